This design comes from an exercise in tuning for small area, a short achievable clock period and few clock cycles on the open sky130 flow, not from production work. Only simulation tests tie the RTL to the original design; equivalence was not proved. The runs stand in the order in which they began. Some may have run side by side, so a run need not build on the results above it, and the first need not be the original design. The series may have gaps, and a smaller design here may also do less where the tests do not look.

### run.sh
#!/bin/bash
# synth_recipe.tcl (not shown) runs the flow's synth.tcl, then flattens the netlist and writes it again
# the make line also repeats each setting of config.mk as NAME=value (left out here)
make -C /OpenROAD-flow-scripts/flow DESIGN_CONFIG=/design/flow/config.mk WORK_HOME=/design/flow/orfs CLKGATE_MAP_FILE= SYNTH_SCRIPT=/design/flow/synth_recipe.tcl finish
### config.mk
export PLATFORM = sky130hd
export DESIGN_NAME = pct_powmod
export DESIGN_NICKNAME = pct_powmod
export VERILOG_FILES = /design/flow/design.v
export SDC_FILE = /design/flow/constraint.sdc
export NUM_CORES = 4
export LEC_CHECK = 0
export CAP_MARGIN = 20
export CORE_MARGIN = 2
export CORE_UTILIZATION = 35
export SLEW_MARGIN = 20
### constraint.sdc
create_clock -name core_clock -period 11.0 [get_ports {clk}]
set_input_delay 2.2000 -clock core_clock [delete_from_list [all_inputs] [get_ports {clk}]]
set_output_delay 2.2000 -clock core_clock [all_outputs]
set_load 0.01 [all_outputs]
### design.v
module pct_powmod #(
    parameter W = 128
) (
    input  wire         clk,
    input  wire         rst,         
    input  wire         start,       
    input  wire         base_neg,
    input  wire [W-1:0] base,
    input  wire         exp_neg,
    input  wire [W-1:0] expo,
    input  wire         mod_neg,
    input  wire [W-1:0] modulus,
    output wire         ready,
    output reg          done,        
    output reg  [W-1:0] result,
    output reg          err
);
    localparam CW = $clog2(W + 1);
    localparam [2:0] S_IDLE = 3'd0,
                     S_RED  = 3'd1,    
                     S_SKIP = 3'd2,    
                     S_NEXT = 3'd3,    
                     S_SQR  = 3'd4,    
                     S_MUL  = 3'd5,    
                     S_FIN  = 3'd6;    
    reg [2:0]    state;
    reg [W-1:0]  m_r;         
    reg [W-1:0]  bm_r;        
    reg [W-1:0]  e_r;         
    reg [CW-1:0] ecnt;        
    reg [W-1:0]  res;         
    reg [W-1:0]  mm_a;        
    reg [W-1:0]  mm_b;        
    reg [W-1:0]  acc;         
    reg [CW-1:0] mcnt;        
    assign ready = (state == S_IDLE);
    wire [W+1:0] t    = {1'b0, acc, 1'b0} + (mm_a[W-1] ? {2'b00, mm_b} : {(W+2){1'b0}});
    wire [W+2:0] t_m  = {1'b0, t} - {3'b000, m_r};
    wire [W+2:0] t_2m = {1'b0, t} - {2'b00, m_r, 1'b0};
    wire [W-1:0] acc_next = !t_2m[W+2] ? t_2m[W-1:0] :
                            !t_m[W+2]  ? t_m[W-1:0]  : t[W-1:0];
    wire         mm_last = (mcnt == 1);
    wire in_err = (base_neg && base != 0) || (exp_neg && expo != 0) ||
                  mod_neg || modulus == 0;
    always @(posedge clk) begin
        if (rst) begin
            state  <= S_IDLE;
            done   <= 1'b0;
            err    <= 1'b0;
            result <= {W{1'b0}};
        end else begin
            done <= 1'b0;
            case (state)
            S_IDLE: begin
                if (start) begin
                    m_r  <= modulus;
                    e_r  <= expo;
                    ecnt <= W[CW-1:0];
                    if (in_err) begin
                        err    <= 1'b1;
                        result <= {W{1'b0}};
                        state  <= S_FIN;
                    end else if (expo == 0) begin
                        err    <= 1'b0;
                        result <= {{(W-1){1'b0}}, 1'b1};
                        state  <= S_FIN;
                    end else begin
                        err   <= 1'b0;
                        mm_a  <= base;
                        mm_b  <= {{(W-1){1'b0}}, 1'b1};
                        acc   <= {W{1'b0}};
                        mcnt  <= W[CW-1:0];
                        state <= S_RED;
                    end
                end
            end
            S_FIN: begin
                done  <= 1'b1;
                state <= S_IDLE;
            end
            S_RED: begin
                acc  <= acc_next;
                mm_a <= mm_a << 1;
                mcnt <= mcnt - 1'b1;
                if (mm_last) begin
                    bm_r  <= acc_next;
                    res   <= acc_next;
                    state <= S_SKIP;
                end
            end
            S_SKIP: begin
                e_r  <= e_r << 1;
                ecnt <= ecnt - 1'b1;
                if (e_r[W-1])
                    state <= S_NEXT;
            end
            S_NEXT: begin
                if (ecnt == 0) begin
                    result <= res;
                    done   <= 1'b1;
                    state  <= S_IDLE;
                end else begin
                    mm_a  <= res;
                    mm_b  <= res;
                    acc   <= {W{1'b0}};
                    mcnt  <= W[CW-1:0];
                    state <= S_SQR;
                end
            end
            S_SQR: begin
                acc  <= acc_next;
                mm_a <= mm_a << 1;
                mcnt <= mcnt - 1'b1;
                if (mm_last) begin
                    res <= acc_next;
                    if (e_r[W-1]) begin
                        mm_a  <= acc_next;
                        mm_b  <= bm_r;
                        acc   <= {W{1'b0}};
                        mcnt  <= W[CW-1:0];
                        state <= S_MUL;
                    end else begin
                        e_r   <= e_r << 1;
                        ecnt  <= ecnt - 1'b1;
                        state <= S_NEXT;
                    end
                end
            end
            S_MUL: begin
                acc  <= acc_next;
                mm_a <= mm_a << 1;
                mcnt <= mcnt - 1'b1;
                if (mm_last) begin
                    res   <= acc_next;
                    e_r   <= e_r << 1;
                    ecnt  <= ecnt - 1'b1;
                    state <= S_NEXT;
                end
            end
            default: state <= S_IDLE;
            endcase
        end
    end
endmodule
==> out/summary.txt, run 1 <==
Crit. End Element -> flip-flop
Clk Latency, worst-skew pair -> 0.82 ns
Die W -> 448 um
Tot GR Track Use -> 30.2%
Cells on worst reg2reg path -> 29
Detailed-route DRC error count -> 0
CTS root buf -> clkbuf_16
Cell row count -> 163
Share of layout cells above drive strength 1 -> 5.49%
Reg clk slew, reported paths -> 0.06 ns
Initial antenna violation count -> 19
Initial Utilization -> 35.1%
Worst r2r src -> mm_a[127]$_DFFE_PP_
Hold/Removal Path Class -> flip-flop to flip-flop
Critical path startpoint -> mm_a[127]$_DFFE_PP_
Area Overhead vs Synth -> 17.8%
Global routing's busiest layer -> met1
Final period utilization -> 92.2%
CTS resizes -> 0
Total global routing overflow -> 0
R2R setup slack -> 0.86 ns
Number of port buffers -> 520
Ys async rst share -> 0%
Least-Margin Pin Slew -> 1.15 ns
Post-route ant nets -> 0
Met1 usage -> 49.2%
Nets -> 8,516
Yosys top cell by area -> edfxtp_1
Vias in the first global route -> 58,400
Synth Register Bits -> 1,045
Top cells by area, synth -> edfxtp_1 40%, ha_1 7.0%, a21oi_1 6.0%, nand2_1 4.1%, dfxtp_1 3.9%
Worst rel slew slack -> 20.8%
Period minus WS final -> 10.14 ns
Critical Path RT -> 11.67 ns
Met2 Resource Use GR -> 39.1%
Crit start category -> flip-flop
Seq/Total Area, Yosys -> 43.5%
CP arrival -> 10.81 ns
WHS Path Cells -> 2
Yosys top cell area share -> 39.6%
Die Span Y -> 448 um
Final Hold Fails -> 0
Gate Count Post-Synth -> 7,375
CP endpoint -> mm_a[63]$_DFFE_PP_
CP max-delay cell -> xor2_1
Setup bufs post-CTS -> 0
Cell mode on critical path -> a21oi_1
Longest Clk Path Bufs -> 3
Filler cells -> 19,400
Status -> no timing/DRC/antenna violations
Dpl hpwl -> 250,000 um
Number of setup violations in the final report -> 0
CTS tree -> built
First-pass iteration count of the detailed router -> 9
Maxcap violations -> 0
Slowest stage delay, CP -> 0.90 ns
Max Transition Viols Final -> 0
Number of enable flip-flop cells after synthesis -> 912
WL final -> 314,000 um
Num CTS Buffers -> 114
Critical path class -> flip-flop to flip-flop
Routed vias -> 64,000
Die area -> 201,000 um2
Largest net degree at the start of global routing -> 212
Synthesized cell area -> 69,100 um2
Ports -> 521
Hold_buf cts -> 0
Fin util -> 41.3%
Core area -> 197,000 um2
First-pass GRT wire length -> 437,000 um
Total area of sequential cells -> 30,000 um2
Unrepaired setup endpoints after global routing -> false
Mean post-synth cell area -> 9.37 um2
CTS sink count -> 1,045
DR WL/cell -> 30.0 um
Worst Path Max Fanout -> 47
Grt met3 use -> 7.06%
YS warnings -> 1
Worst R2R End -> mm_a[63]$_DFFE_PP_
Footprint of the multi-input gates -> 36,300 um2
Netlist cell types -> 92
Syn_nets -> 8,155
1st-iter DRT viols -> 9,700
H-tree lvl count -> 3
Clock skew -> 0.0680 ns
Ys flop type -> edfxtp_1
Vias per cell -> 6.10
Max Clk Rate -> 98.6 MHz
Gpl congestion -> 1.00
-- critical path: cells and delay by family (launching register included) --
family                     cells  cell delay [ns]
DFF                            1             0.58
xor gates and xnor gates       1             0.90
buffers and inverters          4             1.04
AOI/OAI and AO/OA             19             5.92
adders and majority gates      2             0.97
and+or+nand+nor                3             0.49
-- area by class of cell --
cell class / instances / area share, %
flip-flops and latches: 1045 / 36.9
clock inverters: 59 / 0.754
repair buffers: 694 / 8.25
diodes: 14 / 0.0431
clock buffers: 154 / 3.91
inverters: 305 / 1.41
well taps: 2640 / 4.06
multi-input cells: 5576 / 44.6
-- sequential cells by signal, summed over array words and instances, names as in the netlist --
register,cells
mcnt,8
mm_a,128
ecnt,8
result,128
done,1
bm_r,128
m_r,128
res,128
acc,128
state,3
e_r,128
mm_b,128
err,1
-- synth_stat cells, types with 29 or more instances --
cell,instances
a211oi_1,54
a21boi_0,33
a21o_1,164
a21oi_1,824
a221o_1,43
a222oi_1,82
a22o_1,286
a31oi_1,47
and2_1,236
buf_2,29
clkbuf_1,391
dfxtp_1,133
edfxtp_1,912
ha_1,387
inv_1,304
mux2i_1,71
nand2_1,746
nand2b_1,31
nand3_1,197
nand4_1,220
nor2_1,444
nor2b_1,35
nor3_1,121
nor4_1,143
o211ai_1,39
o21a_1,89
o21ai_0,361
o21ai_1,57
o21bai_1,122
o31ai_1,38
or3_1,37
xnor2_1,225
xor2_1,146
-- cell usage in the layout, fill, tap and decap left out, types with 27 or more instances in the layout --
cell type        netlist  layout
o31ai_1               38      38
and3_1                28      27
buf_4                  2     159
clkbuf_16              0     117
or3_1                 37      37
nand2b_1              31      31
a31oi_1               47      47
xor2_1               146     146
nor2b_1               35      34
and2_1               236     233
o21a_1                89      89
a222oi_1              82      82
ha_1                 387     387
o211ai_1              39      39
nand4_1              220     220
nand3_1              197     196
clkdlybuf4s50_1        0     519
o21ai_0              361     360
o21ai_1               57      56
nor3_1               121     121
dfxtp_1              133     133
mux2i_1               71      70
o21bai_1             122     122
a21boi_0              33      33
a21oi_1              824     823
xnor2_1              225     225
inv_1                304     304
a22o_1               286     286
nor2_1               444     440
edfxtp_1             912     912
a221o_1               43      43
a21o_1               164     163
a211oi_1              54      53
nor4_1               143     140
nand2_1              746     746
-- cells by family (layout without fill, tap and decap cells) --
family	count (synthesis)	in the layout	synth area share [%]
compound gates	2434	2434	23.2
simple gates	2303	2303	16.1
flops	1045	1045	43.5
buf+inv	754	1212	4.23
fa+ha+maj	390	390	7.10
xor+xnor	371	371	4.70
mux	78	78	1.15
other cells	0	14	0
-- metal layers --
layer | share of wire (%) | up-vias
met5 | 0.017 | -
met4 | 2.2 | 8
met3 | 12 | 293
met2 | 38 | 3542
li1 | - | 28600
met1 | 48 | 31500
-- metrics by stage --
stage / setup slack, ns / hold slack [ns] / TNS [ns] / std cells / instance area (um2)
3_5_place_dp: 1.23 / 0.444 / 0 / 10300 / 77500
6_report: 0.856 / 0.451 / 0 / 10500 / 81300
2_1_floorplan: -0.973 / 0.476 / -124.52 / 7375 / 69100
3_3_place_gp: 0.998 / 0.440 / 0 / 10300 / 77500
5_1_grt: 0.582 / 0.464 / 0 / 10500 / 81300
4_1_cts: 1.17 / 0.452 / 0 / 10500 / 81300
-- worst min-delay path by stage --
stage / to / startpoint
floorplan: result[107]$_SDFFE_PP0P_ / result[107]$_SDFFE_PP0P_
detailed placement: result[56]$_SDFFE_PP0P_ / result[56]$_SDFFE_PP0P_
global route: result[70]$_SDFFE_PP0P_ / result[70]$_SDFFE_PP0P_
CTS: result[14]$_SDFFE_PP0P_ / result[14]$_SDFFE_PP0P_
global placement: result[23]$_SDFFE_PP0P_ / result[23]$_SDFFE_PP0P_
finish: result[31]$_SDFFE_PP0P_ / result[31]$_SDFFE_PP0P_
Testbench counts, summed over its fixed seeds: cycles 1,987,240.
Power of run 1 is not shown: the default activity estimate is doubtful for this run.
==> run 2, diff against run 1 <==
==> design.v (replaced) <==
module pct_powmod #(
    parameter W = 128
) (
    input  wire         clk,
    input  wire         rst,         
    input  wire         start,       
    input  wire         base_neg,
    input  wire [W-1:0] base,
    input  wire         exp_neg,
    input  wire [W-1:0] expo,
    input  wire         mod_neg,
    input  wire [W-1:0] modulus,
    output wire         ready,
    output reg          done,        
    output wire [W-1:0] result,
    output reg          err
);
    localparam RW = W + 2;           
    localparam XW = W + 3;           
    localparam [2:0] S_IDLE = 3'd0,
                     S_PREP = 3'd1,  
                     S_INIT = 3'd2,  
                     S_RUN  = 3'd3,  
                     S_CPA  = 3'd4,  
                     S_FIXR = 3'd5,  
                     S_FIXC = 3'd6,  
                     S_SHR  = 3'd7;  
    localparam [1:0] MD_BRED = 2'd0, MD_SQR = 2'd1, MD_MUL = 2'd2;
    reg [2:0]    state;
    reg [1:0]    mode;
    reg          fl_bn, fl_en, fl_mn;
    reg [W-1:0]  m_r;                
    reg [6:0]    sh;                 
    reg [W-1:0]  e_r;                
    reg [7:0]    ecnt;               
    reg [W:0]    bm;                 
    reg [W:0]    res;                
    reg [RW-1:0] s_r, c_r;           
    reg          dg1, dg2;           
    reg [8:0]    pos;            
    assign ready  = (state == S_IDLE);
    assign result = res[W-1:0];
    wire [W:0]    opb  = (mode == MD_MUL || mode == MD_BRED) && state != S_FIXR ? bm : res;
    wire [XW-1:0] bext = {{(XW-W-1){opb[W]}}, opb};
    wire          dc   = m_r[W-2];
    wire          fixr = (state == S_FIXR);
    function [2:0] qsel;             
        input signed [4:0] est;
        input              dcl;
        begin
            if (est >= (dcl ? 5'sd4 : 5'sd3))        qsel = 3'b011;
            else if (est >= 5'sd1)                    qsel = 3'b101;
            else if (est >= -5'sd2)                   qsel = 3'b000;
            else if (est >= (dcl ? -5'sd5 : -5'sd4))  qsel = 3'b100;
            else                                      qsel = 3'b010;
        end
    endfunction
    wire [XW-1:0] a1b  = dg1 ? bext : {XW{1'b0}};
    wire [XW-1:0] x1s  = {s_r, 1'b0};
    wire [XW-1:0] x1c  = {c_r, 1'b0};
    wire [XW-1:0] sx1  = x1s ^ x1c ^ a1b;
    wire [XW-1:0] cx1  = {((x1s & x1c) | (x1s & a1b) | (x1c & a1b)), 1'b0};
    wire [4:0]    est1 = sx1[XW-1:XW-5] + cx1[XW-1:XW-5];
    wire [2:0]    q1r  = qsel(est1, dc);
    wire [2:0]    q1   = fixr ? 3'b000 : q1r;
    wire [RW-1:0] mq1  = (({RW{q1[2]}} & {2'b00, m_r}) | ({RW{q1[1]}} & {1'b0, m_r, 1'b0}))
                         ^ {RW{q1[0]}};
    wire [RW-1:0] s1   = sx1[RW-1:0] ^ cx1[RW-1:0] ^ mq1;
    wire [RW-1:0] c1   = {((sx1[RW-2:0] & cx1[RW-2:0]) | (sx1[RW-2:0] & mq1[RW-2:0]) |
                           (cx1[RW-2:0] & mq1[RW-2:0])), q1[0]};
    wire [XW-1:0] a2b  = dg2 ? bext : {XW{1'b0}};
    wire [XW-1:0] x2s  = {s1, 1'b0};
    wire [XW-1:0] x2c  = {c1, 1'b0};
    wire [XW-1:0] sx2  = x2s ^ x2c ^ a2b;
    wire [XW-1:0] cx2  = {((x2s & x2c) | (x2s & a2b) | (x2c & a2b)), 1'b0};
    wire [4:0]    est2 = sx2[XW-1:XW-5] + cx2[XW-1:XW-5];
    wire [2:0]    q2r  = qsel(est2, dc);
    wire [2:0]    q2   = fixr ? {1'b1, 1'b0, ~res[W]} : q2r;
    wire [RW-1:0] mq2  = (({RW{q2[2]}} & {2'b00, m_r}) | ({RW{q2[1]}} & {1'b0, m_r, 1'b0}))
                         ^ {RW{q2[0]}};
    wire [RW-1:0] s2   = sx2[RW-1:0] ^ cx2[RW-1:0] ^ mq2;
    wire [RW-1:0] c2   = {((sx2[RW-2:0] & cx2[RW-2:0]) | (sx2[RW-2:0] & mq2[RW-2:0]) |
                           (cx2[RW-2:0] & mq2[RW-2:0])), q2[0]};
    wire          cin = (state == S_PREP);
    wire [RW-1:0] cpa = s_r + c_r + {{(RW-1){1'b0}}, cin};
    wire          bred = (mode == MD_BRED);
    wire [8:0]    pos2 = pos - 9'd1;
    wire          dig1 = bred ? (pos == 9'd0)  : res[pos[7:0]];
    wire          dig2 = bred ? (pos2 == 9'd0) : res[pos2[7:0]];
    wire [8:0]    lim = bred ? 9'd0 - {2'b00, sh} : {2'b00, sh};
    wire [8:0]    p0  = bred ? (sh[0] ? 9'd0 : 9'd1) : (sh[0] ? 9'd128 : 9'd127);
    wire          sgn_a = !bred && res[W];
    wire [8:0]    p0m1 = p0 - 9'd1;
    wire          idig1 = bred ? (p0 == 9'd0)   : res[p0[7:0]];
    wire          idig2 = bred ? (p0m1 == 9'd0) : res[p0m1[7:0]];
    wire in_err = (fl_bn && bm != 0) || (fl_en && e_r != 0) || fl_mn || m_r == 0;
    wire [7:0] ecnt_m1 = ecnt - 8'd1;
    always @(posedge clk) begin
        if (state == S_RUN || state == S_FIXR) begin
            s_r <= s2;
            c_r <= c2;
        end else if (state == S_INIT && sgn_a) begin
            s_r <= ~bext[RW-1:0];
            c_r <= {{(RW-1){1'b0}}, 1'b1};
        end else begin
            s_r <= {RW{1'b0}};
            c_r <= {RW{1'b0}};
        end
        if (rst) begin
            state <= S_IDLE;
            done  <= 1'b0;
            err   <= 1'b0;
        end else begin
            done <= 1'b0;
            case (state)
            S_IDLE: begin
                if (start) begin
                    m_r   <= modulus;
                    e_r   <= expo;
                    bm    <= {1'b0, base};
                    fl_bn <= base_neg;
                    fl_en <= exp_neg;
                    fl_mn <= mod_neg;
                    sh    <= 7'd0;
                    ecnt  <= 8'd128;
                    mode  <= MD_BRED;
                    state <= S_PREP;
                end
            end
            S_PREP: begin
                if (in_err) begin
                    err   <= 1'b1;
                    done  <= 1'b1;
                    state <= S_IDLE;
                end else if (e_r == 0) begin
                    err   <= 1'b0;
                    res   <= cpa[W:0];           
                    done  <= 1'b1;
                    state <= S_IDLE;
                end else begin
                    err <= 1'b0;
                    if (!m_r[W-1]) begin
                        m_r <= m_r << 1;
                        sh  <= sh + 7'd1;
                    end
                    if (!m_r[W-1] || !e_r[W-1]) begin
                        if (!e_r[W-1]) begin
                            e_r  <= e_r << 1;
                            ecnt <= ecnt_m1;
                        end
                    end else begin
                        e_r   <= e_r << 1;
                        ecnt  <= ecnt_m1;
                        state <= S_INIT;
                    end
                end
            end
            S_INIT: begin
                dg1   <= idig1;
                dg2   <= idig2;
                pos   <= p0 - 9'd2;
                state <= S_RUN;
            end
            S_RUN: begin
                dg1 <= dig1;
                dg2 <= dig2;
                pos <= pos - 9'd2;
                if (pos == lim - 9'd1)
                    state <= S_CPA;
            end
            S_CPA: begin
                res <= cpa[W:0];
                if (bred)
                    bm <= cpa[W:0];
                if (mode == MD_SQR && e_r[W-1]) begin
                    mode  <= MD_MUL;
                    state <= S_INIT;
                end else begin
                    if (!bred) begin
                        e_r  <= e_r << 1;
                        ecnt <= ecnt_m1;
                    end
                    mode <= MD_SQR;
                    if ((bred ? ecnt : ecnt_m1) == 8'd0) begin
                        dg1   <= 1'b0;
                        dg2   <= 1'b1;
                        state <= S_FIXR;
                    end else
                        state <= S_INIT;
                end
            end
            S_FIXR: begin
                state <= S_FIXC;
            end
            S_FIXC: begin
                if (res[W] || !cpa[W])
                    res <= cpa[W:0];
                if (sh == 7'd0) begin
                    done  <= 1'b1;
                    state <= S_IDLE;
                end else
                    state <= S_SHR;
            end
            S_SHR: begin
                res <= {1'b0, res[W:1]};
                sh  <= sh - 7'd1;
                if (sh == 7'd1) begin
                    done  <= 1'b1;
                    state <= S_IDLE;
                end
            end
            endcase
        end
    end
endmodule
==> out/summary.txt, run 2 <==
Final Hold Slack -> 0.560 ns (+0.109 ns)
Initial Utilization -> 35.2% (+0.064 points)
Critical path class -> flip-flop to flip-flop
YS warnings -> 1 (unchanged)
CTS resizes -> 0 (unchanged)
Slowest stage delay, CP -> 0.59 ns (-0.31 ns)
CTS root buf -> clkbuf_16
WHS Path Cells -> 1 (-1)
Routed vias -> 52,000 (-19%)
Final period utilization -> 90.9% (-1.3 points)
Crit start category -> flip-flop
Core area -> 180,000 um2 (-8.4%)
Gate Count Post-Synth -> 6,564 (-11%)
DR WL/cell -> 26.4 um (-12%)
Die area -> 185,000 um2 (-8.1%)
Num CTS Buffers -> 100 (-12%)
Die Span Y -> 430 um (-4.1%)
Largest net degree at the start of global routing -> 176 (-17%)
Total global routing overflow -> 0 (unchanged)
Max Clk Rate -> 100 MHz (+1.4%)
Top cells by area, synth -> edfxtp_1 26%, fa_1 16%, dfxtp_1 8.4%, nand2_1 6.3%, o21ai_0 4.8%
Gpl congestion -> 0.985 (-1.7%)
R2R setup slack -> 1.0 ns (+0.14 ns)
Count leader, synth -> nand2_1
Netlist cell types -> 82 (-11%)
Leading cell type in the layout, fill and taps excluded -> nand2_1
Nets -> 7,779 (-8.7%)
CTS sink count -> 810 (-22%)
Synth Register Bits -> 810 (-22%)
Unrepaired setup endpoints after global routing -> false
Vias in the first global route -> 52,700 (-9.9%)
WL final -> 242,000 um (-23%)
Max Transition Viols Final -> 0 (unchanged)
Number of port buffers -> 520 (unchanged)
Worst R2R End -> s_r[69]$_DFF_P_
Tot GR Track Use -> 25.7% (-4.5 points)
Synth top cells by count -> 1,069 x nand2_1, 614 x o21ai_0, 590 x inv_1
Maxcap violations -> 0 (unchanged)
Design area -> 73,400 um2 (-9.8%)
Number of setup violations in the final report -> 0 (unchanged)
Syn_nets -> 7,630 (-6.4%)
Placed Area -> 69,900 um2 (-9.8%)
DP Cell Count -> 8,981 (-12%)
Period minus WS final -> 10.00 ns (-0.142 ns)
Ys flop type -> edfxtp_1
Final Hold Fails -> 0 (unchanged)
Critical Path RT -> 11.60 ns (-0.07 ns)
Worst Path Max Fanout -> 80 (+70%)
Number of enable flip-flop cells after synthesis -> 545 (-40%)
Area Overhead vs Synth -> 15.7%
Mean post-synth cell area -> 9.66 um2 (+3.1%)
Die W -> 430 um (-4.1%)
Least-Margin Pin Slew -> 1.23 ns (+0.0756 ns)
Clock skew -> 0.0446 ns (-0.0234 ns)
CTS tree -> built
Setup TNS -> 0 ns (unchanged)
Status -> no timing/DRC/antenna violations
Crit. End Element -> flip-flop
Hold/Removal Path Class -> flip-flop to flip-flop
H-tree lvl count -> 3 (unchanged)
Hold_buf cts -> 0 (unchanged)
Most frequent cells in the layout -> 1,068 x nand2_1, 614 x o21ai_0, 588 x inv_1
Cell mode on critical path -> fa_1
CP arrival -> 10.60 ns (-0.21 ns)
Worst rel slew slack -> 17.2% (-3.6 points)
1st-iter DRT viols -> 4,808 (-50%)
Largest registers -> c_r x130, s_r x130
Min-Delay Endpoint -> e_r[2]$_DFFE_PP_
Synthesized cell area -> 63,400 um2 (-8.2%)
First-pass GRT wire length -> 356,000 um (-18%)
Seq/Total Area, Yosys -> 34.2% (-9.3 points)
Initial antenna violation count -> 24 (+5)
Vias per cell -> 5.67 (-7.0%)
CP max-delay cell -> buf_4
Reg clk slew, reported paths -> 0.07 ns (about the same)
Clk Latency, worst-skew pair -> 0.75 ns (-0.07 ns)
Yosys top cell area share -> 25.8% (-14 points)
Worst r2r src -> state[0]$_SDFFE_PP0P_
Filler-free cell count of the finished design -> 9,171 (-13%)
Filler cells -> 17,700 (-8.9%)
Post-route ant nets -> 0 (unchanged)
Dpl hpwl -> 185,000 um (-26%)
Min-delay src -> e_r[1]$_DFFE_PP_
First-pass iteration count of the detailed router -> 6 (-3)
Yosys top cell by area -> edfxtp_1
Share of layout cells above drive strength 1 -> 7.30% (+1.8 points)
Ports -> 521 (unchanged)
Cells on worst reg2reg path -> 36 (+24%)
Cell row count -> 156 (-4.3%)
Ys async rst share -> 0% (unchanged)
Detailed-route DRC error count -> 0 (unchanged)
Longest Clk Path Bufs -> 3 (unchanged)
Setup bufs post-CTS -> 0 (unchanged)
==> run 2: final cells by class <==
class / instances / area [um2] / area share, %
clock inverters: 64 / 742 / 1.01
well taps: 2370 / 2970 / 4.04
inverters: 590 / 2220 / 3.03
multi-input cells: 4610 / 37200 / 50.6
clock buffers: 122 / 2680 / 3.65
flip-flops and latches: 810 / 21700 / 29.5
diodes: 4 / 10.0 / 0.0136
repair buffers: 601 / 5920 / 8.07
==> run 2: per-stage QoR <==
stage / util (%) / worst slack, ns
CTS: 40.7 / 1.06
detailed placement: 38.8 / 1.08
global route: 40.7 / 0.462
global placement: 38.8 / 1.27
finish: 40.7 / 0.999
floorplan: - / 0.575
==> run 2: layer usage <==
layer / vias to the layer above / share of wire (%) / GRT usage, %
met1: 26000 / 38 / 31.8
met2: 2499 / 45 / 40.2
li1: 22900 / - / -
met4: 36 / 8.7 / 19.2
met5: - / 0.098 / 0
met3: 605 / 7.6 / 4.57
==> run 2: cell families after synthesis <==
group,Yosys count,synth area share [%]
multiplexers,221,5.39
AND/OR/NAND/NOR,1775,12.6
buffers and inverters,1144,7.65
flip-flops,810,34.2
AO/OA/AOI/OAI,1506,14.7
adder cells (fa/ha/maj),676,19.4
XOR/XNOR,432,6.01
==> run 2: critical path, delay by kind of cell (launching register included) <==
kind,cells,cell delay (ns)
buffers and inverters,6,1.55
muxes,1,0.34
adders and majority gates,8,3.36
and+or+nand+nor,11,2.16
AOI/OAI and AO/OA,7,0.86
DFF,1,0.33
xor gates and xnor gates,3,0.76
==> run 2: worst max-delay path by stage <==
| stage | startpoint | endpoint | slack (ns) |
|---|---|---|---|
| 2_1_floorplan | rst | m_r[0]$_DFFE_PP_ | 0.57 |
| 3_3_place_gp | state[0]$_SDFFE_PP0P_ | s_r[44]$_DFF_P_ | 1.27 |
| 3_5_place_dp | state[0]$_SDFFE_PP0P_ | s_r[41]$_DFF_P_ | 1.08 |
| 4_1_cts | state[0]$_SDFFE_PP0P_ | s_r[32]$_DFF_P_ | 1.06 |
| 5_1_grt | state[0]$_SDFFE_PP0P_ | s_r[41]$_DFF_P_ | 0.46 |
| 6_report | state[0]$_SDFFE_PP0P_ | s_r[69]$_DFF_P_ | 1.0 |
Testbench counts for the RTL of run 2, summed over its fixed seeds: cycles 1,014,592.
Power of run 2 is not shown: default switching activity piles up to over one toggle a cycle in this logic, so the estimate is an artifact.
==> run 3, diff against run 2 <==
--- a/design.v
+++ b/design.v
@@ -29,4 +29,6 @@
     reg [2:0]    state;
     reg [1:0]    mode;
+    reg          asel;               
+    reg          fix;                
     reg          fl_bn, fl_en, fl_mn;
     reg [W-1:0]  m_r;                
@@ -38,61 +40,219 @@
     reg [RW-1:0] s_r, c_r;           
     reg          dg1, dg2;           
-    reg [8:0]    pos;            
+    reg [2:0]    q1_r;               
+    reg [8:0]    pos;                
     assign ready  = (state == S_IDLE);
     assign result = res[W-1:0];
-    wire [W:0]    opb  = (mode == MD_MUL || mode == MD_BRED) && state != S_FIXR ? bm : res;
-    wire [XW-1:0] bext = {{(XW-W-1){opb[W]}}, opb};
+    wire [XW-1:0] bext = {{(XW-W-1){res[W]}}, res};
+    wire [W:0]    opa  = asel ? bm : res;
     wire          dc   = m_r[W-2];
-    wire          fixr = (state == S_FIXR);
-    function [2:0] qsel;             
-        input signed [4:0] est;
-        input              dcl;
+    function [2:0] qsel;
+        input [4:0] sx, cx;
+        input       dcl;
+        reg c0, c1, c2, c3, c4, s0, s1, s2, s3, s4, dc, o1, o2, on;
+        reg new_n15, new_n16, new_n17, new_n18, new_n19, new_n20, new_n21, new_n22, new_n23, new_n24, new_n25, new_n26, new_n27, new_n28, new_n29, new_n30, new_n31, new_n32, new_n33, new_n34, new_n35, new_n36, new_n37, new_n38, new_n39, new_n40, new_n41, new_n42, new_n43, new_n44, new_n45, new_n46, new_n47, new_n48, new_n49, new_n50, new_n51, new_n52, new_n53, new_n54, new_n55, new_n56, new_n57, new_n58, new_n59, new_n60, new_n61, new_n62, new_n63, new_n64, new_n65, new_n66, new_n67, new_n68, new_n69, new_n70, new_n71, new_n72, new_n73, new_n74, new_n75, new_n76, new_n77, new_n78, new_n80, new_n81, new_n82, new_n83, new_n84, new_n85, new_n86, new_n87, new_n88, new_n89, new_n90, new_n91, new_n92, new_n93, new_n94, new_n95, new_n96, new_n97, new_n98, new_n100, new_n101, new_n102, new_n103, new_n104, new_n105, new_n106, new_n107, new_n108, new_n109, new_n110, new_n111, new_n112, new_n113;
         begin
-            if (est >= (dcl ? 5'sd4 : 5'sd3))        qsel = 3'b011;
-            else if (est >= 5'sd1)                    qsel = 3'b101;
-            else if (est >= -5'sd2)                   qsel = 3'b000;
-            else if (est >= (dcl ? -5'sd5 : -5'sd4))  qsel = 3'b100;
-            else                                      qsel = 3'b010;
+            {c4, c3, c2, c1, c0} = cx;
+            {s4, s3, s2, s1, s0} = sx;
+            dc = dcl;
+            new_n15 = ~c2 & ~s2;
+            new_n16 = ~c1 & ~s1;
+            new_n17 = c1 & s1;
+            new_n18 = c0 & s0;
+            new_n19 = ~new_n17 & ~new_n18;
+            new_n20 = ~new_n16 & ~new_n19;
+            new_n21 = new_n15 & ~new_n20;
+            new_n22 = c3 & s3;
+            new_n23 = c2 & s2;
+            new_n24 = ~c0 & ~s0;
+            new_n25 = ~new_n23 & ~new_n24;
+            new_n26 = ~c3 & ~s3;
+            new_n27 = ~new_n15 & ~new_n26;
+            new_n28 = new_n17 & ~new_n25;
+            new_n29 = new_n27 & new_n28;
+            new_n30 = ~new_n22 & ~new_n29;
+            new_n31 = ~new_n21 & ~new_n30;
+            new_n32 = ~new_n15 & ~new_n18;
+            new_n33 = new_n16 & ~new_n23;
+            new_n34 = ~new_n32 & new_n33;
+            new_n35 = ~s3 & new_n34;
+            new_n36 = ~new_n16 & ~new_n24;
+            new_n37 = ~new_n17 & ~new_n36;
+            new_n38 = new_n23 & ~new_n37;
+            new_n39 = ~s3 & ~new_n38;
+            new_n40 = ~new_n34 & ~new_n39;
+            new_n41 = ~c3 & ~new_n40;
+            new_n42 = ~new_n31 & ~new_n35;
+            new_n43 = ~new_n41 & new_n42;
+            new_n44 = ~c4 & ~s4;
+            new_n45 = c4 & s4;
+            new_n46 = ~new_n44 & ~new_n45;
+            new_n47 = ~new_n43 & new_n46;
+            new_n48 = c3 & new_n38;
+            new_n49 = s3 & ~new_n48;
+            new_n50 = ~c3 & new_n15;
+            new_n51 = ~new_n20 & new_n50;
+            new_n52 = ~s3 & ~new_n51;
+            new_n53 = new_n16 & new_n24;
+            new_n54 = new_n17 & new_n18;
+            new_n55 = ~new_n53 & ~new_n54;
+            new_n56 = ~new_n52 & new_n55;
+            new_n57 = ~new_n49 & new_n56;
+            new_n58 = ~new_n46 & ~new_n57;
+            new_n59 = ~new_n27 & new_n54;
+            new_n60 = ~new_n22 & ~new_n23;
+            new_n61 = new_n53 & ~new_n60;
+            new_n62 = ~dc & ~new_n24;
+            new_n63 = ~new_n18 & new_n62;
+            new_n64 = ~new_n22 & new_n46;
+            new_n65 = ~s2 & new_n24;
+            new_n66 = new_n64 & new_n65;
+            new_n67 = ~new_n15 & ~new_n23;
+            new_n68 = s2 & new_n18;
+            new_n69 = ~new_n26 & new_n68;
+            new_n70 = new_n46 & new_n69;
+            new_n71 = ~new_n63 & ~new_n67;
+            new_n72 = ~new_n66 & new_n71;
+            new_n73 = ~new_n70 & new_n72;
+            new_n74 = ~new_n16 & ~new_n17;
+            new_n75 = ~new_n73 & new_n74;
+            new_n76 = ~new_n59 & ~new_n61;
+            new_n77 = ~new_n75 & new_n76;
+            new_n78 = ~new_n58 & new_n77;
+            o1 = ~new_n47 & new_n78;
+            new_n80 = ~dc & new_n19;
+            new_n81 = new_n38 & ~new_n80;
+            new_n82 = new_n26 & new_n81;
+            new_n83 = ~new_n16 & new_n62;
+            new_n84 = new_n21 & ~new_n83;
+            new_n85 = new_n22 & new_n84;
+            new_n86 = ~new_n21 & ~new_n38;
+            new_n87 = dc & new_n19;
+            new_n88 = new_n36 & new_n87;
+            new_n89 = ~new_n86 & ~new_n88;
+            new_n90 = ~new_n22 & ~new_n26;
+            new_n91 = ~new_n89 & new_n90;
+            new_n92 = new_n46 & ~new_n82;
+            new_n93 = ~new_n85 & new_n92;
+            new_n94 = ~new_n91 & new_n93;
+            new_n95 = new_n22 & new_n81;
+            new_n96 = new_n26 & new_n84;
+            new_n97 = ~new_n46 & ~new_n95;
+            new_n98 = ~new_n96 & new_n97;
+            o2 = new_n94 | new_n98;
+            new_n100 = ~new_n15 & new_n20;
+            new_n101 = ~new_n46 & new_n60;
+            new_n102 = ~new_n100 & new_n101;
+            new_n103 = new_n17 & ~new_n24;
+            new_n104 = ~new_n23 & ~new_n103;
+            new_n105 = ~new_n15 & new_n46;
+            new_n106 = ~new_n53 & new_n105;
+            new_n107 = ~new_n104 & new_n106;
+            new_n108 = ~new_n102 & ~new_n107;
+            new_n109 = ~new_n26 & ~new_n108;
+            new_n110 = new_n15 & new_n53;
+            new_n111 = ~new_n26 & ~new_n46;
+            new_n112 = ~new_n64 & ~new_n110;
+            new_n113 = ~new_n111 & new_n112;
+            on = new_n109 | new_n113;
+            qsel = {o1, o2, on};
+        end
+    endfunction
+    function [RW-1:0] mqf;
+        input [2:0]   q;
+        input [W-1:0] m;
+        begin
+            mqf = (({RW{q[2]}} & {2'b00, m}) | ({RW{q[1]}} & {1'b0, m, 1'b0}))
+                  ^ {RW{q[0]}};
+        end
+    endfunction
+    function [XW-1:0] csa_s;
+        input [XW-1:0] a, b, c;
+        csa_s = a ^ b ^ c;
+    endfunction
+    function [XW-1:0] csa_c;
+        input [XW-1:0] a, b, c;
+        csa_c = {((a & b) | (a & c) | (b & c)), 1'b0} ;
+    endfunction
+    function [2:0] qnext;
+        input [RW-1:0] s, c;
+        input [XW-1:0] ab;
+        input          dcl;
+        reg   [XW-1:0] sx, cx;
+        begin
+            sx = csa_s({s, 1'b0}, {c, 1'b0}, ab);
+            cx = csa_c({s, 1'b0}, {c, 1'b0}, ab);
+            qnext = qsel(sx[XW-1:XW-5], cx[XW-1:XW-5], dcl);
         end
     endfunction
     wire [XW-1:0] a1b  = dg1 ? bext : {XW{1'b0}};
-    wire [XW-1:0] x1s  = {s_r, 1'b0};
-    wire [XW-1:0] x1c  = {c_r, 1'b0};
-    wire [XW-1:0] sx1  = x1s ^ x1c ^ a1b;
-    wire [XW-1:0] cx1  = {((x1s & x1c) | (x1s & a1b) | (x1c & a1b)), 1'b0};
-    wire [4:0]    est1 = sx1[XW-1:XW-5] + cx1[XW-1:XW-5];
-    wire [2:0]    q1r  = qsel(est1, dc);
-    wire [2:0]    q1   = fixr ? 3'b000 : q1r;
-    wire [RW-1:0] mq1  = (({RW{q1[2]}} & {2'b00, m_r}) | ({RW{q1[1]}} & {1'b0, m_r, 1'b0}))
-                         ^ {RW{q1[0]}};
-    wire [RW-1:0] s1   = sx1[RW-1:0] ^ cx1[RW-1:0] ^ mq1;
-    wire [RW-1:0] c1   = {((sx1[RW-2:0] & cx1[RW-2:0]) | (sx1[RW-2:0] & mq1[RW-2:0]) |
-                           (cx1[RW-2:0] & mq1[RW-2:0])), q1[0]};
+    wire [XW-1:0] sx1  = csa_s({s_r, 1'b0}, {c_r, 1'b0}, a1b);
+    wire [XW-1:0] cx1  = csa_c({s_r, 1'b0}, {c_r, 1'b0}, a1b);
+    wire [RW-1:0] mq1  = mqf(q1_r, m_r);
+    wire [XW-1:0] s1x  = csa_s({1'b0, sx1[RW-1:0]}, {1'b0, cx1[RW-1:0]}, {1'b0, mq1});
+    wire [XW-1:0] c1x  = csa_c({1'b0, sx1[RW-1:0]}, {1'b0, cx1[RW-1:0]}, {1'b0, mq1});
+    wire [RW-1:0] s1   = s1x[RW-1:0];
+    wire [RW-1:0] c1   = {c1x[RW-1:1], q1_r[0]};
     wire [XW-1:0] a2b  = dg2 ? bext : {XW{1'b0}};
-    wire [XW-1:0] x2s  = {s1, 1'b0};
-    wire [XW-1:0] x2c  = {c1, 1'b0};
-    wire [XW-1:0] sx2  = x2s ^ x2c ^ a2b;
-    wire [XW-1:0] cx2  = {((x2s & x2c) | (x2s & a2b) | (x2c & a2b)), 1'b0};
-    wire [4:0]    est2 = sx2[XW-1:XW-5] + cx2[XW-1:XW-5];
-    wire [2:0]    q2r  = qsel(est2, dc);
-    wire [2:0]    q2   = fixr ? {1'b1, 1'b0, ~res[W]} : q2r;
-    wire [RW-1:0] mq2  = (({RW{q2[2]}} & {2'b00, m_r}) | ({RW{q2[1]}} & {1'b0, m_r, 1'b0}))
-                         ^ {RW{q2[0]}};
-    wire [RW-1:0] s2   = sx2[RW-1:0] ^ cx2[RW-1:0] ^ mq2;
-    wire [RW-1:0] c2   = {((sx2[RW-2:0] & cx2[RW-2:0]) | (sx2[RW-2:0] & mq2[RW-2:0]) |
-                           (cx2[RW-2:0] & mq2[RW-2:0])), q2[0]};
+    wire [XW-1:0] sx2  = csa_s({s1, 1'b0}, {c1, 1'b0}, a2b);
+    wire [XW-1:0] cx2  = csa_c({s1, 1'b0}, {c1, 1'b0}, a2b);
+    wire [2:0]    q2r  = qsel(sx2[XW-1:XW-5], cx2[XW-1:XW-5], dc);
+    wire [2:0]    q2   = fix ? {1'b1, 1'b0, ~res[W]} : q2r;
+    wire [RW-1:0] mq2  = mqf(q2, m_r);
+    wire [XW-1:0] s2x  = csa_s({1'b0, sx2[RW-1:0]}, {1'b0, cx2[RW-1:0]}, {1'b0, mq2});
+    wire [XW-1:0] c2x  = csa_c({1'b0, sx2[RW-1:0]}, {1'b0, cx2[RW-1:0]}, {1'b0, mq2});
+    wire [RW-1:0] s2   = s2x[RW-1:0];
+    wire [RW-1:0] c2   = {c2x[RW-1:1], q2[0]};
     wire          cin = (state == S_PREP);
-    wire [RW-1:0] cpa = s_r + c_r + {{(RW-1){1'b0}}, cin};
+    function [RW-1:0] bkadd;
+        input [RW-1:0] a, b;
+        input          ci;
+        reg   [RW:0]   g, p;
+        integer        d, i;
+        begin
+            g = {a & b, ci};
+            p = {a ^ b, 1'b0};
+            for (d = 1; d <= RW; d = d * 2)
+                for (i = 2 * d - 1; i <= RW; i = i + 2 * d) begin
+                    g[i] = g[i] | (p[i] & g[i - d]);
+                    p[i] = p[i] & p[i - d];
+                end
+            for (d = 1 << $clog2(RW); d >= 1; d = d / 2)
+                for (i = 3 * d - 1; i <= RW; i = i + 2 * d) begin
+                    g[i] = g[i] | (p[i] & g[i - d]);
+                    p[i] = p[i] & p[i - d];
+                end
+            bkadd = (a ^ b) ^ g[RW-1:0];
+        end
+    endfunction
+    wire [RW-1:0] cpa = bkadd(s_r, c_r, cin);
     wire          bred = (mode == MD_BRED);
     wire [8:0]    pos2 = pos - 9'd1;
-    wire          dig1 = bred ? (pos == 9'd0)  : res[pos[7:0]];
-    wire          dig2 = bred ? (pos2 == 9'd0) : res[pos2[7:0]];
-    wire [8:0]    lim = bred ? 9'd0 - {2'b00, sh} : {2'b00, sh};
-    wire [8:0]    p0  = bred ? (sh[0] ? 9'd0 : 9'd1) : (sh[0] ? 9'd128 : 9'd127);
-    wire          sgn_a = !bred && res[W];
+    wire          dig1 = bred ? (pos == 9'd0)  : opa[pos[7:0]];
+    wire          dig2 = bred ? (pos2 == 9'd0) : opa[pos2[7:0]];
+    wire [8:0]    lim  = bred ? 9'd0 - {2'b00, sh} : {2'b00, sh};
+    wire [8:0]    p0   = bred ? (sh[0] ? 9'd0 : 9'd1) : (sh[0] ? 9'd128 : 9'd127);
+    wire          sgn_a = !bred && opa[W];
     wire [8:0]    p0m1 = p0 - 9'd1;
-    wire          idig1 = bred ? (p0 == 9'd0)   : res[p0[7:0]];
-    wire          idig2 = bred ? (p0m1 == 9'd0) : res[p0m1[7:0]];
-    wire in_err = (fl_bn && bm != 0) || (fl_en && e_r != 0) || fl_mn || m_r == 0;
+    wire          idig1 = bred ? (p0 == 9'd0)   : opa[p0[7:0]];
+    wire          idig2 = bred ? (p0m1 == 9'd0) : opa[p0m1[7:0]];
+    wire [XW-1:0] n1b  = dig1 ? bext : {XW{1'b0}};
+    wire [2:0]    qn_p2 = qnext(csa_s(sx2, cx2, {1'b0, mqf(3'b011, m_r)}),
+                                csa_c(sx2, cx2, {1'b0, mqf(3'b011, m_r)}) | 1'b1, n1b, dc);
+    wire [2:0]    qn_p1 = qnext(csa_s(sx2, cx2, {1'b0, mqf(3'b101, m_r)}),
+                                csa_c(sx2, cx2, {1'b0, mqf(3'b101, m_r)}) | 1'b1, n1b, dc);
+    wire [2:0]    qn_z  = qnext(csa_s(sx2, cx2, {XW{1'b0}}),
+                                csa_c(sx2, cx2, {XW{1'b0}}), n1b, dc);
+    wire [2:0]    qn_m1 = qnext(csa_s(sx2, cx2, {1'b0, mqf(3'b100, m_r)}),
+                                csa_c(sx2, cx2, {1'b0, mqf(3'b100, m_r)}), n1b, dc);
+    wire [2:0]    qn_m2 = qnext(csa_s(sx2, cx2, {1'b0, mqf(3'b010, m_r)}),
+                                csa_c(sx2, cx2, {1'b0, mqf(3'b010, m_r)}), n1b, dc);
+    wire [2:0]    qn   = q2r[1] ? (q2r[0] ? qn_p2 : qn_m2) :
+                         q2r[2] ? (q2r[0] ? qn_p1 : qn_m1) : qn_z;
+    wire [RW-1:0] s_init = sgn_a ? ~bext[RW-1:0] : {RW{1'b0}};
+    wire [RW-1:0] c_init = {{(RW-1){1'b0}}, sgn_a};
+    wire [XW-1:0] i1b  = idig1 ? bext : {XW{1'b0}};
+    wire [2:0]    qi   = qnext(s_init, c_init, i1b, dc);
+    wire in_err = (fl_bn && res != 0) || (fl_en && e_r != 0) || fl_mn || m_r == 0;
     wire [7:0] ecnt_m1 = ecnt - 8'd1;
     always @(posedge clk) begin
@@ -100,7 +260,7 @@
             s_r <= s2;
             c_r <= c2;
-        end else if (state == S_INIT && sgn_a) begin
-            s_r <= ~bext[RW-1:0];
-            c_r <= {{(RW-1){1'b0}}, 1'b1};
+        end else if (state == S_INIT) begin
+            s_r <= s_init;
+            c_r <= c_init;
         end else begin
             s_r <= {RW{1'b0}};
@@ -118,5 +278,5 @@
                     m_r   <= modulus;
                     e_r   <= expo;
-                    bm    <= {1'b0, base};
+                    res   <= {1'b0, base};
                     fl_bn <= base_neg;
                     fl_en <= exp_neg;
@@ -125,4 +285,6 @@
                     ecnt  <= 8'd128;
                     mode  <= MD_BRED;
+                    asel  <= 1'b0;
+                    fix   <= 1'b0;
                     state <= S_PREP;
                 end
@@ -159,11 +321,13 @@
                 dg1   <= idig1;
                 dg2   <= idig2;
+                q1_r  <= qi;
                 pos   <= p0 - 9'd2;
                 state <= S_RUN;
             end
             S_RUN: begin
-                dg1 <= dig1;
-                dg2 <= dig2;
-                pos <= pos - 9'd2;
+                dg1  <= dig1;
+                dg2  <= dig2;
+                q1_r <= qn;
+                pos  <= pos - 9'd2;
                 if (pos == lim - 9'd1)
                     state <= S_CPA;
@@ -175,4 +339,5 @@
                 if (mode == MD_SQR && e_r[W-1]) begin
                     mode  <= MD_MUL;
+                    asel  <= 1'b1;
                     state <= S_INIT;
                 end else begin
@@ -182,7 +347,10 @@
                     end
                     mode <= MD_SQR;
+                    asel <= 1'b0;
                     if ((bred ? ecnt : ecnt_m1) == 8'd0) begin
                         dg1   <= 1'b0;
                         dg2   <= 1'b1;
+                        q1_r  <= 3'b000;
+                        fix   <= 1'b1;
                         state <= S_FIXR;
                     end else
@@ -191,4 +359,5 @@
             end
             S_FIXR: begin
+                fix   <= 1'b0;
                 state <= S_FIXC;
             end
--- a/config.mk
+++ b/config.mk
@@ -9,3 +9,4 @@
 export CORE_MARGIN = 2
 export CORE_UTILIZATION = 35
+export SETUP_SLACK_MARGIN = 5
 export SLEW_MARGIN = 20
==> out/summary.txt, run 3 <==
Status -> no timing/DRC/antenna violations
Placed Area -> 71,700 um2 (+2.6%)
Period minus WS final -> 5.90 ns (-4.10 ns)
First-pass iteration count of the detailed router -> 8 (+2)
Gate Count Post-Synth -> 6,255 (-4.7%)
Largest net degree at the start of global routing -> 128 (-27%)
Most frequent cells in the layout -> 738 x nand2_1, 734 x inv_1, 605 x fa_1
WL final -> 249,000 um (+2.9%)
Yosys top cell area share -> 25.4% (-0.42 points)
Ys async rst share -> 0% (unchanged)
Design area -> 77,000 um2 (+5.0%)
Number of setup violations in the final report -> 0 (unchanged)
Mean post-synth cell area -> 10.4 um2 (+7.4%)
R2R setup slack -> 5.10 ns (+4.10 ns)
Total area of sequential cells -> 21,800 um2 (+0.40%)
Worst path depth -> 20 (-44%)
Nets -> 7,753 (-0.33%)
Cell mode on critical path -> fa_1
Final Hold Fails -> 0 (unchanged)
Share of layout cells above drive strength 1 -> 8.54% (+1.2 points)
Total global routing overflow -> 0 (unchanged)
Die Span Y -> 435 um (+1.2%)
Initial antenna violation count -> 17 (-29%)
Seq/Total Area, Yosys -> 33.5% (-0.67 points)
Synth Register Bits -> 812 (+0.25%)
DP Cell Count -> 8,848 (-1.5%)
Netlist cell types -> 99 (+21%)
Max Clk Rate -> 169 MHz (+69%)
Setup TNS -> 0 ns (unchanged)
Delay-heaviest family, CP -> adder cells
CTS tree -> built
CP endpoint -> q1_r[2]$_DFFE_PP_
1st-iter DRT viols -> 6,108 (+27%)
Die area -> 189,000 um2 (+2.4%)
Footprint of the multi-input gates -> 38,600 um2 (+3.9%)
Core area -> 185,000 um2 (+2.5%)
Syn_nets -> 7,446 (-2.4%)
Hold/Removal Path Class -> flip-flop to flip-flop
YS warnings -> 1 (unchanged)
Count leader, synth -> nand2_1
Ys flop type -> edfxtp_1
CTS root buf -> clkbuf_16
Top cells by area, synth -> edfxtp_1 25%, fa_1 19%, dfxtp_1 8.1%, xnor2_1 4.7%, nand2_1 4.3%
Post-route ant nets -> 0 (unchanged)
Worst rel slew slack -> 15.5% (-1.7 points)
Clk Latency, worst-skew pair -> 0.76 ns (about the same)
Synth top cells by count -> 739 x nand2_1, 736 x inv_1, 614 x fa_1
Critical path, cell by cell -> clkbuf_16, and2_1, fa_1, inv_1, fa_1, inv_1, fa_2, fa_1, inv_2, fa_2, nand3b_1, a21oi_2, or2_4, nor4_4, o21ai_2, or3_4, a2111oi_4, a31oi_1, o2111ai_1, o31a_1
Yosys top cell by area -> edfxtp_1
CTS sink count -> 812 (+0.25%)
Dpl hpwl -> 173,000 um (-6.4%)
DR WL/cell -> 27.3 um (+3.2%)
Filler-free cell count of the finished design -> 9,145 (-0.28%)
Critical path startpoint -> dg1$_DFFE_PP_
CP arrival -> 6.50 ns (-4.10 ns)
Die W -> 435 um (+1.2%)
Clock skew -> 0.0496 ns (+0.00504 ns)
Hold_buf cts -> 0 (unchanged)
Cell row count -> 158 (+1.3%)
Reg clk slew, reported paths -> 0.06 ns (about the same)
First-pass GRT wire length -> 361,000 um (+1.4%)
Detailed-route DRC error count -> 0 (unchanged)
Gpl congestion -> 0.941 (-4.4%)
Routed vias -> 52,400 (+0.74%)
Worst Path Max Fanout -> 8 (-90%)
Initial Utilization -> 35.1% (about the same)
Number of port buffers -> 520 (unchanged)
Crit start category -> flip-flop
Maxcap violations -> 0 (unchanged)
Critical Path RT -> 11.59 ns (about the same)
CP max-delay cell -> fa_1
Leading cell type in the layout, fill and taps excluded -> nand2_1
Number of enable flip-flop cells after synthesis -> 549 (+0.73%)
Longest Clk Path Bufs -> 3 (unchanged)
Num CTS Buffers -> 100 (unchanged)
Worst R2R End -> q1_r[2]$_DFFE_PP_
Crit path buffers/inverters -> 4 (-2)
Worst r2r src -> dg1$_DFFE_PP_
Unrepaired setup endpoints after global routing -> true
H-tree lvl count -> 3 (unchanged)
Crit. End Element -> flip-flop
Ports -> 521 (unchanged)
Synthesized cell area -> 64,900 um2 (+2.4%)
Tot GR Track Use -> 25.4% (-0.29 points)
Vias in the first global route -> 52,800 (+0.21%)
Max Transition Viols Final -> 0 (unchanged)
Cells on worst reg2reg path -> 20 (-44%)
Filler cells -> 17,700 (+0.21%)
Final period utilization -> 53.7% (-37 points)
Vias per cell -> 5.73 (+1.0%)
Critical path class -> flip-flop to flip-flop
Slowest stage delay, CP -> 0.55 ns (-0.04 ns)
Area Overhead vs Synth -> 18.6%
Least-Margin Pin Slew -> 1.26 ns (+0.0251 ns)
run 3: cell types whose count changed in the layout (fill, tap and decap cells not counted), sizes merged, moves of 107 or more:
cell and delta:
a21oi -116, and3 -128, nand2 -326, xor2 -180
a221o +134, inv +150, mux2 -107, and2 +146
xnor2 +114, o21ai -314
run 3: kinds of logic (layout without fill, tap and decap cells):
group	Yosys count	count (layout)	synth area share, %
flops	812	812	33.5
compound gates	1312	1312	14.5
fa+ha+maj	803	803	22.6
xor+xnor	369	369	5.05
other cells	0	15	0
simple gates	1550	1556	11.2
mux	183	183	5.15
buf+inv	1226	1615	8.03
run 3: worst min path at each step:
stage | slack [ns] | startpoint | to | cells past startpoint
floorplan | 0.52 | err$_SDFFE_PP0P_ | err$_SDFFE_PP0P_ | 2
global placement | 0.55 | e_r[13]$_DFFE_PP_ | e_r[14]$_DFFE_PP_ | 1
detailed placement | 0.55 | e_r[89]$_DFFE_PP_ | e_r[90]$_DFFE_PP_ | 1
CTS | 0.56 | e_r[89]$_DFFE_PP_ | e_r[90]$_DFFE_PP_ | 1
global route | 0.55 | res[122]$_DFFE_PP_ | s_r[122]$_DFF_P_ | 1
finish | 0.53 | res[122]$_DFFE_PP_ | s_r[122]$_DFF_P_ | 1
run 3: per-stage QoR:
| step | setup WS (ns) | hold slack (ns) | util [%] |
|---|---|---|---|
| floorplan | 4.11 | 0.520 | - |
| global placement | 3.04 | 0.547 | 38.8 |
| detailed placement | 3.41 | 0.551 | 38.8 |
| CTS | 4.96 | 0.561 | 41.3 |
| global route | 4.96 | 0.552 | 41.7 |
| finish | 5.10 | 0.530 | 41.7 |
run 3: worst register-to-register path: cells and delay by family, from the launching register on:
family | cells | cell delay, ns
fa+ha+maj | 5 | 2.56
flops | 1 | 0.45
buf+inv | 4 | 0.35
simple gates | 5 | 1.36
compound gates | 6 | 1.02
run 3: what timing repair did:
item                                    CTS  global route
endpoints found under the setup margin  510           346
endpoints found under the hold margin     0             0
setup buffers                            30            32
pin swaps                                10            18
gates cloned                             17            11
resized for setup                        84            57
run 3: final cells by class:
class                      count  area share, %
multi-input combinational   4223           50.1
sequential                   812           28.2
timing repair buffer         682           9.33
tap                         2480           4.03
inverter                     743           3.67
clock buffer                 136           3.51
clock inverter                54           1.07
antenna                       15         0.0487
run 3: layer usage:
metal  part of all wire (%)  up-vias  global-route usage, %  wire length [um]
li1                       -    22300                      -                 -
met1                     38    26400                   32.1             95300
met2                     45     2957                   39.6            112000
met3                    8.2      743                   4.05             20500
met4                    8.5        6                   18.5             21300
met5                  0.016        -                      0                39
Testbench counts for the RTL of run 3, summed over its fixed seeds: cycles 1,014,592.
Power of run 3 is not shown: the default activity estimate is doubtful for this run.
==> run 4, diff against run 3 <==
--- a/design.v
+++ b/design.v
@@ -25,5 +25,5 @@
                      S_FIXR = 3'd5,  
                      S_FIXC = 3'd6,  
-                     S_SHR  = 3'd7;  
+                     S_ONE  = 3'd7;  
     localparam [1:0] MD_BRED = 2'd0, MD_SQR = 2'd1, MD_MUL = 2'd2;
     reg [2:0]    state;
@@ -31,4 +31,6 @@
     reg          asel;               
     reg          fix;                
+    reg          copy;               
+    reg          uns;                
     reg          fl_bn, fl_en, fl_mn;
     reg [W-1:0]  m_r;                
@@ -198,5 +200,5 @@
     wire [XW-1:0] cx2  = csa_c({s1, 1'b0}, {c1, 1'b0}, a2b);
     wire [2:0]    q2r  = qsel(sx2[XW-1:XW-5], cx2[XW-1:XW-5], dc);
-    wire [2:0]    q2   = fix ? {1'b1, 1'b0, ~res[W]} : q2r;
+    wire [2:0]    q2   = fix ? {!copy, 1'b0, !copy && !res[W]} : q2r;
     wire [RW-1:0] mq2  = mqf(q2, m_r);
     wire [XW-1:0] s2x  = csa_s({1'b0, sx2[RW-1:0]}, {1'b0, cx2[RW-1:0]}, {1'b0, mq2});
@@ -204,5 +206,5 @@
     wire [RW-1:0] s2   = s2x[RW-1:0];
     wire [RW-1:0] c2   = {c2x[RW-1:1], q2[0]};
-    wire          cin = (state == S_PREP);
+    wire          cin = (state == S_PREP) || (state == S_ONE);
     function [RW-1:0] bkadd;
         input [RW-1:0] a, b;
@@ -227,4 +229,5 @@
     endfunction
     wire [RW-1:0] cpa = bkadd(s_r, c_r, cin);
+    wire [7:0]    ecnt_m1 = ecnt - 8'd1;
     wire          bred = (mode == MD_BRED);
     wire [8:0]    pos2 = pos - 9'd1;
@@ -233,5 +236,4 @@
     wire [8:0]    lim  = bred ? 9'd0 - {2'b00, sh} : {2'b00, sh};
     wire [8:0]    p0   = bred ? (sh[0] ? 9'd0 : 9'd1) : (sh[0] ? 9'd128 : 9'd127);
-    wire          sgn_a = !bred && opa[W];
     wire [8:0]    p0m1 = p0 - 9'd1;
     wire          idig1 = bred ? (p0 == 9'd0)   : opa[p0[7:0]];
@@ -250,15 +252,22 @@
     wire [2:0]    qn   = q2r[1] ? (q2r[0] ? qn_p2 : qn_m2) :
                          q2r[2] ? (q2r[0] ? qn_p1 : qn_m1) : qn_z;
-    wire [RW-1:0] s_init = sgn_a ? ~bext[RW-1:0] : {RW{1'b0}};
-    wire [RW-1:0] c_init = {{(RW-1){1'b0}}, sgn_a};
     wire [XW-1:0] i1b  = idig1 ? bext : {XW{1'b0}};
-    wire [2:0]    qi   = qnext(s_init, c_init, i1b, dc);
+    wire [2:0]    qi   = qnext({RW{1'b0}}, {RW{1'b0}}, i1b, dc);
+    wire          nxt_mul = (mode == MD_SQR) && e_r[W-1];
+    wire [W:0]    a_new  = nxt_mul ? bm : cpa[W:0];
+    wire [XW-1:0] cext   = {{(XW-W-1){cpa[W]}}, cpa[W:0]};
+    wire          sgn_n  = a_new[W];
+    wire          ndig1  = sh[0] ? a_new[W]   : a_new[W-1];
+    wire          ndig2  = sh[0] ? a_new[W-1] : a_new[W-2];
+    wire [RW-1:0] s_init = sgn_n ? ~cext[RW-1:0] : {RW{1'b0}};
+    wire [RW-1:0] c_init = {{(RW-1){1'b0}}, sgn_n};
+    wire [2:0]    qc     = qnext(s_init, c_init, ndig1 ? cext : {XW{1'b0}}, dc);
+    wire          nxt_fix = uns || (!nxt_mul && ((bred ? ecnt : ecnt_m1) == 8'd0));
     wire in_err = (fl_bn && res != 0) || (fl_en && e_r != 0) || fl_mn || m_r == 0;
-    wire [7:0] ecnt_m1 = ecnt - 8'd1;
     always @(posedge clk) begin
         if (state == S_RUN || state == S_FIXR) begin
             s_r <= s2;
             c_r <= c2;
-        end else if (state == S_INIT) begin
+        end else if (state == S_CPA && !nxt_fix) begin
             s_r <= s_init;
             c_r <= c_init;
@@ -287,4 +296,6 @@
                     asel  <= 1'b0;
                     fix   <= 1'b0;
+                    copy  <= 1'b0;
+                    uns   <= 1'b0;
                     state <= S_PREP;
                 end
@@ -337,23 +348,22 @@
                 if (bred)
                     bm <= cpa[W:0];
-                if (mode == MD_SQR && e_r[W-1]) begin
-                    mode  <= MD_MUL;
-                    asel  <= 1'b1;
-                    state <= S_INIT;
+                if (!nxt_mul && !bred) begin
+                    e_r  <= e_r << 1;
+                    ecnt <= ecnt_m1;
+                end
+                mode <= nxt_mul ? MD_MUL : MD_SQR;
+                asel <= nxt_mul;
+                if (nxt_fix) begin
+                    dg1   <= 1'b0;
+                    dg2   <= 1'b1;
+                    q1_r  <= 3'b000;
+                    fix   <= 1'b1;
+                    state <= S_FIXR;
                 end else begin
-                    if (!bred) begin
-                        e_r  <= e_r << 1;
-                        ecnt <= ecnt_m1;
-                    end
-                    mode <= MD_SQR;
-                    asel <= 1'b0;
-                    if ((bred ? ecnt : ecnt_m1) == 8'd0) begin
-                        dg1   <= 1'b0;
-                        dg2   <= 1'b1;
-                        q1_r  <= 3'b000;
-                        fix   <= 1'b1;
-                        state <= S_FIXR;
-                    end else
-                        state <= S_INIT;
+                    dg1   <= ndig1;
+                    dg2   <= ndig2;
+                    q1_r  <= qc;
+                    pos   <= (sh[0] ? 9'd128 : 9'd127) - 9'd2;
+                    state <= S_RUN;
                 end
             end
@@ -363,20 +373,28 @@
             end
             S_FIXC: begin
-                if (res[W] || !cpa[W])
-                    res <= cpa[W:0];
-                if (sh == 7'd0) begin
-                    done  <= 1'b1;
-                    state <= S_IDLE;
-                end else
-                    state <= S_SHR;
-            end
-            S_SHR: begin
-                res <= {1'b0, res[W:1]};
-                sh  <= sh - 7'd1;
-                if (sh == 7'd1) begin
-                    done  <= 1'b1;
-                    state <= S_IDLE;
+                if (copy) begin
+                    bm    <= cpa[W:0];
+                    copy  <= 1'b0;
+                    state <= S_ONE;
+                end else begin
+                    if (res[W] || !cpa[W])
+                        res <= cpa[W:0];
+                    if (uns || sh == 7'd0) begin
+                        done  <= 1'b1;
+                        state <= S_IDLE;
+                    end else begin
+                        copy  <= 1'b1;
+                        fix   <= 1'b1;
+                        state <= S_FIXR;
+                    end
                 end
             end
+            S_ONE: begin
+                res   <= cpa[W:0];           
+                mode  <= MD_MUL;
+                asel  <= 1'b1;
+                uns   <= 1'b1;
+                state <= S_INIT;
+            end
             endcase
         end
==> out/summary.txt, run 4 <==
Nets -> 7,694 (-0.76%)
Longest Clk Path Bufs -> 3 (unchanged)
Die Span Y -> 432 um (-0.59%)
Yosys top cell by area -> edfxtp_1
Count leader, synth -> nand2_1
Filler-free cell count of the finished design -> 8,987 (-1.7%)
DP Cell Count -> 8,578 (-3.1%)
Hold_buf cts -> 0 (unchanged)
Die W -> 432 um (-0.59%)
Post-route ant nets -> 0 (unchanged)
Share of layout cells above drive strength 1 -> 18.0% (+9.4 points)
Ys flop type -> edfxtp_1
Clk Latency, worst-skew pair -> 0.75 ns (about the same)
Slowest stage delay, CP -> 0.58 ns (+0.03 ns)
H-tree lvl count -> 3 (unchanged)
Total global routing overflow -> 0 (unchanged)
Critical path class -> flip-flop to flip-flop
Netlist cell types -> 95 (-4.0%)
Vias per cell -> 5.82 (+1.5%)
Die area -> 187,000 um2 (-1.2%)
WL final -> 268,000 um (+7.3%)
CP arrival -> 8.35 ns (+1.85 ns)
Setup ws final -> 3.25 ns (-1.85 ns)
CTS root buf -> clkbuf_16
Synthesized cell area -> 64,200 um2 (-1.2%)
Max Clk Rate -> 129 MHz (-24%)
Cell row count -> 157 (-0.63%)
Delay-heaviest family, CP -> compound AO/OA/AOI/OAI gates
Leading cell type in the layout, fill and taps excluded -> nand2_1
Initial Utilization -> 35.1% (about the same)
Core area -> 183,000 um2 (-1.2%)
Initial antenna violation count -> 23 (+6)
Maxcap violations -> 0 (unchanged)
Period minus WS final -> 7.75 ns (+1.85 ns)
Num CTS Buffers -> 94 (-6.0%)
Dpl ws -> 1.65 ns (-1.76 ns)
Worst Path Max Fanout -> 4 (-4)
Critical Path RT -> 11.59 ns (about the same)
Routed vias -> 52,300 (-0.21%)
First-pass iteration count of the detailed router -> 8 (unchanged)
CTS tree -> built
Crit. End Element -> flip-flop
Unrepaired setup endpoints after global routing -> true
CTS sink count -> 814 (+0.25%)
Yosys top cell area share -> 25.8% (+0.40 points)
Synth top cells by count -> 728 x nand2_1, 678 x inv_1, 614 x fa_1
Synth Register Bits -> 814 (+0.25%)
Area Overhead vs Synth -> 24.6%
Vias in the first global route -> 52,400 (-0.72%)
Tot GR Track Use -> 27.1% (+1.7 points)
Number of enable flip-flop cells after synthesis -> 551 (+0.36%)
Status -> no timing/DRC/antenna violations
Hold/Removal Path Class -> flip-flop to flip-flop
Gpl congestion -> 0.949 (+0.85%)
Worst rel slew slack -> 15.2% (-0.32 points)
Setup TNS -> 0 ns (unchanged)
Largest net degree at the start of global routing -> 101 (-21%)
Crit path buffers/inverters -> 6 (+2)
DR WL/cell -> 29.8 um (+9.2%)
Seq/Total Area, Yosys -> 34.0% (+0.49 points)
CP max-delay cell -> fa_2
Final Hold Fails -> 0 (unchanged)
Crit start category -> flip-flop
Fin util -> 43.8% (+2.1 points)
Ports -> 521 (unchanged)
Number of setup violations in the final report -> 0 (unchanged)
Most frequent cells in the layout -> 725 x nand2_1, 668 x inv_1, 551 x edfxtp_1
Final period utilization -> 70.5% (+17 points)
Dpl hpwl -> 178,000 um (+2.9%)
Top cells by area, synth -> edfxtp_1 26%, fa_1 19%, dfxtp_1 8.2%, nand2_1 4.3%, mux4_2 4.2%
Reg clk slew, reported paths -> 0.07 ns (about the same)
Clock skew -> 0.0397 ns (-0.00997 ns)
Syn_nets -> 7,249 (-2.6%)
1st-iter DRT viols -> 6,136 (+0.46%)
Cell mode on critical path -> inv_2
Max Transition Viols Final -> 0 (unchanged)
First-pass GRT wire length -> 370,000 um (+2.4%)
Least-Margin Pin Slew -> 1.26 ns (+0.00476 ns)
YS warnings -> 1 (unchanged)
Detailed-route DRC error count -> 0 (unchanged)
Ys async rst share -> 0% (unchanged)
Gate Count Post-Synth -> 6,060 (-3.1%)
Number of port buffers -> 520 (unchanged)
Mean post-synth cell area -> 10.6 um2 (+2.0%)
==> run 4: cell types whose count changed in the layout (fill, tap and decap cells not counted), moves of 77 or more <==
cell,before,now
xnor2_1,343,196
and2_1,154,19
a221o_1,138,4
xor2_1,17,145
and3_1,9,126
fa_1,605,493
fa_2,9,121
o21ai_0,303,197
mux2_2,16,119
o21ai_2,3,106
a22oi_1,276,194
a22oi_2,1,78
==> run 4: cells by family after synthesis <==
family                   count (synthesis)  share of synthesized area, %
XOR/XNOR                               382                          5.26
AO/OA/AOI/OAI                         1181                          12.5
buffers and inverters                 1153                          7.70
AND/OR/NAND/NOR                       1422                          10.4
flip-flops                             814                          34.0
multiplexers                           307                          7.34
adder cells (fa/ha/maj)                801                          22.8
==> run 4: final timing paths <==
| kind | end | cells after the start | start | slack (ns) |
|---|---|---|---|---|
| worst min-delay path | err$_SDFFE_PP0P_ | 2 | err$_SDFFE_PP0P_ | 0.50 |
| worst max-delay path | q1_r[2]$_DFFE_PP_ | 36 | state[0]$_SDFFE_PP0P_ | 3.25 |
| worst min register to register | err$_SDFFE_PP0P_ | 2 | err$_SDFFE_PP0P_ | 0.50 |
| worst max register to register | q1_r[2]$_DFFE_PP_ | 36 | state[0]$_SDFFE_PP0P_ | 3.25 |
==> run 4: final cells by class <==
class                           count  area [um2]
Clock inverter                     39         418
Clock buffer                      138        2780
Inverter                          683        2600
Multi-Input combinational cell   4102       39800
Timing Repair Buffer              810        9530
Fill cell                       17000      103000
Antenna cell                       16        40.0
Sequential cell                   814       21800
Tap cell                         2385        2980
==> run 4: what timing repair did <==
action,CTS,global route
setup buffers,83,60
setup endpoints to repair,546,449
gates cloned,47,23
pin swaps,54,179
gates resized for setup,265,492
==> run 4: worst min-delay path: stages (launching register included) <==
cell and delay [ns]:
dfxtp_1 0.31, nor2_1 0.10, a211oi_1 0.05
==> run 4: metrics by stage <==
stage               cell area, um2  hold WS, ns
global route                 79900        0.552
detailed placement           71000        0.494
global placement             71000        0.503
CTS                          76900        0.503
floorplan                    64600        0.517
finish                       80000        0.502
==> run 4: per-layer routing <==
metal	wire, um	track usage [%]
met1	100000	33.9
met2	121000	42.1
met3	25300	5.68
met4	21500	18.8
met5	56	0
Testbench counts for the RTL of run 4, summed over its fixed seeds: cycles 999,228.
Power of run 4 is not shown: the default activity estimate is doubtful for this run.
==> run 5, diff against run 4 <==
--- a/design.v
+++ b/design.v
@@ -41,6 +41,6 @@
     reg [W:0]    res;                
     reg [RW-1:0] s_r, c_r;           
+    reg [2:0]    qp;                 
     reg          dg1, dg2;           
-    reg [2:0]    q1_r;               
     reg [8:0]    pos;                
     assign ready  = (state == S_IDLE);
@@ -161,10 +161,12 @@
         end
     endfunction
-    function [RW-1:0] mqf;
+    function [XW-1:0] mq2f;
         input [2:0]   q;
         input [W-1:0] m;
+        reg   [RW-1:0] t;
         begin
-            mqf = (({RW{q[2]}} & {2'b00, m}) | ({RW{q[1]}} & {1'b0, m, 1'b0}))
-                  ^ {RW{q[0]}};
+            t = (({RW{q[2]}} & {2'b00, m}) | ({RW{q[1]}} & {1'b0, m, 1'b0}))
+                ^ {RW{q[0]}};
+            mq2f = {t, 1'b0};
         end
     endfunction
@@ -175,35 +177,44 @@
     function [XW-1:0] csa_c;
         input [XW-1:0] a, b, c;
-        csa_c = {((a & b) | (a & c) | (b & c)), 1'b0} ;
+        csa_c = {((a & b) | (a & c) | (b & c)), 1'b0};
     endfunction
-    function [2:0] qnext;
-        input [RW-1:0] s, c;
-        input [XW-1:0] ab;
+    function [2:0] qof;
+        input [XW-1:0] s, c;
         input          dcl;
-        reg   [XW-1:0] sx, cx;
-        begin
-            sx = csa_s({s, 1'b0}, {c, 1'b0}, ab);
-            cx = csa_c({s, 1'b0}, {c, 1'b0}, ab);
-            qnext = qsel(sx[XW-1:XW-5], cx[XW-1:XW-5], dcl);
-        end
+        qof = qsel(s[XW-1:XW-5], c[XW-1:XW-5], dcl);
+    endfunction
+    function [2:0] pickq;
+        input [2:0] q;
+        input [2:0] vp2, vp1, vz, vm1, vm2;
+        pickq = q[1] ? (q[0] ? vp2 : vm2) : q[2] ? (q[0] ? vp1 : vm1) : vz;
     endfunction
     wire [XW-1:0] a1b  = dg1 ? bext : {XW{1'b0}};
-    wire [XW-1:0] sx1  = csa_s({s_r, 1'b0}, {c_r, 1'b0}, a1b);
-    wire [XW-1:0] cx1  = csa_c({s_r, 1'b0}, {c_r, 1'b0}, a1b);
-    wire [RW-1:0] mq1  = mqf(q1_r, m_r);
-    wire [XW-1:0] s1x  = csa_s({1'b0, sx1[RW-1:0]}, {1'b0, cx1[RW-1:0]}, {1'b0, mq1});
-    wire [XW-1:0] c1x  = csa_c({1'b0, sx1[RW-1:0]}, {1'b0, cx1[RW-1:0]}, {1'b0, mq1});
-    wire [RW-1:0] s1   = s1x[RW-1:0];
-    wire [RW-1:0] c1   = {c1x[RW-1:1], q1_r[0]};
+    wire [XW-1:0] mq0  = mq2f(qp, m_r);
+    wire [XW-1:0] u_s  = csa_s({s_r, 1'b0}, {c_r, 1'b0}, mq0);
+    wire [XW-1:0] u_c  = csa_c({s_r, 1'b0}, {c_r, 1'b0}, mq0) | {{(XW-2){1'b0}}, qp[0], 1'b0};
+    wire [XW-1:0] x1_s = csa_s(u_s, u_c, a1b);
+    wire [XW-1:0] x1_c = csa_c(u_s, u_c, a1b);
+    wire [2:0]    q1r  = qof(x1_s, x1_c, dc);
+    wire [2:0]    q1   = fix ? {!copy, 1'b0, !copy && !res[W]} : q1r;
     wire [XW-1:0] a2b  = dg2 ? bext : {XW{1'b0}};
-    wire [XW-1:0] sx2  = csa_s({s1, 1'b0}, {c1, 1'b0}, a2b);
-    wire [XW-1:0] cx2  = csa_c({s1, 1'b0}, {c1, 1'b0}, a2b);
-    wire [2:0]    q2r  = qsel(sx2[XW-1:XW-5], cx2[XW-1:XW-5], dc);
-    wire [2:0]    q2   = fix ? {!copy, 1'b0, !copy && !res[W]} : q2r;
-    wire [RW-1:0] mq2  = mqf(q2, m_r);
-    wire [XW-1:0] s2x  = csa_s({1'b0, sx2[RW-1:0]}, {1'b0, cx2[RW-1:0]}, {1'b0, mq2});
-    wire [XW-1:0] c2x  = csa_c({1'b0, sx2[RW-1:0]}, {1'b0, cx2[RW-1:0]}, {1'b0, mq2});
-    wire [RW-1:0] s2   = s2x[RW-1:0];
-    wire [RW-1:0] c2   = {c2x[RW-1:1], q2[0]};
+    wire [XW-1:0] y2_s = csa_s({x1_s[XW-2:0], 1'b0}, {x1_c[XW-2:0], 1'b0}, a2b);
+    wire [XW-1:0] y2_c = csa_c({x1_s[XW-2:0], 1'b0}, {x1_c[XW-2:0], 1'b0}, a2b);
+    wire [XW-1:0] mq1  = mq2f(q1, m_r);
+    wire [XW-1:0] x2_s = csa_s(y2_s, y2_c, mq1);
+    wire [XW-1:0] x2_c = csa_c(y2_s, y2_c, mq1) | {{(XW-2){1'b0}}, q1[0], 1'b0};
+    function [2:0] q2of;
+        input [XW-1:0] ys, yc;
+        input [2:0]    q;
+        input [W-1:0]  m;
+        input          dcl;
+        q2of = qof(csa_s(ys, yc, mq2f(q, m)),
+                   csa_c(ys, yc, mq2f(q, m)) | {{(XW-2){1'b0}}, q[0], 1'b0}, dcl);
+    endfunction
+    wire [2:0]    q2   = pickq(q1r,
+                               q2of(y2_s, y2_c, 3'b011, m_r, dc),
+                               q2of(y2_s, y2_c, 3'b101, m_r, dc),
+                               q2of(y2_s, y2_c, 3'b000, m_r, dc),
+                               q2of(y2_s, y2_c, 3'b100, m_r, dc),
+                               q2of(y2_s, y2_c, 3'b010, m_r, dc));
     wire          cin = (state == S_PREP) || (state == S_ONE);
     function [RW-1:0] bkadd;
@@ -228,48 +239,36 @@
         end
     endfunction
-    wire [RW-1:0] cpa = bkadd(s_r, c_r, cin);
+    wire [RW-1:0] cpa  = bkadd(s_r, c_r, 1'b0);
+    wire [W:0]    half = {cpa[W+1:2], cpa[1] | cin};
     wire [7:0]    ecnt_m1 = ecnt - 8'd1;
     wire          bred = (mode == MD_BRED);
+    function dsel;
+        input [8:0] p;
+        input       br;
+        input [W:0] a;
+        dsel = br ? (p == 9'd0) : !p[8] && a[p[7:0]];
+    endfunction
     wire [8:0]    pos2 = pos - 9'd1;
-    wire          dig1 = bred ? (pos == 9'd0)  : opa[pos[7:0]];
-    wire          dig2 = bred ? (pos2 == 9'd0) : opa[pos2[7:0]];
+    wire          dig1 = dsel(pos, bred, opa);
+    wire          dig2 = dsel(pos2, bred, opa);
     wire [8:0]    lim  = bred ? 9'd0 - {2'b00, sh} : {2'b00, sh};
-    wire [8:0]    p0   = bred ? (sh[0] ? 9'd0 : 9'd1) : (sh[0] ? 9'd128 : 9'd127);
-    wire [8:0]    p0m1 = p0 - 9'd1;
-    wire          idig1 = bred ? (p0 == 9'd0)   : opa[p0[7:0]];
-    wire          idig2 = bred ? (p0m1 == 9'd0) : opa[p0m1[7:0]];
-    wire [XW-1:0] n1b  = dig1 ? bext : {XW{1'b0}};
-    wire [2:0]    qn_p2 = qnext(csa_s(sx2, cx2, {1'b0, mqf(3'b011, m_r)}),
-                                csa_c(sx2, cx2, {1'b0, mqf(3'b011, m_r)}) | 1'b1, n1b, dc);
-    wire [2:0]    qn_p1 = qnext(csa_s(sx2, cx2, {1'b0, mqf(3'b101, m_r)}),
-                                csa_c(sx2, cx2, {1'b0, mqf(3'b101, m_r)}) | 1'b1, n1b, dc);
-    wire [2:0]    qn_z  = qnext(csa_s(sx2, cx2, {XW{1'b0}}),
-                                csa_c(sx2, cx2, {XW{1'b0}}), n1b, dc);
-    wire [2:0]    qn_m1 = qnext(csa_s(sx2, cx2, {1'b0, mqf(3'b100, m_r)}),
-                                csa_c(sx2, cx2, {1'b0, mqf(3'b100, m_r)}), n1b, dc);
-    wire [2:0]    qn_m2 = qnext(csa_s(sx2, cx2, {1'b0, mqf(3'b010, m_r)}),
-                                csa_c(sx2, cx2, {1'b0, mqf(3'b010, m_r)}), n1b, dc);
-    wire [2:0]    qn   = q2r[1] ? (q2r[0] ? qn_p2 : qn_m2) :
-                         q2r[2] ? (q2r[0] ? qn_p1 : qn_m1) : qn_z;
-    wire [XW-1:0] i1b  = idig1 ? bext : {XW{1'b0}};
-    wire [2:0]    qi   = qnext({RW{1'b0}}, {RW{1'b0}}, i1b, dc);
+    wire [8:0]    p0   = bred ? (sh[0] ? 9'd1 : 9'd0) : (sh[0] ? 9'd127 : 9'd128);
+    wire          idig1 = dsel(p0, bred, opa);
+    wire          idig2 = dsel(p0 - 9'd1, bred, opa);
     wire          nxt_mul = (mode == MD_SQR) && e_r[W-1];
-    wire [W:0]    a_new  = nxt_mul ? bm : cpa[W:0];
-    wire [XW-1:0] cext   = {{(XW-W-1){cpa[W]}}, cpa[W:0]};
+    wire [W:0]    a_new  = nxt_mul ? bm : half;
+    wire [RW-1:0] hext   = {{(RW-W-1){half[W]}}, half};
     wire          sgn_n  = a_new[W];
-    wire          ndig1  = sh[0] ? a_new[W]   : a_new[W-1];
-    wire          ndig2  = sh[0] ? a_new[W-1] : a_new[W-2];
-    wire [RW-1:0] s_init = sgn_n ? ~cext[RW-1:0] : {RW{1'b0}};
-    wire [RW-1:0] c_init = {{(RW-1){1'b0}}, sgn_n};
-    wire [2:0]    qc     = qnext(s_init, c_init, ndig1 ? cext : {XW{1'b0}}, dc);
+    wire          ndig1  = sh[0] ? a_new[W-1] : a_new[W];
+    wire          ndig2  = sh[0] ? a_new[W-2] : a_new[W-1];
     wire          nxt_fix = uns || (!nxt_mul && ((bred ? ecnt : ecnt_m1) == 8'd0));
     wire in_err = (fl_bn && res != 0) || (fl_en && e_r != 0) || fl_mn || m_r == 0;
     always @(posedge clk) begin
         if (state == S_RUN || state == S_FIXR) begin
-            s_r <= s2;
-            c_r <= c2;
-        end else if (state == S_CPA && !nxt_fix) begin
-            s_r <= s_init;
-            c_r <= c_init;
+            s_r <= x2_s[RW-1:0];
+            c_r <= x2_c[RW-1:0];
+        end else if (state == S_CPA && !nxt_fix && sgn_n) begin
+            s_r <= ~hext;
+            c_r <= {{(RW-1){1'b0}}, 1'b1};
         end else begin
             s_r <= {RW{1'b0}};
@@ -308,5 +307,5 @@
                 end else if (e_r == 0) begin
                     err   <= 1'b0;
-                    res   <= cpa[W:0];           
+                    res   <= half;               
                     done  <= 1'b1;
                     state <= S_IDLE;
@@ -332,20 +331,20 @@
                 dg1   <= idig1;
                 dg2   <= idig2;
-                q1_r  <= qi;
+                qp    <= 3'b000;
                 pos   <= p0 - 9'd2;
                 state <= S_RUN;
             end
             S_RUN: begin
-                dg1  <= dig1;
-                dg2  <= dig2;
-                q1_r <= qn;
-                pos  <= pos - 9'd2;
-                if (pos == lim - 9'd1)
+                dg1 <= dig1;
+                dg2 <= dig2;
+                qp  <= q2;
+                pos <= pos - 9'd2;
+                if (pos == lim - 9'd2)
                     state <= S_CPA;
             end
             S_CPA: begin
-                res <= cpa[W:0];
+                res <= half;
                 if (bred)
-                    bm <= cpa[W:0];
+                    bm <= half;
                 if (!nxt_mul && !bred) begin
                     e_r  <= e_r << 1;
@@ -354,8 +353,8 @@
                 mode <= nxt_mul ? MD_MUL : MD_SQR;
                 asel <= nxt_mul;
+                qp   <= 3'b000;
                 if (nxt_fix) begin
-                    dg1   <= 1'b0;
-                    dg2   <= 1'b1;
-                    q1_r  <= 3'b000;
+                    dg1   <= 1'b1;
+                    dg2   <= 1'b0;
                     fix   <= 1'b1;
                     state <= S_FIXR;
@@ -363,6 +362,5 @@
                     dg1   <= ndig1;
                     dg2   <= ndig2;
-                    q1_r  <= qc;
-                    pos   <= (sh[0] ? 9'd128 : 9'd127) - 9'd2;
+                    pos   <= (sh[0] ? 9'd127 : 9'd128) - 9'd2;
                     state <= S_RUN;
                 end
@@ -374,10 +372,10 @@
             S_FIXC: begin
                 if (copy) begin
-                    bm    <= cpa[W:0];
+                    bm    <= half;
                     copy  <= 1'b0;
                     state <= S_ONE;
                 end else begin
-                    if (res[W] || !cpa[W])
-                        res <= cpa[W:0];
+                    if (res[W] || !half[W])
+                        res <= half;
                     if (uns || sh == 7'd0) begin
                         done  <= 1'b1;
@@ -391,5 +389,5 @@
             end
             S_ONE: begin
-                res   <= cpa[W:0];           
+                res   <= half;               
                 mode  <= MD_MUL;
                 asel  <= 1'b1;
==> out/summary.txt, run 5 <==
Status -> no timing/DRC/antenna violations
Synthesized cell area -> 62,700 um2 (-2.3%)
R2R setup slack -> 5.10 ns (+1.86 ns)
Min-Delay Endpoint -> err$_SDFFE_PP0P_
Num CTS Buffers -> 100 (+6.4%)
Gpl congestion -> 0.939 (-1.0%)
Routed vias -> 48,900 (-6.5%)
CP arrival -> 6.43 ns (-1.92 ns)
Largest registers -> c_r x130, s_r x130
CTS tree -> built
YS warnings -> 1 (unchanged)
Number of setup violations in the final report -> 0 (unchanged)
Delay-heaviest family, CP -> adder cells
Netlist cell types -> 79 (-17%)
Cells on worst reg2reg path -> 18 (-50%)
Yosys top cell by area -> edfxtp_1
WHS Path Cells -> 2 (unchanged)
Mean post-synth cell area -> 10.6 um2 (about the same)
Critical path, cell by cell -> clkbuf_16, a22oi_1, xnor2_1, fa_1, inv_1, fa_1, inv_1, fa_2, ha_1, a21oi_1, nor2b_2, nor2_1, o21ai_0, or2_2, mux2i_1, a221oi_1, o21ai_0, a311oi_2
Die Span Y -> 427 um (-1.1%)
Ports -> 521 (unchanged)
CP max-delay cell -> ha_1
Count leader, synth -> nand2_1
Crit. End Element -> flip-flop
Setup TNS -> 0 ns (unchanged)
Syn_nets -> 7,090 (-2.2%)
CTS sink count -> 816 (+0.25%)
Ys async rst share -> 0% (unchanged)
Largest net degree at the start of global routing -> 131 (+30%)
Worst rel slew slack -> 21.4% (+6.2 points)
Design area -> 73,500 um2 (-8.1%)
Number of port buffers -> 520 (unchanged)
Seq/Total Area, Yosys -> 34.9% (+0.87 points)
Die area -> 183,000 um2 (-2.3%)
Max Transition Viols Final -> 0 (unchanged)
Yosys top cell area share -> 26.4% (+0.61 points)
Detailed-route DRC error count -> 0 (unchanged)
Post-route ant nets -> 0 (unchanged)
Worst R2R End -> qp[1]$_SDFFCE_PP0P_
Clk Latency, worst-skew pair -> 0.75 ns (about the same)
Final period utilization -> 53.6% (-17 points)
Initial antenna violation count -> 26 (+13%)
Maxcap violations -> 0 (unchanged)
Gate Count Post-Synth -> 5,924 (-2.2%)
Worst Path Max Fanout -> 18 (+14)
1st-iter DRT viols -> 4,929 (-20%)
Share of layout cells above drive strength 1 -> 8.60% (-9.4 points)
Vias in the first global route -> 49,700 (-5.2%)
Leading cell type in the layout, fill and taps excluded -> nand2_1
Synth top cells by count -> 729 x nand2_1, 667 x inv_1, 593 x fa_1
Most frequent cells in the layout -> 726 x nand2_1, 666 x inv_1, 588 x fa_1
First-pass iteration count of the detailed router -> 7 (-1)
Total global routing overflow -> 0 (unchanged)
Dpl hpwl -> 167,000 um (-6.2%)
Longest Clk Path Bufs -> 3 (unchanged)
Hold/Removal Path Class -> flip-flop to flip-flop
H-tree lvl count -> 3 (unchanged)
Critical path class -> flip-flop to flip-flop
DR WL/cell -> 27.2 um (-8.7%)
Initial Utilization -> 35.2% (+0.049 points)
Worst r2r src -> qp[2]$_SDFFCE_PP0P_
Min-delay src -> err$_SDFFE_PP0P_
First-pass GRT wire length -> 336,000 um (-9.1%)
Cell row count -> 155 (-1.3%)
Core area -> 178,000 um2 (-2.4%)
Die W -> 427 um (-1.1%)
Reg clk slew, reported paths -> 0.06 ns (about the same)
Slowest stage delay, CP -> 0.81 ns (+0.23 ns)
Critical Path RT -> 11.53 ns (-0.06 ns)
Area Overhead vs Synth -> 17.2%
Vias per cell -> 5.67 (-2.6%)
Final Hold Fails -> 0 (unchanged)
Placed Area -> 69,300 um2 (-2.5%)
Clock skew -> 0.0461 ns (+0.00641 ns)
CTS root buf -> clkbuf_16
Unrepaired setup endpoints after global routing -> true
Tot GR Track Use -> 24.9% (-2.2 points)
WL final -> 235,000 um (-12%)
Period minus WS final -> 5.90 ns (-1.86 ns)
Number of enable flip-flop cells after synthesis -> 551 (unchanged)
Top cells by area, synth -> edfxtp_1 26%, fa_1 19%, dfxtp_1 8.5%, mux4_2 4.9%, nand2_1 4.4%
Synth Register Bits -> 816 (+0.25%)
Max Clk Rate -> 170 MHz (+31%)
Ys flop type -> edfxtp_1
Crit path buffers/inverters -> 3 (-3)
Least-Margin Pin Slew -> 1.18 ns (-0.0817 ns)
Worst path depth -> 18 (-50%)
Nets -> 7,349 (-4.5%)
Hold_buf cts -> 0 (unchanged)
Crit start category -> flip-flop
-- run 5: changes by cell type after synthesis, moves of 16 or more --
cell      delta
xor2_1      -41
a31oi_1     -22
mux2_2      -47
mux2i_1     -19
xnor2_1     +41
fa_1        -21
clkbuf_1    -17
mux4_2      +16
a21oi_1     +39
nor2_1      +42
-- run 5: cell families after synthesis --
logic type / after synthesis / share of synthesized area [%]
AO/OA/AOI/OAI: 1156 / 12.3
XOR/XNOR: 381 / 5.34
adder cells (fa/ha/maj): 781 / 22.7
buffers and inverters: 1137 / 7.72
flip-flops: 816 / 34.9
multiplexers: 258 / 6.96
AND/OR/NAND/NOR: 1395 / 10.2
-- run 5: worst register-to-register path: cells and delay by family, from the launching register on --
kind                     cells  cell delay (ns)
AO/OA/AOI/OAI                6             1.80
XOR/XNOR                     1             0.11
adder cells (fa/ha/maj)      4             2.34
buffers and inverters        3             0.35
flip-flops                   1             0.43
multiplexers                 1             0.06
AND/OR/NAND/NOR              3             0.62
-- run 5: worst max path at each step --
stage                        start             endpoint  slack [ns]
6_report       qp[2]$_SDFFCE_PP0P_  qp[1]$_SDFFCE_PP0P_        5.10
5_1_grt        qp[2]$_SDFFCE_PP0P_      s_r[83]$_DFF_P_        4.90
4_1_cts        qp[2]$_SDFFCE_PP0P_  qp[1]$_SDFFCE_PP0P_        5.01
3_5_place_dp   qp[2]$_SDFFCE_PP0P_      s_r[72]$_DFF_P_        3.59
3_3_place_gp   qp[2]$_SDFFCE_PP0P_      s_r[68]$_DFF_P_        3.77
2_1_floorplan                  rst     m_r[0]$_DFFE_PP_        3.82
-- run 5: area by class of cell --
class	count	area (um2)
diodes	5	12.5
clock buffers	135	2820
clock inverters	53	546
fillers	17000	105000
inverters	669	2520
multi-input cells	3974	36400
flip-flops and latches	816	21900
well taps	2355	2950
repair buffers	622	6380
-- run 5: repair_timing --
item	in CTS	in global routing
setup endpoints to repair	368	364
pin swaps	2	5
gates cloned	5	8
gates resized for setup	26	31
setup buffers	11	13
-- run 5: through the flow --
stage,util [%],setup slack [ns],cells,hold WS (ns)
finish,41.2,5.10,8629,0.509
global route,41.2,4.90,8625,0.524
CTS,40.9,5.01,8601,0.508
detailed placement,38.9,3.59,8397,0.487
global placement,38.9,3.77,8395,0.486
floorplan,-,3.82,5924,0.498
-- run 5: metal layers --
layer / wire (um) / share of wire [%] / vias to the layer above / track usage (%)
li1: - / - / 21000 / -
met4: 18700 / 8.0 / 36 / 17.0
met3: 21400 / 9.1 / 615 / 4.89
met5: 241 / 0.10 / - / 0
met1: 88500 / 38 / 24500 / 31.1
met2: 106000 / 45 / 2675 / 38.9
Testbench counts for the RTL of run 5, summed over its fixed seeds: cycles 1,014,592.
Power of run 5 is left out: the tool's default activity adds up to more than one toggle a clock period on the data nets, which glitch-free logic cannot reach.
==> run 6, diff against run 5 <==
--- a/config.mk
+++ b/config.mk
@@ -8,5 +8,7 @@
 export CAP_MARGIN = 20
 export CORE_MARGIN = 2
-export CORE_UTILIZATION = 35
+export CORE_UTILIZATION = 55
+export CTS_CLUSTER_DIAMETER = 60
+export CTS_CLUSTER_SIZE = 20
 export SETUP_SLACK_MARGIN = 5
 export SLEW_MARGIN = 20
==> out/summary.txt, run 6 <==
Syn_nets -> 7,090 (unchanged)
Clk Latency, worst-skew pair -> 0.72 ns (-0.03 ns)
Period minus WS final -> 6.04 ns (+0.141 ns)
Worst Path Max Fanout -> 47 (+29)
Dpl hpwl -> 148,000 um (-11%)
Design area -> 72,100 um2 (-1.8%)
Yosys top cell area share -> 26.4% (unchanged)
DR WL/cell -> 27.5 um (+1.2%)
First-pass GRT wire length -> 315,000 um (-6.5%)
Critical path startpoint -> res[7]$_DFFE_PP_
Critical Path RT -> 11.32 ns (-0.21 ns)
Core area -> 113,000 um2 (-37%)
Least-Margin Pin Slew -> 1.34 ns (+0.162 ns)
Number of port buffers -> 520 (unchanged)
Worst r2r src -> res[7]$_DFFE_PP_
Maxcap violations -> 0 (unchanged)
Final Hold Fails -> 0 (unchanged)
Ys flop type -> edfxtp_1
Hold_buf cts -> 0 (unchanged)
Initial Utilization -> 55.6% (+20 points)
Share of layout cells above drive strength 1 -> 8.73% (+0.13 points)
Synth top cells by count -> 729 x nand2_1, 667 x inv_1, 593 x fa_1
Vias in the first global route -> 48,800 (-1.7%)
Leading cell type in the layout, fill and taps excluded -> nand2_1
Clock skew -> 0.0458 ns (-0.000280 ns)
Crit path buffers/inverters -> 2 (-1)
Critical path class -> flip-flop to flip-flop
Hold/Removal Path Class -> flip-flop to flip-flop
CTS tree -> built
Placed Area -> 68,200 um2 (-1.6%)
Ys async rst share -> 0% (unchanged)
Yosys top cell by area -> edfxtp_1
Max Transition Viols Final -> 0 (unchanged)
Number of enable flip-flop cells after synthesis -> 551 (unchanged)
Status -> no timing/DRC/antenna violations
Worst rel slew slack -> 10.6% (-11 points)
Cells on worst reg2reg path -> 10 (-8)
Final period utilization -> 54.9% (+1.3 points)
CTS sink count -> 816 (unchanged)
Vias per cell -> 6.29 (+11%)
Top cells by area, synth -> edfxtp_1 26%, fa_1 19%, dfxtp_1 8.5%, mux4_2 4.9%, nand2_1 4.4%
Synth Register Bits -> 816 (unchanged)
Gate Count Post-Synth -> 5,924 (unchanged)
Setup TNS -> 0 ns (unchanged)
Max Clk Rate -> 166 MHz (-2.3%)
Initial antenna violation count -> 12 (-54%)
R2R setup slack -> 4.96 ns (-0.14 ns)
Synthesized cell area -> 62,700 um2 (unchanged)
First-pass iteration count of the detailed router -> 6 (-1)
Die W -> 342 um (-20%)
Ports -> 521 (unchanged)
Filler cells -> 9,334 (-45%)
Detailed-route DRC error count -> 0 (unchanged)
Critical path, cell by cell -> nor4_1, nand4_1, nor3_1, nand3_1, a221o_1, or3b_2, o21ai_0, nor4b_4, buf_4, buf_4
Gpl congestion -> 0.937 (-0.23%)
CTS root buf -> clkbuf_16
1st-iter DRT viols -> 5,496 (+12%)
Count leader, synth -> nand2_1
Die Span Y -> 342 um (-20%)
Die area -> 117,000 um2 (-36%)
Number of setup violations in the final report -> 0 (unchanged)
Slowest stage delay, CP -> 0.96 ns (+0.15 ns)
Routed vias -> 48,800 (-0.15%)
CP arrival -> 6.36 ns (-0.07 ns)
Tot GR Track Use -> 36.1% (+11 points)
Delay-heaviest family, CP -> simple AND/OR/NAND/NOR gates
H-tree lvl count -> 3 (unchanged)
Reg clk slew, reported paths -> 0.07 ns (about the same)
CP max-delay cell -> nor4_1
Crit. End Element -> flip-flop
Num CTS Buffers -> 96 (-4.0%)
Nets -> 7,342 (-0.095%)
Cell mode on critical path -> buf_4
Mean post-synth cell area -> 10.6 um2 (unchanged)
Seq/Total Area, Yosys -> 34.9% (unchanged)
WHS Path Cells -> 2 (unchanged)
Post-route ant nets -> 0 (unchanged)
YS warnings -> 1 (unchanged)
Worst path depth -> 10 (-8)
Netlist cell types -> 79 (unchanged)
Longest Clk Path Bufs -> 3 (unchanged)
WL final -> 214,000 um (-8.9%)
Worst R2R End -> m_r[56]$_DFFE_PP_
Most frequent cells in the layout -> 725 x nand2_1, 666 x inv_1, 590 x fa_1
Crit start category -> flip-flop
Total global routing overflow -> 0 (unchanged)
Unrepaired setup endpoints after global routing -> true
Largest net degree at the start of global routing -> 130 (-0.76%)
Area Overhead vs Synth -> 15.0%
CP endpoint -> m_r[56]$_DFFE_PP_
Final Hold Slack -> 0.533 ns (+0.0231 ns)
Cell row count -> 123 (-21%)
Largest registers -> c_r x130, s_r x130
## run 6: cell counts after synthesis
Identical to the previous run, type by type.
## run 6: timing repair
action,4_1_cts,5_1_grt
endpoints found under the setup margin,261,258
pin swaps,2,2
gates resized for setup,13,35
setup buffers,11,11
cloned,2,6
## run 6: layout make-up
cell class / count / area (um2) / area share (%)
Clock buffer: 101 / 2430 / 3.37
Sequential cell: 816 / 21900 / 30.3
Inverter: 669 / 2520 / 3.49
Clock inverter: 78 / 915 / 1.27
Multi-Input combinational cell: 3978 / 36400 / 50.5
Tap cell: 1500 / 1880 / 2.60
Antenna cell: 7 / 17.5 / 0.0243
Timing Repair Buffer: 615 / 6100 / 8.46
## run 6: metal layers
metal	vias to the layer above	global-route usage [%]	routed length, um
met5	-	0	8
li1	21000	-	-
met4	2	13.9	9330
met1	24600	50.1	84300
met2	2783	55.6	97100
met3	458	8.05	23000
## run 6: per-stage QoR
stage	utilization [%]	setup WS, ns	cells
detailed placement	60.5	3.06	7548
global route	63.9	4.98	7763
floorplan	-	3.82	5924
CTS	63.6	4.97	7740
finish	63.9	4.96	7764
global placement	60.5	3.32	7548
## run 6: worst reg2reg max path, delay by kind of cell, from the launching register on
kind / cells / cell delay, ns
AO/OA/AOI/OAI: 2 / 0.66
buffers and inverters: 2 / 1.39
flip-flops: 1 / 0.56
AND/OR/NAND/NOR: 6 / 2.98
## run 6: worst min path at each step
| stage | startpoint | endpoint | slack (ns) |
|---|---|---|---|
| global placement | err$_SDFFE_PP0P_ | err$_SDFFE_PP0P_ | 0.54 |
| global route | err$_SDFFE_PP0P_ | err$_SDFFE_PP0P_ | 0.56 |
| floorplan | sh[0]$_SDFFCE_PN0P_ | pos[0]$_DFFE_PP_ | 0.50 |
| finish | err$_SDFFE_PP0P_ | err$_SDFFE_PP0P_ | 0.53 |
| detailed placement | err$_SDFFE_PP0P_ | err$_SDFFE_PP0P_ | 0.51 |
| CTS | err$_SDFFE_PP0P_ | err$_SDFFE_PP0P_ | 0.53 |
## run 6: cell families after synthesis
family	share of synthesized area, %
DFF	34.9
buffers and inverters	7.72
muxes	6.96
AOI/OAI and AO/OA	12.3
and+or+nand+nor	10.2
xor gates and xnor gates	5.34
adders and majority gates	22.7
Power of run 6 is left out for the same reason.
==> run 7, diff against run 6 <==
==> flow/run.sh (new file) <==
#!/bin/bash
set -euo pipefail
export SETUP_SLACK_MARGIN=6
export BUFFER_PORTS_ARGS="-buffer_cell sky130_fd_sc_hd__buf_1"
bash standard.sh > standard.log 2>&1
==> standard.sh (new file) <==
#!/bin/bash
# synth_recipe.tcl (not shown) runs the flow's synth.tcl, then flattens the netlist and writes it again
# the make line also repeats each setting of config.mk as NAME=value (left out here)
make -C /OpenROAD-flow-scripts/flow DESIGN_CONFIG=/design/flow/config.mk WORK_HOME=/design/flow/orfs CLKGATE_MAP_FILE= SYNTH_SCRIPT=/design/flow/synth_recipe.tcl "${@:-finish}"
--- a/config.mk
+++ b/config.mk
@@ -8,7 +8,4 @@
 export CAP_MARGIN = 20
 export CORE_MARGIN = 2
-export CORE_UTILIZATION = 55
-export CTS_CLUSTER_DIAMETER = 60
-export CTS_CLUSTER_SIZE = 20
-export SETUP_SLACK_MARGIN = 5
+export CORE_UTILIZATION = 35
 export SLEW_MARGIN = 20
removed: run.sh
==> out/summary.txt, run 7 <==
Ports -> 521 (unchanged)
Num CTS Buffers -> 102 (+6.3%)
Number of setup violations in the final report -> 0 (unchanged)
WL final -> 240,000 um (+13%)
Top cells by area, synth -> edfxtp_1 26%, fa_1 19%, dfxtp_1 8.5%, mux4_2 4.9%, nand2_1 4.4%
Critical Path RT -> 11.66 ns (+0.34 ns)
First-pass iteration count of the detailed router -> 6 (unchanged)
Die area -> 183,000 um2 (+56%)
Ys async rst share -> 0% (unchanged)
Crit path buffers/inverters -> 7 (+5)
Clk Latency, worst-skew pair -> 0.75 ns (+0.03 ns)
Gpl congestion -> 0.931 (-0.67%)
Period minus WS final -> 5.33 ns (-0.708 ns)
Final period utilization -> 48.5% (-6.4 points)
Initial antenna violation count -> 20 (+8)
Total area of sequential cells -> 21,900 um2 (unchanged)
Seq/Total Area, Yosys -> 34.9% (unchanged)
Design area -> 73,900 um2 (+2.5%)
Status -> no timing/DRC/antenna violations
Largest registers -> c_r x130, s_r x130
Core area -> 178,000 um2 (+58%)
Longest Clk Path Bufs -> 3 (unchanged)
Clock skew -> 0.0612 ns (+0.0154 ns)
Final Hold Fails -> 0 (unchanged)
Tot GR Track Use -> 25.6% (-11 points)
Leading cell type in the layout, fill and taps excluded -> nand2_1
Largest net degree at the start of global routing -> 173 (+33%)
First-pass GRT wire length -> 344,000 um (+9.3%)
Initial Utilization -> 35.2% (-20 points)
Min-Delay Endpoint -> err$_SDFFE_PP0P_
Min-delay src -> err$_SDFFE_PP0P_
CTS tree -> built
Share of layout cells above drive strength 1 -> 16.9% (+8.2 points)
Unrepaired setup endpoints after global routing -> true
Cell row count -> 155 (+26%)
Mean post-synth cell area -> 10.6 um2 (unchanged)
Setup TNS -> 0 ns (unchanged)
Ys flop type -> edfxtp_1
CP max-delay cell -> fa_2
Detailed-route DRC error count -> 0 (unchanged)
Worst R2R End -> s_r[66]$_DFF_P_
Fin util -> 41.5% (-22 points)
Total global routing overflow -> 0 (unchanged)
Area Overhead vs Synth -> 17.9%
Reg clk slew, reported paths -> 0.06 ns (about the same)
Least-Margin Pin Slew -> 1.34 ns (-0.00519 ns)
Number of port buffers -> 520 (unchanged)
Routed vias -> 50,000 (+2.5%)
Hold/Removal Path Class -> flip-flop to flip-flop
Yosys top cell area share -> 26.4% (unchanged)
Worst r2r src -> qp[1]$_SDFFCE_PP0P_
Footprint of the multi-input gates -> 38,400 um2 (+5.5%)
H-tree lvl count -> 3 (unchanged)
Crit. End Element -> flip-flop
Vias per cell -> 5.72 (-9.0%)
Filler cells -> 17,000 (+82%)
Crit start category -> flip-flop
Placed Area -> 66,700 um2 (-2.2%)
Worst Path Max Fanout -> 8 (-83%)
Maxcap violations -> 0 (unchanged)
Count leader, synth -> nand2_1
Number of enable flip-flop cells after synthesis -> 551 (unchanged)
Synth Register Bits -> 816 (unchanged)
Die Span Y -> 427 um (+25%)
Slowest stage delay, CP -> 0.59 ns (-0.37 ns)
Critical path, cell by cell -> buf_12, a22oi_2, xnor2_1, fa_1, inv_2, fa_2, inv_2, ha_4, nor2_4, o21ai_2, or3_1, o31a_1, a211o_1, a222oi_1, buf_4, mux2_8, buf_12, buf_12, buf_16, a22oi_2, xor2_2, fa_2, nand2_1, o21ai_1
Gate Count Post-Synth -> 5,924 (unchanged)
WHS Path Cells -> 2 (unchanged)
CTS root buf -> clkbuf_16
Max Transition Viols Final -> 0 (unchanged)
Synthesized cell area -> 62,700 um2 (unchanged)
Cells on worst reg2reg path -> 24 (+14)
Worst rel slew slack -> 10.3% (-0.34 points)
Most frequent cells in the layout -> 724 x nand2_1, 652 x inv_1, 551 x edfxtp_1
Hold_buf cts -> 0 (unchanged)
Cell mode on critical path -> buf_12
CP arrival -> 5.99 ns (-0.37 ns)
Max Clk Rate -> 188 MHz (+13%)
1st-iter DRT viols -> 5,425 (-1.3%)
Delay-heaviest family, CP -> adder cells
Worst path depth -> 24 (+14)
Yosys top cell by area -> edfxtp_1
CTS sink count -> 816 (unchanged)
Dpl hpwl -> 169,000 um (+14%)
DR WL/cell -> 27.5 um (about the same)
YS warnings -> 1 (unchanged)
Nets -> 7,460 (+1.6%)
Syn_nets -> 7,090 (unchanged)
Netlist cell types -> 79 (unchanged)
Critical path class -> flip-flop to flip-flop
R2R setup slack -> 5.67 ns (+0.71 ns)
Post-route ant nets -> 0 (unchanged)
Die W -> 427 um (+25%)
Vias in the first global route -> 50,000 (+2.5%)
Synth top cells by count -> 729 x nand2_1, 667 x inv_1, 593 x fa_1
## run 7: cell counts after synthesis
No cell type changed its count.
## run 7: per-stage QoR
step                setup WS (ns)  instances  hold WS (ns)
floorplan                    3.82       5924         0.498
global placement             3.62       8403         0.483
detailed placement           3.46       8404         0.482
CTS                          5.81       8690         0.494
global route                 5.54       8739         0.527
finish                       5.67       8743         0.494
## run 7: what timing repair did
item                       4_1_cts  5_1_grt
setup buffers                   77       36
setup endpoints to repair      590      509
gates resized for setup        189      272
cloned                          17       10
pin swaps                       49       64
## run 7: worst reg2reg max path: stages, from the launching register on
cell and delay (ns):
edfxtp_1 0.44, buf_12 0.17, a22oi_2 0.13, xnor2_1 0.11, fa_1 0.51, inv_2 0.05
fa_2 0.59, inv_2 0.06, ha_4 0.17, nor2_4 0.13, o21ai_2 0.08, or3_1 0.30
o31a_1 0.12, a211o_1 0.23, a222oi_1 0.27, buf_4 0.20, mux2_8 0.21, buf_12 0.16
buf_12 0.16, buf_16 0.17, a22oi_2 0.11, xor2_2 0.17, fa_2 0.54, nand2_1 0.05
o21ai_1 0.11
## run 7: area by class of cell
cell class / instances / area share [%]
flip-flops and latches: 816 / 29.6
diodes: 6 / 0.0203
inverters: 669 / 3.43
well taps: 2355 / 3.99
clock inverters: 65 / 1.09
clock buffers: 127 / 3.75
multi-input cells: 3977 / 52.0
repair buffers: 728 / 6.16
## run 7: worst max path at each step
| stage | from | end | slack (ns) |
|---|---|---|---|
| 5_1_grt | qp[1]$_SDFFCE_PP0P_ | s_r[25]$_DFF_P_ | 5.54 |
| 4_1_cts | qp[1]$_SDFFCE_PP0P_ | qp[2]$_SDFFCE_PP0P_ | 5.81 |
| 2_1_floorplan | rst | m_r[0]$_DFFE_PP_ | 3.82 |
| 3_5_place_dp | qp[0]$_SDFFCE_PP0P_ | s_r[74]$_DFF_P_ | 3.46 |
| 6_report | qp[1]$_SDFFCE_PP0P_ | s_r[66]$_DFF_P_ | 5.67 |
| 3_3_place_gp | qp[0]$_SDFFCE_PP0P_ | s_r[7]$_DFF_P_ | 3.62 |
## run 7: logic make-up (layout without fill, tap and decap cells)
logic type      count (synthesis)  in the layout  share of synthesized area [%]
simple gates                 1395           1395                           10.2
xor+xnor                      381            381                           5.34
mux                           258            262                           6.96
compound gates               1156           1158                           12.3
other cells                     0              6                              0
flops                         816            816                           34.9
buf+inv                      1137           1589                           7.72
fa+ha+maj                     781            781                           22.7
## run 7: metal layers
layer  wire [um]  global-route usage [%]
met1       91800                    32.4
met2      107000                    39.1
met3       21400                    5.36
met4       19600                    17.8
met5         129                       0
Power of run 7 is left out for the same reason.
==> run 8, diff against run 7 <==
==> flow/run.sh (replaced) <==
#!/bin/bash
set -euo pipefail
export SETUP_SLACK_MARGIN=6.5
export BUFFER_PORTS_ARGS="-buffer_cell sky130_fd_sc_hd__buf_1"
bash standard.sh > standard.log 2>&1
==> out/summary.txt, run 8 <==
Largest net degree at the start of global routing -> 160 (-7.5%)
Worst Path Max Fanout -> 6 (-2)
Routed vias -> 50,300 (+0.56%)
YS warnings -> 1 (unchanged)
WL final -> 247,000 um (+2.6%)
Reg clk slew, reported paths -> 0.06 ns (about the same)
Filler cells -> 16,900 (-0.74%)
Longest Clk Path Bufs -> 3 (unchanged)
Synthesized cell area -> 62,700 um2 (unchanged)
CTS sink count -> 816 (unchanged)
Min-delay src -> err$_SDFFE_PP0P_
DP Cell Count -> 8,394 (-0.12%)
Slowest stage delay, CP -> 0.56 ns (-0.03 ns)
Top cells by area, synth -> edfxtp_1 26%, fa_1 19%, dfxtp_1 8.5%, mux4_2 4.9%, nand2_1 4.4%
Leading cell type in the layout, fill and taps excluded -> nand2_1
CTS root buf -> clkbuf_16
Simple-gate share of the synthesized area -> 10.2% (unchanged)
Initial Utilization -> 35.2% (unchanged)
Vias in the first global route -> 50,600 (+1.1%)
Min-Delay Endpoint -> err$_SDFFE_PP0P_
Netlist cell types -> 79 (unchanged)
Die Span Y -> 427 um (unchanged)
Initial antenna violation count -> 16 (-20%)
First-pass iteration count of the detailed router -> 6 (unchanged)
Worst r2r src -> qp[2]$_SDFFCE_PP0P_
Period minus WS final -> 5.30 ns (-0.0333 ns)
Placed Area -> 66,600 um2 (-0.13%)
Number of setup violations in the final report -> 0 (unchanged)
Worst R2R End -> s_r[37]$_DFF_P_
Final period utilization -> 48.2% (-0.30 points)
CP max-delay cell -> fa_1
H-tree lvl count -> 3 (unchanged)
Critical path, cell by cell -> buf_12, a22oi_2, xnor2_1, fa_1, inv_1, fa_1, inv_2, ha_4, nor2_4, o21ai_4, or3_1, o31a_1, a211o_1, a222oi_1, buf_4, buf_6, buf_12, mux2_8, buf_12, a22oi_2, xor2_1, fa_2, nand2_1, o21ai_1
Vias per cell -> 5.73 (+0.10%)
CP arrival -> 5.94 ns (-0.05 ns)
Worst rel slew slack -> 17.9% (+7.6 points)
Cell mode on critical path -> buf_12
Total global routing overflow -> 0 (unchanged)
Mean post-synth cell area -> 10.6 um2 (unchanged)
Die W -> 427 um (unchanged)
Die area -> 183,000 um2 (unchanged)
Yosys top cell area share -> 26.4% (unchanged)
Delay-heaviest family, CP -> adder cells
Design area -> 74,700 um2 (+1.2%)
Syn_nets -> 7,090 (unchanged)
Filler-free cell count of the finished design -> 8,783 (+0.46%)
Detailed-route DRC error count -> 0 (unchanged)
R2R setup slack -> 5.70 ns (+0.03 ns)
Crit. End Element -> flip-flop
DR WL/cell -> 28.1 um (+2.1%)
1st-iter DRT viols -> 4,972 (-8.4%)
Hold/Removal Path Class -> flip-flop to flip-flop
Main combinational cell family by area after synthesis -> adder cells
Ys flop type -> edfxtp_1
Final Hold Fails -> 0 (unchanged)
Ports -> 521 (unchanged)
Yosys top cell by area -> edfxtp_1
Unrepaired setup endpoints after global routing -> true
Number of port buffers -> 520 (unchanged)
Ys async rst share -> 0% (unchanged)
Number of enable flip-flop cells after synthesis -> 551 (unchanged)
Most frequent cells in the layout -> 718 x nand2_1, 652 x inv_1, 551 x edfxtp_1
First-pass GRT wire length -> 354,000 um (+2.8%)
Multiplexer area fraction after synthesis -> 6.96% (unchanged)
Count leader, synth -> nand2_1
Critical path class -> flip-flop to flip-flop
Core area -> 178,000 um2 (unchanged)
Seq/Total Area, Yosys -> 34.9% (unchanged)
Max Clk Rate -> 189 MHz (+0.63%)
Share of layout cells above drive strength 1 -> 18.6% (+1.6 points)
Clk Latency, worst-skew pair -> 0.76 ns (about the same)
Tot GR Track Use -> 26.5% (+0.93 points)
Least-Margin Pin Slew -> 1.23 ns (-0.104 ns)
Cells on worst reg2reg path -> 24 (unchanged)
Area Overhead vs Synth -> 19.2%
Gate Count Post-Synth -> 5,924 (unchanged)
Critical Path RT -> 11.65 ns (about the same)
Synth Register Bits -> 816 (unchanged)
Hold_buf cts -> 0 (unchanged)
Post-route ant nets -> 0 (unchanged)
Setup TNS -> 0 ns (unchanged)
Gpl congestion -> 0.940 (+1.0%)
WHS Path Cells -> 2 (unchanged)
Synth top cells by count -> 729 x nand2_1, 667 x inv_1, 593 x fa_1
Maxcap violations -> 0 (unchanged)
Cell row count -> 155 (unchanged)
CTS tree -> built
Max Transition Viols Final -> 0 (unchanged)
Crit start category -> flip-flop
XOR/XNOR Fraction of Synth Area -> 5.34% (unchanged)
Clock skew -> 0.0459 ns (-0.0153 ns)
Status -> no timing/DRC/antenna violations
Nets -> 7,506 (+0.62%)
Compound-Gate Fraction of Synth Area -> 12.3% (unchanged)
Synthesized-area fraction occupied by adder cells -> 22.7% (unchanged)
Crit path buffers/inverters -> 7 (unchanged)
Largest registers -> c_r x130, s_r x130
Dpl hpwl -> 165,000 um (-2.1%)
Num CTS Buffers -> 98 (-3.9%)
[run 8: cell count changes in the layout (fill, tap and decap cells not counted), moves of 7 or more]
cell,delta
buf_12,+7
ha_1,-13
nor4_4,+7
ha_4,+12
clkbuf_16,-10
dfxtp_2,+10
buf_4,+34
dfxtp_1,-16
[run 8: final cells by class]
class | instances | area [um2] | area share (%)
diodes | 5 | 12.5 | 0.0167
clock buffers | 129 | 2700 | 3.61
clock inverters | 54 | 622 | 0.832
inverters | 669 | 2530 | 3.39
multi-input cells | 3983 | 39000 | 52.2
flip-flops and latches | 816 | 21900 | 29.3
well taps | 2355 | 2950 | 3.94
repair buffers | 772 | 5010 | 6.70
[run 8: routing by layer]
layer	up-vias	part of all wire [%]	global-route usage, %
li1	21300	-	-
met1	25300	37	32.7
met2	2895	44	40.2
met3	745	9.3	5.96
met4	18	9.6	20.5
met5	-	0.049	0
[run 8: worst max path at each step]
| stage | slack, ns | start | to | cells past startpoint |
|---|---|---|---|---|
| finish | 5.70 | qp[2]$_SDFFCE_PP0P_ | s_r[37]$_DFF_P_ | 24 |
| global route | 5.51 | qp[2]$_SDFFCE_PP0P_ | s_r[37]$_DFF_P_ | 24 |
| CTS | 5.86 | qp[2]$_SDFFCE_PP0P_ | s_r[32]$_DFF_P_ | 24 |
| detailed placement | 3.42 | qp[0]$_SDFFCE_PP0P_ | s_r[53]$_DFF_P_ | 19 |
| global placement | 3.51 | qp[0]$_SDFFCE_PP0P_ | s_r[53]$_DFF_P_ | 19 |
| floorplan | 3.82 | rst | m_r[0]$_DFFE_PP_ | 2 |
[run 8: cells by family (layout without fill, tap and decap cells)]
family          after synthesis  after routing
mux                         258            267
other cells                   0              5
fa+ha+maj                   781            781
flops                       816            816
xor+xnor                    381            381
buf+inv                    1137           1624
simple gates               1395           1395
compound gates             1156           1159
[run 8: worst min-delay path, cell delays in order, from the launching register on]
cell and delay, ns:
dfxtp_1 0.31, nor2_1 0.10, nor3_1 0.05
[run 8: per-stage QoR]
stage                     utilization, %  setup slack [ns]  hold slack, ns
final                               41.9              5.70           0.506
after global routing                41.9              5.51           0.528
after CTS                           41.1              5.86           0.507
after detailed placement            37.4              3.42           0.497
after global placement              37.4              3.51           0.482
after floorplan                        -              3.82           0.498
[run 8: repair_timing]
action / in CTS / in global routing
cloned: 32 / 3
setup buffers: 113 / 52
endpoints found under the hold margin: 0 / 0
pin swaps: 72 / 90
setup endpoints to repair: 791 / 619
gates resized for setup: 290 / 274
Power of run 8 is left out for the same reason.
==> run 9, diff against run 8 <==
==> flow/run.sh (replaced) <==
#!/bin/bash
set -euo pipefail
export SETUP_SLACK_MARGIN=6
export BUFFER_PORTS_ARGS="-buffer_cell sky130_fd_sc_hd__buf_1"
bash standard.sh > standard.log 2>&1
--- a/config.mk
+++ b/config.mk
@@ -8,4 +8,5 @@
 export CAP_MARGIN = 20
 export CORE_MARGIN = 2
-export CORE_UTILIZATION = 35
+export CORE_UTILIZATION = 50
+export CTS_BUF_LIST = sky130_fd_sc_hd__clkbuf_8
 export SLEW_MARGIN = 20
==> out/summary.txt, run 9 <==
Ports -> 521 (unchanged)
CP arrival -> 6.09 ns (+0.15 ns)
Number of setup violations in the final report -> 0 (unchanged)
First-pass iteration count of the detailed router -> 8 (+2)
Critical Path RT -> 11.76 ns (+0.11 ns)
Crit start category -> flip-flop
Footprint of the multi-input gates -> 38,500 um2 (-1.3%)
Largest net degree at the start of global routing -> 106 (-34%)
Hold/Removal Path Class -> flip-flop to flip-flop
Total area of sequential cells -> 21,900 um2 (-0.16%)
Synth Register Bits -> 816 (unchanged)
Initial antenna violation count -> 14 (-2)
Die area -> 128,000 um2 (-30%)
CP max-delay cell -> fa_2
Post-route ant nets -> 0 (unchanged)
Max Transition Viols Final -> 0 (unchanged)
Status -> no timing/DRC/antenna violations
Cell row count -> 129 (-17%)
Multiplexer area fraction after synthesis -> 6.96% (unchanged)
Final Hold Fails -> 0 (unchanged)
Final Hold Slack -> 0.491 ns (-0.0149 ns)
First-pass GRT wire length -> 336,000 um (-5.0%)
Maxcap violations -> 0 (unchanged)
Placed Area -> 65,700 um2 (-1.4%)
Number of enable flip-flop cells after synthesis -> 551 (unchanged)
Longest Clk Path Bufs -> 3 (unchanged)
Period minus WS final -> 5.34 ns (+0.0383 ns)
Gate Count Post-Synth -> 5,924 (unchanged)
Crit path buffers/inverters -> 7 (unchanged)
Worst rel slew slack -> 17.9% (about the same)
Die Span Y -> 358 um (-16%)
Largest registers -> c_r x130, s_r x130
XOR/XNOR Fraction of Synth Area -> 5.34% (unchanged)
Most frequent cells in the layout -> 725 x nand2_1, 710 x inv_1, 551 x edfxtp_1
Ys async rst share -> 0% (unchanged)
Max Clk Rate -> 187 MHz (-0.72%)
DR WL/cell -> 28.7 um (+2.1%)
Vias per cell -> 6.25 (+9.0%)
Detailed-route DRC error count -> 0 (unchanged)
Crit. End Element -> flip-flop
Seq/Total Area, Yosys -> 34.9% (unchanged)
Design area -> 72,600 um2 (-2.9%)
1st-iter DRT viols -> 5,672 (+14%)
Nets -> 7,516 (+0.13%)
Total global routing overflow -> 0 (unchanged)
YS warnings -> 1 (unchanged)
Delay-heaviest family, CP -> adder cells
Slowest stage delay, CP -> 0.54 ns (-0.02 ns)
Least-Margin Pin Slew -> 1.22 ns (-0.00900 ns)
Reg clk slew, reported paths -> 0.07 ns (about the same)
Leading cell type in the layout, fill and taps excluded -> nand2_1
Ys flop type -> edfxtp_1
Routed vias -> 50,700 (+0.83%)
CTS sink count -> 816 (unchanged)
Compound-Gate Fraction of Synth Area -> 12.3% (unchanged)
WL final -> 233,000 um (-5.6%)
Share of layout cells above drive strength 1 -> 17.5% (-1.1 points)
Main combinational cell family by area after synthesis -> adder cells
Critical path, cell by cell -> buf_6, a22oi_2, xnor2_1, fa_1, inv_2, fa_2, inv_2, ha_4, nor2_4, o21ai_4, or3_1, o31a_1, a211o_1, a222oi_1, buf_4, mux2_8, buf_12, buf_12, clkbuf_16, a22oi_2, xor2_1, fa_2, nand2_1, o21ai_1
Core area -> 124,000 um2 (-30%)
CTS tree -> built
Simple-gate share of the synthesized area -> 10.2% (unchanged)
Netlist cell types -> 79 (unchanged)
Number of port buffers -> 520 (unchanged)
DP Cell Count -> 7,674 (-8.6%)
Count leader, synth -> nand2_1
H-tree lvl count -> 4 (+1)
Area Overhead vs Synth -> 15.7%
Filler cells -> 10,700 (-36%)
Gpl congestion -> 0.917 (-2.4%)
Num CTS Buffers -> 155 (+58%)
Hold_buf cts -> 0 (unchanged)
Clk Latency, worst-skew pair -> 0.95 ns (+0.19 ns)
CTS root buf -> clkbuf_8
Yosys top cell by area -> edfxtp_1
Yosys top cell area share -> 26.4% (unchanged)
Filler-free cell count of the finished design -> 8,122 (-7.5%)
Synth top cells by count -> 729 x nand2_1, 667 x inv_1, 593 x fa_1
Synthesized cell area -> 62,700 um2 (unchanged)
Final period utilization -> 48.5% (+0.35 points)
Synthesized-area fraction occupied by adder cells -> 22.7% (unchanged)
Tot GR Track Use -> 35.8% (+9.3 points)
Critical path class -> flip-flop to flip-flop
Dpl hpwl -> 150,000 um (-9.2%)
Initial Utilization -> 50.5% (+15 points)
Mean post-synth cell area -> 10.6 um2 (unchanged)
Setup TNS -> 0 ns (unchanged)
Clock skew -> 0.0860 ns (+0.0401 ns)
Syn_nets -> 7,090 (unchanged)
Vias in the first global route -> 50,500 (-0.27%)
Unrepaired setup endpoints after global routing -> true
Top cells by area, synth -> edfxtp_1 26%, fa_1 19%, dfxtp_1 8.5%, mux4_2 4.9%, nand2_1 4.4%
Die W -> 358 um (-16%)
Worst Path Max Fanout -> 4 (-2)
## run 9: logic make-up after synthesis
family	count (synthesis)
AND/OR/NAND/NOR	1395
AO/OA/AOI/OAI	1156
buffers and inverters	1137
flip-flops	816
adder cells (fa/ha/maj)	781
XOR/XNOR	381
multiplexers	258
## run 9: area by class of cell
class	instances	share of cell area [%]
antenna	10	0.0345
clock buffer	175	3.32
clock inverter	107	0.955
inverter	669	3.49
multi-input combinational	3984	53.1
sequential	816	30.1
tap	1637	2.82
timing repair buffer	724	6.16
## run 9: worst register-to-register path: cells and delay by family, from the launching register on
family | cells | cell delay (ns)
DFF | 1 | 0.48
AOI/OAI and AO/OA | 7 | 1.03
and+or+nand+nor | 3 | 0.50
adders and majority gates | 4 | 1.69
xor gates and xnor gates | 2 | 0.33
buffers and inverters | 7 | 0.93
muxes | 1 | 0.22
## run 9: path summary, 6_finish.rpt
| path | from | end | slack, ns | cells after the start |
|---|---|---|---|---|
| hold / removal | err$_SDFFE_PP0P_ | err$_SDFFE_PP0P_ | 0.49 | 2 |
| setup / recovery | m_r[124]$_DFFE_PP_ | s_r[50]$_DFF_P_ | 5.66 | 24 |
| hold reg to reg | err$_SDFFE_PP0P_ | err$_SDFFE_PP0P_ | 0.49 | 2 |
| setup reg to reg | m_r[124]$_DFFE_PP_ | s_r[50]$_DFF_P_ | 5.66 | 24 |
## run 9: per-stage QoR
stage	worst slack [ns]	util (%)
2_1_floorplan	3.82	-
3_3_place_gp	3.54	52.9
3_5_place_dp	3.36	52.9
4_1_cts	5.81	57.4
5_1_grt	5.52	58.5
6_report	5.66	58.5
## run 9: what timing repair did
action	in CTS	in global routing
gates resized for setup	195	247
setup endpoints to repair	693	439
setup buffers	91	28
cloned	25	8
pin swaps	64	57
## run 9: per-layer routing
metal / global-route usage, % / up-vias / routed length (um)
li1: - / 21400 / -
met1: 47.7 / 25700 / 90400
met2: 54.4 / 3034 / 104000
met3: 9.51 / 615 / 25500
met4: 17.4 / 8 / 12400
met5: 0 / - / 53
Power of run 9 is left out for the same reason.
==> run 10, diff against run 9 <==
--- a/design.v
+++ b/design.v
@@ -191,8 +191,8 @@
     wire [XW-1:0] a1b  = dg1 ? bext : {XW{1'b0}};
     wire [XW-1:0] mq0  = mq2f(qp, m_r);
-    wire [XW-1:0] u_s  = csa_s({s_r, 1'b0}, {c_r, 1'b0}, mq0);
-    wire [XW-1:0] u_c  = csa_c({s_r, 1'b0}, {c_r, 1'b0}, mq0) | {{(XW-2){1'b0}}, qp[0], 1'b0};
-    wire [XW-1:0] x1_s = csa_s(u_s, u_c, a1b);
-    wire [XW-1:0] x1_c = csa_c(u_s, u_c, a1b);
+    wire [XW-1:0] u_s  = csa_s({s_r, 1'b0}, {c_r, 1'b0}, a1b);
+    wire [XW-1:0] u_c  = csa_c({s_r, 1'b0}, {c_r, 1'b0}, a1b);
+    wire [XW-1:0] x1_s = csa_s(u_s, u_c, mq0);
+    wire [XW-1:0] x1_c = csa_c(u_s, u_c, mq0) | {{(XW-2){1'b0}}, qp[0], 1'b0};
     wire [2:0]    q1r  = qof(x1_s, x1_c, dc);
     wire [2:0]    q1   = fix ? {!copy, 1'b0, !copy && !res[W]} : q1r;
--- a/config.mk
+++ b/config.mk
@@ -8,5 +8,4 @@
 export CAP_MARGIN = 20
 export CORE_MARGIN = 2
-export CORE_UTILIZATION = 50
-export CTS_BUF_LIST = sky130_fd_sc_hd__clkbuf_8
+export CORE_UTILIZATION = 35
 export SLEW_MARGIN = 20
==> out/summary.txt, run 10 <==
Clock skew -> 0.0633 ns (-0.0227 ns)
Worst path depth -> 15 (-38%)
WL final -> 248,000 um (+6.7%)
Final period utilization -> 46.2% (-2.3 points)
Count leader, synth -> nand2_1
Unrepaired setup endpoints after global routing -> true
Nets -> 7,656 (+1.9%)
Seq/Total Area, Yosys -> 34.2% (-0.62 points)
Core area -> 181,000 um2 (+46%)
Worst rel slew slack -> 21.2% (+3.3 points)
Largest net degree at the start of global routing -> 114 (+7.5%)
Die area -> 186,000 um2 (+45%)
Top sig layer -> met5
Leading cell type in the layout, fill and taps excluded -> nand2_1
Max Clk Rate -> 197 MHz (+5.0%)
CP endpoint -> qp[1]$_SDFFCE_PP0P_
CTS tree -> built
Mean post-synth cell area -> 10.4 um2 (-1.8%)
CTS sink count -> 816 (unchanged)
Ys flop type -> edfxtp_1
Critical path class -> flip-flop to flip-flop
Vias in the first global route -> 51,500 (+2.0%)
First-pass iteration count of the detailed router -> 6 (-2)
Longest Clk Path Bufs -> 3 (unchanged)
Crit. End Element -> flip-flop
Ports -> 521 (unchanged)
Die W -> 431 um (+20%)
Largest registers -> c_r x130, s_r x130
Top cells by area, synth -> edfxtp_1 26%, fa_1 19%, dfxtp_1 8.3%, nand2_1 5.2%, mux4_2 4.5%
Post-route ant nets -> 0 (unchanged)
R2R setup slack -> 5.92 ns (+0.26 ns)
Area Overhead vs Synth -> 14.5%
Hold/Removal Path Class -> flip-flop to flip-flop
DR WL/cell -> 27.8 um (-3.1%)
Detailed-route DRC error count -> 0 (unchanged)
Delay-heaviest family, CP -> XOR/XNOR gates
Least-Margin Pin Slew -> 1.18 ns (-0.0406 ns)
Synthesized cell area -> 63,800 um2 (+1.8%)
Clk Latency, worst-skew pair -> 0.77 ns (-0.18 ns)
Slowest stage delay, CP -> 0.93 ns (+0.39 ns)
Worst Path Max Fanout -> 11 (+7)
Die Span Y -> 431 um (+20%)
YS warnings -> 1 (unchanged)
Total global routing overflow -> 0 (unchanged)
Most frequent cells in the layout -> 875 x nand2_1, 691 x inv_1, 568 x fa_1
Syn_nets -> 7,310 (+3.1%)
Period minus WS final -> 5.08 ns (-0.256 ns)
Maxcap violations -> 0 (unchanged)
Met3 WL post-DR -> 24,300 um (-4.5%)
Synth Register Bits -> 816 (unchanged)
First-pass GRT wire length -> 352,000 um (+4.9%)
Critical Path RT -> 11.49 ns (-0.27 ns)
Initial Utilization -> 35.3% (-15 points)
Synth top cells by count -> 879 x nand2_1, 703 x inv_1, 593 x fa_1
Status -> no timing/DRC/antenna violations
Number of setup violations in the final report -> 0 (unchanged)
Routed vias -> 51,300 (+1.1%)
Netlist cell types -> 88 (+11%)
Worst R2R End -> qp[1]$_SDFFCE_PP0P_
Gpl congestion -> 0.948 (+3.4%)
M1 WL -> 93,400 um (+3.4%)
1st-iter DRT viols -> 5,554 (-2.1%)
Num CTS Buffers -> 98 (-37%)
Gate Count Post-Synth -> 6,144 (+3.7%)
CP arrival -> 5.57 ns (-0.52 ns)
Crit start category -> flip-flop
Cell row count -> 156 (+21%)
Max Transition Viols Final -> 0 (unchanged)
Number of enable flip-flop cells after synthesis -> 551 (unchanged)
Share of layout cells above drive strength 1 -> 12.2% (-5.3 points)
Final Hold Fails -> 0 (unchanged)
Critical path startpoint -> dg1$_DFFE_PP_
Tot GR Track Use -> 25.7% (-10 points)
Met2 Wirelength -> 110,000 um (+5.0%)
Ys async rst share -> 0% (unchanged)
CTS root buf -> clkbuf_16
Hold_buf cts -> 0 (unchanged)
Cell mode on critical path -> inv_1
Number of port buffers -> 520 (unchanged)
CP max-delay cell -> xor2_1
Yosys top cell by area -> edfxtp_1
Vias per cell -> 5.73 (-8.2%)
Reg clk slew, reported paths -> 0.07 ns (about the same)
Critical path, cell by cell -> buf_12, and2_1, fa_1, inv_1, fa_2, inv_1, ha_1, xnor2_1, xnor2_2, xor2_1, mux2i_1, a32oi_1, and3_1, a21oi_2, o22ai_2
Dpl hpwl -> 173,000 um (+15%)
Setup TNS -> 0 ns (unchanged)
Worst r2r src -> dg1$_DFFE_PP_
Yosys top cell area share -> 25.9% (-0.47 points)
H-tree lvl count -> 3 (-1)
Crit path buffers/inverters -> 3 (-4)
Initial antenna violation count -> 18 (+4)
Cells on worst reg2reg path -> 15 (-38%)
[run 10: what timing repair did]
action,4_1_cts,5_1_grt
pin swaps,23,50
setup buffers,35,45
cloned,17,14
resized for setup,150,116
setup endpoints to repair,698,394
[run 10: cell families (layout without fill, tap and decap cells)]
family,count (synthesis),after routing,share of synthesized area [%]
other,0,4,0
buffers and inverters,1186,1615,8.16
multiplexers,183,184,5.40
AO/OA/AOI/OAI,1214,1214,13.4
adder cells (fa/ha/maj),781,781,22.3
flip-flops,816,816,34.2
XOR/XNOR,377,377,5.24
AND/OR/NAND/NOR,1587,1587,11.4
[run 10: layout make-up]
cell class,instances,area [um2]
Clock buffer,115,2550
Multi-Input combinational cell,4143,37900
Sequential cell,816,21900
Timing Repair Buffer,723,4420
Fill cell,17500,108000
Antenna cell,4,10.0
Inverter,707,2700
Timing Repair inverter,1,8.76
Tap cell,2370,2970
Clock inverter,69,754
[run 10: worst min path at each step]
stage	cells after the start	to	slack (ns)	from
2_1_floorplan	0	pos[0]$_DFFE_PP_	0.45	sh[0]$_SDFFCE_PN0P_
3_3_place_gp	2	err$_SDFFE_PP0P_	0.49	err$_SDFFE_PP0P_
3_5_place_dp	2	err$_SDFFE_PP0P_	0.48	err$_SDFFE_PP0P_
4_1_cts	2	err$_SDFFE_PP0P_	0.50	err$_SDFFE_PP0P_
5_1_grt	2	err$_SDFFE_PP0P_	0.53	err$_SDFFE_PP0P_
6_report	2	err$_SDFFE_PP0P_	0.50	err$_SDFFE_PP0P_
[run 10: stage by stage]
step                util (%)  cell area [um2]  cells  hold WS, ns  setup slack (ns)
finish                  40.4            73100   8948        0.499              5.92
global route            40.4            73100   8945        0.533              5.76
CTS                     39.7            71900   8885        0.497              5.87
detailed placement      37.1            67200   8649        0.485              3.64
global placement        37.1            67100   8648        0.490              3.80
floorplan                  -            63900   6144        0.452              3.47
[run 10: per-layer routing]
| metal | vias up | GRT usage (%) |
|---|---|---|
| met5 | - | 0 |
| met4 | 26 | 18.4 |
| met3 | 697 | 5.81 |
| met2 | 2790 | 39.4 |
| met1 | 25900 | 31.9 |
| li1 | 21900 | - |
[run 10: tightest hold or removal path, stage by stage, from the launching register on]
cell     delay (ns)
dfxtp_1        0.31
nor2_1         0.10
nor3_1         0.05
Testbench counts for the RTL of run 10, summed over its fixed seeds: cycles 1,014,592.
Power of run 10 is not shown: the default activity estimate is doubtful for this run.
==> run 11, diff against run 10 <==
--- a/config.mk
+++ b/config.mk
@@ -8,4 +8,6 @@
 export CAP_MARGIN = 20
 export CORE_MARGIN = 2
-export CORE_UTILIZATION = 35
+export CORE_UTILIZATION = 50
+export CTS_BUF_LIST = sky130_fd_sc_hd__clkbuf_8
+export PLACE_DENSITY = 0.7
 export SLEW_MARGIN = 20
==> out/summary.txt, run 11 <==
Status -> no timing/DRC/antenna violations
Yosys top cell area share -> 25.9% (unchanged)
Hold/Removal Path Class -> flip-flop to flip-flop
CP max-delay cell -> fa_2
Longest Clk Path Bufs -> 3 (unchanged)
WL final -> 238,000 um (-4.2%)
Total global routing overflow -> 0 (unchanged)
Reg clk slew, reported paths -> 0.06 ns (about the same)
Number of setup violations in the final report -> 0 (unchanged)
Max Transition Viols Final -> 0 (unchanged)
Filler-free cell count of the finished design -> 8,295 (-7.3%)
Maxcap violations -> 0 (unchanged)
Number of port buffers -> 520 (unchanged)
Number of enable flip-flop cells after synthesis -> 551 (unchanged)
H-tree lvl count -> 4 (+1)
Vias per cell -> 6.35 (+11%)
Max Clk Rate -> 195 MHz (-0.95%)
CTS tree -> built
Clk Latency, worst-skew pair -> 0.91 ns (+0.14 ns)
Crit start category -> flip-flop
Clock skew -> 0.0474 ns (-0.0159 ns)
Leading cell type in the layout, fill and taps excluded -> nand2_1
DP Cell Count -> 7,915 (-8.5%)
Crit. End Element -> flip-flop
Total area of sequential cells -> 21,900 um2 (unchanged)
Seq/Total Area, Yosys -> 34.2% (unchanged)
Synthesized cell area -> 63,800 um2 (unchanged)
Core area -> 127,000 um2 (-30%)
Slowest stage delay, CP -> 0.59 ns (-0.34 ns)
CTS sink count -> 816 (unchanged)
Ports -> 521 (unchanged)
Die Span Y -> 361 um (-16%)
Worst rel slew slack -> 20.6% (-0.61 points)
Critical Path RT -> 11.78 ns (+0.29 ns)
Gpl congestion -> 0.968 (+2.1%)
Unrepaired setup endpoints after global routing -> true
Final period utilization -> 46.6% (+0.44 points)
Worst Path Max Fanout -> 8 (-3)
Critical path class -> flip-flop to flip-flop
Footprint of the multi-input gates -> 37,600 um2 (-0.54%)
Fin util -> 55.9% (+16 points)
Detailed-route DRC error count -> 0 (unchanged)
Least-Margin Pin Slew -> 1.19 ns (+0.00913 ns)
Dpl hpwl -> 160,000 um (-7.7%)
WHS Path Cells -> 2 (unchanged)
Setup TNS -> 0 ns (unchanged)
DR WL/cell -> 28.7 um (+3.4%)
Routed vias -> 52,700 (+2.7%)
Filler cells -> 11,100 (-37%)
Num CTS Buffers -> 152 (+55%)
Synth top cells by count -> 879 x nand2_1, 703 x inv_1, 593 x fa_1
Period minus WS final -> 5.13 ns (+0.0486 ns)
Top cells by area, synth -> edfxtp_1 26%, fa_1 19%, dfxtp_1 8.3%, nand2_1 5.2%, mux4_2 4.5%
Ys async rst share -> 0% (unchanged)
R2R setup slack -> 5.87 ns (-0.05 ns)
Critical path, cell by cell -> and2_4, fa_1, inv_2, fa_2, buf_6, ha_4, o21bai_4, nand4_1, a221oi_1, a41oi_2, or2_4, mux2i_4, buf_12, clkbuf_16, clkbuf_16, a22oi_1, xor2_1, fa_1, nand2_1, o21ai_0
Initial Utilization -> 50.2% (+15 points)
Worst path depth -> 20 (+5)
Final Hold Slack -> 0.513 ns (+0.0141 ns)
Die W -> 361 um (-16%)
Post-route ant nets -> 0 (unchanged)
Die area -> 131,000 um2 (-30%)
Largest registers -> c_r x130, s_r x130
Yosys top cell by area -> edfxtp_1
Syn_nets -> 7,310 (unchanged)
Largest net degree at the start of global routing -> 135 (+18%)
Cells on worst reg2reg path -> 20 (+5)
Tot GR Track Use -> 34.4% (+8.7 points)
Initial antenna violation count -> 21 (+3)
Gate Count Post-Synth -> 6,144 (unchanged)
First-pass iteration count of the detailed router -> 8 (+2)
CTS root buf -> clkbuf_8
1st-iter DRT viols -> 6,803 (+22%)
YS warnings -> 1 (unchanged)
Delay-heaviest family, CP -> adder cells
CP arrival -> 5.91 ns (+0.34 ns)
Vias in the first global route -> 51,800 (+0.68%)
Crit path buffers/inverters -> 5 (+2)
Area Overhead vs Synth -> 11.4%
Final Hold Fails -> 0 (unchanged)
Netlist cell types -> 88 (unchanged)
First-pass GRT wire length -> 334,000 um (-5.1%)
Mean post-synth cell area -> 10.4 um2 (unchanged)
Synth Register Bits -> 816 (unchanged)
Most frequent cells in the layout -> 875 x nand2_1, 748 x inv_1, 578 x fa_1
Cell row count -> 131 (-16%)
Share of layout cells above drive strength 1 -> 11.6% (-0.62 points)
Count leader, synth -> nand2_1
Ys flop type -> edfxtp_1
Nets -> 7,662 (+0.078%)
run 11: final cells by class:
| class | instances | share of cell area, % |
|---|---|---|
| Multi-Input combinational cell | 4144 | 52.9 |
| Sequential cell | 816 | 30.7 |
| Timing Repair Buffer | 674 | 5.54 |
| Inverter | 707 | 3.79 |
| Clock buffer | 163 | 3.15 |
| Tap cell | 1662 | 2.92 |
| Clock inverter | 116 | 0.862 |
| Antenna cell | 12 | 0.0422 |
| Timing Repair inverter | 1 | 0.0123 |
run 11: worst register-to-register path: stages, from the launching register on:
cell	delay [ns]
edfxtp_1	0.49
and2_4	0.19
fa_1	0.51
inv_2	0.05
fa_2	0.59
buf_6	0.12
ha_4	0.18
o21bai_4	0.18
nand4_1	0.14
a221oi_1	0.34
a41oi_2	0.09
or2_4	0.28
mux2i_4	0.23
buf_12	0.17
clkbuf_16	0.22
clkbuf_16	0.24
a22oi_1	0.10
xor2_1	0.21
fa_1	0.55
nand2_1	0.04
o21ai_0	0.09
run 11: cells by family (layout without fill, tap and decap cells):
group                      count (synthesis)  after routing  share of synthesized area (%)
xor gates and xnor gates                 377            377                           5.24
adders and majority gates                781            781                           22.3
AOI/OAI and AO/OA                       1214           1214                           13.4
other                                      0             12                              0
and+or+nand+nor                         1587           1589                           11.4
muxes                                    183            183                           5.40
DFF                                      816            816                           34.2
buffers and inverters                   1186           1661                           8.16
run 11: per-stage QoR:
stage	area [um2]	worst slack [ns]
floorplan	63900	3.47
global placement	66100	5.05
detailed placement	66100	4.94
CTS	69700	5.97
global route	71100	5.79
finish	71100	5.87
run 11: path summary, 6_finish.rpt:
path | start | to
setup / recovery | dg1$_DFFE_PP_ | s_r[4]$_DFF_P_
setup reg to reg | dg1$_DFFE_PP_ | s_r[4]$_DFF_P_
hold / removal | err$_SDFFE_PP0P_ | err$_SDFFE_PP0P_
hold reg to reg | err$_SDFFE_PP0P_ | err$_SDFFE_PP0P_
run 11: metal layers:
metal | part of all wire, % | global-route usage (%)
met4 | 6.7 | 20.3
met1 | 36 | 43.6
met3 | 14 | 11.2
met5 | 0.042 | 0
met2 | 43 | 51.5
run 11: what timing repair did:
action	CTS	global route
cloned	5	30
setup buffers	28	25
hold buffers	0	0
resized for setup	96	130
pin swaps	17	59
setup endpoints to repair	679	498
Power of run 11 is not shown: the default activity estimate is doubtful for this run.
==> run 12, diff against run 11 <==
==> flow/run.sh (replaced) <==
#!/bin/bash
set -euo pipefail
export SETUP_SLACK_MARGIN=6.5
export BUFFER_PORTS_ARGS="-buffer_cell sky130_fd_sc_hd__buf_1"
bash standard.sh > standard.log 2>&1
==> out/summary.txt, run 12 <==
Status -> no timing/DRC/antenna violations
Synthesized cell area -> 63,800 um2 (unchanged)
Leading cell type in the layout, fill and taps excluded -> nand2_1
Number of enable flip-flop cells after synthesis -> 551 (unchanged)
Cell mode on critical path -> inv_2
H-tree lvl count -> 4 (unchanged)
Clk Latency, worst-skew pair -> 0.91 ns (about the same)
Area Overhead vs Synth -> 14.1%
Worst Path Max Fanout -> 5 (-3)
Vias in the first global route -> 52,500 (+1.3%)
Design area -> 72,900 um2 (+2.4%)
Longest Clk Path Bufs -> 3 (unchanged)
Worst R2R End -> qp[2]$_SDFFCE_PP0P_
Die Span Y -> 361 um (unchanged)
Setup TNS -> 0 ns (unchanged)
Crit start category -> flip-flop
Netlist cell types -> 88 (unchanged)
Ys async rst share -> 0% (unchanged)
Met2 Wirelength -> 101,000 um (-1.8%)
M1 WL -> 86,800 um (+1.8%)
CP max-delay cell -> fa_2
Ys flop type -> edfxtp_1
Die W -> 361 um (unchanged)
Num CTS Buffers -> 153 (+0.66%)
CTS tree -> built
YS warnings -> 1 (unchanged)
Worst r2r src -> dg1$_DFFE_PP_
Max Transition Viols Final -> 0 (unchanged)
Largest registers -> c_r x130, s_r x130
Worst rel slew slack -> 19.2% (-1.3 points)
Gpl congestion -> 0.953 (-1.6%)
Filler-free cell count of the finished design -> 8,379 (+1.0%)
Yosys top cell area share -> 25.9% (unchanged)
Most frequent cells in the layout -> 873 x nand2_1, 734 x inv_1, 551 x edfxtp_1
CTS root buf -> clkbuf_8
Dpl hpwl -> 159,000 um (-0.11%)
Synth top cells by count -> 879 x nand2_1, 703 x inv_1, 593 x fa_1
Final period utilization -> 46.4% (-0.20 points)
Period minus WS final -> 5.11 ns (-0.0217 ns)
Core area -> 127,000 um2 (unchanged)
Ports -> 521 (unchanged)
Crit. End Element -> flip-flop
Gate Count Post-Synth -> 6,144 (unchanged)
CTS sink count -> 816 (unchanged)
Hold/Removal Path Class -> flip-flop to flip-flop
Met3 WL post-DR -> 31,100 um (-6.8%)
Critical path, cell by cell -> and2_4, fa_1, inv_1, fa_1, inv_2, fa_2, inv_2, fa_2, inv_2, ha_4, a2111oi_4, or2_4, nand2_1, maj3_1, a32oi_1, nor4_1, a311oi_1, o22ai_1
DP Cell Count -> 7,924 (+0.11%)
Cell row count -> 131 (unchanged)
Yosys top cell by area -> edfxtp_1
Least-Margin Pin Slew -> 1.21 ns (+0.0201 ns)
Nets -> 7,747 (+1.1%)
Max Clk Rate -> 196 MHz (+0.43%)
First-pass GRT wire length -> 342,000 um (+2.4%)
Top sig layer -> met5
Seq/Total Area, Yosys -> 34.2% (unchanged)
Critical path startpoint -> dg1$_DFFE_PP_
First-pass iteration count of the detailed router -> 9 (+1)
Post-route ant nets -> 0 (unchanged)
Maxcap violations -> 0 (unchanged)
Syn_nets -> 7,310 (unchanged)
Critical path class -> flip-flop to flip-flop
Delay-heaviest family, CP -> adder cells
Detailed-route DRC error count -> 0 (unchanged)
Mean post-synth cell area -> 10.4 um2 (unchanged)
Worst path depth -> 18 (-10%)
DR WL/cell -> 28.1 um (-2.1%)
Vias per cell -> 6.29 (-1.0%)
Clock skew -> 0.0567 ns (+0.00935 ns)
CP endpoint -> qp[2]$_SDFFCE_PP0P_
Critical Path RT -> 11.61 ns (-0.17 ns)
Crit path buffers/inverters -> 4 (-1)
Number of port buffers -> 520 (unchanged)
Fin util -> 57.3% (+1.4 points)
Number of setup violations in the final report -> 0 (unchanged)
Initial Utilization -> 50.2% (unchanged)
Synth Register Bits -> 816 (unchanged)
1st-iter DRT viols -> 6,223 (-8.5%)
Largest net degree at the start of global routing -> 127 (-5.9%)
Slowest stage delay, CP -> 0.61 ns (+0.02 ns)
Count leader, synth -> nand2_1
Reg clk slew, reported paths -> 0.06 ns (about the same)
Die area -> 131,000 um2 (unchanged)
Cells on worst reg2reg path -> 18 (-10%)
Final Hold Fails -> 0 (unchanged)
Tot GR Track Use -> 35.3% (+0.95 points)
R2R setup slack -> 5.89 ns (+0.02 ns)
Share of layout cells above drive strength 1 -> 14.2% (+2.6 points)
Top cells by area, synth -> edfxtp_1 26%, fa_1 19%, dfxtp_1 8.3%, nand2_1 5.2%, mux4_2 4.5%
CP arrival -> 5.71 ns (-0.20 ns)
Total global routing overflow -> 0 (unchanged)
WL final -> 235,000 um (-1.1%)
Placed Area -> 66,200 um2 (+0.19%)
Unrepaired setup endpoints after global routing -> true
Initial antenna violation count -> 14 (-33%)
Routed vias -> 52,700 (+0.0057%)
run 12: changes by cell type in the layout (fill, tap and decap cells not counted), sizes merged:
| cell | change |
|---|---|
| inv | -6 |
| bufbuf | +6 |
| clkbuf | -6 |
| diode | -7 |
| clkinv | +2 |
| bufinv | +2 |
| buf | +92 |
| clkinvlp | +1 |
run 12: layer usage:
| layer | track usage [%] | up-vias |
|---|---|---|
| li1 | - | 22100 |
| met1 | 45.2 | 26100 |
| met2 | 52.4 | 3684 |
| met3 | 11.4 | 781 |
| met4 | 21.2 | 14 |
| met5 | 0 | - |
run 12: per-stage QoR:
| step | setup WS [ns] | hold slack, ns |
|---|---|---|
| after floorplan | 3.47 | 0.452 |
| after global placement | 4.38 | 0.488 |
| after detailed placement | 4.29 | 0.481 |
| after CTS | 6.00 | 0.493 |
| after global routing | 5.80 | 0.512 |
| final | 5.89 | 0.489 |
run 12: worst min-delay path, stage by stage, from the launching register on:
cell,delay (ns)
dfxtp_1,0.31
nor2_1,0.09
nor3_1,0.04
run 12: area by class of cell:
type / count / area (um2)
Clock buffer: 172 / 2370
Antenna cell: 5 / 12.5
Sequential cell: 816 / 21900
Tap cell: 1662 / 2080
Timing Repair inverter: 2 / 17.5
Fill cell: 10700 / 54300
Clock inverter: 114 / 663
Inverter: 707 / 2690
Multi-Input combinational cell: 4144 / 38200
Timing Repair Buffer: 757 / 5000
run 12: repair_timing:
| item | 4_1_cts | 5_1_grt |
|---|---|---|
| pin swaps | 47 | 38 |
| setup buffers | 84 | 40 |
| endpoints found under the setup margin | 744 | 604 |
| hold buffers | 0 | 0 |
| resized for setup | 260 | 83 |
| gates cloned | 32 | 7 |
run 12: kinds of logic after synthesis:
family / after synthesis / share of synthesized area, %
buffers and inverters: 1186 / 8.16
muxes: 183 / 5.40
AOI/OAI and AO/OA: 1214 / 13.4
xor gates and xnor gates: 377 / 5.24
and+or+nand+nor: 1587 / 11.4
adders and majority gates: 781 / 22.3
DFF: 816 / 34.2
run 12: worst min path at each step:
stage,startpoint,end,slack (ns),depth (start not counted)
2_1_floorplan,sh[0]$_SDFFCE_PN0P_,pos[0]$_DFFE_PP_,0.45,0
3_3_place_gp,err$_SDFFE_PP0P_,err$_SDFFE_PP0P_,0.49,2
3_5_place_dp,err$_SDFFE_PP0P_,err$_SDFFE_PP0P_,0.48,2
4_1_cts,err$_SDFFE_PP0P_,err$_SDFFE_PP0P_,0.49,2
5_1_grt,err$_SDFFE_PP0P_,err$_SDFFE_PP0P_,0.51,2
6_report,err$_SDFFE_PP0P_,err$_SDFFE_PP0P_,0.49,2
Power of run 12 is not shown: the default activity estimate is doubtful for this run.
==> run 13, diff against run 12 <==
==> flow/run.sh (replaced) <==
#!/bin/bash
set -euo pipefail
export SETUP_SLACK_MARGIN=6
export BUFFER_PORTS_ARGS="-buffer_cell sky130_fd_sc_hd__buf_1"
export ADDER_MAP_FILE=
bash standard.sh > standard.log 2>&1
==> out/summary.txt, run 13 <==
Status -> no timing/DRC/antenna violations
1st-iter DRT viols -> 7,632 (+23%)
Number of setup violations in the final report -> 0 (unchanged)
Netlist cell types -> 108 (+23%)
Die area -> 135,000 um2 (+3.4%)
Crit start category -> flip-flop
CTS sink count -> 816 (unchanged)
Ys async rst share -> 0% (unchanged)
Worst Path Max Fanout -> 88 (+83)
Largest net degree at the start of global routing -> 135 (+6.3%)
Unrepaired setup endpoints after global routing -> true
Count leader, synth -> xnor2_1
CP arrival -> 5.59 ns (-0.12 ns)
Yosys top cell by area -> edfxtp_1
H-tree lvl count -> 4 (unchanged)
First-pass iteration count of the detailed router -> 9 (unchanged)
DR WL/cell -> 26.6 um (-5.3%)
Share of layout cells above drive strength 1 -> 11.3% (-2.9 points)
Largest registers -> c_r x130, s_r x130
Ports -> 521 (unchanged)
Number of enable flip-flop cells after synthesis -> 551 (unchanged)
Num CTS Buffers -> 155 (+1.3%)
Gate Count Post-Synth -> 7,045 (+15%)
Hold/Removal Path Class -> flip-flop to flip-flop
Most frequent cells in the layout -> 976 x xnor2_1, 894 x nand2_1, 562 x nor2_1
Vias per cell -> 6.42 (+2.1%)
Longest Clk Path Bufs -> 3 (unchanged)
Final period utilization -> 45.3% (-1.1 points)
Final Hold Fails -> 0 (unchanged)
WL final -> 245,000 um (+4.2%)
Seq/Total Area, Yosys -> 33.1% (-1.1 points)
Die W -> 367 um (+1.7%)
Clock skew -> 0.103 ns (+0.0466 ns)
Mean post-synth cell area -> 9.37 um2 (-9.8%)
Critical Path RT -> 11.61 ns (about the same)
Crit. End Element -> flip-flop
Number of port buffers -> 520 (unchanged)
Cell row count -> 133 (+1.5%)
Synthesized cell area -> 66,000 um2 (+3.5%)
Core area -> 131,000 um2 (+3.2%)
Post-route ant nets -> 0 (unchanged)
Tot GR Track Use -> 34.2% (-1.1 points)
Max Clk Rate -> 201 MHz (+2.4%)
Filler cells -> 11,600 (+8.7%)
YS warnings -> 1 (unchanged)
Total area of sequential cells -> 21,900 um2 (about the same)
Leading cell type in the layout, fill and taps excluded -> xnor2_1
Footprint of the multi-input gates -> 41,200 um2 (+7.9%)
Initial Utilization -> 50.3% (+0.11 points)
Routed vias -> 59,200 (+12%)
Nets -> 7,722 (-0.32%)
Setup TNS -> 0 ns (unchanged)
Period minus WS final -> 4.98 ns (-0.122 ns)
Critical path class -> flip-flop to flip-flop
Detailed-route DRC error count -> 0 (unchanged)
Top cells by area, synth -> edfxtp_1 25%, xnor2_1 13%, dfxtp_1 8.0%, maj3_1 5.8%, xor2_1 5.3%
First-pass GRT wire length -> 353,000 um (+3.2%)
Gpl congestion -> 0.984 (+3.2%)
Clk Latency, worst-skew pair -> 0.98 ns (+0.07 ns)
Initial antenna violation count -> 14 (unchanged)
Worst rel slew slack -> 13.6% (-5.7 points)
Yosys top cell area share -> 25.1% (-0.87 points)
Max Transition Viols Final -> 0 (unchanged)
Die Span Y -> 367 um (+1.7%)
Synth Register Bits -> 816 (unchanged)
Synth top cells by count -> 985 x xnor2_1, 899 x nand2_1, 570 x nor2_1
Vias in the first global route -> 56,300 (+7.1%)
Maxcap violations -> 0 (unchanged)
Reg clk slew, reported paths -> 0.06 ns (about the same)
CTS root buf -> clkbuf_8
Syn_nets -> 7,435 (+1.7%)
Hold_buf cts -> 0 (unchanged)
CTS tree -> built
Area Overhead vs Synth -> 10.0%
Dpl hpwl -> 165,000 um (+3.8%)
Total global routing overflow -> 0 (unchanged)
Least-Margin Pin Slew -> 1.29 ns (+0.0768 ns)
Ys flop type -> edfxtp_1
[run 13: changes by cell type after synthesis, sizes merged, moves of 100 or more]
cell	before	now
xnor2	193	993
fa	593	0
maj3	5	493
inv	706	224
nor2	191	573
o21ai	378	124
xor2	182	403
ha	183	0
nand3b	4	133
and3	138	17
a31oi	30	130
[run 13: routing by layer]
layer	global-route usage (%)	vias to the layer above	part of all wire [%]	wire length (um)
li1	-	25900	-	-
met1	45.8	28600	39	94900
met2	51.2	3881	43	106000
met3	8.42	765	12	30500
met4	17.7	20	5.6	13800
met5	0	-	0.051	125
[run 13: worst paths after layout]
path	from	endpoint	slack, ns	cells past startpoint
worst min register to register	err$_SDFFE_PP0P_	err$_SDFFE_PP0P_	0.46	2
worst max register to register	m_r[81]$_DFFE_PP_	e_r[91]$_DFFE_PP_	6.02	11
worst max-delay path	m_r[81]$_DFFE_PP_	e_r[91]$_DFFE_PP_	6.02	11
worst min-delay path	err$_SDFFE_PP0P_	err$_SDFFE_PP0P_	0.46	2
[run 13: through the flow]
step / util [%] / cells / hold slack [ns] / worst slack, ns / instance area [um2]
5_1_grt: 55.3 / 9219 / 0.497 / 5.90 / 72600
2_1_floorplan: - / 7045 / 0.424 / 5.13 / 66100
3_5_place_dp: 52.0 / 8873 / 0.455 / 4.45 / 68300
4_1_cts: 54.8 / 9186 / 0.464 / 6.00 / 71900
6_report: 55.3 / 9221 / 0.463 / 6.02 / 72700
3_3_place_gp: 52.0 / 8873 / 0.453 / 4.56 / 68300
[run 13: cell families (layout without fill, tap and decap cells)]
family	Yosys count	in the layout	share of synthesized area, %
simple gates	2077	2077	14.2
flops	816	816	33.1
compound gates	1289	1293	14.3
other cells	0	3	0
buf+inv	745	1158	5.35
fa+ha+maj	493	493	7.69
mux	205	205	5.85
xor+xnor	1420	1421	19.5
[run 13: timing repair]
item                                    in CTS  in global routing
endpoints found under the setup margin     662                509
pin swaps                                    3                  5
setup buffers                               13                 20
resized for setup                           67                 61
gates cloned                                12                 11
endpoints found under the hold margin        0                  0
[run 13: layout make-up]
cell class / instances / area share (%)
timing repair buffer: 645 / 4.95
inverter: 225 / 1.17
sequential: 816 / 30.1
clock buffer: 169 / 3.20
multi-input combinational: 5489 / 56.7
clock inverter: 119 / 0.854
tap: 1755 / 3.02
antenna: 3 / 0.0103
[run 13: worst max-delay path: stages, from the launching register on]
cell	delay (ns)
edfxtp_1	0.52
nor4_1	0.92
nand4_1	0.42
nor4_1	1.05
a221o_1	0.31
a21oi_1	0.06
nand2b_1	0.21
and2_4	0.30
nand3b_1	0.20
nor2_4	0.04
buf_6	0.24
buf_16	0.29
Power of run 13 is not shown: the default activity estimate is doubtful for this run.
==> run 14, diff against run 13 <==
--- a/design.v
+++ b/design.v
@@ -41,4 +41,6 @@
     reg [W:0]    res;                
     reg [RW-1:0] s_r, c_r;           
+    reg          first;              
+    reg          sgn;                
     reg [2:0]    qp;                 
     reg          dg1, dg2;           
@@ -191,6 +193,8 @@
     wire [XW-1:0] a1b  = dg1 ? bext : {XW{1'b0}};
     wire [XW-1:0] mq0  = mq2f(qp, m_r);
-    wire [XW-1:0] u_s  = csa_s({s_r, 1'b0}, {c_r, 1'b0}, a1b);
-    wire [XW-1:0] u_c  = csa_c({s_r, 1'b0}, {c_r, 1'b0}, a1b);
+    wire [RW-1:0] xs_in = first ? (sgn ? ~bext[RW-1:0] : {RW{1'b0}}) : s_r;
+    wire [RW-1:0] xc_in = first ? {{(RW-1){1'b0}}, sgn} : c_r;
+    wire [XW-1:0] u_s  = csa_s({xs_in, 1'b0}, {xc_in, 1'b0}, a1b);
+    wire [XW-1:0] u_c  = csa_c({xs_in, 1'b0}, {xc_in, 1'b0}, a1b);
     wire [XW-1:0] x1_s = csa_s(u_s, u_c, mq0);
     wire [XW-1:0] x1_c = csa_c(u_s, u_c, mq0) | {{(XW-2){1'b0}}, qp[0], 1'b0};
@@ -258,5 +262,4 @@
     wire          nxt_mul = (mode == MD_SQR) && e_r[W-1];
     wire [W:0]    a_new  = nxt_mul ? bm : half;
-    wire [RW-1:0] hext   = {{(RW-W-1){half[W]}}, half};
     wire          sgn_n  = a_new[W];
     wire          ndig1  = sh[0] ? a_new[W-1] : a_new[W];
@@ -265,18 +268,16 @@
     wire in_err = (fl_bn && res != 0) || (fl_en && e_r != 0) || fl_mn || m_r == 0;
     always @(posedge clk) begin
-        if (state == S_RUN || state == S_FIXR) begin
-            s_r <= x2_s[RW-1:0];
-            c_r <= x2_c[RW-1:0];
-        end else if (state == S_CPA && !nxt_fix && sgn_n) begin
-            s_r <= ~hext;
-            c_r <= {{(RW-1){1'b0}}, 1'b1};
-        end else begin
-            s_r <= {RW{1'b0}};
-            c_r <= {RW{1'b0}};
-        end
+        s_r <= x2_s[RW-1:0];
+        c_r <= x2_c[RW-1:0];
         if (rst) begin
             state <= S_IDLE;
             done  <= 1'b0;
             err   <= 1'b0;
+            first <= 1'b1;
+            sgn   <= 1'b0;
+            dg1   <= 1'b0;
+            dg2   <= 1'b0;
+            qp    <= 3'b000;
+            fix   <= 1'b0;
         end else begin
             done <= 1'b0;
@@ -332,11 +333,14 @@
                 dg2   <= idig2;
                 qp    <= 3'b000;
+                first <= 1'b1;
+                sgn   <= 1'b0;
                 pos   <= p0 - 9'd2;
                 state <= S_RUN;
             end
             S_RUN: begin
-                dg1 <= dig1;
-                dg2 <= dig2;
-                qp  <= q2;
+                dg1   <= dig1;
+                dg2   <= dig2;
+                qp    <= q2;
+                first <= 1'b0;
                 pos <= pos - 9'd2;
                 if (pos == lim - 9'd2)
@@ -354,7 +358,9 @@
                 asel <= nxt_mul;
                 qp   <= 3'b000;
+                first <= 1'b1;
                 if (nxt_fix) begin
                     dg1   <= 1'b1;
                     dg2   <= 1'b0;
+                    sgn   <= 1'b0;
                     fix   <= 1'b1;
                     state <= S_FIXR;
@@ -362,4 +368,5 @@
                     dg1   <= ndig1;
                     dg2   <= ndig2;
+                    sgn   <= sgn_n;
                     pos   <= (sh[0] ? 9'd127 : 9'd128) - 9'd2;
                     state <= S_RUN;
@@ -368,4 +375,5 @@
             S_FIXR: begin
                 fix   <= 1'b0;
+                dg1   <= 1'b0;
                 state <= S_FIXC;
             end
@@ -384,4 +392,5 @@
                         copy  <= 1'b1;
                         fix   <= 1'b1;
+                        dg1   <= 1'b1;
                         state <= S_FIXR;
                     end
==> flow/run.sh (replaced) <==
#!/bin/bash
set -euo pipefail
export SETUP_SLACK_MARGIN=6
export BUFFER_PORTS_ARGS="-buffer_cell sky130_fd_sc_hd__buf_1"
bash standard.sh > standard.log 2>&1
==> out/summary.txt, run 14 <==
Status -> no timing/DRC/antenna violations
Nets -> 7,501 (-2.9%)
Least-Margin Pin Slew -> 1.19 ns (-0.0949 ns)
First-pass iteration count of the detailed router -> 6 (-3)
Area Overhead vs Synth -> 11.1%
WHS Path Cells -> 1 (-1)
CTS sink count -> 817 (+0.12%)
Clk Latency, worst-skew pair -> 0.95 ns (-0.03 ns)
Gpl congestion -> 0.985 (+0.14%)
Cell row count -> 130 (-2.3%)
WL final -> 230,000 um (-6.3%)
Seq/Total Area, Yosys -> 34.6% (+1.5 points)
Design area -> 70,100 um2 (-3.6%)
Gate Count Post-Synth -> 5,976 (-15%)
Critical Path RT -> 11.77 ns (+0.16 ns)
Placed Area -> 65,300 um2 (-4.3%)
Min-delay src -> e_r[97]$_DFFE_PP_
Unrepaired setup endpoints after global routing -> true
Vias in the first global route -> 51,200 (-9.0%)
Count leader, synth -> nand2_1
Synth top cells by count -> 732 x nand2_1, 661 x inv_1, 593 x fa_1
Post-route ant nets -> 0 (unchanged)
YS warnings -> 1 (unchanged)
H-tree lvl count -> 4 (unchanged)
Vias per cell -> 6.29 (-2.0%)
CTS tree -> built
Clock skew -> 0.0810 ns (-0.0223 ns)
Die Span Y -> 359 um (-2.2%)
R2R setup slack -> 5.91 ns (-0.10 ns)
First-pass GRT wire length -> 335,000 um (-5.3%)
Max Transition Viols Final -> 0 (unchanged)
Worst rel slew slack -> 20.5% (+6.9 points)
Cells on worst reg2reg path -> 15 (+4)
Tot GR Track Use -> 35.0% (+0.76 points)
Number of setup violations in the final report -> 0 (unchanged)
Yosys top cell by area -> edfxtp_1
Netlist cell types -> 80 (-26%)
Initial Utilization -> 50.3% (about the same)
Longest Clk Path Bufs -> 3 (unchanged)
Top cells by area, synth -> edfxtp_1 26%, fa_1 19%, dfxtp_1 8.6%, mux4_2 5.3%, nand2_1 4.4%
Period minus WS final -> 5.09 ns (+0.105 ns)
Crit start category -> flip-flop
Final Hold Fails -> 0 (unchanged)
Share of layout cells above drive strength 1 -> 10.1% (-1.3 points)
1st-iter DRT viols -> 6,408 (-16%)
Critical path class -> flip-flop to flip-flop
Dpl hpwl -> 160,000 um (-3.2%)
Die W -> 359 um (-2.2%)
Initial antenna violation count -> 37 (+23)
CP arrival -> 5.86 ns (+0.27 ns)
Routed vias -> 51,100 (-14%)
Total global routing overflow -> 0 (unchanged)
Ports -> 521 (unchanged)
Reg with most FFs -> s_r
Worst r2r src -> m_r[123]$_DFFE_PP_
Final period utilization -> 46.3% (+0.95 points)
Ys async rst share -> 0% (unchanged)
Synthesized cell area -> 63,100 um2 (-4.5%)
Detailed-route DRC error count -> 0 (unchanged)
Mean post-synth cell area -> 10.6 um2 (+13%)
Number of enable flip-flop cells after synthesis -> 545 (-1.1%)
Max Clk Rate -> 197 MHz (-2.1%)
Largest register FFs -> 130
Reg clk slew, reported paths -> 0.06 ns (about the same)
CTS root buf -> clkbuf_8
Leading cell type in the layout, fill and taps excluded -> nand2_1
Crit. End Element -> flip-flop
Synth Register Bits -> 817 (+0.12%)
Number of port buffers -> 520 (unchanged)
Worst R2R End -> qp[2]$_SDFFE_PP0P_
DR WL/cell -> 28.3 um (+6.3%)
Maxcap violations -> 0 (unchanged)
Die area -> 129,000 um2 (-4.4%)
Num CTS Buffers -> 154 (-0.65%)
Worst Path Max Fanout -> 8 (-91%)
Hold/Removal Path Class -> flip-flop to flip-flop
Yosys top cell area share -> 25.9% (+0.89 points)
Min-Delay Endpoint -> e_r[98]$_DFFE_PP_
Ys flop type -> edfxtp_1
Largest net degree at the start of global routing -> 129 (-4.4%)
Setup TNS -> 0 ns (unchanged)
Syn_nets -> 7,140 (-4.0%)
Core area -> 125,000 um2 (-4.5%)
Most frequent cells in the layout -> 729 x nand2_1, 725 x inv_1, 579 x fa_1
-- run 14: kinds of logic after synthesis --
group / share of synthesized area [%]
simple gates: 11.6
mux: 5.88
fa+ha+maj: 22.5
xor+xnor: 5.29
buf+inv: 7.85
flops: 34.6
compound gates: 12.3
-- run 14: what timing repair did --
item | 4_1_cts | 5_1_grt
resized for setup | 111 | 89
setup endpoints to repair | 535 | 407
setup buffers | 47 | 19
hold endpoints to repair | 0 | 0
cloned | 10 | 5
hold buffers | 0 | 0
pin swaps | 12 | 19
-- run 14: worst max path at each step --
stage,start,endpoint,slack [ns],cells past startpoint
4_1_cts,res[125]$_DFFE_PP_,qp[2]$_SDFFE_PP0P_,5.89,18
6_report,m_r[123]$_DFFE_PP_,qp[2]$_SDFFE_PP0P_,5.91,15
3_3_place_gp,qp[1]$_SDFFE_PP0P_,s_r[95]$_DFF_P_,4.02,18
2_1_floorplan,rst,bm[0]$_DFFE_PP_,5.97,3
3_5_place_dp,qp[1]$_SDFFE_PP0P_,s_r[104]$_DFF_P_,4.06,18
5_1_grt,res[125]$_DFFE_PP_,qp[2]$_SDFFE_PP0P_,5.78,17
-- run 14: layout make-up --
type	instances	area, um2
Sequential cell	817	21800
Inverter	665	2530
Fill cell	10800	55300
Timing Repair inverter	1	8.76
Timing Repair Buffer	656	3420
Tap cell	1650	2060
Clock inverter	119	726
Clock buffer	167	2300
Multi-Input combinational cell	4042	37200
Antenna cell	11	27.5
-- run 14: routing by layer --
layer,vias to the layer above,routed length [um],track usage (%)
met4,44,14500,20.0
met5,-,286,0
met2,3580,101000,52.6
met3,784,31700,12.1
li1,21300,-,-
met1,25400,82500,44.1
-- run 14: critical path, stage by stage (launching register included) --
cell and delay, ns:
edfxtp_1 0.78, a22oi_1 0.22, xnor2_1 0.20, fa_1 0.62, inv_1 0.08, fa_2 0.64, fa_2 0.53, a211o_1 0.32
a22oi_2 0.20, nand2_1 0.08, maj3_1 0.37, a32oi_2 0.23, o32ai_2 0.12, mux2i_1 0.20, mux2i_1 0.11, a22o_1 0.24
-- run 14: stage by stage --
stage / setup slack [ns] / instances / util [%] / hold WS [ns]
2_1_floorplan: 5.97 / 5976 / - / 0.496
3_3_place_gp: 4.02 / 7747 / 52.1 / 0.546
3_5_place_dp: 4.06 / 7749 / 52.1 / 0.550
4_1_cts: 5.89 / 8092 / 55.4 / 0.562
5_1_grt: 5.78 / 8122 / 55.9 / 0.584
6_report: 5.91 / 8128 / 55.9 / 0.560
Testbench counts for the RTL of run 14, summed over its fixed seeds: cycles 1,014,592.
Power of run 14 is not shown: the default activity estimate is doubtful for this run.
==> run 15, diff against run 14 <==
==> flow/run.sh (replaced) <==
#!/bin/bash
set -euo pipefail
export SETUP_SLACK_MARGIN=6
export BUFFER_PORTS_ARGS="-buffer_cell sky130_fd_sc_hd__buf_1"
export ADDER_MAP_FILE=
bash standard.sh > standard.log 2>&1
==> out/summary.txt, run 15 <==
Status -> no timing/DRC/antenna violations
Nets -> 8,038 (+7.2%)
Clk Latency, worst-skew pair -> 0.95 ns (about the same)
Setup ws final -> 6.02 ns (+0.111 ns)
Cell row count -> 132 (+1.5%)
Share of layout cells above drive strength 1 -> 9.73% (-0.35 points)
Initial antenna violation count -> 19 (-49%)
CTS sink count -> 817 (unchanged)
Number of enable flip-flop cells after synthesis -> 545 (unchanged)
Mean post-synth cell area -> 8.93 um2 (-15%)
Count leader, synth -> nand2_1
H-tree lvl count -> 4 (unchanged)
Post-route ant nets -> 0 (unchanged)
Leading cell type in the layout, fill and taps excluded -> nand2_1
Longest Clk Path Bufs -> 3 (unchanged)
Worst rel slew slack -> 24.4% (+4.0 points)
Vias in the first global route -> 56,900 (+11%)
Dpl hpwl -> 163,000 um (+2.0%)
Crit. End Element -> flip-flop
Critical path, cell by cell -> buf_8, nand2_4, buf_16, a2bb2oi_1, maj3_1, maj3_1, maj3_1, maj3_1, nand2_2, nand2_1, a211o_1, o22ai_1, nand4_1, a2111oi_4, nor3_2, o41ai_2
Number of port buffers -> 520 (unchanged)
Least-Margin Pin Slew -> 1.12 ns (-0.0698 ns)
Critical Path RT -> 11.84 ns (+0.07 ns)
Top cells by area, synth -> edfxtp_1 25%, xnor2_1 14%, dfxtp_1 8.3%, nand2_1 6.7%, maj3_1 5.8%
Largest net degree at the start of global routing -> 111 (-14%)
Ys flop type -> edfxtp_1
Synth top cells by count -> 1,179 x nand2_1, 1,040 x xnor2_1, 545 x edfxtp_1
Initial Utilization -> 50.5% (+0.22 points)
Synth Register Bits -> 817 (unchanged)
CP max-delay cell -> maj3_1
Setup TNS -> 0 ns (unchanged)
Die Span Y -> 366 um (+1.9%)
Yosys top cell by area -> edfxtp_1
Unrepaired setup endpoints after global routing -> true
Period minus WS final -> 4.98 ns (-0.111 ns)
Num CTS Buffers -> 152 (-1.3%)
Crit start category -> flip-flop
Maxcap violations -> 0 (unchanged)
Number of setup violations in the final report -> 0 (unchanged)
Netlist cell types -> 102 (+28%)
Die area -> 134,000 um2 (+3.9%)
Vias per cell -> 6.24 (-0.86%)
1st-iter DRT viols -> 6,468 (+0.94%)
Dpl ws -> 4.71 ns (+0.654 ns)
Final period utilization -> 45.3% (-1.0 points)
YS warnings -> 1 (unchanged)
Core area -> 130,000 um2 (+3.5%)
Tot GR Track Use -> 33.8% (-1.3 points)
First-pass iteration count of the detailed router -> 6 (unchanged)
CTS tree -> built
Largest register FFs -> 130 (unchanged)
Clock skew -> 0.0615 ns (-0.0194 ns)
Routed vias -> 59,400 (+16%)
Synthesized cell area -> 65,600 um2 (+4.0%)
Cell mode on critical path -> maj3_1
Worst Path Max Fanout -> 40 (+32)
DR WL/cell -> 25.1 um (-11%)
Final Hold Slack -> 0.562 ns (+0.00187 ns)
Reg with most FFs -> s_r
Detailed-route DRC error count -> 0 (unchanged)
CTS root buf -> clkbuf_8
Hold/Removal Path Class -> flip-flop to flip-flop
Max Transition Viols Final -> 0 (unchanged)
Reg clk slew, reported paths -> 0.06 ns (about the same)
Final Hold Fails -> 0 (unchanged)
First-pass GRT wire length -> 349,000 um (+4.1%)
Slowest stage delay, CP -> 0.48 ns (-0.30 ns)
Area Overhead vs Synth -> 11.1% (about the same)
Total global routing overflow -> 0 (unchanged)
WL final -> 239,000 um (+4.0%)
Syn_nets -> 7,731 (+8.3%)
Max Clk Rate -> 201 MHz (+2.2%)
Ys async rst share -> 0% (unchanged)
Critical path class -> flip-flop to flip-flop
Gate Count Post-Synth -> 7,341 (+23%)
Seq/Total Area, Yosys -> 33.3% (-1.3 points)
Yosys top cell area share -> 25.0% (-0.99 points)
Gpl congestion -> 0.967 (-1.8%)
CP arrival -> 5.82 ns (-0.04 ns)
Die W -> 366 um (+1.9%)
Most frequent cells in the layout -> 1,173 x nand2_1, 1,026 x xnor2_1, 545 x edfxtp_1
Ports -> 521 (unchanged)
-- run 15: path summary, 6_finish.rpt --
check,slack (ns),cells after the start,to,start
hold reg to reg,0.56,1,e_r[101]$_DFFE_PP_,e_r[100]$_DFFE_PP_
hold / removal,0.56,1,e_r[101]$_DFFE_PP_,e_r[100]$_DFFE_PP_
setup reg to reg,6.02,16,qp[2]$_SDFFE_PP0P_,first$_SDFFE_PP1P_
setup / recovery,6.02,16,qp[2]$_SDFFE_PP0P_,first$_SDFFE_PP1P_
-- run 15: layout make-up --
cell class | count | area (um2)
clock buffer | 157 | 2160
clock inverter | 127 | 928
tap | 1742 | 2180
fill | 11600 | 56900
timing repair buffer | 646 | 3510
inverter | 102 | 398
antenna | 8 | 20.0
multi-input combinational | 5929 | 41800
sequential | 817 | 21900
-- run 15: per-layer routing --
layer | track usage [%] | vias up | wire length (um)
met2 | 52.7 | 3422 | 106000
li1 | - | 26600 | -
met1 | 42.3 | 28600 | 90200
met5 | 0 | - | 85
met4 | 20.8 | 12 | 16200
met3 | 7.90 | 754 | 26000
-- run 15: logic make-up after synthesis --
kind of cell	Yosys count	share of synthesized area (%)
xor+xnor	1404	19.7
buf+inv	597	4.25
flops	817	33.3
mux	222	5.47
compound gates	1501	15.0
fa+ha+maj	399	6.12
simple gates	2401	16.2
-- run 15: timing repair --
item / 4_1_cts / 5_1_grt
setup buffers: 19 / 26
hold buffers: 0 / 0
resized for setup: 90 / 84
endpoints found under the setup margin: 535 / 585
pin swaps: 10 / 18
gates cloned: 9 / 6
-- run 15: metrics by stage --
| stage | area (um2) | utilization [%] | std cells |
|---|---|---|---|
| after floorplan | 65800 | - | 7341 |
| after global placement | 68100 | 52.5 | 9176 |
| after detailed placement | 68100 | 52.5 | 9176 |
| after CTS | 72100 | 55.5 | 9488 |
| after global routing | 72900 | 56.1 | 9526 |
| final | 72900 | 56.1 | 9528 |
-- run 15: worst max-delay path, delay by kind of cell, from the launching register on --
kind | cells | cell delay [ns]
and+or+nand+nor | 5 | 0.73
adders and majority gates | 4 | 1.79
DFF | 1 | 0.44
AOI/OAI and AO/OA | 5 | 1.39
buffers and inverters | 2 | 0.50
Power of run 15 is not shown: the default activity estimate is doubtful for this run.
==> run 16, diff against run 15 <==
==> flow/run.sh (replaced) <==
#!/bin/bash
set -euo pipefail
export SETUP_SLACK_MARGIN=6
export BUFFER_PORTS_ARGS="-buffer_cell sky130_fd_sc_hd__buf_1"
bash standard.sh > standard.log 2>&1
--- a/config.mk
+++ b/config.mk
@@ -8,6 +8,6 @@
 export CAP_MARGIN = 20
 export CORE_MARGIN = 2
-export CORE_UTILIZATION = 50
+export CORE_UTILIZATION = 60
 export CTS_BUF_LIST = sky130_fd_sc_hd__clkbuf_8
-export PLACE_DENSITY = 0.7
+export PLACE_DENSITY = 0.8
 export SLEW_MARGIN = 20
==> out/summary.txt, run 16 <==
Status -> no timing/DRC/antenna violations
Num CTS Buffers -> 144 (-5.3%)
Critical path class -> flip-flop to flip-flop
Seq/Total Area, Yosys -> 34.6% (+1.3 points)
Least-Margin Pin Slew -> 1.20 ns (+0.0779 ns)
Dpl hpwl -> 153,000 um (-6.1%)
Cells on worst reg2reg path -> 11 (-5)
Min-Delay Endpoint -> err$_SDFFE_PP0P_
Yosys top cell by area -> edfxtp_1
Hold/Removal Path Class -> flip-flop to flip-flop
Share of layout cells above drive strength 1 -> 10.2% (+0.51 points)
Post-route ant nets -> 0 (unchanged)
Syn_nets -> 7,140 (-7.6%)
Crit. End Element -> flip-flop
Synth Register Bits -> 817 (unchanged)
Unrepaired setup endpoints after global routing -> true
Hold_buf cts -> 0 (unchanged)
Die area -> 108,000 um2 (-20%)
Routed vias -> 52,400 (-12%)
Mean post-synth cell area -> 10.6 um2 (+18%)
Number of setup violations in the final report -> 0 (unchanged)
WL final -> 229,000 um (-4.1%)
Leading cell type in the layout, fill and taps excluded -> nand2_1
CTS root buf -> clkbuf_8
CP max-delay cell -> nor4_1
Yosys top cell area share -> 25.9% (+0.99 points)
Longest Clk Path Bufs -> 3 (unchanged)
Synth top cells by count -> 732 x nand2_1, 661 x inv_1, 593 x fa_1
Number of port buffers -> 520 (unchanged)
Count leader, synth -> nand2_1
DR WL/cell -> 29.2 um (+16%)
Detailed-route DRC error count -> 0 (unchanged)
Die W -> 328 um (-10%)
Reg with most FFs -> s_r
Vias per cell -> 6.67 (+7.0%)
Clk Latency, worst-skew pair -> 0.88 ns (-0.07 ns)
1st-iter DRT viols -> 7,634 (+18%)
Max Transition Viols Final -> 0 (unchanged)
Gate Count Post-Synth -> 5,976 (-19%)
Area Overhead vs Synth -> 11.0%
Reg clk slew, reported paths -> 0.06 ns (about the same)
Fin util -> 67.3% (+11 points)
Worst r2r src -> res[65]$_DFFE_PP_
Vias in the first global route -> 52,000 (-8.6%)
Nets -> 7,505 (-6.6%)
Gpl congestion -> 0.989 (+2.3%)
CTS sink count -> 817 (unchanged)
Tot GR Track Use -> 41.7% (+7.9 points)
Placed Area -> 64,900 um2 (-4.8%)
Core area -> 104,000 um2 (-20%)
Max Clk Rate -> 195 MHz (-2.7%)
Final period utilization -> 46.5% (+1.3 points)
Most frequent cells in the layout -> 728 x nand2_1, 707 x inv_1, 581 x fa_1
Largest net degree at the start of global routing -> 117 (+5.4%)
Cell row count -> 118 (-11%)
Critical path, cell by cell -> buf_4, nor4_1, nand4_1, nor4_2, nand3_1, a21boi_2, nor2_1, nor3_4, o31a_4, buf_12, buf_12
Period minus WS final -> 5.12 ns (+0.140 ns)
CP arrival -> 5.64 ns (-0.18 ns)
Final Hold Fails -> 0 (unchanged)
Ys async rst share -> 0% (unchanged)
Clock skew -> 0.0588 ns (-0.00274 ns)
Design area -> 70,000 um2 (-4.0%)
First-pass GRT wire length -> 330,000 um (-5.3%)
Crit start category -> flip-flop
Number of enable flip-flop cells after synthesis -> 545 (unchanged)
Largest register FFs -> 130 (unchanged)
Maxcap violations -> 0 (unchanged)
Initial antenna violation count -> 29 (+10)
Synthesized cell area -> 63,100 um2 (-3.8%)
Die Span Y -> 328 um (-10%)
YS warnings -> 1 (unchanged)
Worst Path Max Fanout -> 46 (+15%)
Worst R2R End -> res[95]$_DFFE_PP_
Cell mode on critical path -> buf_12
Initial Utilization -> 60.7% (+10 points)
Netlist cell types -> 80 (-22%)
First-pass iteration count of the detailed router -> 10 (+4)
R2R setup slack -> 5.88 ns (-0.14 ns)
Ys flop type -> edfxtp_1
CTS tree -> built
H-tree lvl count -> 4 (unchanged)
Total global routing overflow -> 0 (unchanged)
Worst rel slew slack -> 19.9% (-4.5 points)
Min-delay src -> err$_SDFFE_PP0P_
Slowest stage delay, CP -> 0.80 ns (+0.32 ns)
WHS Path Cells -> 2 (+1)
Setup TNS -> 0 ns (unchanged)
Critical Path RT -> 11.52 ns (-0.32 ns)
Ports -> 521 (unchanged)
Top cells by area, synth -> edfxtp_1 26%, fa_1 19%, dfxtp_1 8.6%, mux4_2 5.3%, nand2_1 4.4%
[run 16: cell families (layout without fill, tap and decap cells)]
family          after synthesis  after routing  share of synthesized area [%]
simple gates               1580           1586                           11.6
flops                       817            817                           34.6
xor+xnor                    377            377                           5.29
mux                         184            184                           5.88
fa+ha+maj                   779            779                           22.5
other cells                   0             11                              0
buf+inv                    1126           1602                           7.85
compound gates             1113           1116                           12.3
[run 16: worst max-delay path: cells and delay by family (launching register included)]
| family | cells | cell delay, ns |
|---|---|---|
| AOI/OAI and AO/OA | 2 | 0.80 |
| and+or+nand+nor | 6 | 2.67 |
| DFF | 1 | 0.36 |
| buffers and inverters | 3 | 0.84 |
[run 16: per-layer routing]
layer	vias up	GRT usage, %	wire [um]
met5	-	0.444	276
met4	34	26.9	18300
met3	1086	15.9	37500
met2	4527	60.8	97600
met1	25500	52.1	75500
li1	21300	-	-
[run 16: worst max path at each step]
stage,end,slack [ns],startpoint
final,res[95]$_DFFE_PP_,5.88,res[65]$_DFFE_PP_
after detailed placement,s_r[128]$_DFF_P_,3.35,first$_SDFFE_PP1P_
after CTS,dg1$_SDFFE_PP0P_,6.01,s_r[1]$_DFF_P_
after floorplan,bm[0]$_DFFE_PP_,5.97,rst
after global placement,s_r[128]$_DFF_P_,3.41,first$_SDFFE_PP1P_
after global routing,qp[2]$_SDFFE_PP0P_,5.80,first$_SDFFE_PP1P_
[run 16: area by class of cell]
cell class | instances | area, um2
Fill cell | 7885 | 33900
Sequential cell | 817 | 21800
Antenna cell | 11 | 27.5
Clock inverter | 101 | 606
Timing Repair Buffer | 669 | 3770
Clock buffer | 165 | 2270
Timing Repair inverter | 2 | 17.5
Tap cell | 1380 | 1730
Inverter | 665 | 2530
Multi-Input combinational cell | 4042 | 37200
[run 16: timing repair]
action,4_1_cts,5_1_grt
setup buffers,43,42
pin swaps,11,35
gates resized for setup,115,91
hold endpoints to repair,0,0
endpoints found under the setup margin,536,380
gates cloned,17,6
[run 16: per-stage QoR]
step | hold WS (ns) | std cells | worst slack, ns
final | 0.520 | 7852 | 5.88
after detailed placement | 0.501 | 7467 | 3.35
after global routing | 0.545 | 7843 | 5.80
after CTS | 0.515 | 7793 | 6.01
after floorplan | 0.496 | 5976 | 5.97
after global placement | 0.470 | 7467 | 3.41
Power of run 16 is not shown: the default activity estimate is doubtful for this run.

-- re-timing with driven ports --
In the flow no input, the clock included, has a driving cell. The finished layouts below were timed again as built, in two steps.
Step 1 assumes that a clkbuf_16 drives the clock port and a buf_2 every other input.
Step 2 also shifts input and output timing later by t, the mid clock arrival at the registers, as if the neighbouring blocks saw the same clock.
Three values: ideal, step 1, step 2; two values: the first two.
run | shift t [ns] | slack for setup (ns) | cell pins on the clock port's net
run 1 | 0.873 | 0.856 / 0.856 / 0.856 | 1
run 2 | 0.817 | 0.999 / 0.999 / 0.999 | 1
run 3 | 0.812 | 5.095 / 5.095 / 5.095 | 1
run 4 | 0.816 | 3.248 / 3.248 / 3.248 | 1
run 5 | 0.819 | 5.103 / 5.103 / 5.103 | 1
run 6 | 0.770 | 4.962 / 4.962 / 4.962 | 1
run 7 | 0.804 | 5.670 / 5.670 / 5.670 | 1
run 8 | 0.814 | 5.703 / 5.703 / 5.703 | 1
run 9 | 0.978 | 5.665 / 5.665 / 5.665 | 1
run 10 | 0.823 | 5.921 / 5.921 / 5.921 | 1
run 11 | 0.960 | 5.872 / 5.872 / 5.872 | 1
run 12 | 0.956 | 5.894 / 5.894 / 5.894 | 1
run 13 | 1.008 | 6.016 / 6.016 / 6.016 | 1
run 14 | 0.983 | 5.911 / 5.911 / 5.911 | 1
run 15 | 1.002 | 6.022 / 6.022 / 6.022 | 1
run 16 | 0.935 | 5.882 / 5.882 / 5.882 | 1
After both steps every run listed still meets setup and hold.
